Source: an optimization exercise on an open RTL-to-GDS flow (aim: small area, a short achievable clock period and few clock cycles per item). Production flows keep margins and buffers that such runs may drop. Function was checked by simulation only, so behaviour that the tests miss may differ from the original. Runs are listed by start time; runs that overlapped did not see each other's results, and the first one shown may already differ from the original design. The series may have gaps, and a smaller design here may also do less where the tests do not look.

**flow/design.v**
```verilog
module ssb_resampler #(
    parameter RING_LOG      = 6,       
    parameter SMOOTH_SHIFT  = 8,
    parameter FILL_GAIN     = 4,
    parameter CORR_CAP      = 7
) (
    input  wire        clk,
    input  wire        rst,
    input  wire        cmd_valid,
    input  wire [1:0]  cmd_op,
    input  wire [31:0] cmd_data,
    output wire        cmd_ready,
    output reg         out_valid,
    output reg  [15:0] out_sample,
    output reg  [20:0] out_step
);
    localparam RING_CAP = 1 << RING_LOG;
    localparam [1:0] OP_NOP = 2'd0, OP_PUSH = 2'd1, OP_STEP = 2'd2, OP_SETRATE = 2'd3;
    localparam [1:0] S_IDLE = 2'd0, S_CALC = 2'd1, S_POP = 2'd2;
    localparam [17:0] HOST_RATE_MIN   = 18'd8000;
    localparam [17:0] HOST_RATE_MAX   = 18'd192000;
    localparam [17:0] HOST_RATE_RESET = 18'd48000;
    localparam [20:0] BASE_RESET      = 21'd393216;       
    localparam [31:0] ACC_RESET       = 32'h0600_0000;    
    reg [1:0]  state;
    reg [31:0]         ring [0:RING_CAP-1];
    reg [RING_LOG-1:0] widx, ridx;
    reg [17:0] host_rate;
    reg [20:0] base;           
    reg [31:0] acc;
    reg [20:0] phase;          
    reg [31:0] hist0, hist1, hist2, hist3;
    assign cmd_ready = (state == S_IDLE);
    wire accept = cmd_valid && cmd_ready;
    wire [17:0] rate_clamped = (cmd_data < {14'd0, HOST_RATE_MIN}) ? HOST_RATE_MIN :
                               (cmd_data > {14'd0, HOST_RATE_MAX}) ? HOST_RATE_MAX :
                               cmd_data[17:0];
    wire [27:0] rate_scaled  = {rate_clamped, 10'd0};
    wire [27:0] base_new_w   = rate_scaled / 28'd125;
    wire [RING_LOG-1:0]       fill = widx - ridx;
    wire signed [RING_LOG:0]  dev  = $signed({1'b0, fill}) - $signed(RING_CAP / 2);
    wire signed [31:0] prod  = $signed({1'b0, base}) * dev;
    wire signed [31:0] corr0 = prod >>> (RING_LOG - 1 + FILL_GAIN);
    wire signed [31:0] lim   = $signed({11'd0, base >> CORR_CAP});
    wire signed [31:0] corr  = (corr0 > lim) ? lim : (corr0 < -lim) ? -lim : corr0;
    wire [31:0] target  = {11'd0, base} + corr;
    wire [31:0] acc_new = acc - (acc >> SMOOTH_SHIFT) + target;
    wire [20:0] step    = acc_new[SMOOTH_SHIFT +: 21];
    wire signed [39:0] y2_l, y2_r;
    hermite_ch u_l (.p0(hist0[31:16]), .p1(hist1[31:16]), .p2(hist2[31:16]),
                    .p3(hist3[31:16]), .t(phase[15:0]), .y2(y2_l));
    hermite_ch u_r (.p0(hist0[15:0]),  .p1(hist1[15:0]),  .p2(hist2[15:0]),
                    .p3(hist3[15:0]),  .t(phase[15:0]), .y2(y2_r));
    wire signed [39:0] mono = (y2_l + y2_r) >>> 2;
    wire [15:0] sample = (mono > 40'sd32767)  ? 16'h7fff :
                         (mono < -40'sd32768) ? 16'h8000 : mono[15:0];
    wire        ring_empty = (ridx == widx);
    wire [31:0] pop_frame  = ring_empty ? hist3 : ring[ridx];
    always @(posedge clk) begin
        if (accept && cmd_op == OP_PUSH && (widx + 1'b1) != ridx)
            ring[widx] <= cmd_data;
    end
    always @(posedge clk) begin
        if (rst) begin
            state      <= S_IDLE;
            widx       <= {RING_LOG{1'b0}};
            ridx       <= {RING_LOG{1'b0}};
            host_rate  <= HOST_RATE_RESET;
            base       <= BASE_RESET;
            acc        <= ACC_RESET;
            phase      <= 21'd0;
            hist0      <= 32'd0;
            hist1      <= 32'd0;
            hist2      <= 32'd0;
            hist3      <= 32'd0;
            out_valid  <= 1'b0;
            out_sample <= 16'd0;
            out_step   <= 21'd0;
        end else begin
            out_valid <= 1'b0;
            case (state)
                S_IDLE: begin
                    if (accept) begin
                        case (cmd_op)
                            OP_PUSH:
                                if ((widx + 1'b1) != ridx)
                                    widx <= widx + 1'b1;
                            OP_STEP:
                                state <= S_CALC;
                            OP_SETRATE: begin
                                host_rate <= rate_clamped;
                                base      <= base_new_w[20:0];
                            end
                            default: ;
                        endcase
                    end
                end
                S_CALC: begin
                    acc      <= acc_new;
                    phase    <= phase + step;
                    out_step <= step;
                    state    <= S_POP;
                end
                S_POP: begin
                    if (phase >= 21'd65536) begin
                        hist0 <= hist1;
                        hist1 <= hist2;
                        hist2 <= hist3;
                        hist3 <= pop_frame;
                        if (!ring_empty)
                            ridx <= ridx + 1'b1;
                        phase <= phase - 21'd65536;
                    end else begin
                        out_sample <= sample;
                        out_valid  <= 1'b1;
                        state      <= S_IDLE;
                    end
                end
                default: state <= S_IDLE;
            endcase
        end
    end
endmodule
module hermite_ch (
    input  wire [15:0]        p0,
    input  wire [15:0]        p1,
    input  wire [15:0]        p2,
    input  wire [15:0]        p3,
    input  wire [15:0]        t,
    output wire signed [39:0] y2
);
    wire signed [39:0] s0 = $signed(p0);
    wire signed [39:0] s1 = $signed(p1);
    wire signed [39:0] s2 = $signed(p2);
    wire signed [39:0] s3 = $signed(p3);
    wire signed [39:0] st = $signed({24'd0, t});
    wire signed [39:0] c0 = 2 * s1;
    wire signed [39:0] c1 = s2 - s0;
    wire signed [39:0] c2 = 2 * s0 - 5 * s1 + 4 * s2 - s3;
    wire signed [39:0] c3 = 3 * (s1 - s2) + s3 - s0;
    wire signed [39:0] v1 = (c3 * st) >>> 16;
    wire signed [39:0] v2 = ((v1 + c2) * st) >>> 16;
    wire signed [39:0] v3 = ((v2 + c1) * st) >>> 16;
    assign y2 = v3 + c0;
endmodule
```
**flow/run.sh**
```bash
#!/bin/bash
# synth_recipe.tcl (not shown) runs the flow's synth.tcl, then flattens the netlist and writes it again
# the make line also repeats each setting of config.mk as NAME=value (left out here)
make -C /OpenROAD-flow-scripts/flow DESIGN_CONFIG=/design/flow/config.mk WORK_HOME=/design/flow/orfs CLKGATE_MAP_FILE= SYNTH_SCRIPT=/design/flow/synth_recipe.tcl finish
```
**flow/config.mk**
```make
export PLATFORM = sky130hd
export DESIGN_NAME = ssb_resampler
export DESIGN_NICKNAME = ssb_resampler
export VERILOG_FILES = /design/flow/design.v
export SDC_FILE = /design/flow/constraint.sdc
export NUM_CORES = 4
export LEC_CHECK = 0
export CAP_MARGIN = 20
export CORE_MARGIN = 2
export CORE_UTILIZATION = 40
export SLEW_MARGIN = 20
```
**flow/constraint.sdc**
```tcl
create_clock -name core_clock -period 40.0 [get_ports {clk}]
set_input_delay 8.0000 -clock core_clock [delete_from_list [all_inputs] [get_ports {clk}]]
set_output_delay 8.0000 -clock core_clock [all_outputs]
set_load 0.01 [all_outputs]
```
==> results of run 1 <==
layout make-up:
type                    count  area (um2)
multi-input cells       11093      123000
repair buffers            440        3490
clock buffers             282        6120
inverters                3669       13800
flip-flops and latches   2283       66300
well taps                6757        8450
clock inverters           143        1160
diodes                      8        20.0
fillers                 47420      290000
final timing paths:
| check | start | endpoint | slack (ns) | cells after the start |
|---|---|---|---|---|
| worst min-delay path | hist0[3] | hist0[3] | 0.45 | 2 |
| worst max-delay path | hist2[16] | out_sample[2] | 5.55 | 140 |
| worst max register to register | hist2[16] | out_sample[2] | 5.55 | 140 |
| worst min register to register | hist0[3] | hist0[3] | 0.45 | 2 |
sequential cells by signal (all words and copies together), names as in the netlist:
name / flops
ring: 2048
hist0: 32
hist1: 32
hist2: 32
hist3: 32
base: 21
phase: 21
out_step: 20
out_sample: 16
acc: 14
ridx: 6
widx: 6
state: 2
out_valid: 1
cell families (layout without fill, tap and decap cells):
group,after synthesis,in the layout,share of synthesized area [%]
simple gates,4387,4387,10.2
buf+inv,4496,4534,8.28
mux,755,755,7.81
fa+ha+maj,3964,3964,34.5
other cells,0,8,0
compound gates,1459,1459,4.74
flops,2283,2283,32.2
xor+xnor,528,528,2.28
stage by stage:
stage | cells | hold slack, ns | util (%) | worst slack, ns
after floorplan | 17872 | 0.436 | - | 8.35
after global placement | 24242 | 0.441 | 41.9 | 5.78
after detailed placement | 24242 | 0.447 | 41.9 | 5.55
after CTS | 24667 | 0.455 | 43.3 | 5.55
after global routing | 24670 | 0.479 | 43.3 | 3.62
final | 24675 | 0.454 | 43.4 | 5.55
synth_stat cells (134+ instances only):
master    count  share of area (%)
o21bai_1    138               0.50
xor2_1      134               0.57
o21ai_0     183               0.45
clkbuf_1    711                1.3
a21oi_1     538                1.3
nor2_1      426               0.78
ha_1       1129                6.9
o21a_1      182               0.67
edfxtp_1   2048                 30
and2_1     1023                3.1
nand2_1    2196                4.0
inv_1      3660                6.7
mux4_2      672                7.4
dfxtp_1     235                2.3
fa_1       2834                 28
xnor2_1     388                1.7
nor3_1      223               0.54
worst min-delay path, cell delays in order, from the launching register on:
cell     delay [ns]
dfxtp_1        0.31
nand2_1        0.05
a21oi_1        0.05
routing by layer:
metal  vias to the layer above  track usage, %
li1                      57110               -
met1                     67765            29.6
met2                      4258            36.8
met3                       736            2.70
met4                        10            5.54
met5                         -               0
==> summary.md, run 1 <==
| Metric | Value |
|---|---|
| Result of the run | finished clean |
| Initial Utilization | 40.1% |
| Cell area after layout | 222000 um2 |
| Proportion of synthesized chip area in sequential cells | 32.2% |
| Num rows | 263 |
| CTS tree | done |
| Setup Skew | 0.145 ns |
| Period Utilization, post-route | 86.1% |
| First-pass GRT wire length | 861 mm |
| Data required time of the worst path | 40.75 ns |
| Data arrival time of the critical path | 35.20 ns |
| Crit-path leading delay family | adder cells |
| Class of the worst hold path | flop to flop |
| Max cap viols | 0 |
| Vias per cell | 5.26 |
| Startpoint class of the critical path | flop |
| Number of synthesized register bits | 2283 |
| Most used flip-flop cell after synthesis | edfxtp_1 |
| Most used cells in the layout excluding fill and tap cells | inv_1 (3662), fa_1 (2834), nand2_1 (2193), edfxtp_1 (2048), ha_1 (1128) |
| TNS Setup | 0 ns |
| Setup repair after global routing missed its margin | no |
| Die Height | 721 um |
| Met3 routed WL | 36.3 mm |
| Global-route congestion overflow total | 0 |
| Input/output buffers | 75 |
| Initial antenna violation count | 33 |
| Area added between synthesis and finish | 8.14% |
| Number of buffers between clock root and the deepest sink | 4 |
| Worst path slowest cell | o21ai_0 |
| Highest routed metal layer | met5 |
| H-tree depth | 4 |
| Stage delay of the slowest cell on the critical path | 0.59 ns |
| First-pass iteration count of the detailed router | 6 |
| Maximum fanout along the worst path | 46 |
| Clock edge transition at the registers on the reported setup and hold paths | 0.06 ns |
| Async set-or-reset flop fraction in the synthesized netlist | 0% |
| Netlist area before placement | 205000 um2 |
| Category of the critical setup timing path | flop to flop |
| Met2 wire length | 269 mm |
| Clock insertion delay at the later pin of the skew report | 0.99 ns |
| Detailed-placement wirelength estimate | 394 mm |
| Fraction of final layout cells sized beyond drive strength 1 | 9.58% |
| Horiz. Die Dim | 721 um |
| Vias after detailed routing | 129879 |
| Global placement routability congestion | 0.870 |
| Final setup violation count | 0 |
| Cts bufs inserted | 233 |
| Placed cell areas | 215000 um2 |
| Cell mode on critical path | o21a_1 |
| Syn avg cell area | 11.5 um2 |
| Total Routed Length | 556 mm |
| Number of clock sinks | 2283 |
| Maximum clock rate | 29.0 MHz |
| Pin count of the biggest net entering global routing | 151 |
| Number of instances resized during post-cts repair | 0 |
| Number of enable flip-flop cells after synthesis | 2048 |
| Root Buffer Master | clkbuf_16 |
| Most frequent standard cell in the layout excluding fill and tap cells | inv_1 |
| ANT nets after route | 0 |
| Count of final max-slew check failures | 0 |
| Buffering stage count on the worst path with inverters included | 23 |
| Full die area | 519000 um2 |
| Crit path time final | 34.45 ns |
| Worst Tran Pin Value | 1.14 ns |
| Post-Synthesis Cells | 17872 |
| Critical Path Sink Type | flop |
| # nets final | 21720 |
| Max-Slew Margin vs Limit | 24.1% |
| Hold-fix buffers, CTS | 0 |
| Routed WL per cell | 22.5 um |
| Synthesis Warnings | 1 |
| Post-synth cell types | 143 |
| Floorplan core area | 512000 um2 |
| Vias in the first global route | 138608 |
| Number of DRC violations after detailed routing | 0 |
| Syn Nets | 21872 |
| Num ports | 76 |
| Post-Route M1 WL | 234 mm |
| Starting DRT DRC Count | 10588 |
| Global Route Usage Sum | 21.7% |
| Buffer count from post-CTS setup fixing | 0 |
| Final hold violation count | 0 |
Testbench counts, summed over its fixed seeds: cycles 42,798, steps 3,200.
Power of run 1 is not shown: default switching activity piles up to over one toggle a cycle in this logic, so the estimate is an artifact.
==> run 2, diff against run 1 <==
==> flow/design.v (replaced) <==
module ssb_resampler (
    input  wire        clk,
    input  wire        rst,
    input  wire        cmd_valid,
    input  wire [1:0]  cmd_op,
    input  wire [31:0] cmd_data,
    output wire        cmd_ready,
    output reg         out_valid,
    output reg  [15:0] out_sample,
    output reg  [20:0] out_step
);
    localparam [1:0] OP_NOP = 2'd0, OP_PUSH = 2'd1, OP_STEP = 2'd2, OP_SETRATE = 2'd3;
    reg        rdy;
    reg        q_v;
    reg [1:0]  q_op;
    reg [31:0] q_data;
    assign cmd_ready = rdy;
    reg [5:0]    widx, ridx;
    reg [2047:0] ring;
    reg [21:0]   dq;            
    reg [6:0]    rem;
    reg [3:0]    div_cnt;
    reg [28:0]   acc;
    reg [15:0]   phase;
    reg [31:0]   hist0, hist1, hist2, hist3;
    reg        p_v;
    reg [2:0]  p_cnt;
    reg [5:0]  p_addr;
    reg [1:0]  p_inc;
    reg [1:0]  i_st;            
    reg [15:0] i_t;
    reg [20:0] i_step;
    reg [16:0] i_c1l, i_c1r;
    reg [15:0] i_p1l, i_p1r;
    reg [21:0] w_l, w_r;
    reg        c_pend;
    wire [20:0] base     = dq[20:0];
    wire        div_busy = (div_cnt != 4'd0);
    wire [5:0] fill   = widx - ridx;
    wire       i_free = (i_st == 2'd0) || (i_st == 2'd3);
    wire       xfer   = p_v && (p_cnt <= 3'd1) && i_free;    
    wire       p_free = !p_v || xfer;
    wire       p_rd   = p_v && (p_cnt != 3'd0);
    wire is_push = (q_op == OP_PUSH);
    wire is_step = (q_op == OP_STEP);
    wire is_rate = (q_op == OP_SETRATE);
    wire stall = (is_push && p_rd && (fill >= 6'd60)) ||
                 (is_step && (div_busy || !p_free)) ||
                 (is_rate && div_busy);
    wire exec  = q_v && !stall;
    wire do_push = exec && is_push;
    wire do_step = exec && is_step;
    wire do_rate = exec && is_rate;
    wire div_busy_n = (div_cnt > 4'd1) || do_rate;
    wire step_ok_n  = !div_busy_n && !do_step &&
                      (!p_v || xfer || ((p_cnt <= 3'd2) && (i_st != 2'd1)));
    wire push_ok_n  = !((do_step || (p_v && (p_cnt >= 3'd2))) && (fill >= 6'd59));
    wire rate_ok_n  = !div_busy_n;
    wire take       = rdy && cmd_valid;
    wire [1:0] op_n = take ? cmd_op : q_op;
    wire held_n     = take || (q_v && !exec);
    wire ok_n       = (op_n == OP_PUSH) ? push_ok_n :
                      (op_n == OP_STEP) ? step_ok_n :
                      (op_n == OP_SETRATE) ? rate_ok_n : 1'b1;
    wire rdy_n      = !held_n || ok_n;
    wire [17:0] rate_c = (q_data < 32'd8000)   ? 18'd8000 :
                         (q_data > 32'd192000) ? 18'd192000 : q_data[17:0];
    wire [8:0]  dx = {rem, dq[21:20]};
    wire [1:0]  dg = (dx >= 9'd375) ? 2'd3 : (dx >= 9'd250) ? 2'd2 :
                     (dx >= 9'd125) ? 2'd1 : 2'd0;
    wire [8:0]  dr = dx - dg * 9'd125;
    wire signed [6:0]  dev  = $signed({1'b0, fill}) - 7'sd32;
    wire [13:0]        lim  = base[20:7];
    wire signed [2:0]  dsm  = dev[2:0];
    wire signed [24:0] prd  = $signed({1'b0, base}) * dsm;
    wire signed [15:0] cmid = prd >>> 9;
    wire signed [22:0] corr = (dev >= 7'sd4)  ? $signed({9'd0, lim}) :
                              (dev <= -7'sd4) ? -$signed({9'd0, lim}) : cmid;
    wire [22:0]  target  = {2'b00, base} + corr;
    wire [28:0]  acc_new = acc - {8'd0, acc[28:8]} + target[21:0];
    wire [21:0]  psum    = {6'd0, phase} + {1'b0, acc_new[28:8]};
    wire [5:0]   npop    = psum[21:16];
    wire [5:0]   kpop    = (npop < fill) ? npop : fill;
    wire         big     = (npop > 6'd4);
    wire [5:0]   spop    = big ? (npop - 6'd4) : 6'd0;
    wire [2:0]   rpop    = big ? 3'd4 : npop[2:0];
    wire         s_lt_k  = (spop < kpop);
    wire [5:0]   a0      = s_lt_k ? (ridx + spop) : (ridx + kpop - 6'd1);
    wire [5:0]   incw    = kpop - 6'd1 - spop;
    wire [1:0]   inc0    = s_lt_k ? incw[1:0] : 2'd0;
    wire [31:0] rd = ring[{p_addr, 5'd0} +: 32];
    wire signed [16:0] h0l = $signed(hist0[31:16]), h1l = $signed(hist1[31:16]);
    wire signed [16:0] h2l = $signed(hist2[31:16]), h3l = $signed(hist3[31:16]);
    wire signed [16:0] h0r = $signed(hist0[15:0]),  h1r = $signed(hist1[15:0]);
    wire signed [16:0] h2r = $signed(hist2[15:0]),  h3r = $signed(hist3[15:0]);
    wire signed [21:0] c3l = 3 * ($signed({h1l[16], h1l}) - h2l) + h3l - h0l;
    wire signed [21:0] c3r = 3 * ($signed({h1r[16], h1r}) - h2r) + h3r - h0r;
    wire signed [21:0] c2l = 2 * h0l - 5 * h1l + 4 * h2l - h3l;
    wire signed [21:0] c2r = 2 * h0r - 5 * h1r + 4 * h2r - h3r;
    wire signed [21:0] ma_l = (i_st == 2'd1) ? c3l : $signed(w_l);
    wire signed [21:0] ma_r = (i_st == 2'd1) ? c3r : $signed(w_r);
    wire signed [21:0] ad_l = (i_st == 2'd1) ? c2l :
                              (i_st == 2'd2) ? $signed(i_c1l) : $signed({i_p1l, 1'b0});
    wire signed [21:0] ad_r = (i_st == 2'd1) ? c2r :
                              (i_st == 2'd2) ? $signed(i_c1r) : $signed({i_p1r, 1'b0});
    wire signed [16:0] tt   = $signed({1'b0, i_t});
    wire signed [38:0] pr_l = ma_l * tt + (ad_l <<< 16);
    wire signed [38:0] pr_r = ma_r * tt + (ad_r <<< 16);
    wire signed [22:0] mono_s = $signed(w_l) + $signed(w_r);
    wire signed [20:0] mono   = mono_s[22:2];
    wire [15:0] sample = (mono > 21'sd32767)  ? 16'h7fff :
                         (mono < -21'sd32768) ? 16'h8000 : mono[15:0];
    integer j;
    wire push_ok = do_push && ((widx + 6'd1) != ridx);
    always @(posedge clk) begin
        for (j = 0; j < 64; j = j + 1)
            if (push_ok && widx == j)
                ring[j*32 +: 32] <= q_data;
        if (rst)
            ring[63*32 +: 32] <= 32'd0;
    end
    always @(posedge clk) begin
        if (rdy)
            q_data <= cmd_data;
        if (p_rd) begin
            hist0 <= hist1;
            hist1 <= hist2;
            hist2 <= hist3;
            hist3 <= rd;
        end
        if (xfer) begin
            i_t    <= phase;
            i_step <= acc[28:8];
        end
        if (i_st == 2'd1) begin
            i_c1l <= h2l - h0l;
            i_c1r <= h2r - h0r;
            i_p1l <= hist1[31:16];
            i_p1r <= hist1[15:0];
        end
        if (i_st != 2'd0) begin
            w_l <= pr_l[37:16];
            w_r <= pr_r[37:16];
        end
        if (i_st == 2'd3)
            out_step <= i_step;
        if (c_pend)
            out_sample <= sample;
        if (rst) begin
            rdy       <= 1'b1;
            q_v       <= 1'b0;
            widx      <= 6'd0;
            ridx      <= 6'd0;
            dq        <= 22'd393216;
            rem       <= 7'd0;
            div_cnt   <= 4'd0;
            acc       <= 29'h0600_0000;
            phase     <= 16'd0;
            hist0     <= 32'd0;
            hist1     <= 32'd0;
            hist2     <= 32'd0;
            hist3     <= 32'd0;
            p_v       <= 1'b0;
            i_st      <= 2'd0;
            c_pend    <= 1'b0;
            out_valid <= 1'b0;
        end else begin
            rdy <= rdy_n;
            if (take)
                q_v <= 1'b1;
            else if (exec)
                q_v <= 1'b0;
            if (take)
                q_op <= cmd_op;
            if (push_ok)
                widx <= widx + 6'd1;
            if (do_rate) begin
                rem     <= {1'b0, rate_c[17:12]};
                dq      <= {rate_c[11:0], 10'd0};
                div_cnt <= 4'd11;
            end else if (div_busy) begin
                rem     <= dr[6:0];
                dq      <= {dq[19:0], dg};
                div_cnt <= div_cnt - 4'd1;
            end
            if (p_rd) begin
                p_cnt <= p_cnt - 3'd1;
                if (p_inc != 2'd0) begin
                    p_addr <= p_addr + 6'd1;
                    p_inc  <= p_inc - 2'd1;
                end
            end
            if (do_step) begin
                acc    <= acc_new;
                phase  <= psum[15:0];
                ridx   <= ridx + kpop;
                p_v    <= 1'b1;
                p_cnt  <= rpop;
                p_addr <= a0;
                p_inc  <= inc0;
            end else if (xfer) begin
                p_v <= 1'b0;
            end
            if (xfer)
                i_st <= 2'd1;
            else if (i_st == 2'd3)
                i_st <= 2'd0;
            else if (i_st != 2'd0)
                i_st <= i_st + 2'd1;
            c_pend    <= (i_st == 2'd3);
            out_valid <= c_pend;
        end
    end
endmodule
==> run 2 against run 1 <==
Still clean on timing, DRC and antenna. Worst setup slack improved by 19 ns. Area after synthesis fell by 32%. Non-clock buffer count fell by 188. Cell area fell by 30%.
==> summary.md, run 2 <==
| Metric | Value |
|---|---|
| Fraction of final layout cells sized beyond drive strength 1 | 13.9% |
| Clock insertion delay at the later pin of the skew report | 0.86 ns |
| # nets final | 11506 |
| Number of clock sinks | 2502 |
| Global placement routability congestion | 0.866 |
| Cell with the most instances after synthesis | edfxtp_1 |
| Starting DRT DRC Count | 7330 |
| Root Buffer Master | clkbuf_16 |
| Num rows | 217 |
| Post-synth cell types | 86 |
| Total Routed Length | 359 mm |
| Stage delay of the slowest cell on the critical path | 0.89 ns |
| Number of DRC violations after detailed routing | 0 |
| Area share of the largest cell type after synthesis | 48.2% |
| Synthesis Warnings | 1 |
| Vias per cell | 5.47 |
| Data required time of the worst path | 40.60 ns |
| Number of instances resized during post-cts repair | 0 |
| Most area-hungry cell type in the Yosys netlist | edfxtp_1 |
| Data arrival time of the critical path | 16.22 ns |
| Maximum fanout along the worst path | 17 |
| Count of final max-slew check failures | 0 |
| Global Route Usage Sum | 20.3% |
| Most used flip-flop cell after synthesis | edfxtp_1 |
| Filler instances | 30803 |
| Largest cells by area after synthesis | edfxtp_1 (48%), fa_1 (14%), mux4_2 (11%) |
| Setup Skew | 0.101 ns |
| List of most frequent post-synthesis cells | edfxtp_1 (2245), inv_1 (1108), fa_1 (967), nand2_1 (954), mux4_2 (672) |
| Crit path time final | 15.62 ns |
| Detailed-placement wirelength estimate | 228 mm |
| Maximum clock rate | 64.0 MHz |
| Most flop-heavy register | ring |
| Number of buffers between clock root and the deepest sink | 4 |
| Initial antenna violation count | 18 |
| Multi-input gate area in the final layout | 62100 um2 |
| Die Height | 595 um |
| Floorplan core area | 349000 um2 |
| Area added between synthesis and finish | 11.1% |
| Post-Synthesis Cells | 9724 |
| Most frequent standard cell in the layout excluding fill and tap cells | edfxtp_1 |
| Number of enable flip-flop cells after synthesis | 2245 |
| Proportion of synthesized chip area in sequential cells | 51.9% |
| Setup repair after global routing missed its margin | no |
| Vias in the first global route | 84375 |
| Worst Tran Pin Value | 1.09 ns |
| Full die area | 354000 um2 |
| TNS Setup | 0 ns |
| Total area of sequential cells | 72600 um2 |
| Netlist area before placement | 140000 um2 |
| Final hold violation count | 0 |
| Clock edge transition at the registers on the reported setup and hold paths | 0.07 ns |
| Num ports | 76 |
| Buffer count from post-CTS setup fixing | 0 |
| H-tree depth | 5 |
| Vias after detailed routing | 80096 |
| Flip-flop count of the largest register, all copies and words added | 2048 |
| Startpoint class of the critical path | flop |
| Result of the run | finished clean |
| Syn Nets | 11388 |
| Category of the critical setup timing path | flop to flop |
| Max cap viols | 0 |
| Syn avg cell area | 14.4 um2 |
| ANT nets after route | 0 |
| Global-route congestion overflow total | 0 |
| Routed WL per cell | 24.5 um |
| Critical Path Sink Type | flop |
| Worst path slowest cell | fa_1 |
| Cts bufs inserted | 272 |
| Cell mode on critical path | ha_1 |
| Max-Slew Margin vs Limit | 27.2% |
| Hold-fix buffers, CTS | 0 |
| Final setup violation count | 0 |
| Horiz. Die Dim | 595 um |
| Input/output buffers | 75 |
| Pin count of the biggest net entering global routing | 144 |
| CTS tree | done |
| Initial Utilization | 40.1% |
| First-pass GRT wire length | 541 mm |
| Number of synthesized register bits | 2502 |
| Most used cells in the layout excluding fill and tap cells | edfxtp_1 (2245), inv_1 (1107), fa_1 (967), nand2_1 (954), mux4_2 (672) |
| Class of the worst hold path | flop to flop |
| Period Utilization, post-route | 39.0% |
| Async set-or-reset flop fraction in the synthesized netlist | 0% |
| First-pass iteration count of the detailed router | 5 |
[run 2: cell families (layout without fill, tap and decap cells)]
kind of cell | after synthesis | after routing | synth area share (%)
buffers and inverters | 1518 | 1840 | 4.08
and+or+nand+nor | 2068 | 2068 | 6.86
other | 0 | 2 | 0
adders and majority gates | 1627 | 1627 | 19.8
muxes | 750 | 750 | 11.4
xor gates and xnor gates | 279 | 279 | 1.75
AOI/OAI and AO/OA | 980 | 980 | 4.24
DFF | 2502 | 2502 | 51.9
[run 2: stage by stage]
step	hold WS, ns	cell area (um2)	worst slack, ns	instances	util, %
after global placement	0.401	147000	24.69	14166	42.1
after CTS	0.420	155000	24.33	14644	44.5
after global routing	0.426	155000	23.11	14645	44.5
final	0.417	155000	24.38	14647	44.5
after floorplan	0.400	140000	26.76	9724	-
after detailed placement	0.406	147000	24.48	14166	42.1
[run 2: cell type report]
class,instances,area share (%)
clock buffer,344,4.68
sequential,2502,46.7
clock inverter,134,0.815
tap,4599,3.71
inverter,1110,2.68
antenna,2,0.00322
multi-input combinational,5704,40.0
timing repair buffer,252,1.38
[run 2: worst max-delay path: cells and delay by family (launching register included)]
family | cells | cell delay [ns]
compound gates | 27 | 5.91
xor+xnor | 3 | 0.51
fa+ha+maj | 11 | 4.03
buf+inv | 6 | 0.91
flops | 1 | 0.38
mux | 1 | 0.41
simple gates | 15 | 3.23
[run 2: path summary, 6_finish.rpt]
kind / startpoint / end / slack (ns) / depth (start not counted)
setup reg to reg: widx[0] / p_addr[1] / 24.38 / 63
setup / recovery: widx[0] / p_addr[1] / 24.38 / 63
hold reg to reg: i_step[16] / out_step[16] / 0.42 / 0
hold / removal: i_step[16] / out_step[16] / 0.42 / 0
[run 2: layer usage]
layer / up-vias / wire [um] / global-route usage, %
li1: 34848 / - / -
met1: 42106 / 154000 / 28.2
met2: 2657 / 175000 / 34.0
met3: 481 / 22100 / 2.45
met4: 4 / 9000 / 4.96
met5: - / 31 / 0
Testbench counts for the RTL of run 2, summed over its fixed seeds: cycles 19,141, steps 3,200.
Power of run 2 is left out for the same reason.
==> run 3, diff against run 2 <==
==> flow/design.v (replaced) <==
module ssb_resampler (
    input  wire        clk,
    input  wire        rst,
    input  wire        cmd_valid,
    input  wire [1:0]  cmd_op,
    input  wire [31:0] cmd_data,
    output wire        cmd_ready,
    output reg         out_valid,
    output reg  [15:0] out_sample,
    output reg  [20:0] out_step
);
    localparam [1:0] OP_NOP = 2'd0, OP_PUSH = 2'd1, OP_STEP = 2'd2, OP_SETRATE = 2'd3;
    reg        rdy;
    reg        q_v;
    reg [1:0]  q_op;
    reg [31:0] q_data;
    assign cmd_ready = rdy;
    reg [5:0]    widx, ridx;
    reg [2047:0] ring;
    reg [21:0]   dq;            
    reg [6:0]    rem;
    reg [3:0]    div_cnt;
    reg [28:0]   acc;
    reg [15:0]   phase;
    reg [15:0]   corr_r;        
    reg          f_last;        
    reg [31:0]   hist0, hist1, hist2, hist3;
    reg [18:0]   c3l, c3r;      
    reg [19:0]   c2l, c2r;
    reg        p_v;
    reg [2:0]  p_cnt;
    reg [5:0]  p_addr;
    reg [1:0]  p_inc;
    reg        i_s1, i_s2, i_s3;    
    reg [15:0] i_t;
    reg [20:0] i_step;
    reg [16:0] i_c1l, i_c1r;
    reg [15:0] i_p1l, i_p1r;
    reg [21:0] w_l, w_r;
    reg        c_pend;
    wire [20:0] base     = dq[20:0];
    wire        div_busy = (div_cnt != 4'd0);
    wire [5:0] fill   = widx - ridx;
    wire       i_free = !(i_s1 || i_s2);
    wire       xfer   = p_v && (p_cnt <= 3'd1) && i_free;    
    wire       p_free = !p_v || xfer;
    wire       p_rd   = p_v && (p_cnt != 3'd0);
    wire is_push = (q_op == OP_PUSH);
    wire is_step = (q_op == OP_STEP);
    wire is_rate = (q_op == OP_SETRATE);
    wire stall = (is_push && p_rd && (fill >= 6'd60)) ||
                 (is_step && (div_busy || !p_free || f_last)) ||
                 (is_rate && div_busy);
    wire exec    = q_v && !stall;
    wire do_push = exec && is_push;
    wire do_step = exec && is_step;
    wire do_rate = exec && is_rate;
    wire q_free  = !q_v || exec;
    wire div_busy_n = (div_cnt > 4'd1) || do_rate;
    wire step_ok_n  = !div_busy_n && !do_step &&
                      (!p_v || xfer || ((p_cnt <= 3'd2) && !i_s1));
    wire push_ok_n  = !((do_step || (p_v && (p_cnt >= 3'd2))) && (fill >= 6'd59));
    wire rate_ok_n  = !div_busy_n;
    wire take       = rdy && cmd_valid;
    wire [1:0] op_n = take ? cmd_op : q_op;
    wire held_n     = take || !q_free;
    wire ok_n       = (op_n == OP_PUSH) ? push_ok_n :
                      (op_n == OP_STEP) ? step_ok_n :
                      (op_n == OP_SETRATE) ? rate_ok_n : 1'b1;
    wire rdy_n      = !held_n || ok_n;
    wire [17:0] rate_c = (q_data < 32'd8000)   ? 18'd8000 :
                         (q_data > 32'd192000) ? 18'd192000 : q_data[17:0];
    wire [8:0]  dx = {rem, dq[21:20]};
    wire [1:0]  dg = (dx >= 9'd375) ? 2'd3 : (dx >= 9'd250) ? 2'd2 :
                     (dx >= 9'd125) ? 2'd1 : 2'd0;
    wire [8:0]  dr = dx - dg * 9'd125;
    wire push_ok = do_push && ((widx + 6'd1) != ridx);
    wire [28:0]  corr_x  = {{13{corr_r[15]}}, corr_r};
    wire [28:0]  acc_new = acc - {8'd0, acc[28:8]} + {8'd0, base} + corr_x;
    wire [29:0]  sum4    = {6'd0, phase, 8'd0} + {1'b0, acc} - {9'd0, acc[28:8]} + {9'd0, base} + {corr_x[28], corr_x};
    wire [5:0]   npop    = sum4[29:24];
    wire [5:0]   kpop    = (npop < fill) ? npop : fill;
    wire         big     = (npop > 6'd4);
    wire [5:0]   spop    = big ? (npop - 6'd4) : 6'd0;
    wire [2:0]   rpop    = big ? 3'd4 : npop[2:0];
    wire         s_lt_k  = (spop < kpop);
    wire [5:0]   a0      = s_lt_k ? (ridx + spop) : (ridx + kpop - 6'd1);
    wire [5:0]   incw    = kpop - 6'd1 - spop;
    wire [1:0]   inc0    = s_lt_k ? incw[1:0] : 2'd0;
    wire [5:0]   widx_n  = push_ok ? (widx + 6'd1) : widx;
    wire [5:0]   fill_n  = widx_n - ridx;           
    wire [22:0]  m1 = {2'b00, base};
    wire [22:0]  m2 = {1'b0, base, 1'b0};
    wire [22:0]  m3 = m1 + m2;
    wire [22:0]  m1d = m1 - 23'd1;
    wire [22:0]  m2d = m2 - 23'd1;
    wire [22:0]  m3d = m3 - 23'd1;
    wire [13:0]  lim = base[20:7];
    wire [15:0]  corr_n =
        (fill_n >= 6'd36) ? {2'b00, lim} :
        (fill_n <= 6'd28) ? ~{2'b00, lim} + 16'd1 :
        (fill_n == 6'd35) ? {2'b00, m3[22:9]} :
        (fill_n == 6'd34) ? {2'b00, m2[22:9]} :
        (fill_n == 6'd33) ? {2'b00, m1[22:9]} :
        (fill_n == 6'd32) ? 16'd0 :
        (fill_n == 6'd31) ? ~{2'b00, m1d[22:9]} :
        (fill_n == 6'd30) ? ~{2'b00, m2d[22:9]} : ~{2'b00, m3d[22:9]};
    wire [31:0] rd = ring[{p_addr, 5'd0} +: 32];
    wire signed [16:0] h0l = $signed(hist0[31:16]), h1l = $signed(hist1[31:16]);
    wire signed [16:0] h2l = $signed(hist2[31:16]), h3l = $signed(hist3[31:16]);
    wire signed [16:0] h0r = $signed(hist0[15:0]),  h1r = $signed(hist1[15:0]);
    wire signed [16:0] h2r = $signed(hist2[15:0]),  h3r = $signed(hist3[15:0]);
    wire signed [16:0] rdl = $signed(rd[31:16]),    rdr = $signed(rd[15:0]);
    wire signed [18:0] n3l = 3 * (h2l - h3l) + rdl - h1l;
    wire signed [18:0] n3r = 3 * (h2r - h3r) + rdr - h1r;
    wire signed [19:0] n2l = 2 * h1l - 5 * h2l + 4 * h3l - rdl;
    wire signed [19:0] n2r = 2 * h1r - 5 * h2r + 4 * h3r - rdr;
    wire signed [21:0] ma_l = i_s1 ? $signed(c3l) : $signed(w_l);
    wire signed [21:0] ma_r = i_s1 ? $signed(c3r) : $signed(w_r);
    wire signed [21:0] ad_l = i_s1 ? $signed(c2l) :
                              i_s2 ? $signed(i_c1l) : $signed({i_p1l, 1'b0});
    wire signed [21:0] ad_r = i_s1 ? $signed(c2r) :
                              i_s2 ? $signed(i_c1r) : $signed({i_p1r, 1'b0});
    wire signed [16:0] tt   = $signed({1'b0, i_t});
    wire signed [38:0] pr_l = ma_l * tt + (ad_l <<< 16);
    wire signed [38:0] pr_r = ma_r * tt + (ad_r <<< 16);
    wire signed [22:0] mono_s = $signed(w_l) + $signed(w_r);
    wire signed [20:0] mono   = mono_s[22:2];
    wire [15:0] sample = (mono > 21'sd32767)  ? 16'h7fff :
                         (mono < -21'sd32768) ? 16'h8000 : mono[15:0];
    integer j;
    always @(posedge clk) begin
        for (j = 0; j < 64; j = j + 1)
            if (push_ok && widx == j)
                ring[j*32 +: 32] <= q_data;
        if (rst)
            ring[63*32 +: 32] <= 32'd0;
    end
    always @(posedge clk) begin
        if (q_free)
            q_data <= cmd_data;
        corr_r <= corr_n;
        if (xfer) begin
            i_t    <= phase;
            i_step <= acc[28:8];
        end
        if (i_s1) begin
            i_c1l <= h2l - h0l;
            i_c1r <= h2r - h0r;
            i_p1l <= hist1[31:16];
            i_p1r <= hist1[15:0];
        end
        if (i_s1 || i_s2 || i_s3) begin
            w_l <= pr_l[37:16];
            w_r <= pr_r[37:16];
        end
        if (i_s3)
            out_step <= i_step;
        if (c_pend)
            out_sample <= sample;
        if (rst) begin
            rdy       <= 1'b1;
            q_v       <= 1'b0;
            widx      <= 6'd0;
            ridx      <= 6'd0;
            dq        <= 22'd393216;
            rem       <= 7'd0;
            div_cnt   <= 4'd0;
            acc       <= 29'h0600_0000;
            phase     <= 16'd0;
            f_last    <= 1'b0;
            hist0     <= 32'd0;
            hist1     <= 32'd0;
            hist2     <= 32'd0;
            hist3     <= 32'd0;
            c3l       <= 19'd0;
            c3r       <= 19'd0;
            c2l       <= 20'd0;
            c2r       <= 20'd0;
            p_v       <= 1'b0;
            i_s1      <= 1'b0;
            i_s2      <= 1'b0;
            i_s3      <= 1'b0;
            c_pend    <= 1'b0;
            out_valid <= 1'b0;
        end else begin
            rdy <= rdy_n;
            if (take)
                q_v <= 1'b1;
            else if (exec)
                q_v <= 1'b0;
            if (take)
                q_op <= cmd_op;
            if (push_ok)
                widx <= widx + 6'd1;
            if (do_rate) begin
                rem     <= {1'b0, rate_c[17:12]};
                dq      <= {rate_c[11:0], 10'd0};
                div_cnt <= 4'd12;
            end else if (div_busy) begin
                if (div_cnt != 4'd1) begin
                    rem <= dr[6:0];
                    dq  <= {dq[19:0], dg};
                end
                div_cnt <= div_cnt - 4'd1;
            end
            if (p_rd) begin
                hist0 <= hist1;
                hist1 <= hist2;
                hist2 <= hist3;
                hist3 <= rd;
                c3l   <= n3l;
                c3r   <= n3r;
                c2l   <= n2l;
                c2r   <= n2r;
            end
            if (p_rd) begin
                p_cnt <= p_cnt - 3'd1;
                if (p_inc != 2'd0) begin
                    p_addr <= p_addr + 6'd1;
                    p_inc  <= p_inc - 2'd1;
                end
            end
            f_last <= do_step;
            if (do_step) begin
                acc    <= acc_new;
                phase  <= sum4[23:8];
                ridx   <= ridx + kpop;
                p_v    <= 1'b1;
                p_cnt  <= rpop;
                p_addr <= a0;
                p_inc  <= inc0;
            end else if (xfer) begin
                p_v <= 1'b0;
            end
            i_s1      <= xfer;
            i_s2      <= i_s1;
            i_s3      <= i_s2;
            c_pend    <= i_s3;
            out_valid <= c_pend;
        end
    end
endmodule
==> run 3 against run 2 <==
Count of clock-buffer cells in the layout increased by 24. Sequential cell count up 96. Via count increased by 6.2%. Sequential share of layout area fell by 0.56 points. Wire length is 5.1% higher. Cell count increased by 6.1%. Maximum frequency grew 59%. Area after synthesis rose by 3.8%. Clock skew fell by 0.012 ns.
==> summary.md, run 3 <==
| Metric | Value |
|---|---|
| Clock insertion delay at the later pin of the skew report | 0.91 ns |
| Fraction of final layout cells sized beyond drive strength 1 | 13.4% |
| Number of instances resized during post-cts repair | 0 |
| Routed WL per cell | 24.3 um |
| Initial antenna violation count | 18 |
| Count of final max-slew check failures | 0 |
| Placement-stage worst setup slack | 29.94 ns |
| Most area-hungry cell type in the Yosys netlist | edfxtp_1 |
| Syn Nets | 12090 |
| Detailed-placement wirelength estimate | 240 mm |
| Endpoint with the worst hold slack | out_step[3] |
| Number of enable flip-flop cells after synthesis | 2245 |
| Largest cells by area after synthesis | edfxtp_1 (46%), fa_1 (14%), mux4_2 (10%) |
| Post-Synthesis Cells | 10398 |
| Most flop-heavy register | ring |
| List of cells traversed by the critical path | clkdlybuf4s50_1 |
| Full die area | 368000 um2 |
| Starting DRT DRC Count | 8239 |
| Flip-flop count of the largest register, all copies and words added | 2048 |
| TNS Setup | 0 ns |
| Cell area after layout | 161000 um2 |
| Final hold violation count | 0 |
| Async set-or-reset flop fraction in the synthesized netlist | 0% |
| Global placement routability congestion | 0.866 |
| Buffering stage count on the worst path with inverters included | 1 |
| Worst path slowest cell | clkdlybuf4s50_1 |
| Hold Crit Start | i_step[3] |
| Synthesis Warnings | 1 |
| Post-synth cell types | 101 |
| Placed cell areas | 152000 um2 |
| Setup Skew | 0.0888 ns |
| Data arrival time of the critical path | 1.81 ns |
| ANT nets after route | 0 |
| Most frequent standard cell in the layout excluding fill and tap cells | edfxtp_1 |
| Global-route congestion overflow total | 0 |
| List of most frequent post-synthesis cells | edfxtp_1 (2245), inv_1 (1331), nand2_1 (1073), fa_1 (1001), mux4_2 (672) |
| Count of cells along the worst hold path | 0 |
| Maximum clock rate | 102 MHz |
| CTS tree | done |
| Share of the core filled with cells in the final layout | 44.6% |
| Period Utilization, post-route | 24.5% |
| H-tree depth | 5 |
| Category of the critical setup timing path | flop to output port |
| Cell with the most instances after synthesis | edfxtp_1 |
| Root Buffer Master | clkbuf_16 |
| Max cap viols | 0 |
| Critical Path Sink Type | output port |
| Crit path time final | 9.81 ns |
| Number of synthesized register bits | 2598 |
| Crit-path leading delay family | buffers and inverters |
| Slack of the critical path | 30.19 ns |
| Num ports | 76 |
| Depth of the worst register-to-register path | 23 |
| Global Route Usage Sum | 20.7% |
| Setup repair after global routing missed its margin | no |
| Pin count of the biggest net entering global routing | 184 |
| Most used cells in the layout excluding fill and tap cells | edfxtp_1 (2245), inv_1 (1331), nand2_1 (1072), fa_1 (1001), mux4_2 (672) |
| Initial Utilization | 40.1% |
| Horiz. Die Dim | 606 um |
| First-pass GRT wire length | 569 mm |
| Stage delay of the slowest cell on the critical path | 0.55 ns |
| Setup slack, reg-to-reg | 30.59 ns |
| Data required time of the worst path | 32.00 ns |
| Result of the run | finished clean |
| Max-Slew Margin vs Limit | 15.3% |
| Total Routed Length | 378 mm |
| Die Height | 606 um |
| Proportion of synthesized chip area in sequential cells | 51.3% |
| Floorplan core area | 362000 um2 |
| Cts bufs inserted | 290 |
| First-pass iteration count of the detailed router | 6 |
| Clock edge transition at the registers on the reported setup and hold paths | 0.06 ns |
| Hold-fix buffers, CTS | 0 |
| Worst Tran Pin Value | 1.26 ns |
| Maximum fanout along the worst path | 2 |
| Vias per cell | 5.48 |
| # nets final | 12196 |
| Syn avg cell area | 14.0 um2 |
| Most used flip-flop cell after synthesis | edfxtp_1 |
| Number of clock sinks | 2598 |
| Number of DRC violations after detailed routing | 0 |
| Vias after detailed routing | 85071 |
| Input/output buffers | 75 |
| Area share of the largest cell type after synthesis | 46.5% |
| Startpoint of the lowest-slack register-to-register path | p_addr[0] |
| Buffer count from post-CTS setup fixing | 0 |
| Vias in the first global route | 89391 |
| Startpoint class of the critical path | flop |
| Netlist area before placement | 145000 um2 |
| Num rows | 221 |
| Class of the worst hold path | flop to flop |
| Final setup violation count | 0 |
| Number of buffers between clock root and the deepest sink | 4 |
| Area added between synthesis and finish | 11.2% |
| Destination of the worst register-to-register timing path | c2l[19] |
run 3: changes by cell type after synthesis, moves of 39 or more:
cell	change
nor2_1	-39
dfxtp_1	+96
nand2_1	+119
inv_1	+223
nand3_1	+52
a21oi_1	+57
run 3: metal layers:
layer / vias up / track usage [%] / routed length [um]
met4: 6 / 5.81 / 10900
met3: 540 / 2.95 / 25600
met1: 44565 / 28.3 / 160000
met5: - / 0 / 44
met2: 2951 / 34.3 / 182000
li1: 37009 / - / -
run 3: cell families (layout without fill, tap and decap cells):
| group | after synthesis | after routing | share of synthesized area, % |
|---|---|---|---|
| buffers and inverters | 1780 | 2120 | 4.65 |
| AOI/OAI and AO/OA | 1109 | 1109 | 4.72 |
| and+or+nand+nor | 2223 | 2223 | 7.11 |
| other | 0 | 5 | 0 |
| adders and majority gates | 1656 | 1656 | 19.5 |
| xor gates and xnor gates | 273 | 273 | 1.67 |
| muxes | 759 | 759 | 11.1 |
| DFF | 2598 | 2598 | 51.3 |
run 3: final cells by class:
cell class | count | area (um2)
diodes | 5 | 12.5
clock buffers | 368 | 7810
clock inverters | 158 | 1400
fillers | 32060 | 200000
inverters | 1331 | 5000
multi-input cells | 6020 | 64400
flip-flops and latches | 2598 | 74500
well taps | 4794 | 6000
repair buffers | 263 | 2240
run 3: through the flow:
| stage | hold WS [ns] | std cells |
|---|---|---|
| after floorplan | 0.400 | 10398 |
| after global routing | 0.429 | 15533 |
| final | 0.419 | 15537 |
| after detailed placement | 0.408 | 15006 |
| after CTS | 0.421 | 15532 |
| after global placement | 0.403 | 15006 |
run 3: worst max-delay path by stage:
stage,end,cells past startpoint,start,slack (ns)
after floorplan,w_r[21],29,i_s1,30.60
after global placement,c3l[18],6,rst,29.95
after detailed placement,c3l[18],6,rst,29.94
after CTS,cmd_ready,1,rdy,30.11
after global routing,c2l[19],23,p_addr[0],29.77
final,cmd_ready,1,rdy,30.19
Testbench counts for the RTL of run 3, summed over its fixed seeds: cycles 19,173, steps 3,200.
Power of run 3 is left out for the same reason.
==> run 4, diff against run 3 <==
--- a/flow/design.v
+++ b/flow/design.v
@@ -36,7 +36,7 @@
     reg [20:0] i_step;
     reg [16:0] i_c1l, i_c1r;
     reg [15:0] i_p1l, i_p1r;
-    reg [21:0] w_l, w_r;
+    reg [20:0] w_l, w_r;        
     reg        c_pend;
     wire [20:0] base     = dq[20:0];
     wire        div_busy = (div_cnt != 4'd0);
@@ -106,28 +106,29 @@
         (fill_n == 6'd31) ? ~{2'b00, m1d[22:9]} :
         (fill_n == 6'd30) ? ~{2'b00, m2d[22:9]} : ~{2'b00, m3d[22:9]};
     wire [31:0] rd = ring[{p_addr, 5'd0} +: 32];
-    wire signed [16:0] h0l = $signed(hist0[31:16]), h1l = $signed(hist1[31:16]);
-    wire signed [16:0] h2l = $signed(hist2[31:16]), h3l = $signed(hist3[31:16]);
-    wire signed [16:0] h0r = $signed(hist0[15:0]),  h1r = $signed(hist1[15:0]);
-    wire signed [16:0] h2r = $signed(hist2[15:0]),  h3r = $signed(hist3[15:0]);
-    wire signed [16:0] rdl = $signed(rd[31:16]),    rdr = $signed(rd[15:0]);
-    wire signed [18:0] n3l = 3 * (h2l - h3l) + rdl - h1l;
-    wire signed [18:0] n3r = 3 * (h2r - h3r) + rdr - h1r;
-    wire signed [19:0] n2l = 2 * h1l - 5 * h2l + 4 * h3l - rdl;
-    wire signed [19:0] n2r = 2 * h1r - 5 * h2r + 4 * h3r - rdr;
-    wire signed [21:0] ma_l = i_s1 ? $signed(c3l) : $signed(w_l);
-    wire signed [21:0] ma_r = i_s1 ? $signed(c3r) : $signed(w_r);
-    wire signed [21:0] ad_l = i_s1 ? $signed(c2l) :
+    wire [15:0] b0l = {~hist0[31], hist0[30:16]}, b0r = {~hist0[15], hist0[14:0]};
+    wire [15:0] b1l = {~hist1[31], hist1[30:16]}, b1r = {~hist1[15], hist1[14:0]};
+    wire [15:0] b2l = {~hist2[31], hist2[30:16]}, b2r = {~hist2[15], hist2[14:0]};
+    wire [15:0] b3l = {~hist3[31], hist3[30:16]}, b3r = {~hist3[15], hist3[14:0]};
+    wire [15:0] bdl = {~rd[31], rd[30:16]},       bdr = {~rd[15], rd[14:0]};
+    wire [18:0] n3l = 19'd3 * ({3'd0, b2l} - {3'd0, b3l}) + {3'd0, bdl} - {3'd0, b1l};
+    wire [18:0] n3r = 19'd3 * ({3'd0, b2r} - {3'd0, b3r}) + {3'd0, bdr} - {3'd0, b1r};
+    wire [19:0] n2l = 20'd2 * {4'd0, b1l} - 20'd5 * {4'd0, b2l} + 20'd4 * {4'd0, b3l} - {4'd0, bdl};
+    wire [19:0] n2r = 20'd2 * {4'd0, b1r} - 20'd5 * {4'd0, b2r} + 20'd4 * {4'd0, b3r} - {4'd0, bdr};
+    wire signed [20:0] ma_l = i_s1 ? $signed(c3l) : $signed(w_l);
+    wire signed [20:0] ma_r = i_s1 ? $signed(c3r) : $signed(w_r);
+    wire signed [20:0] ad_l = i_s1 ? $signed(c2l) :
                               i_s2 ? $signed(i_c1l) : $signed({i_p1l, 1'b0});
-    wire signed [21:0] ad_r = i_s1 ? $signed(c2r) :
+    wire signed [20:0] ad_r = i_s1 ? $signed(c2r) :
                               i_s2 ? $signed(i_c1r) : $signed({i_p1r, 1'b0});
-    wire signed [16:0] tt   = $signed({1'b0, i_t});
-    wire signed [38:0] pr_l = ma_l * tt + (ad_l <<< 16);
-    wire signed [38:0] pr_r = ma_r * tt + (ad_r <<< 16);
-    wire signed [22:0] mono_s = $signed(w_l) + $signed(w_r);
-    wire signed [20:0] mono   = mono_s[22:2];
-    wire [15:0] sample = (mono > 21'sd32767)  ? 16'h7fff :
-                         (mono < -21'sd32768) ? 16'h8000 : mono[15:0];
+    wire [20:0] mu_l = {~ma_l[20], ma_l[19:0]};
+    wire [20:0] mu_r = {~ma_r[20], ma_r[19:0]};
+    wire [37:0] pr_l = mu_l * i_t + {ad_l[20], ad_l, 16'd0} - {2'b00, i_t, 20'd0};
+    wire [37:0] pr_r = mu_r * i_t + {ad_r[20], ad_r, 16'd0} - {2'b00, i_t, 20'd0};
+    wire signed [21:0] mono_s = $signed(w_l) + $signed(w_r);
+    wire signed [19:0] mono   = mono_s[21:2];
+    wire [15:0] sample = (mono > 20'sd32767)  ? 16'h7fff :
+                         (mono < -20'sd32768) ? 16'h8000 : mono[15:0];
     integer j;
     always @(posedge clk) begin
         for (j = 0; j < 64; j = j + 1)
@@ -145,14 +146,14 @@
             i_step <= acc[28:8];
         end
         if (i_s1) begin
-            i_c1l <= h2l - h0l;
-            i_c1r <= h2r - h0r;
+            i_c1l <= {1'b0, b2l} - {1'b0, b0l};
+            i_c1r <= {1'b0, b2r} - {1'b0, b0r};
             i_p1l <= hist1[31:16];
             i_p1r <= hist1[15:0];
         end
         if (i_s1 || i_s2 || i_s3) begin
-            w_l <= pr_l[37:16];
-            w_r <= pr_r[37:16];
+            w_l <= pr_l[36:16];
+            w_r <= pr_r[36:16];
         end
         if (i_s3)
             out_step <= i_step;
==> run 4 against run 3 <==
Synthesized cell count shrank 3.7%. Core utilization about the same. Highest routed layer unchanged. Still clean. Sequential share of layout area rose by 1.6 points. First-iteration DRC count fell by 10%. Non-clock buffer count is 2 higher.
==> summary.md, run 4 <==
| Metric | Value |
|---|---|
| Max-Slew Margin vs Limit | 27.7% |
| Initial antenna violation count | 15 |
| Input/output buffers | 75 |
| Number of instances resized during post-cts repair | 0 |
| Vias in the first global route | 85242 |
| Syn avg cell area | 14.0 um2 |
| Initial Utilization | 40.2% |
| Buffer count from post-CTS setup fixing | 0 |
| Final hold violation count | 0 |
| Starting DRT DRC Count | 7415 |
| Most used cells in the layout excluding fill and tap cells | edfxtp_1 (2243), inv_1 (1338), nand2_1 (1070), fa_1 (861), mux4_2 (672) |
| Clock insertion delay at the later pin of the skew report | 0.87 ns |
| Cell with the most instances after synthesis | edfxtp_1 |
| Fraction of final layout cells sized beyond drive strength 1 | 13.8% |
| Period Utilization, post-route | 24.7% |
| Most used flip-flop cell after synthesis | edfxtp_1 |
| Full die area | 356000 um2 |
| Filler instances | 30594 |
| Number of DRC violations after detailed routing | 0 |
| List of most frequent post-synthesis cells | edfxtp_1 (2243), inv_1 (1338), nand2_1 (1070), fa_1 (861), mux4_2 (672) |
| Global placement routability congestion | 0.841 |
| Hold-fix buffers, CTS | 0 |
| Post-Synthesis Cells | 10018 |
| Vias after detailed routing | 81849 |
| ANT nets after route | 0 |
| Global-route congestion overflow total | 0 |
| Floorplan core area | 349000 um2 |
| List of cells traversed by the critical path | buf_8, buf_4, buf_4, a21oi_1 |
| Critical Path Sink Type | flop |
| Num rows | 217 |
| Count of final max-slew check failures | 0 |
| Routed WL per cell | 24.4 um |
| Syn Nets | 11512 |
| Post-synth cell types | 103 |
| Crit path time final | 9.88 ns |
| Final setup violation count | 0 |
| TNS Setup | 0 ns |
| Hold Crit Start | i_step[5] |
| Synthesis Warnings | 1 |
| Proportion of synthesized chip area in sequential cells | 53.0% |
| Setup repair after global routing missed its margin | no |
| Number of buffers between clock root and the deepest sink | 4 |
| Cts bufs inserted | 280 |
| Clock edge transition at the registers on the reported setup and hold paths | 0.06 ns |
| Detailed-placement wirelength estimate | 228 mm |
| Data arrival time of the critical path | 10.38 ns |
| Most area-hungry cell type in the Yosys netlist | edfxtp_1 |
| H-tree depth | 5 |
| Max cap viols | 0 |
| Total area of sequential cells | 74400 um2 |
| Root Buffer Master | clkbuf_16 |
| Maximum clock rate | 101 MHz |
| # nets final | 11628 |
| Startpoint class of the critical path | input pin |
| Flip-flop count of the largest register, all copies and words added | 2048 |
| First-pass iteration count of the detailed router | 7 |
| Horiz. Die Dim | 596 um |
| Worst path slowest cell | buf_4 |
| Die Height | 596 um |
| Global-route layer with the greatest usage | met2 |
| Largest cells by area after synthesis | edfxtp_1 (48%), fa_1 (12%), mux4_2 (11%) |
| First-pass GRT wire length | 548 mm |
| Number of synthesized register bits | 2596 |
| Number of enable flip-flop cells after synthesis | 2243 |
| Setup Skew | 0.0866 ns |
| Class of the worst hold path | flop to flop |
| Num ports | 76 |
| Met1 global-route usage | 28.6% |
| Launching element of the worst setup path | rst |
| Number of clock sinks | 2596 |
| Area share of the largest cell type after synthesis | 48.0% |
| Startpoint of the lowest-slack register-to-register path | p_addr[0] |
| Maximum fanout along the worst path | 98 |
| Worst Tran Pin Value | 1.08 ns |
| Data required time of the worst path | 40.50 ns |
| Stage delay of the slowest cell on the critical path | 0.77 ns |
| Total Routed Length | 365 mm |
| Met2 capacity usage during global routing | 33.8% |
| Most frequent standard cell in the layout excluding fill and tap cells | edfxtp_1 |
| Most flop-heavy register | ring |
| Area added between synthesis and finish | 11.1% |
| Cell mode on critical path | buf_4 |
| Pin count of the biggest net entering global routing | 131 |
| Global-route met3 utilization | 2.66% |
| Result of the run | finished clean |
| Multi-input gate area in the final layout | 59800 um2 |
| Vias per cell | 5.48 |
| Netlist area before placement | 140000 um2 |
| Async set-or-reset flop fraction in the synthesized netlist | 0% |
| Global Route Usage Sum | 20.5% |
| CTS tree | done |
| Category of the critical setup timing path | input pin to flop |
## run 4: cell count changes after synthesis, moves of 16 or more
cell     before  now
fa_1       1001  861
nor2b_1      73   48
o21ai_0     179  223
nand3_1     115   74
mux2i_1      45   61
ha_1        654  596
and2_1      349  266
## run 4: logic make-up (layout without fill, tap and decap cells)
logic type      after synthesis  after routing  synth area share, %
compound gates             1129           1129                 4.91
xor+xnor                    272            272                 1.70
fa+ha+maj                  1457           1457                 17.6
buf+inv                    1774           2103                 4.76
flops                      2596           2596                 53.0
mux                         778            778                 11.6
other cells                   0              2                    0
simple gates               2012           2012                 6.43
## run 4: area by class of cell
type | instances | area share (%)
antenna | 2 | 0.00321
tap | 4599 | 3.69
multi-input combinational | 5648 | 38.3
inverter | 1343 | 3.23
sequential | 2596 | 47.7
timing repair buffer | 265 | 1.46
clock inverter | 150 | 0.769
clock buffer | 345 | 4.79
## run 4: through the flow
step	instances	setup WS (ns)	hold slack (ns)	instance area (um2)	utilization (%)
2_1_floorplan	10018	30.59	0.400	140000	-
3_3_place_gp	14450	29.35	0.403	147000	42.1
3_5_place_dp	14450	29.28	0.405	147000	42.1
4_1_cts	14945	30.19	0.416	156000	44.6
5_1_grt	14947	30.03	0.417	156000	44.6
6_report	14948	30.12	0.415	156000	44.6
## run 4: path summary, 6_finish.rpt
| check | depth (start not counted) | to | slack (ns) |
|---|---|---|---|
| setup / recovery | 4 | p_addr[0] | 30.12 |
| hold / removal | 0 | out_step[5] | 0.41 |
| setup reg to reg | 24 | c2l[17] | 30.94 |
| hold reg to reg | 0 | out_step[5] | 0.41 |
## run 4: critical path: cells and delay by family
kind,cells,cell delay (ns)
buf+inv,3,1.89
compound gates,1,0.34
## run 4: per-layer routing
layer | part of all wire [%] | vias to the layer above
met2 | 48 | 2730
li1 | - | 35651
met5 | 0.0027 | -
met4 | 2.7 | 2
met3 | 6.4 | 529
met1 | 43 | 42937
Testbench counts for the RTL of run 4, summed over its fixed seeds: cycles 19,173, steps 3,200.
Power of run 4 is not shown: the default activity estimate is doubtful for this run.
==> run 5, diff against run 4 <==
--- a/flow/design.v
+++ b/flow/design.v
@@ -10,6 +10,7 @@
     output reg  [20:0] out_step
 );
     localparam [1:0] OP_NOP = 2'd0, OP_PUSH = 2'd1, OP_STEP = 2'd2, OP_SETRATE = 2'd3;
+    reg        rst_q;           
     reg        rdy;
     reg        q_v;
     reg [1:0]  q_op;
@@ -30,6 +31,7 @@
     reg        p_v;
     reg [2:0]  p_cnt;
     reg [5:0]  p_addr;
+    reg [1:0]  p_lo0, p_lo1, p_lo2, p_lo3;    
     reg [1:0]  p_inc;
     reg        i_s1, i_s2, i_s3;    
     reg [15:0] i_t;
@@ -105,7 +107,11 @@
         (fill_n == 6'd32) ? 16'd0 :
         (fill_n == 6'd31) ? ~{2'b00, m1d[22:9]} :
         (fill_n == 6'd30) ? ~{2'b00, m2d[22:9]} : ~{2'b00, m3d[22:9]};
-    wire [31:0] rd = ring[{p_addr, 5'd0} +: 32];
+    wire [31:0] rd;
+    assign rd[7:0]   = ring[{p_addr[5:2], p_lo0, 5'd0} +: 8];
+    assign rd[15:8]  = ring[{p_addr[5:2], p_lo1, 5'd8} +: 8];
+    assign rd[23:16] = ring[{p_addr[5:2], p_lo2, 5'd16} +: 8];
+    assign rd[31:24] = ring[{p_addr[5:2], p_lo3, 5'd24} +: 8];
     wire [15:0] b0l = {~hist0[31], hist0[30:16]}, b0r = {~hist0[15], hist0[14:0]};
     wire [15:0] b1l = {~hist1[31], hist1[30:16]}, b1r = {~hist1[15], hist1[14:0]};
     wire [15:0] b2l = {~hist2[31], hist2[30:16]}, b2r = {~hist2[15], hist2[14:0]};
@@ -134,7 +140,7 @@
         for (j = 0; j < 64; j = j + 1)
             if (push_ok && widx == j)
                 ring[j*32 +: 32] <= q_data;
-        if (rst)
+        if (rst_q)
             ring[63*32 +: 32] <= 32'd0;
     end
     always @(posedge clk) begin
@@ -159,9 +165,26 @@
             out_step <= i_step;
         if (c_pend)
             out_sample <= sample;
+        rst_q <= rst;
         if (rst) begin
+            rdy       <= 1'b0;
+            q_v       <= 1'b0;
+            out_valid <= 1'b0;
+        end else if (rst_q) begin
             rdy       <= 1'b1;
             q_v       <= 1'b0;
+            out_valid <= 1'b0;
+        end else begin
+            rdy <= rdy_n;
+            if (take)
+                q_v <= 1'b1;
+            else if (exec)
+                q_v <= 1'b0;
+            out_valid <= c_pend;
+        end
+        if (take)
+            q_op <= cmd_op;
+        if (rst_q) begin
             widx      <= 6'd0;
             ridx      <= 6'd0;
             dq        <= 22'd393216;
@@ -183,15 +206,7 @@
             i_s2      <= 1'b0;
             i_s3      <= 1'b0;
             c_pend    <= 1'b0;
-            out_valid <= 1'b0;
         end else begin
-            rdy <= rdy_n;
-            if (take)
-                q_v <= 1'b1;
-            else if (exec)
-                q_v <= 1'b0;
-            if (take)
-                q_op <= cmd_op;
             if (push_ok)
                 widx <= widx + 6'd1;
             if (do_rate) begin
@@ -219,6 +234,10 @@
                 p_cnt <= p_cnt - 3'd1;
                 if (p_inc != 2'd0) begin
                     p_addr <= p_addr + 6'd1;
+                    p_lo0  <= p_lo0 + 2'd1;
+                    p_lo1  <= p_lo1 + 2'd1;
+                    p_lo2  <= p_lo2 + 2'd1;
+                    p_lo3  <= p_lo3 + 2'd1;
                     p_inc  <= p_inc - 2'd1;
                 end
             end
@@ -230,6 +249,10 @@
                 p_v    <= 1'b1;
                 p_cnt  <= rpop;
                 p_addr <= a0;
+                p_lo0  <= a0[1:0];
+                p_lo1  <= a0[1:0];
+                p_lo2  <= a0[1:0];
+                p_lo3  <= a0[1:0];
                 p_inc  <= inc0;
             end else if (xfer) begin
                 p_v <= 1'b0;
@@ -238,7 +261,6 @@
             i_s2      <= i_s1;
             i_s3      <= i_s2;
             c_pend    <= i_s3;
-            out_valid <= c_pend;
         end
     end
 endmodule
==> flow/flow/run.sh (new file) <==
#!/bin/bash
# The standard layout (standard.sh), with one change: the port buffers
# that buffer_ports inserts are buf_2 cells instead of the delay buffers
# (clkdlybuf4s50_1) it picks by default, which slowed every output path.
set -euo pipefail
export BUFFER_PORTS_ARGS="-buffer_cell sky130_fd_sc_hd__buf_2"
bash standard.sh > standard_flow.log 2>&1
==> flow/standard.sh (new file) <==
#!/bin/bash
# synth_recipe.tcl (not shown) runs the flow's synth.tcl, then flattens the netlist and writes it again
# the make line also repeats each setting of config.mk as NAME=value (left out here)
make -C /OpenROAD-flow-scripts/flow DESIGN_CONFIG=/design/flow/config.mk WORK_HOME=/design/flow/orfs CLKGATE_MAP_FILE= SYNTH_SCRIPT=/design/flow/synth_recipe.tcl "${@:-finish}"
removed: flow/run.sh
==> run 5 against run 4 <==
Sequential share of layout area fell by 0.078 points. Cell area rose by 0.49%. Via count is 0.21% higher. Synthesized cell count is 0.39% higher. Critical endpoint is now out_valid. Hold slack gained 0.0072 ns. Maximum frequency increased by 4.7%.
==> summary.md, run 5 <==
| Metric | Value |
|---|---|
| Most used cells in the layout excluding fill and tap cells | edfxtp_1 (2249), inv_1 (1309), nand2_1 (1108), fa_1 (861), mux4_2 (672) |
| Period Utilization, post-route | 23.6% |
| Number of clock sinks | 2605 |
| Fraction of final layout cells sized beyond drive strength 1 | 14.7% |
| Post-Synthesis Cells | 10057 |
| Number of instances resized during post-cts repair | 0 |
| Clock edge transition at the registers on the reported setup and hold paths | 0.06 ns |
| Crit-path leading delay family | flip-flops |
| Total Routed Length | 370 mm |
| Worst path slowest cell | dfxtp_1 |
| Category of the critical setup timing path | flop to output port |
| Most frequent standard cell in the layout excluding fill and tap cells | edfxtp_1 |
| Most used flip-flop cell after synthesis | edfxtp_1 |
| Most area-hungry cell type in the Yosys netlist | edfxtp_1 |
| Class of the worst hold path | flop to flop |
| Maximum fanout along the worst path | 1 |
| Input/output buffers | 75 |
| Number of synthesized register bits | 2605 |
| Vias in the first global route | 85994 |
| Critical Path Sink Type | output port |
| Num rows | 217 |
| Share of the core filled with cells in the final layout | 44.8% |
| Buffer count from post-CTS setup fixing | 0 |
| Buffering stage count on the worst path with inverters included | 1 |
| Filler instances | 30810 |
| Detailed-placement wirelength estimate | 239 mm |
| Floorplan core area | 350000 um2 |
| Count of final max-slew check failures | 0 |
| ANT nets after route | 0 |
| Max-Slew Margin vs Limit | 21.8% |
| Max cap viols | 0 |
| Setup slack, reg-to-reg | 31.07 ns |
| Num ports | 76 |
| Stage delay of the slowest cell on the critical path | 0.41 ns |
| Synthesis Warnings | 1 |
| Global placement routability congestion | 0.864 |
| Final setup violation count | 0 |
| Horiz. Die Dim | 597 um |
| Post-synth cell types | 88 |
| Vias after detailed routing | 82022 |
| List of most frequent post-synthesis cells | edfxtp_1 (2249), inv_1 (1309), nand2_1 (1110), fa_1 (861), mux4_2 (672) |
| CTS tree | done |
| Crit path time final | 9.44 ns |
| Proportion of synthesized chip area in sequential cells | 53.0% |
| First-pass iteration count of the detailed router | 7 |
| Worst Tran Pin Value | 1.16 ns |
| Cts bufs inserted | 291 |
| Hold-fix buffers, CTS | 0 |
| Final hold violation count | 0 |
| Initial antenna violation count | 12 |
| Global Route Usage Sum | 20.8% |
| Number of buffers between clock root and the deepest sink | 4 |
| Pin count of the biggest net entering global routing | 210 |
| Cell with the most instances after synthesis | edfxtp_1 |
| Area added between synthesis and finish | 11.4% |
| # nets final | 11690 |
| Die Height | 597 um |
| First-pass GRT wire length | 553 mm |
| Global-route congestion overflow total | 0 |
| H-tree depth | 5 |
| List of cells traversed by the critical path | buf_2 |
| Starting DRT DRC Count | 7267 |
| Most flop-heavy register | ring |
| Netlist area before placement | 141000 um2 |
| Setup Skew | 0.0788 ns |
| Data required time of the worst path | 32.00 ns |
| Startpoint class of the critical path | flop |
| Data arrival time of the critical path | 1.44 ns |
| Initial Utilization | 40.2% |
| TNS Setup | 0 ns |
| Clock insertion delay at the later pin of the skew report | 0.91 ns |
| Non-filler cells in the finished layout | 15022 |
| Vias per cell | 5.46 |
| Setup repair after global routing missed its margin | no |
| Full die area | 357000 um2 |
| Maximum clock rate | 106 MHz |
| Result of the run | finished clean |
| Syn Nets | 11556 |
| Largest cells by area after synthesis | edfxtp_1 (48%), fa_1 (12%), mux4_2 (11%) |
| Syn avg cell area | 14.0 um2 |
| Flip-flop count of the largest register, all copies and words added | 2048 |
| Final hold slack | 0.422 ns |
| Number of enable flip-flop cells after synthesis | 2249 |
| Area share of the largest cell type after synthesis | 48.0% |
| Number of DRC violations after detailed routing | 0 |
| Placed Cells | 14497 |
| Async set-or-reset flop fraction in the synthesized netlist | 0% |
| Routed WL per cell | 24.6 um |
| Root Buffer Master | clkbuf_16 |
-- run 5: cell types whose count changed in the layout (fill, tap and decap cells not counted), sizes merged, moves of 15 or more --
cell | previous run | this run
inv | 1359 | 1325
xor2 | 76 | 93
nand3 | 75 | 99
nand2 | 1070 | 1111
clkbuf | 345 | 377
buf | 191 | 277
nor2 | 322 | 283
xnor2 | 196 | 173
clkdlybuf4s50 | 74 | 0
mux2i | 62 | 47
and2 | 268 | 284
clkinv | 114 | 98
-- run 5: final timing paths --
check,start,cells after the start,end
max reg2reg,dq[20],35,p_lo0[0]
min reg2reg,i_step[10],0,out_step[10]
max,out_valid,1,out_valid
min,i_step[10],0,out_step[10]
-- run 5: area by class of cell --
class	count	area [um2]	share of cell area (%)
Clock inverter	144	1490	0.953
Clock buffer	377	7930	5.06
Antenna cell	4	10.0	0.00639
Inverter	1311	4920	3.14
Multi-Input combinational cell	5705	60000	38.3
Sequential cell	2605	74700	47.6
Tap cell	4599	5750	3.67
Timing Repair Buffer	277	1930	1.23
-- run 5: through the flow --
step / worst slack (ns) / cell area (um2)
6_report: 30.56 / 157000
5_1_grt: 30.37 / 157000
4_1_cts: 30.48 / 157000
3_5_place_dp: 30.98 / 147000
3_3_place_gp: 30.92 / 147000
2_1_floorplan: 30.68 / 141000
-- run 5: cells by family (layout without fill, tap and decap cells) --
group,count (synthesis),in the layout,share of synthesized area [%]
XOR/XNOR,266,266,1.66
AND/OR/NAND/NOR,2103,2103,6.84
multiplexers,763,763,11.4
adder cells (fa/ha/maj),1462,1462,17.6
buffers and inverters,1747,2109,4.68
AO/OA/AOI/OAI,1111,1111,4.75
flip-flops,2605,2605,53.0
other,0,4,0
-- run 5: metal layers --
metal	GRT usage (%)	routed length (um)
met3	3.11	24800
met5	0	13
met1	28.2	156000
met2	34.9	180000
met4	5.27	9480
Testbench counts for the RTL of run 5, summed over its fixed seeds: cycles 19,173, steps 3,200.
Power of run 5 is not shown: the default activity estimate is doubtful for this run.
==> run 6, diff against run 5 <==
--- a/flow/design.v
+++ b/flow/design.v
@@ -18,12 +18,12 @@
     assign cmd_ready = rdy;
     reg [5:0]    widx, ridx;
     reg [2047:0] ring;
-    reg [21:0]   dq;            
+    reg [20:0]   dq;            
     reg [6:0]    rem;
     reg [3:0]    div_cnt;
     reg [28:0]   acc;
     reg [15:0]   phase;
-    reg [15:0]   corr_r;        
+    reg [20:0]   tgt_r;         
     reg          f_last;        
     reg [31:0]   hist0, hist1, hist2, hist3;
     reg [18:0]   c3l, c3r;      
@@ -33,6 +33,7 @@
     reg [5:0]  p_addr;
     reg [1:0]  p_lo0, p_lo1, p_lo2, p_lo3;    
     reg [1:0]  p_inc;
+    reg        p_bc;            
     reg        i_s1, i_s2, i_s3;    
     reg [15:0] i_t;
     reg [20:0] i_step;
@@ -40,7 +41,7 @@
     reg [15:0] i_p1l, i_p1r;
     reg [20:0] w_l, w_r;        
     reg        c_pend;
-    wire [20:0] base     = dq[20:0];
+    wire [20:0] base     = dq;
     wire        div_busy = (div_cnt != 4'd0);
     wire [5:0] fill   = widx - ridx;
     wire       i_free = !(i_s1 || i_s2);
@@ -72,23 +73,33 @@
     wire rdy_n      = !held_n || ok_n;
     wire [17:0] rate_c = (q_data < 32'd8000)   ? 18'd8000 :
                          (q_data > 32'd192000) ? 18'd192000 : q_data[17:0];
-    wire [8:0]  dx = {rem, dq[21:20]};
-    wire [1:0]  dg = (dx >= 9'd375) ? 2'd3 : (dx >= 9'd250) ? 2'd2 :
-                     (dx >= 9'd125) ? 2'd1 : 2'd0;
-    wire [8:0]  dr = dx - dg * 9'd125;
+    wire [9:0]  dx = {rem, dq[20:18]};
+    wire [2:0]  dg = (dx >= 10'd875) ? 3'd7 : (dx >= 10'd750) ? 3'd6 :
+                     (dx >= 10'd625) ? 3'd5 : (dx >= 10'd500) ? 3'd4 :
+                     (dx >= 10'd375) ? 3'd3 : (dx >= 10'd250) ? 3'd2 :
+                     (dx >= 10'd125) ? 3'd1 : 3'd0;
+    wire [9:0]  dr = dx - dg * 10'd125;
     wire push_ok = do_push && ((widx + 6'd1) != ridx);
-    wire [28:0]  corr_x  = {{13{corr_r[15]}}, corr_r};
-    wire [28:0]  acc_new = acc - {8'd0, acc[28:8]} + {8'd0, base} + corr_x;
-    wire [29:0]  sum4    = {6'd0, phase, 8'd0} + {1'b0, acc} - {9'd0, acc[28:8]} + {9'd0, base} + {corr_x[28], corr_x};
+    wire [28:0]  acc_new = acc - {8'd0, acc[28:8]} + {8'd0, tgt_r};
+    wire [29:0]  sum4    = {6'd0, phase, 8'd0} + {1'b0, acc} - {9'd0, acc[28:8]} + {9'd0, tgt_r};
     wire [5:0]   npop    = sum4[29:24];
-    wire [5:0]   kpop    = (npop < fill) ? npop : fill;
     wire         big     = (npop > 6'd4);
-    wire [5:0]   spop    = big ? (npop - 6'd4) : 6'd0;
+    wire         n_le_f  = (npop <= fill);
     wire [2:0]   rpop    = big ? 3'd4 : npop[2:0];
-    wire         s_lt_k  = (spop < kpop);
-    wire [5:0]   a0      = s_lt_k ? (ridx + spop) : (ridx + kpop - 6'd1);
-    wire [5:0]   incw    = kpop - 6'd1 - spop;
-    wire [1:0]   inc0    = s_lt_k ? incw[1:0] : 2'd0;
+    wire         bcast   = ({1'b0, npop} >= {1'b0, fill} + 7'd3);
+    wire         k0      = (npop == 6'd0) || (fill == 6'd0);
+    wire [5:0]   ridx_m1 = ridx - 6'd1;
+    wire [5:0]   widx_m1 = widx - 6'd1;
+    wire [5:0]   ridx_m4 = ridx - 6'd4;
+    wire [5:0]   ridx_np = ridx + npop;
+    wire [5:0]   ridx_s  = ridx_m4 + npop;
+    wire [5:0]   a0      = k0 ? ridx_m1 : bcast ? widx_m1 : big ? ridx_s : ridx;
+    wire [5:0]   ridx_k  = n_le_f ? ridx_np : widx;
+    wire [5:0]   f_m1    = fill - 6'd1;
+    wire [5:0]   f_m1s   = fill + 6'd3 - npop;
+    wire [1:0]   inc0    = (k0 || bcast) ? 2'd0 :
+                           n_le_f ? (big ? 2'd3 : npop[1:0] - 2'd1) :
+                           (big ? f_m1s[1:0] : f_m1[1:0]);
     wire [5:0]   widx_n  = push_ok ? (widx + 6'd1) : widx;
     wire [5:0]   fill_n  = widx_n - ridx;           
     wire [22:0]  m1 = {2'b00, base};
@@ -107,6 +118,7 @@
         (fill_n == 6'd32) ? 16'd0 :
         (fill_n == 6'd31) ? ~{2'b00, m1d[22:9]} :
         (fill_n == 6'd30) ? ~{2'b00, m2d[22:9]} : ~{2'b00, m3d[22:9]};
+    wire [20:0]  tgt_n = base + {{5{corr_n[15]}}, corr_n};
     wire [31:0] rd;
     assign rd[7:0]   = ring[{p_addr[5:2], p_lo0, 5'd0} +: 8];
     assign rd[15:8]  = ring[{p_addr[5:2], p_lo1, 5'd8} +: 8];
@@ -146,7 +158,7 @@
     always @(posedge clk) begin
         if (q_free)
             q_data <= cmd_data;
-        corr_r <= corr_n;
+        tgt_r <= tgt_n;
         if (xfer) begin
             i_t    <= phase;
             i_step <= acc[28:8];
@@ -157,14 +169,11 @@
             i_p1l <= hist1[31:16];
             i_p1r <= hist1[15:0];
         end
-        if (i_s1 || i_s2 || i_s3) begin
-            w_l <= pr_l[36:16];
-            w_r <= pr_r[36:16];
-        end
+        w_l <= pr_l[36:16];
+        w_r <= pr_r[36:16];
         if (i_s3)
             out_step <= i_step;
-        if (c_pend)
-            out_sample <= sample;
+        out_sample <= sample;       
         rst_q <= rst;
         if (rst) begin
             rdy       <= 1'b0;
@@ -187,7 +196,7 @@
         if (rst_q) begin
             widx      <= 6'd0;
             ridx      <= 6'd0;
-            dq        <= 22'd393216;
+            dq        <= 21'd393216;
             rem       <= 7'd0;
             div_cnt   <= 4'd0;
             acc       <= 29'h0600_0000;
@@ -210,25 +219,25 @@
             if (push_ok)
                 widx <= widx + 6'd1;
             if (do_rate) begin
-                rem     <= {1'b0, rate_c[17:12]};
-                dq      <= {rate_c[11:0], 10'd0};
-                div_cnt <= 4'd12;
+                rem     <= rate_c[17:11];
+                dq      <= {rate_c[10:0], 10'd0};
+                div_cnt <= 4'd8;
             end else if (div_busy) begin
                 if (div_cnt != 4'd1) begin
                     rem <= dr[6:0];
-                    dq  <= {dq[19:0], dg};
+                    dq  <= {dq[17:0], dg};
                 end
                 div_cnt <= div_cnt - 4'd1;
             end
             if (p_rd) begin
-                hist0 <= hist1;
-                hist1 <= hist2;
-                hist2 <= hist3;
+                hist0 <= p_bc ? rd : hist1;
+                hist1 <= p_bc ? rd : hist2;
+                hist2 <= p_bc ? rd : hist3;
                 hist3 <= rd;
-                c3l   <= n3l;
-                c3r   <= n3r;
-                c2l   <= n2l;
-                c2r   <= n2r;
+                c3l   <= p_bc ? 19'd0 : n3l;
+                c3r   <= p_bc ? 19'd0 : n3r;
+                c2l   <= p_bc ? 20'd0 : n2l;
+                c2r   <= p_bc ? 20'd0 : n2r;
             end
             if (p_rd) begin
                 p_cnt <= p_cnt - 3'd1;
@@ -245,9 +254,10 @@
             if (do_step) begin
                 acc    <= acc_new;
                 phase  <= sum4[23:8];
-                ridx   <= ridx + kpop;
+                ridx   <= ridx_k;
                 p_v    <= 1'b1;
-                p_cnt  <= rpop;
+                p_cnt  <= bcast ? 3'd1 : rpop;
+                p_bc   <= bcast;
                 p_addr <= a0;
                 p_lo0  <= a0[1:0];
                 p_lo1  <= a0[1:0];
--- a/flow/config.mk
+++ b/flow/config.mk
@@ -7,5 +7,8 @@
 export LEC_CHECK = 0
 export CAP_MARGIN = 20
 export CORE_MARGIN = 2
-export CORE_UTILIZATION = 40
+export CORE_UTILIZATION = 55
+export CTS_CLUSTER_DIAMETER = 100
+export CTS_CLUSTER_SIZE = 24
+export PLACE_DENSITY = 0.65
 export SLEW_MARGIN = 20
==> run 6 against run 5 <==
Count of clock-buffer cells in the layout decreased by 178. Non-clock buffer count decreased by 22. Sequential share of layout area increased by 1.9 points. Critical path type unchanged. Cell count decreased by 11%. Clock skew decreased by 0.019 ns.
==> summary.md, run 6 <==
| Metric | Value |
|---|---|
| Most used flip-flop cell after synthesis | edfxtp_1 |
| Number of instances resized during post-cts repair | 0 |
| Flip-flop count of the largest register, all copies and words added | 2048 |
| Number of synthesized register bits | 2610 |
| Floorplan core area | 254000 um2 |
| Worst path slowest cell | edfxtp_1 |
| Crit path time final | 9.32 ns |
| Cell with the most instances after synthesis | edfxtp_1 |
| Total Routed Length | 347 mm |
| First-pass GRT wire length | 525 mm |
| Input/output buffers | 75 |
| Syn Nets | 11494 |
| Initial Utilization | 55.4% |
| Netlist area before placement | 141000 um2 |
| Depth of the worst register-to-register path | 37 |
| TNS Setup | 0 ns |
| Initial antenna violation count | 18 |
| Data required time of the worst path | 32.00 ns |
| Global-route layer with the greatest usage | met2 |
| Count of final max-slew check failures | 0 |
| Most frequent standard cell in the layout excluding fill and tap cells | edfxtp_1 |
| Starting DRT DRC Count | 8311 |
| Critical path depth | 1 |
| Global-route met3 utilization | 3.83% |
| Number of clock sinks | 2610 |
| ANT nets after route | 0 |
| Count of cells along the worst hold path | 0 |
| Root Buffer Master | clkbuf_16 |
| Vias after detailed routing | 81370 |
| Fraction of final layout cells sized beyond drive strength 1 | 12.7% |
| Most used cells in the layout excluding fill and tap cells | edfxtp_1 (2192), inv_1 (1146), nand2_1 (888), fa_1 (840), mux4_2 (672) |
| Proportion of synthesized chip area in sequential cells | 52.7% |
| Full die area | 260000 um2 |
| Syn avg cell area | 14.1 um2 |
| Crit-path leading delay family | flip-flops |
| Most flop-heavy register | ring |
| Vias per cell | 6.07 |
| Area added between synthesis and finish | 6.38% |
| Final setup violation count | 0 |
| Num rows | 185 |
| First-pass iteration count of the detailed router | 6 |
| Maximum fanout along the worst path | 1 |
| Die Height | 510 um |
| Buffer count from post-CTS setup fixing | 0 |
| Clock insertion delay at the later pin of the skew report | 0.83 ns |
| Data arrival time of the critical path | 1.32 ns |
| CTS tree | done |
| Post-synth cell types | 115 |
| H-tree depth | 4 |
| Buffering stage count on the worst path with inverters included | 1 |
| Vias in the first global route | 82946 |
| Routed WL per cell | 25.9 um |
| Period Utilization, post-route | 23.3% |
| Filler instances | 19592 |
| Setup Skew | 0.0596 ns |
| Largest cells by area after synthesis | edfxtp_1 (47%), fa_1 (12%), mux4_2 (11%) |
| Worst Tran Pin Value | 1.07 ns |
| Maximum clock rate | 107 MHz |
| Horiz. Die Dim | 510 um |
| Post-Synthesis Cells | 10007 |
| Cts bufs inserted | 135 |
| Hold-fix buffers, CTS | 0 |
| Number of enable flip-flop cells after synthesis | 2192 |
| Result of the run | finished clean |
| Number of DRC violations after detailed routing | 0 |
| Max-Slew Margin vs Limit | 28.6% |
| Num ports | 76 |
| Critical Path Sink Type | output port |
| Startpoint class of the critical path | flop |
| Class of the worst hold path | flop to flop |
| Global placement routability congestion | 0.876 |
| Detailed-placement wirelength estimate | 225 mm |
| Global Route Usage Sum | 27.0% |
| # nets final | 11431 |
| Global-route congestion overflow total | 0 |
| List of cells traversed by the critical path | buf_2 |
| List of most frequent post-synthesis cells | edfxtp_1 (2192), inv_1 (1146), nand2_1 (888), fa_1 (840), mux4_2 (672) |
| Final hold violation count | 0 |
| Met1 global-route usage | 38.5% |
| Stage delay of the slowest cell on the critical path | 0.37 ns |
| Setup repair after global routing missed its margin | no |
| Synthesis Warnings | 1 |
| Area share of the largest cell type after synthesis | 46.7% |
| Category of the critical setup timing path | flop to output port |
| Async set-or-reset flop fraction in the synthesized netlist | 0% |
| Clock edge transition at the registers on the reported setup and hold paths | 0.09 ns |
| Max cap viols | 0 |
| Pin count of the biggest net entering global routing | 180 |
| Met2 capacity usage during global routing | 44.4% |
| Most area-hungry cell type in the Yosys netlist | edfxtp_1 |
| Number of buffers between clock root and the deepest sink | 3 |
==> run 6: cell types whose count changed in the layout (fill, tap and decap cells not counted), sizes merged, moves of 50 or more <==
| cell | before | now |
|---|---|---|
| clkbuf | 377 | 199 |
| a22oi | 5 | 55 |
| a221oi | 8 | 64 |
| inv | 1325 | 1166 |
| nor2 | 283 | 423 |
| a21oi | 499 | 445 |
| nand2 | 1111 | 891 |
| edfxtp | 2249 | 2192 |
| clkinv | 98 | 10 |
| dfxtp | 356 | 418 |
==> run 6: area by class of cell <==
class | count | area, um2 | share of cell area (%)
Antenna cell | 2 | 5.00 | 0.00334
Clock buffer | 199 | 3700 | 2.47
Clock inverter | 30 | 437 | 0.291
Inverter | 1150 | 4320 | 2.88
Multi-Input combinational cell | 5792 | 61100 | 40.8
Sequential cell | 2610 | 74200 | 49.5
Tap cell | 3366 | 4210 | 2.81
Timing Repair Buffer | 255 | 1810 | 1.21
==> run 6: path summary, 6_finish.rpt <==
kind | to | start | slack (ns)
max | out_step[7] | out_step[7] | 30.68
min | out_step[17] | i_step[17] | 0.42
max reg2reg | tgt_r[20] | ridx[1] | 30.86
min reg2reg | out_step[17] | i_step[17] | 0.42
==> run 6: metal layers <==
metal | routed length (um) | up-vias
met5 | 56 | -
met4 | 8520 | 8
met3 | 23500 | 450
met2 | 169000 | 2830
met1 | 146000 | 42435
li1 | - | 35647
==> run 6: cells by family after synthesis <==
kind of cell | share of synthesized area [%]
AOI/OAI and AO/OA | 5.62
xor gates and xnor gates | 2.03
adders and majority gates | 17.4
buffers and inverters | 4.30
DFF | 52.7
muxes | 11.4
and+or+nand+nor | 6.57
==> run 6: per-stage QoR <==
step	cell area [um2]	hold slack (ns)	utilization (%)	setup slack, ns	std cells
final	150000	0.420	58.9	30.68	13404
after floorplan	141000	0.400	-	30.87	10007
after detailed placement	146000	0.405	57.3	30.65	13172
after CTS	150000	0.421	58.9	30.59	13401
after global routing	150000	0.424	58.9	30.20	13403
after global placement	146000	0.401	57.3	30.60	13172
Testbench counts for the RTL of run 6, summed over its fixed seeds: cycles 18,847, steps 3,200.
Power of run 6 is left out: the tool's default activity adds up to more than one toggle a clock period on the data nets, which glitch-free logic cannot reach.
==> run 7, diff against run 6 <==
--- a/flow/config.mk
+++ b/flow/config.mk
@@ -8,7 +8,7 @@
 export CAP_MARGIN = 20
 export CORE_MARGIN = 2
 export CORE_UTILIZATION = 55
-export CTS_CLUSTER_DIAMETER = 100
-export CTS_CLUSTER_SIZE = 24
+export CTS_CLUSTER_DIAMETER = 70
+export CTS_CLUSTER_SIZE = 30
 export PLACE_DENSITY = 0.65
 export SLEW_MARGIN = 20
==> run 7 against run 6 <==
Global-route usage about the same. Highest routed layer unchanged. Clock skew up 0.022 ns. Register-to-register slack better by 0.03 ns. Wire length about the same. Die area unchanged. Critical path type unchanged. Critical endpoint unchanged. Sequential cell count unchanged. Largest cell class unchanged. Core utilization up 0.41 points. Synthesized cell count unchanged. Via count up 0.18%.
==> summary.md, run 7 <==
| Metric | Value |
|---|---|
| Global Route Usage Sum | 27.0% |
| Total area of sequential cells | 74200 um2 |
| # nets final | 11440 |
| Flip-flop count of the largest register, all copies and words added | 2048 |
| Class of the worst hold path | flop to flop |
| Number of clock sinks | 2610 |
| Input/output buffers | 75 |
| Buffer count from post-CTS setup fixing | 0 |
| Pin count of the biggest net entering global routing | 180 |
| Area share of the largest cell type after synthesis | 46.7% |
| Filler instances | 19453 |
| Syn avg cell area | 14.1 um2 |
| Setup slack, reg-to-reg | 30.89 ns |
| Number of enable flip-flop cells after synthesis | 2192 |
| Worst path slowest cell | edfxtp_1 |
| List of most frequent post-synthesis cells | edfxtp_1 (2192), inv_1 (1146), nand2_1 (888), fa_1 (840), mux4_2 (672) |
| CTS tree | done |
| Num ports | 76 |
| Final hold violation count | 0 |
| Crit path time final | 9.36 ns |
| Vias in the first global route | 83130 |
| Data required time of the worst path | 32.00 ns |
| Number of DRC violations after detailed routing | 0 |
| Category of the critical setup timing path | flop to output port |
| Cell with the most instances after synthesis | edfxtp_1 |
| Synthesis Warnings | 1 |
| Clock edge transition at the registers on the reported setup and hold paths | 0.10 ns |
| Starting DRT DRC Count | 8087 |
| Data arrival time of the critical path | 1.36 ns |
| Vias after detailed routing | 81519 |
| Detailed-placement wirelength estimate | 225 mm |
| Clock insertion delay at the later pin of the skew report | 0.86 ns |
| Count of final max-slew check failures | 0 |
| Largest cells by area after synthesis | edfxtp_1 (47%), fa_1 (12%), mux4_2 (11%) |
| Multi-input gate area in the final layout | 61100 um2 |
| Global placement routability congestion | 0.876 |
| Routed WL per cell | 25.8 um |
| Post-Synthesis Cells | 10007 |
| Area added between synthesis and finish | 7.13% |
| Final setup violation count | 0 |
| First-pass iteration count of the detailed router | 8 |
| Crit-path leading delay family | flip-flops |
| Cts bufs inserted | 144 |
| Number of instances resized during post-cts repair | 0 |
| ANT nets after route | 0 |
| Horiz. Die Dim | 510 um |
| Hold-fix buffers, CTS | 0 |
| Buffering stage count on the worst path with inverters included | 1 |
| Initial antenna violation count | 14 |
| Vias per cell | 6.07 |
| Max-Slew Margin vs Limit | 27.6% |
| H-tree depth | 4 |
| Netlist area before placement | 141000 um2 |
| Async set-or-reset flop fraction in the synthesized netlist | 0% |
| Result of the run | finished clean |
| List of cells traversed by the critical path | buf_2 |
| Stage delay of the slowest cell on the critical path | 0.38 ns |
| Floorplan core area | 254000 um2 |
| Number of buffers between clock root and the deepest sink | 3 |
| Num rows | 185 |
| Die Height | 510 um |
| Syn Nets | 11494 |
| Most used cells in the layout excluding fill and tap cells | edfxtp_1 (2192), inv_1 (1146), nand2_1 (888), fa_1 (840), mux4_2 (672) |
| Total Routed Length | 347 mm |
| Initial Utilization | 55.4% |
| Most frequent standard cell in the layout excluding fill and tap cells | edfxtp_1 |
| Worst Tran Pin Value | 1.08 ns |
| TNS Setup | 0 ns |
| Setup repair after global routing missed its margin | no |
| Post-synth cell types | 115 |
| Max cap viols | 0 |
| Root Buffer Master | clkbuf_16 |
| Most used flip-flop cell after synthesis | edfxtp_1 |
| Period Utilization, post-route | 23.4% |
| Setup Skew | 0.0815 ns |
| Maximum clock rate | 107 MHz |
| Number of synthesized register bits | 2610 |
| Full die area | 260000 um2 |
| Most area-hungry cell type in the Yosys netlist | edfxtp_1 |
| Critical Path Sink Type | output port |
| Proportion of synthesized chip area in sequential cells | 52.7% |
| First-pass GRT wire length | 525 mm |
| Global-route congestion overflow total | 0 |
| Fraction of final layout cells sized beyond drive strength 1 | 13.4% |
| Startpoint class of the critical path | flop |
| Most flop-heavy register | ring |
| Maximum fanout along the worst path | 1 |
==> run 7: cell counts after synthesis <==
Identical to the previous run, type by type.
==> run 7: cell type report <==
class / count / area share [%]
diodes: 3 / 0.00498
well taps: 3366 / 2.79
flip-flops and latches: 2610 / 49.2
clock buffers: 172 / 2.57
multi-input cells: 5792 / 40.5
repair buffers: 255 / 1.20
clock inverters: 92 / 0.864
inverters: 1150 / 2.86
==> run 7: kinds of logic (layout without fill, tap and decap cells) <==
kind of cell               count (synthesis)  in the layout  share of synthesized area [%]
muxes                                    765            765                           11.4
adders and majority gates               1450           1450                           17.4
other                                      0              3                              0
AOI/OAI and AO/OA                       1246           1246                           5.62
and+or+nand+nor                         2012           2012                           6.57
xor gates and xnor gates                 319            319                           2.03
buffers and inverters                   1605           1669                           4.30
DFF                                     2610           2610                           52.7
==> run 7: metrics by stage <==
stage	utilization, %	setup slack (ns)	cells	hold slack (ns)	instance area (um2)
2_1_floorplan	-	30.87	10007	0.400	141000
3_3_place_gp	57.3	30.60	13172	0.401	146000
3_5_place_dp	57.3	30.65	13172	0.405	146000
4_1_cts	59.3	30.55	13436	0.420	151000
5_1_grt	59.3	30.23	13438	0.417	151000
6_report	59.3	30.64	13440	0.420	151000
==> run 7: metal layers <==
metal / global-route usage, % / part of all wire, % / up-vias / wire length [um]
li1: - / - / 35726 / -
met5: 0 / 0.0086 / - / 30
met1: 38.3 / 42 / 42544 / 146000
met4: 6.46 / 2.5 / 4 / 8520
met3: 3.88 / 6.6 / 427 / 23000
met2: 44.6 / 49 / 2818 / 169000
==> run 7: path summary, 6_finish.rpt <==
path / from / endpoint / depth (start not counted)
worst max-delay path: out_step[7] / out_step[7] / 1
worst min-delay path: i_step[17] / out_step[17] / 0
worst max register to register: ridx[1] / tgt_r[20] / 37
worst min register to register: i_step[17] / out_step[17] / 0
Power of run 7 is left out for the same reason.
==> run 8, diff against run 7 <==
--- a/flow/design.v
+++ b/flow/design.v
@@ -23,7 +23,7 @@
     reg [3:0]    div_cnt;
     reg [28:0]   acc;
     reg [15:0]   phase;
-    reg [20:0]   tgt_r;         
+    reg [15:0]   corr_r;        
     reg          f_last;        
     reg [31:0]   hist0, hist1, hist2, hist3;
     reg [18:0]   c3l, c3r;      
@@ -38,7 +38,7 @@
     reg [15:0] i_t;
     reg [20:0] i_step;
     reg [16:0] i_c1l, i_c1r;
-    reg [15:0] i_p1l, i_p1r;
+    reg [16:0] i_s0;            
     reg [20:0] w_l, w_r;        
     reg        c_pend;
     wire [20:0] base     = dq;
@@ -79,9 +79,10 @@
                      (dx >= 10'd375) ? 3'd3 : (dx >= 10'd250) ? 3'd2 :
                      (dx >= 10'd125) ? 3'd1 : 3'd0;
     wire [9:0]  dr = dx - dg * 10'd125;
-    wire push_ok = do_push && ((widx + 6'd1) != ridx);
-    wire [28:0]  acc_new = acc - {8'd0, acc[28:8]} + {8'd0, tgt_r};
-    wire [29:0]  sum4    = {6'd0, phase, 8'd0} + {1'b0, acc} - {9'd0, acc[28:8]} + {9'd0, tgt_r};
+    wire push_ok = do_push && (fill != 6'd63);      
+    wire [28:0]  corr_x  = {{13{corr_r[15]}}, corr_r};
+    wire [28:0]  acc_new = acc - {8'd0, acc[28:8]} + {8'd0, base} + corr_x;
+    wire [29:0]  sum4    = {6'd0, phase, 8'd0} + {1'b0, acc} - {9'd0, acc[28:8]} + {9'd0, base} + {corr_x[28], corr_x};
     wire [5:0]   npop    = sum4[29:24];
     wire         big     = (npop > 6'd4);
     wire         n_le_f  = (npop <= fill);
@@ -100,8 +101,7 @@
     wire [1:0]   inc0    = (k0 || bcast) ? 2'd0 :
                            n_le_f ? (big ? 2'd3 : npop[1:0] - 2'd1) :
                            (big ? f_m1s[1:0] : f_m1[1:0]);
-    wire [5:0]   widx_n  = push_ok ? (widx + 6'd1) : widx;
-    wire [5:0]   fill_n  = widx_n - ridx;           
+    wire [5:0]   fill_n  = push_ok ? (fill + 6'd1) : fill;    
     wire [22:0]  m1 = {2'b00, base};
     wire [22:0]  m2 = {1'b0, base, 1'b0};
     wire [22:0]  m3 = m1 + m2;
@@ -118,7 +118,6 @@
         (fill_n == 6'd32) ? 16'd0 :
         (fill_n == 6'd31) ? ~{2'b00, m1d[22:9]} :
         (fill_n == 6'd30) ? ~{2'b00, m2d[22:9]} : ~{2'b00, m3d[22:9]};
-    wire [20:0]  tgt_n = base + {{5{corr_n[15]}}, corr_n};
     wire [31:0] rd;
     assign rd[7:0]   = ring[{p_addr[5:2], p_lo0, 5'd0} +: 8];
     assign rd[15:8]  = ring[{p_addr[5:2], p_lo1, 5'd8} +: 8];
@@ -135,15 +134,13 @@
     wire [19:0] n2r = 20'd2 * {4'd0, b1r} - 20'd5 * {4'd0, b2r} + 20'd4 * {4'd0, b3r} - {4'd0, bdr};
     wire signed [20:0] ma_l = i_s1 ? $signed(c3l) : $signed(w_l);
     wire signed [20:0] ma_r = i_s1 ? $signed(c3r) : $signed(w_r);
-    wire signed [20:0] ad_l = i_s1 ? $signed(c2l) :
-                              i_s2 ? $signed(i_c1l) : $signed({i_p1l, 1'b0});
-    wire signed [20:0] ad_r = i_s1 ? $signed(c2r) :
-                              i_s2 ? $signed(i_c1r) : $signed({i_p1r, 1'b0});
+    wire signed [20:0] ad_l = i_s1 ? $signed(c2l) : i_s2 ? $signed(i_c1l) : 21'sd0;
+    wire signed [20:0] ad_r = i_s1 ? $signed(c2r) : i_s2 ? $signed(i_c1r) : 21'sd0;
     wire [20:0] mu_l = {~ma_l[20], ma_l[19:0]};
     wire [20:0] mu_r = {~ma_r[20], ma_r[19:0]};
     wire [37:0] pr_l = mu_l * i_t + {ad_l[20], ad_l, 16'd0} - {2'b00, i_t, 20'd0};
     wire [37:0] pr_r = mu_r * i_t + {ad_r[20], ad_r, 16'd0} - {2'b00, i_t, 20'd0};
-    wire signed [21:0] mono_s = $signed(w_l) + $signed(w_r);
+    wire signed [21:0] mono_s = $signed(w_l) + $signed(w_r) + $signed({i_s0, 1'b0});
     wire signed [19:0] mono   = mono_s[21:2];
     wire [15:0] sample = (mono > 20'sd32767)  ? 16'h7fff :
                          (mono < -20'sd32768) ? 16'h8000 : mono[15:0];
@@ -158,17 +155,15 @@
     always @(posedge clk) begin
         if (q_free)
             q_data <= cmd_data;
-        tgt_r <= tgt_n;
+        corr_r <= corr_n;
         if (xfer) begin
             i_t    <= phase;
             i_step <= acc[28:8];
         end
-        if (i_s1) begin
-            i_c1l <= {1'b0, b2l} - {1'b0, b0l};
-            i_c1r <= {1'b0, b2r} - {1'b0, b0r};
-            i_p1l <= hist1[31:16];
-            i_p1r <= hist1[15:0];
-        end
+        i_c1l <= {1'b0, b2l} - {1'b0, b0l};
+        i_c1r <= {1'b0, b2r} - {1'b0, b0r};
+        if (i_s1)
+            i_s0 <= $signed(hist1[31:16]) + $signed(hist1[15:0]);
         w_l <= pr_l[36:16];
         w_r <= pr_r[36:16];
         if (i_s3)
--- a/flow/config.mk
+++ b/flow/config.mk
@@ -8,7 +8,7 @@
 export CAP_MARGIN = 20
 export CORE_MARGIN = 2
 export CORE_UTILIZATION = 55
-export CTS_CLUSTER_DIAMETER = 70
-export CTS_CLUSTER_SIZE = 30
+export CTS_CLUSTER_DIAMETER = 100
+export CTS_CLUSTER_SIZE = 24
 export PLACE_DENSITY = 0.65
 export SLEW_MARGIN = 20
==> run 8 against run 7 <==
Non-clock buffer count rose by 24. Area after synthesis rose by 0.41%. Sequential cell count fell by 20. Die area rose by 0.40%. Critical endpoint is now out_step[9]. First-iteration DRC count rose by 2.5%. Wire length rose by 3.2%. Register-to-register slack got worse by 0.15 ns. Largest cell class unchanged. Maximum frequency fell by 0.39%.
==> summary.md, run 8 <==
| Metric | Value |
|---|---|
| Result of the run | finished clean |
| Met3 routed WL | 25.2 mm |
| Placement-stage worst setup slack | 30.75 ns |
| Post-Route M1 WL | 151 mm |
| Number of clock sinks | 2590 |
| Number of buffers between clock root and the deepest sink | 3 |
| Syn avg cell area | 13.8 um2 |
| Floorplan core area | 256000 um2 |
| Detailed-placement wirelength estimate | 242 mm |
| Crit path time final | 9.40 ns |
| Number of enable flip-flop cells after synthesis | 2143 |
| Maximum clock rate | 106 MHz |
| Post-synth cell types | 95 |
| Critical Path Sink Type | output port |
| Total area of sequential cells | 73300 um2 |
| Full die area | 261000 um2 |
| Cts bufs inserted | 137 |
| ANT nets after route | 0 |
| Number of synthesized register bits | 2590 |
| Data arrival time of the critical path | 1.40 ns |
| Most flop-heavy register | ring |
| Syn Nets | 11788 |
| Vias per cell | 6.03 |
| Setup repair after global routing missed its margin | no |
| Worst path slowest cell | edfxtp_1 |
| Most frequent standard cell in the layout excluding fill and tap cells | edfxtp_1 |
| Class of the worst hold path | flop to flop |
| Fraction of final layout cells sized beyond drive strength 1 | 12.4% |
| Global Route Usage Sum | 27.6% |
| Cell with the most instances after synthesis | edfxtp_1 |
| Hold-fix buffers, CTS | 0 |
| Synthesis Warnings | 1 |
| Area share of the largest cell type after synthesis | 45.5% |
| Starting DRT DRC Count | 8287 |
| Number of instances resized during post-cts repair | 0 |
| Num ports | 76 |
| Post-Synthesis Cells | 10255 |
| Initial antenna violation count | 11 |
| Global placement routability congestion | 0.907 |
| Met2 wire length | 174 mm |
| H-tree depth | 4 |
| Highest routed metal layer | met5 |
| Routed WL per cell | 26.1 um |
| Horiz. Die Dim | 511 um |
| Crit-path leading delay family | flip-flops |
| Area added between synthesis and finish | 6.77% |
| Startpoint class of the critical path | flop |
| Most used cells in the layout excluding fill and tap cells | edfxtp_1 (2143), inv_1 (1415), fa_1 (883), nand2_1 (847), mux4_2 (672) |
| Final hold violation count | 0 |
| Stage delay of the slowest cell on the critical path | 0.40 ns |
| Die Height | 511 um |
| Buffer count from post-CTS setup fixing | 0 |
| Input/output buffers | 75 |
| TNS Setup | 0 ns |
| List of most frequent post-synthesis cells | edfxtp_1 (2143), inv_1 (1415), fa_1 (883), nand2_1 (848), mux4_2 (672) |
| Clock insertion delay at the later pin of the skew report | 0.86 ns |
| Global-route congestion overflow total | 0 |
| Root Buffer Master | clkbuf_16 |
| Filler instances | 19807 |
| Async set-or-reset flop fraction in the synthesized netlist | 0% |
| List of cells traversed by the critical path | buf_2 |
| First-pass GRT wire length | 540 mm |
| Num rows | 186 |
| Count of final max-slew check failures | 0 |
| Maximum fanout along the worst path | 1 |
| Final setup violation count | 0 |
| CTS tree | done |
| Multi-input gate area in the final layout | 61700 um2 |
| Proportion of synthesized chip area in sequential cells | 51.8% |
| # nets final | 11783 |
| Slack of the critical path | 30.60 ns |
| Buffering stage count on the worst path with inverters included | 1 |
| Max-Slew Margin vs Limit | 26.6% |
| Max cap viols | 0 |
| Data required time of the worst path | 32.00 ns |
| Most area-hungry cell type in the Yosys netlist | edfxtp_1 |
| Period Utilization, post-route | 23.5% |
| Vias in the first global route | 84303 |
| Netlist area before placement | 141000 um2 |
| Number of DRC violations after detailed routing | 0 |
| Worst Tran Pin Value | 1.10 ns |
| Setup Skew | 0.0756 ns |
| Largest cells by area after synthesis | edfxtp_1 (46%), fa_1 (13%), mux4_2 (11%) |
| Pin count of the biggest net entering global routing | 130 |
| Flip-flop count of the largest register, all copies and words added | 2048 |
| Initial Utilization | 55.2% |
| Vias after detailed routing | 82925 |
| First-pass iteration count of the detailed router | 8 |
| Category of the critical setup timing path | flop to output port |
| Total Routed Length | 358 mm |
| Most used flip-flop cell after synthesis | edfxtp_1 |
| Clock edge transition at the registers on the reported setup and hold paths | 0.11 ns |
## run 8: changes by cell type in the layout (fill, tap and decap cells not counted), sizes merged, moves of 26 or more
cell	before	now
inv	1196	1435
nor2	423	549
and2	272	171
edfxtp	2192	2143
fa	840	883
nand2	891	848
clkbuf	172	208
a21oi	445	415
dfxtp	418	447
o21ai	268	242
## run 8: metrics by stage
stage | hold slack, ns | utilization, % | area, um2 | std cells
floorplan | 0.400 | - | 141000 | 10255
global placement | 0.400 | 57.2 | 146000 | 13493
detailed placement | 0.405 | 57.2 | 147000 | 13493
CTS | 0.424 | 58.9 | 151000 | 13735
global route | 0.429 | 58.9 | 151000 | 13738
finish | 0.422 | 58.9 | 151000 | 13742
## run 8: cell families (layout without fill, tap and decap cells)
kind of cell | count (synthesis) | after routing | synth area share (%)
DFF | 2590 | 2590 | 51.8
and+or+nand+nor | 2004 | 2004 | 6.30
buffers and inverters | 1848 | 1946 | 4.92
adders and majority gates | 1497 | 1497 | 17.9
AOI/OAI and AO/OA | 1248 | 1248 | 5.72
muxes | 758 | 758 | 11.4
xor gates and xnor gates | 310 | 310 | 1.94
other | 0 | 5 | 0
## run 8: layer usage
| metal | GRT usage (%) | vias up |
|---|---|---|
| met5 | 0 | - |
| met4 | 6.08 | 2 |
| met3 | 3.82 | 432 |
| met2 | 45.3 | 3066 |
| met1 | 39.5 | 43117 |
| li1 | - | 36308 |
## run 8: worst paths after layout
kind               startpoint           end  slack [ns]  cells past startpoint
hold reg to reg    i_step[19]  out_step[19]        0.42                      0
setup / recovery  out_step[9]   out_step[9]       30.60                      1
setup reg to reg         i_s1       w_l[17]       30.74                     26
hold / removal     i_step[19]  out_step[19]        0.42                      0
## run 8: area by class of cell
| cell class | instances | share of cell area, % |
|---|---|---|
| timing repair buffer | 279 | 1.31 |
| multi-input combinational | 5817 | 40.9 |
| clock buffer | 208 | 2.50 |
| tap | 3384 | 2.80 |
| clock inverter | 34 | 0.416 |
| inverter | 1425 | 3.54 |
| antenna | 5 | 0.00829 |
| sequential | 2590 | 48.6 |
Testbench counts for the RTL of run 8, summed over its fixed seeds: cycles 18,847, steps 3,200.
Power of run 8 is left out for the same reason.
==> run 9, diff against run 8 <==
--- a/flow/design.v
+++ b/flow/design.v
@@ -136,10 +136,9 @@
     wire signed [20:0] ma_r = i_s1 ? $signed(c3r) : $signed(w_r);
     wire signed [20:0] ad_l = i_s1 ? $signed(c2l) : i_s2 ? $signed(i_c1l) : 21'sd0;
     wire signed [20:0] ad_r = i_s1 ? $signed(c2r) : i_s2 ? $signed(i_c1r) : 21'sd0;
-    wire [20:0] mu_l = {~ma_l[20], ma_l[19:0]};
-    wire [20:0] mu_r = {~ma_r[20], ma_r[19:0]};
-    wire [37:0] pr_l = mu_l * i_t + {ad_l[20], ad_l, 16'd0} - {2'b00, i_t, 20'd0};
-    wire [37:0] pr_r = mu_r * i_t + {ad_r[20], ad_r, 16'd0} - {2'b00, i_t, 20'd0};
+    wire [20:0] y_l, y_r;
+    hmul u_mul_l (.a(ma_l), .t(i_t), .ad(ad_l), .y(y_l));
+    hmul u_mul_r (.a(ma_r), .t(i_t), .ad(ad_r), .y(y_r));
     wire signed [21:0] mono_s = $signed(w_l) + $signed(w_r) + $signed({i_s0, 1'b0});
     wire signed [19:0] mono   = mono_s[21:2];
     wire [15:0] sample = (mono > 20'sd32767)  ? 16'h7fff :
@@ -164,8 +163,8 @@
         i_c1r <= {1'b0, b2r} - {1'b0, b0r};
         if (i_s1)
             i_s0 <= $signed(hist1[31:16]) + $signed(hist1[15:0]);
-        w_l <= pr_l[36:16];
-        w_r <= pr_r[36:16];
+        w_l <= y_l;
+        w_r <= y_r;
         if (i_s3)
             out_step <= i_step;
         out_sample <= sample;       
@@ -269,3 +268,952 @@
         end
     end
 endmodule
+module hmul (
+    input  wire [20:0] a,
+    input  wire [15:0] t,
+    input  wire [20:0] ad,
+    output wire [20:0] y
+);
+    wire [20:0] u = {~a[20], a[19:0]};
+    wire s1 = (u[13] & t[0]) ^ (u[12] & t[1]);
+    wire c2 = (u[13] & t[0]) & (u[12] & t[1]);
+    wire x5 = (u[14] & t[0]) ^ (u[13] & t[1]);
+    wire s3 = x5 ^ (u[12] & t[2]);
+    wire c4 = ((u[14] & t[0]) & (u[13] & t[1])) | (x5 & (u[12] & t[2]));
+    wire s6 = (u[11] & t[3]) ^ (u[10] & t[4]);
+    wire c7 = (u[11] & t[3]) & (u[10] & t[4]);
+    wire x10 = (u[15] & t[0]) ^ (u[14] & t[1]);
+    wire s8 = x10 ^ (u[13] & t[2]);
+    wire c9 = ((u[15] & t[0]) & (u[14] & t[1])) | (x10 & (u[13] & t[2]));
+    wire x13 = (u[12] & t[3]) ^ (u[11] & t[4]);
+    wire s11 = x13 ^ (u[10] & t[5]);
+    wire c12 = ((u[12] & t[3]) & (u[11] & t[4])) | (x13 & (u[10] & t[5]));
+    wire s14 = (u[9] & t[6]) ^ (u[8] & t[7]);
+    wire c15 = (u[9] & t[6]) & (u[8] & t[7]);
+    wire x18 = ad[0] ^ (u[16] & t[0]);
+    wire s16 = x18 ^ (u[15] & t[1]);
+    wire c17 = (ad[0] & (u[16] & t[0])) | (x18 & (u[15] & t[1]));
+    wire x21 = (u[14] & t[2]) ^ (u[13] & t[3]);
+    wire s19 = x21 ^ (u[12] & t[4]);
+    wire c20 = ((u[14] & t[2]) & (u[13] & t[3])) | (x21 & (u[12] & t[4]));
+    wire x24 = (u[11] & t[5]) ^ (u[10] & t[6]);
+    wire s22 = x24 ^ (u[9] & t[7]);
+    wire c23 = ((u[11] & t[5]) & (u[10] & t[6])) | (x24 & (u[9] & t[7]));
+    wire s25 = (u[8] & t[8]) ^ (u[7] & t[9]);
+    wire c26 = (u[8] & t[8]) & (u[7] & t[9]);
+    wire x29 = ad[1] ^ (u[17] & t[0]);
+    wire s27 = x29 ^ (u[16] & t[1]);
+    wire c28 = (ad[1] & (u[17] & t[0])) | (x29 & (u[16] & t[1]));
+    wire x32 = (u[15] & t[2]) ^ (u[14] & t[3]);
+    wire s30 = x32 ^ (u[13] & t[4]);
+    wire c31 = ((u[15] & t[2]) & (u[14] & t[3])) | (x32 & (u[13] & t[4]));
+    wire x35 = (u[12] & t[5]) ^ (u[11] & t[6]);
+    wire s33 = x35 ^ (u[10] & t[7]);
+    wire c34 = ((u[12] & t[5]) & (u[11] & t[6])) | (x35 & (u[10] & t[7]));
+    wire x38 = (u[9] & t[8]) ^ (u[8] & t[9]);
+    wire s36 = x38 ^ (u[7] & t[10]);
+    wire c37 = ((u[9] & t[8]) & (u[8] & t[9])) | (x38 & (u[7] & t[10]));
+    wire x41 = ad[2] ^ (u[18] & t[0]);
+    wire s39 = x41 ^ (u[17] & t[1]);
+    wire c40 = (ad[2] & (u[18] & t[0])) | (x41 & (u[17] & t[1]));
+    wire x44 = (u[16] & t[2]) ^ (u[15] & t[3]);
+    wire s42 = x44 ^ (u[14] & t[4]);
+    wire c43 = ((u[16] & t[2]) & (u[15] & t[3])) | (x44 & (u[14] & t[4]));
+    wire x47 = (u[13] & t[5]) ^ (u[12] & t[6]);
+    wire s45 = x47 ^ (u[11] & t[7]);
+    wire c46 = ((u[13] & t[5]) & (u[12] & t[6])) | (x47 & (u[11] & t[7]));
+    wire x50 = (u[10] & t[8]) ^ (u[9] & t[9]);
+    wire s48 = x50 ^ (u[8] & t[10]);
+    wire c49 = ((u[10] & t[8]) & (u[9] & t[9])) | (x50 & (u[8] & t[10]));
+    wire x53 = ad[3] ^ (u[19] & t[0]);
+    wire s51 = x53 ^ (u[18] & t[1]);
+    wire c52 = (ad[3] & (u[19] & t[0])) | (x53 & (u[18] & t[1]));
+    wire x56 = (u[17] & t[2]) ^ (u[16] & t[3]);
+    wire s54 = x56 ^ (u[15] & t[4]);
+    wire c55 = ((u[17] & t[2]) & (u[16] & t[3])) | (x56 & (u[15] & t[4]));
+    wire x59 = (u[14] & t[5]) ^ (u[13] & t[6]);
+    wire s57 = x59 ^ (u[12] & t[7]);
+    wire c58 = ((u[14] & t[5]) & (u[13] & t[6])) | (x59 & (u[12] & t[7]));
+    wire x62 = (u[11] & t[8]) ^ (u[10] & t[9]);
+    wire s60 = x62 ^ (u[9] & t[10]);
+    wire c61 = ((u[11] & t[8]) & (u[10] & t[9])) | (x62 & (u[9] & t[10]));
+    wire x65 = 1'b1 ^ ~t[0];
+    wire s63 = x65 ^ ad[4];
+    wire c64 = (1'b1 & ~t[0]) | (x65 & ad[4]);
+    wire x68 = (u[20] & t[0]) ^ (u[19] & t[1]);
+    wire s66 = x68 ^ (u[18] & t[2]);
+    wire c67 = ((u[20] & t[0]) & (u[19] & t[1])) | (x68 & (u[18] & t[2]));
+    wire x71 = (u[17] & t[3]) ^ (u[16] & t[4]);
+    wire s69 = x71 ^ (u[15] & t[5]);
+    wire c70 = ((u[17] & t[3]) & (u[16] & t[4])) | (x71 & (u[15] & t[5]));
+    wire x74 = (u[14] & t[6]) ^ (u[13] & t[7]);
+    wire s72 = x74 ^ (u[12] & t[8]);
+    wire c73 = ((u[14] & t[6]) & (u[13] & t[7])) | (x74 & (u[12] & t[8]));
+    wire x77 = (u[11] & t[9]) ^ (u[10] & t[10]);
+    wire s75 = x77 ^ (u[9] & t[11]);
+    wire c76 = ((u[11] & t[9]) & (u[10] & t[10])) | (x77 & (u[9] & t[11]));
+    wire x80 = ~t[1] ^ ad[5];
+    wire s78 = x80 ^ (u[20] & t[1]);
+    wire c79 = (~t[1] & ad[5]) | (x80 & (u[20] & t[1]));
+    wire x83 = (u[19] & t[2]) ^ (u[18] & t[3]);
+    wire s81 = x83 ^ (u[17] & t[4]);
+    wire c82 = ((u[19] & t[2]) & (u[18] & t[3])) | (x83 & (u[17] & t[4]));
+    wire x86 = (u[16] & t[5]) ^ (u[15] & t[6]);
+    wire s84 = x86 ^ (u[14] & t[7]);
+    wire c85 = ((u[16] & t[5]) & (u[15] & t[6])) | (x86 & (u[14] & t[7]));
+    wire x89 = (u[13] & t[8]) ^ (u[12] & t[9]);
+    wire s87 = x89 ^ (u[11] & t[10]);
+    wire c88 = ((u[13] & t[8]) & (u[12] & t[9])) | (x89 & (u[11] & t[10]));
+    wire s90 = (u[10] & t[11]) ^ (u[9] & t[12]);
+    wire c91 = (u[10] & t[11]) & (u[9] & t[12]);
+    wire x94 = ~t[2] ^ ad[6];
+    wire s92 = x94 ^ (u[20] & t[2]);
+    wire c93 = (~t[2] & ad[6]) | (x94 & (u[20] & t[2]));
+    wire x97 = (u[19] & t[3]) ^ (u[18] & t[4]);
+    wire s95 = x97 ^ (u[17] & t[5]);
+    wire c96 = ((u[19] & t[3]) & (u[18] & t[4])) | (x97 & (u[17] & t[5]));
+    wire x100 = (u[16] & t[6]) ^ (u[15] & t[7]);
+    wire s98 = x100 ^ (u[14] & t[8]);
+    wire c99 = ((u[16] & t[6]) & (u[15] & t[7])) | (x100 & (u[14] & t[8]));
+    wire x103 = (u[13] & t[9]) ^ (u[12] & t[10]);
+    wire s101 = x103 ^ (u[11] & t[11]);
+    wire c102 = ((u[13] & t[9]) & (u[12] & t[10])) | (x103 & (u[11] & t[11]));
+    wire x106 = ~t[3] ^ ad[7];
+    wire s104 = x106 ^ (u[20] & t[3]);
+    wire c105 = (~t[3] & ad[7]) | (x106 & (u[20] & t[3]));
+    wire x109 = (u[19] & t[4]) ^ (u[18] & t[5]);
+    wire s107 = x109 ^ (u[17] & t[6]);
+    wire c108 = ((u[19] & t[4]) & (u[18] & t[5])) | (x109 & (u[17] & t[6]));
+    wire x112 = (u[16] & t[7]) ^ (u[15] & t[8]);
+    wire s110 = x112 ^ (u[14] & t[9]);
+    wire c111 = ((u[16] & t[7]) & (u[15] & t[8])) | (x112 & (u[14] & t[9]));
+    wire x115 = ~t[4] ^ ad[8];
+    wire s113 = x115 ^ (u[20] & t[4]);
+    wire c114 = (~t[4] & ad[8]) | (x115 & (u[20] & t[4]));
+    wire x118 = (u[19] & t[5]) ^ (u[18] & t[6]);
+    wire s116 = x118 ^ (u[17] & t[7]);
+    wire c117 = ((u[19] & t[5]) & (u[18] & t[6])) | (x118 & (u[17] & t[7]));
+    wire x121 = ~t[5] ^ ad[9];
+    wire s119 = x121 ^ (u[20] & t[5]);
+    wire c120 = (~t[5] & ad[9]) | (x121 & (u[20] & t[5]));
+    wire s122 = (u[9] & t[0]) ^ (u[8] & t[1]);
+    wire c123 = (u[9] & t[0]) & (u[8] & t[1]);
+    wire x126 = (u[10] & t[0]) ^ (u[9] & t[1]);
+    wire s124 = x126 ^ (u[8] & t[2]);
+    wire c125 = ((u[10] & t[0]) & (u[9] & t[1])) | (x126 & (u[8] & t[2]));
+    wire s127 = (u[7] & t[3]) ^ (u[6] & t[4]);
+    wire c128 = (u[7] & t[3]) & (u[6] & t[4]);
+    wire x131 = (u[11] & t[0]) ^ (u[10] & t[1]);
+    wire s129 = x131 ^ (u[9] & t[2]);
+    wire c130 = ((u[11] & t[0]) & (u[10] & t[1])) | (x131 & (u[9] & t[2]));
+    wire x134 = (u[8] & t[3]) ^ (u[7] & t[4]);
+    wire s132 = x134 ^ (u[6] & t[5]);
+    wire c133 = ((u[8] & t[3]) & (u[7] & t[4])) | (x134 & (u[6] & t[5]));
+    wire s135 = (u[5] & t[6]) ^ (u[4] & t[7]);
+    wire c136 = (u[5] & t[6]) & (u[4] & t[7]);
+    wire x139 = (u[12] & t[0]) ^ (u[11] & t[1]);
+    wire s137 = x139 ^ (u[10] & t[2]);
+    wire c138 = ((u[12] & t[0]) & (u[11] & t[1])) | (x139 & (u[10] & t[2]));
+    wire x142 = (u[9] & t[3]) ^ (u[8] & t[4]);
+    wire s140 = x142 ^ (u[7] & t[5]);
+    wire c141 = ((u[9] & t[3]) & (u[8] & t[4])) | (x142 & (u[7] & t[5]));
+    wire x145 = (u[6] & t[6]) ^ (u[5] & t[7]);
+    wire s143 = x145 ^ (u[4] & t[8]);
+    wire c144 = ((u[6] & t[6]) & (u[5] & t[7])) | (x145 & (u[4] & t[8]));
+    wire s146 = (u[3] & t[9]) ^ (u[2] & t[10]);
+    wire c147 = (u[3] & t[9]) & (u[2] & t[10]);
+    wire x150 = (u[11] & t[2]) ^ (u[10] & t[3]);
+    wire s148 = x150 ^ (u[9] & t[4]);
+    wire c149 = ((u[11] & t[2]) & (u[10] & t[3])) | (x150 & (u[9] & t[4]));
+    wire x153 = (u[8] & t[5]) ^ (u[7] & t[6]);
+    wire s151 = x153 ^ (u[6] & t[7]);
+    wire c152 = ((u[8] & t[5]) & (u[7] & t[6])) | (x153 & (u[6] & t[7]));
+    wire x156 = (u[5] & t[8]) ^ (u[4] & t[9]);
+    wire s154 = x156 ^ (u[3] & t[10]);
+    wire c155 = ((u[5] & t[8]) & (u[4] & t[9])) | (x156 & (u[3] & t[10]));
+    wire x159 = (u[2] & t[11]) ^ (u[1] & t[12]);
+    wire s157 = x159 ^ (u[0] & t[13]);
+    wire c158 = ((u[2] & t[11]) & (u[1] & t[12])) | (x159 & (u[0] & t[13]));
+    wire x162 = (u[9] & t[5]) ^ (u[8] & t[6]);
+    wire s160 = x162 ^ (u[7] & t[7]);
+    wire c161 = ((u[9] & t[5]) & (u[8] & t[6])) | (x162 & (u[7] & t[7]));
+    wire x165 = (u[6] & t[8]) ^ (u[5] & t[9]);
+    wire s163 = x165 ^ (u[4] & t[10]);
+    wire c164 = ((u[6] & t[8]) & (u[5] & t[9])) | (x165 & (u[4] & t[10]));
+    wire x168 = (u[3] & t[11]) ^ (u[2] & t[12]);
+    wire s166 = x168 ^ (u[1] & t[13]);
+    wire c167 = ((u[3] & t[11]) & (u[2] & t[12])) | (x168 & (u[1] & t[13]));
+    wire x171 = (u[0] & t[14]) ^ s6;
+    wire s169 = x171 ^ s3;
+    wire c170 = ((u[0] & t[14]) & s6) | (x171 & s3);
+    wire x174 = (u[7] & t[8]) ^ (u[6] & t[9]);
+    wire s172 = x174 ^ (u[5] & t[10]);
+    wire c173 = ((u[7] & t[8]) & (u[6] & t[9])) | (x174 & (u[5] & t[10]));
+    wire x177 = (u[4] & t[11]) ^ (u[3] & t[12]);
+    wire s175 = x177 ^ (u[2] & t[13]);
+    wire c176 = ((u[4] & t[11]) & (u[3] & t[12])) | (x177 & (u[2] & t[13]));
+    wire x180 = (u[1] & t[14]) ^ (u[0] & t[15]);
+    wire s178 = x180 ^ s14;
+    wire c179 = ((u[1] & t[14]) & (u[0] & t[15])) | (x180 & s14);
+    wire x183 = s11 ^ s8;
+    wire s181 = x183 ^ c7;
+    wire c182 = (s11 & s8) | (x183 & c7);
+    wire x186 = (u[6] & t[10]) ^ (u[5] & t[11]);
+    wire s184 = x186 ^ (u[4] & t[12]);
+    wire c185 = ((u[6] & t[10]) & (u[5] & t[11])) | (x186 & (u[4] & t[12]));
+    wire x189 = (u[3] & t[13]) ^ (u[2] & t[14]);
+    wire s187 = x189 ^ (u[1] & t[15]);
+    wire c188 = ((u[3] & t[13]) & (u[2] & t[14])) | (x189 & (u[1] & t[15]));
+    wire x192 = s25 ^ s22;
+    wire s190 = x192 ^ s19;
+    wire c191 = (s25 & s22) | (x192 & s19);
+    wire x195 = s16 ^ c15;
+    wire s193 = x195 ^ c12;
+    wire c194 = (s16 & c15) | (x195 & c12);
+    wire x198 = (u[6] & t[11]) ^ (u[5] & t[12]);
+    wire s196 = x198 ^ (u[4] & t[13]);
+    wire c197 = ((u[6] & t[11]) & (u[5] & t[12])) | (x198 & (u[4] & t[13]));
+    wire x201 = (u[3] & t[14]) ^ (u[2] & t[15]);
+    wire s199 = x201 ^ s36;
+    wire c200 = ((u[3] & t[14]) & (u[2] & t[15])) | (x201 & s36);
+    wire x204 = s33 ^ s30;
+    wire s202 = x204 ^ s27;
+    wire c203 = (s33 & s30) | (x204 & s27);
+    wire x207 = c26 ^ c23;
+    wire s205 = x207 ^ c20;
+    wire c206 = (c26 & c23) | (x207 & c20);
+    wire x210 = (u[7] & t[11]) ^ (u[6] & t[12]);
+    wire s208 = x210 ^ (u[5] & t[13]);
+    wire c209 = ((u[7] & t[11]) & (u[6] & t[12])) | (x210 & (u[5] & t[13]));
+    wire x213 = (u[4] & t[14]) ^ (u[3] & t[15]);
+    wire s211 = x213 ^ s48;
+    wire c212 = ((u[4] & t[14]) & (u[3] & t[15])) | (x213 & s48);
+    wire x216 = s45 ^ s42;
+    wire s214 = x216 ^ s39;
+    wire c215 = (s45 & s42) | (x216 & s39);
+    wire x219 = c37 ^ c34;
+    wire s217 = x219 ^ c31;
+    wire c218 = (c37 & c34) | (x219 & c31);
+    wire x222 = (u[8] & t[11]) ^ (u[7] & t[12]);
+    wire s220 = x222 ^ (u[6] & t[13]);
+    wire c221 = ((u[8] & t[11]) & (u[7] & t[12])) | (x222 & (u[6] & t[13]));
+    wire x225 = (u[5] & t[14]) ^ (u[4] & t[15]);
+    wire s223 = x225 ^ s60;
+    wire c224 = ((u[5] & t[14]) & (u[4] & t[15])) | (x225 & s60);
+    wire x228 = s57 ^ s54;
+    wire s226 = x228 ^ s51;
+    wire c227 = (s57 & s54) | (x228 & s51);
+    wire x231 = c49 ^ c46;
+    wire s229 = x231 ^ c43;
+    wire c230 = (c49 & c46) | (x231 & c43);
+    wire x234 = (u[8] & t[12]) ^ (u[7] & t[13]);
+    wire s232 = x234 ^ (u[6] & t[14]);
+    wire c233 = ((u[8] & t[12]) & (u[7] & t[13])) | (x234 & (u[6] & t[14]));
+    wire x237 = (u[5] & t[15]) ^ s75;
+    wire s235 = x237 ^ s72;
+    wire c236 = ((u[5] & t[15]) & s75) | (x237 & s72);
+    wire x240 = s69 ^ s66;
+    wire s238 = x240 ^ s63;
+    wire c239 = (s69 & s66) | (x240 & s63);
+    wire x243 = c61 ^ c58;
+    wire s241 = x243 ^ c55;
+    wire c242 = (c61 & c58) | (x243 & c55);
+    wire x246 = (u[8] & t[13]) ^ (u[7] & t[14]);
+    wire s244 = x246 ^ (u[6] & t[15]);
+    wire c245 = ((u[8] & t[13]) & (u[7] & t[14])) | (x246 & (u[6] & t[15]));
+    wire x249 = s90 ^ s87;
+    wire s247 = x249 ^ s84;
+    wire c248 = (s90 & s87) | (x249 & s84);
+    wire x252 = s81 ^ s78;
+    wire s250 = x252 ^ c76;
+    wire c251 = (s81 & s78) | (x252 & c76);
+    wire x255 = c73 ^ c70;
+    wire s253 = x255 ^ c67;
+    wire c254 = (c73 & c70) | (x255 & c67);
+    wire x258 = (u[10] & t[12]) ^ (u[9] & t[13]);
+    wire s256 = x258 ^ (u[8] & t[14]);
+    wire c257 = ((u[10] & t[12]) & (u[9] & t[13])) | (x258 & (u[8] & t[14]));
+    wire x261 = (u[7] & t[15]) ^ s101;
+    wire s259 = x261 ^ s98;
+    wire c260 = ((u[7] & t[15]) & s101) | (x261 & s98);
+    wire x264 = s95 ^ s92;
+    wire s262 = x264 ^ c91;
+    wire c263 = (s95 & s92) | (x264 & c91);
+    wire x267 = c88 ^ c85;
+    wire s265 = x267 ^ c82;
+    wire c266 = (c88 & c85) | (x267 & c82);
+    wire x270 = (u[13] & t[10]) ^ (u[12] & t[11]);
+    wire s268 = x270 ^ (u[11] & t[12]);
+    wire c269 = ((u[13] & t[10]) & (u[12] & t[11])) | (x270 & (u[11] & t[12]));
+    wire x273 = (u[10] & t[13]) ^ (u[9] & t[14]);
+    wire s271 = x273 ^ (u[8] & t[15]);
+    wire c272 = ((u[10] & t[13]) & (u[9] & t[14])) | (x273 & (u[8] & t[15]));
+    wire x276 = s110 ^ s107;
+    wire s274 = x276 ^ s104;
+    wire c275 = (s110 & s107) | (x276 & s104);
+    wire x279 = c102 ^ c99;
+    wire s277 = x279 ^ c96;
+    wire c278 = (c102 & c99) | (x279 & c96);
+    wire x282 = (u[16] & t[8]) ^ (u[15] & t[9]);
+    wire s280 = x282 ^ (u[14] & t[10]);
+    wire c281 = ((u[16] & t[8]) & (u[15] & t[9])) | (x282 & (u[14] & t[10]));
+    wire x285 = (u[13] & t[11]) ^ (u[12] & t[12]);
+    wire s283 = x285 ^ (u[11] & t[13]);
+    wire c284 = ((u[13] & t[11]) & (u[12] & t[12])) | (x285 & (u[11] & t[13]));
+    wire x288 = (u[10] & t[14]) ^ (u[9] & t[15]);
+    wire s286 = x288 ^ s116;
+    wire c287 = ((u[10] & t[14]) & (u[9] & t[15])) | (x288 & s116);
+    wire x291 = s113 ^ c111;
+    wire s289 = x291 ^ c108;
+    wire c290 = (s113 & c111) | (x291 & c108);
+    wire x294 = (u[19] & t[6]) ^ (u[18] & t[7]);
+    wire s292 = x294 ^ (u[17] & t[8]);
+    wire c293 = ((u[19] & t[6]) & (u[18] & t[7])) | (x294 & (u[17] & t[8]));
+    wire x297 = (u[16] & t[9]) ^ (u[15] & t[10]);
+    wire s295 = x297 ^ (u[14] & t[11]);
+    wire c296 = ((u[16] & t[9]) & (u[15] & t[10])) | (x297 & (u[14] & t[11]));
+    wire x300 = (u[13] & t[12]) ^ (u[12] & t[13]);
+    wire s298 = x300 ^ (u[11] & t[14]);
+    wire c299 = ((u[13] & t[12]) & (u[12] & t[13])) | (x300 & (u[11] & t[14]));
+    wire x303 = (u[10] & t[15]) ^ s119;
+    wire s301 = x303 ^ c117;
+    wire c302 = ((u[10] & t[15]) & s119) | (x303 & c117);
+    wire x306 = ~t[6] ^ ad[10];
+    wire s304 = x306 ^ (u[20] & t[6]);
+    wire c305 = (~t[6] & ad[10]) | (x306 & (u[20] & t[6]));
+    wire x309 = (u[19] & t[7]) ^ (u[18] & t[8]);
+    wire s307 = x309 ^ (u[17] & t[9]);
+    wire c308 = ((u[19] & t[7]) & (u[18] & t[8])) | (x309 & (u[17] & t[9]));
+    wire x312 = (u[16] & t[10]) ^ (u[15] & t[11]);
+    wire s310 = x312 ^ (u[14] & t[12]);
+    wire c311 = ((u[16] & t[10]) & (u[15] & t[11])) | (x312 & (u[14] & t[12]));
+    wire x315 = (u[13] & t[13]) ^ (u[12] & t[14]);
+    wire s313 = x315 ^ (u[11] & t[15]);
+    wire c314 = ((u[13] & t[13]) & (u[12] & t[14])) | (x315 & (u[11] & t[15]));
+    wire x318 = ~t[7] ^ ad[11];
+    wire s316 = x318 ^ (u[20] & t[7]);
+    wire c317 = (~t[7] & ad[11]) | (x318 & (u[20] & t[7]));
+    wire x321 = (u[19] & t[8]) ^ (u[18] & t[9]);
+    wire s319 = x321 ^ (u[17] & t[10]);
+    wire c320 = ((u[19] & t[8]) & (u[18] & t[9])) | (x321 & (u[17] & t[10]));
+    wire x324 = (u[16] & t[11]) ^ (u[15] & t[12]);
+    wire s322 = x324 ^ (u[14] & t[13]);
+    wire c323 = ((u[16] & t[11]) & (u[15] & t[12])) | (x324 & (u[14] & t[13]));
+    wire x327 = ~t[8] ^ ad[12];
+    wire s325 = x327 ^ (u[20] & t[8]);
+    wire c326 = (~t[8] & ad[12]) | (x327 & (u[20] & t[8]));
+    wire x330 = (u[19] & t[9]) ^ (u[18] & t[10]);
+    wire s328 = x330 ^ (u[17] & t[11]);
+    wire c329 = ((u[19] & t[9]) & (u[18] & t[10])) | (x330 & (u[17] & t[11]));
+    wire x333 = ~t[9] ^ ad[13];
+    wire s331 = x333 ^ (u[20] & t[9]);
+    wire c332 = (~t[9] & ad[13]) | (x333 & (u[20] & t[9]));
+    wire s334 = (u[6] & t[0]) ^ (u[5] & t[1]);
+    wire c335 = (u[6] & t[0]) & (u[5] & t[1]);
+    wire x338 = (u[7] & t[0]) ^ (u[6] & t[1]);
+    wire s336 = x338 ^ (u[5] & t[2]);
+    wire c337 = ((u[7] & t[0]) & (u[6] & t[1])) | (x338 & (u[5] & t[2]));
+    wire s339 = (u[4] & t[3]) ^ (u[3] & t[4]);
+    wire c340 = (u[4] & t[3]) & (u[3] & t[4]);
+    wire x343 = (u[8] & t[0]) ^ (u[7] & t[1]);
+    wire s341 = x343 ^ (u[6] & t[2]);
+    wire c342 = ((u[8] & t[0]) & (u[7] & t[1])) | (x343 & (u[6] & t[2]));
+    wire x346 = (u[5] & t[3]) ^ (u[4] & t[4]);
+    wire s344 = x346 ^ (u[3] & t[5]);
+    wire c345 = ((u[5] & t[3]) & (u[4] & t[4])) | (x346 & (u[3] & t[5]));
+    wire s347 = (u[2] & t[6]) ^ (u[1] & t[7]);
+    wire c348 = (u[2] & t[6]) & (u[1] & t[7]);
+    wire x351 = (u[7] & t[2]) ^ (u[6] & t[3]);
+    wire s349 = x351 ^ (u[5] & t[4]);
+    wire c350 = ((u[7] & t[2]) & (u[6] & t[3])) | (x351 & (u[5] & t[4]));
+    wire x354 = (u[4] & t[5]) ^ (u[3] & t[6]);
+    wire s352 = x354 ^ (u[2] & t[7]);
+    wire c353 = ((u[4] & t[5]) & (u[3] & t[6])) | (x354 & (u[2] & t[7]));
+    wire x357 = (u[1] & t[8]) ^ (u[0] & t[9]);
+    wire s355 = x357 ^ s122;
+    wire c356 = ((u[1] & t[8]) & (u[0] & t[9])) | (x357 & s122);
+    wire x360 = (u[5] & t[5]) ^ (u[4] & t[6]);
+    wire s358 = x360 ^ (u[3] & t[7]);
+    wire c359 = ((u[5] & t[5]) & (u[4] & t[6])) | (x360 & (u[3] & t[7]));
+    wire x363 = (u[2] & t[8]) ^ (u[1] & t[9]);
+    wire s361 = x363 ^ (u[0] & t[10]);
+    wire c362 = ((u[2] & t[8]) & (u[1] & t[9])) | (x363 & (u[0] & t[10]));
+    wire x366 = s127 ^ s124;
+    wire s364 = x366 ^ c123;
+    wire c365 = (s127 & s124) | (x366 & c123);
+    wire x369 = (u[3] & t[8]) ^ (u[2] & t[9]);
+    wire s367 = x369 ^ (u[1] & t[10]);
+    wire c368 = ((u[3] & t[8]) & (u[2] & t[9])) | (x369 & (u[1] & t[10]));
+    wire x372 = (u[0] & t[11]) ^ s135;
+    wire s370 = x372 ^ s132;
+    wire c371 = ((u[0] & t[11]) & s135) | (x372 & s132);
+    wire x375 = s129 ^ c128;
+    wire s373 = x375 ^ c125;
+    wire c374 = (s129 & c128) | (x375 & c125);
+    wire x378 = (u[1] & t[11]) ^ (u[0] & t[12]);
+    wire s376 = x378 ^ s146;
+    wire c377 = ((u[1] & t[11]) & (u[0] & t[12])) | (x378 & s146);
+    wire x381 = s143 ^ s140;
+    wire s379 = x381 ^ s137;
+    wire c380 = (s143 & s140) | (x381 & s137);
+    wire x384 = c136 ^ c133;
+    wire s382 = x384 ^ c130;
+    wire c383 = (c136 & c133) | (x384 & c130);
+    wire x387 = s1 ^ s157;
+    wire s385 = x387 ^ s154;
+    wire c386 = (s1 & s157) | (x387 & s154);
+    wire x390 = s151 ^ s148;
+    wire s388 = x390 ^ c147;
+    wire c389 = (s151 & s148) | (x390 & c147);
+    wire x393 = c144 ^ c141;
+    wire s391 = x393 ^ c138;
+    wire c392 = (c144 & c141) | (x393 & c138);
+    wire x396 = c2 ^ s169;
+    wire s394 = x396 ^ s166;
+    wire c395 = (c2 & s169) | (x396 & s166);
+    wire x399 = s163 ^ s160;
+    wire s397 = x399 ^ c158;
+    wire c398 = (s163 & s160) | (x399 & c158);
+    wire x402 = c155 ^ c152;
+    wire s400 = x402 ^ c149;
+    wire c401 = (c155 & c152) | (x402 & c149);
+    wire x405 = c4 ^ s181;
+    wire s403 = x405 ^ s178;
+    wire c404 = (c4 & s181) | (x405 & s178);
+    wire x408 = s175 ^ s172;
+    wire s406 = x408 ^ c170;
+    wire c407 = (s175 & s172) | (x408 & c170);
+    wire x411 = c167 ^ c164;
+    wire s409 = x411 ^ c161;
+    wire c410 = (c167 & c164) | (x411 & c161);
+    wire x414 = c9 ^ s193;
+    wire s412 = x414 ^ s190;
+    wire c413 = (c9 & s193) | (x414 & s190);
+    wire x417 = s187 ^ s184;
+    wire s415 = x417 ^ c182;
+    wire c416 = (s187 & s184) | (x417 & c182);
+    wire x420 = c179 ^ c176;
+    wire s418 = x420 ^ c173;
+    wire c419 = (c179 & c176) | (x420 & c173);
+    wire x423 = c17 ^ s205;
+    wire s421 = x423 ^ s202;
+    wire c422 = (c17 & s205) | (x423 & s202);
+    wire x426 = s199 ^ s196;
+    wire s424 = x426 ^ c194;
+    wire c425 = (s199 & s196) | (x426 & c194);
+    wire x429 = c191 ^ c188;
+    wire s427 = x429 ^ c185;
+    wire c428 = (c191 & c188) | (x429 & c185);
+    wire x432 = c28 ^ s217;
+    wire s430 = x432 ^ s214;
+    wire c431 = (c28 & s217) | (x432 & s214);
+    wire x435 = s211 ^ s208;
+    wire s433 = x435 ^ c206;
+    wire c434 = (s211 & s208) | (x435 & c206);
+    wire x438 = c203 ^ c200;
+    wire s436 = x438 ^ c197;
+    wire c437 = (c203 & c200) | (x438 & c197);
+    wire x441 = c40 ^ s229;
+    wire s439 = x441 ^ s226;
+    wire c440 = (c40 & s229) | (x441 & s226);
+    wire x444 = s223 ^ s220;
+    wire s442 = x444 ^ c218;
+    wire c443 = (s223 & s220) | (x444 & c218);
+    wire x447 = c215 ^ c212;
+    wire s445 = x447 ^ c209;
+    wire c446 = (c215 & c212) | (x447 & c209);
+    wire x450 = c52 ^ s241;
+    wire s448 = x450 ^ s238;
+    wire c449 = (c52 & s241) | (x450 & s238);
+    wire x453 = s235 ^ s232;
+    wire s451 = x453 ^ c230;
+    wire c452 = (s235 & s232) | (x453 & c230);
+    wire x456 = c227 ^ c224;
+    wire s454 = x456 ^ c221;
+    wire c455 = (c227 & c224) | (x456 & c221);
+    wire x459 = c64 ^ s253;
+    wire s457 = x459 ^ s250;
+    wire c458 = (c64 & s253) | (x459 & s250);
+    wire x462 = s247 ^ s244;
+    wire s460 = x462 ^ c242;
+    wire c461 = (s247 & s244) | (x462 & c242);
+    wire x465 = c239 ^ c236;
+    wire s463 = x465 ^ c233;
+    wire c464 = (c239 & c236) | (x465 & c233);
+    wire x468 = c79 ^ s265;
+    wire s466 = x468 ^ s262;
+    wire c467 = (c79 & s265) | (x468 & s262);
+    wire x471 = s259 ^ s256;
+    wire s469 = x471 ^ c254;
+    wire c470 = (s259 & s256) | (x471 & c254);
+    wire x474 = c251 ^ c248;
+    wire s472 = x474 ^ c245;
+    wire c473 = (c251 & c248) | (x474 & c245);
+    wire x477 = c93 ^ s277;
+    wire s475 = x477 ^ s274;
+    wire c476 = (c93 & s277) | (x477 & s274);
+    wire x480 = s271 ^ s268;
+    wire s478 = x480 ^ c266;
+    wire c479 = (s271 & s268) | (x480 & c266);
+    wire x483 = c263 ^ c260;
+    wire s481 = x483 ^ c257;
+    wire c482 = (c263 & c260) | (x483 & c257);
+    wire x486 = c105 ^ s289;
+    wire s484 = x486 ^ s286;
+    wire c485 = (c105 & s289) | (x486 & s286);
+    wire x489 = s283 ^ s280;
+    wire s487 = x489 ^ c278;
+    wire c488 = (s283 & s280) | (x489 & c278);
+    wire x492 = c275 ^ c272;
+    wire s490 = x492 ^ c269;
+    wire c491 = (c275 & c272) | (x492 & c269);
+    wire x495 = c114 ^ s301;
+    wire s493 = x495 ^ s298;
+    wire c494 = (c114 & s301) | (x495 & s298);
+    wire x498 = s295 ^ s292;
+    wire s496 = x498 ^ c290;
+    wire c497 = (s295 & s292) | (x498 & c290);
+    wire x501 = c287 ^ c284;
+    wire s499 = x501 ^ c281;
+    wire c500 = (c287 & c284) | (x501 & c281);
+    wire x504 = c120 ^ s313;
+    wire s502 = x504 ^ s310;
+    wire c503 = (c120 & s313) | (x504 & s310);
+    wire x507 = s307 ^ s304;
+    wire s505 = x507 ^ c302;
+    wire c506 = (s307 & s304) | (x507 & c302);
+    wire x510 = c299 ^ c296;
+    wire s508 = x510 ^ c293;
+    wire c509 = (c299 & c296) | (x510 & c293);
+    wire x513 = (u[13] & t[14]) ^ (u[12] & t[15]);
+    wire s511 = x513 ^ s322;
+    wire c512 = ((u[13] & t[14]) & (u[12] & t[15])) | (x513 & s322);
+    wire x516 = s319 ^ s316;
+    wire s514 = x516 ^ c314;
+    wire c515 = (s319 & s316) | (x516 & c314);
+    wire x519 = c311 ^ c308;
+    wire s517 = x519 ^ c305;
+    wire c518 = (c311 & c308) | (x519 & c305);
+    wire x522 = (u[16] & t[12]) ^ (u[15] & t[13]);
+    wire s520 = x522 ^ (u[14] & t[14]);
+    wire c521 = ((u[16] & t[12]) & (u[15] & t[13])) | (x522 & (u[14] & t[14]));
+    wire x525 = (u[13] & t[15]) ^ s328;
+    wire s523 = x525 ^ s325;
+    wire c524 = ((u[13] & t[15]) & s328) | (x525 & s325);
+    wire x528 = c323 ^ c320;
+    wire s526 = x528 ^ c317;
+    wire c527 = (c323 & c320) | (x528 & c317);
+    wire x531 = (u[19] & t[10]) ^ (u[18] & t[11]);
+    wire s529 = x531 ^ (u[17] & t[12]);
+    wire c530 = ((u[19] & t[10]) & (u[18] & t[11])) | (x531 & (u[17] & t[12]));
+    wire x534 = (u[16] & t[13]) ^ (u[15] & t[14]);
+    wire s532 = x534 ^ (u[14] & t[15]);
+    wire c533 = ((u[16] & t[13]) & (u[15] & t[14])) | (x534 & (u[14] & t[15]));
+    wire x537 = s331 ^ c329;
+    wire s535 = x537 ^ c326;
+    wire c536 = (s331 & c329) | (x537 & c326);
+    wire x540 = ~t[10] ^ ad[14];
+    wire s538 = x540 ^ (u[20] & t[10]);
+    wire c539 = (~t[10] & ad[14]) | (x540 & (u[20] & t[10]));
+    wire x543 = (u[19] & t[11]) ^ (u[18] & t[12]);
+    wire s541 = x543 ^ (u[17] & t[13]);
+    wire c542 = ((u[19] & t[11]) & (u[18] & t[12])) | (x543 & (u[17] & t[13]));
+    wire x546 = (u[16] & t[14]) ^ (u[15] & t[15]);
+    wire s544 = x546 ^ c332;
+    wire c545 = ((u[16] & t[14]) & (u[15] & t[15])) | (x546 & c332);
+    wire x549 = ~t[11] ^ ad[15];
+    wire s547 = x549 ^ (u[20] & t[11]);
+    wire c548 = (~t[11] & ad[15]) | (x549 & (u[20] & t[11]));
+    wire x552 = (u[19] & t[12]) ^ (u[18] & t[13]);
+    wire s550 = x552 ^ (u[17] & t[14]);
+    wire c551 = ((u[19] & t[12]) & (u[18] & t[13])) | (x552 & (u[17] & t[14]));
+    wire x555 = ~t[12] ^ ad[16];
+    wire s553 = x555 ^ (u[20] & t[12]);
+    wire c554 = (~t[12] & ad[16]) | (x555 & (u[20] & t[12]));
+    wire s556 = (u[4] & t[0]) ^ (u[3] & t[1]);
+    wire c557 = (u[4] & t[0]) & (u[3] & t[1]);
+    wire x560 = (u[5] & t[0]) ^ (u[4] & t[1]);
+    wire s558 = x560 ^ (u[3] & t[2]);
+    wire c559 = ((u[5] & t[0]) & (u[4] & t[1])) | (x560 & (u[3] & t[2]));
+    wire s561 = (u[2] & t[3]) ^ (u[1] & t[4]);
+    wire c562 = (u[2] & t[3]) & (u[1] & t[4]);
+    wire x565 = (u[4] & t[2]) ^ (u[3] & t[3]);
+    wire s563 = x565 ^ (u[2] & t[4]);
+    wire c564 = ((u[4] & t[2]) & (u[3] & t[3])) | (x565 & (u[2] & t[4]));
+    wire x568 = (u[1] & t[5]) ^ (u[0] & t[6]);
+    wire s566 = x568 ^ s334;
+    wire c567 = ((u[1] & t[5]) & (u[0] & t[6])) | (x568 & s334);
+    wire x571 = (u[2] & t[5]) ^ (u[1] & t[6]);
+    wire s569 = x571 ^ (u[0] & t[7]);
+    wire c570 = ((u[2] & t[5]) & (u[1] & t[6])) | (x571 & (u[0] & t[7]));
+    wire x574 = s339 ^ s336;
+    wire s572 = x574 ^ c335;
+    wire c573 = (s339 & s336) | (x574 & c335);
+    wire x577 = (u[0] & t[8]) ^ s347;
+    wire s575 = x577 ^ s344;
+    wire c576 = ((u[0] & t[8]) & s347) | (x577 & s344);
+    wire x580 = s341 ^ c340;
+    wire s578 = x580 ^ c337;
+    wire c579 = (s341 & c340) | (x580 & c337);
+    wire x583 = s355 ^ s352;
+    wire s581 = x583 ^ s349;
+    wire c582 = (s355 & s352) | (x583 & s349);
+    wire x586 = c348 ^ c345;
+    wire s584 = x586 ^ c342;
+    wire c585 = (c348 & c345) | (x586 & c342);
+    wire x589 = s364 ^ s361;
+    wire s587 = x589 ^ s358;
+    wire c588 = (s364 & s361) | (x589 & s358);
+    wire x592 = c356 ^ c353;
+    wire s590 = x592 ^ c350;
+    wire c591 = (c356 & c353) | (x592 & c350);
+    wire x595 = s373 ^ s370;
+    wire s593 = x595 ^ s367;
+    wire c594 = (s373 & s370) | (x595 & s367);
+    wire x598 = c365 ^ c362;
+    wire s596 = x598 ^ c359;
+    wire c597 = (c365 & c362) | (x598 & c359);
+    wire x601 = s382 ^ s379;
+    wire s599 = x601 ^ s376;
+    wire c600 = (s382 & s379) | (x601 & s376);
+    wire x604 = c374 ^ c371;
+    wire s602 = x604 ^ c368;
+    wire c603 = (c374 & c371) | (x604 & c368);
+    wire x607 = s391 ^ s388;
+    wire s605 = x607 ^ s385;
+    wire c606 = (s391 & s388) | (x607 & s385);
+    wire x610 = c383 ^ c380;
+    wire s608 = x610 ^ c377;
+    wire c609 = (c383 & c380) | (x610 & c377);
+    wire x613 = s400 ^ s397;
+    wire s611 = x613 ^ s394;
+    wire c612 = (s400 & s397) | (x613 & s394);
+    wire x616 = c392 ^ c389;
+    wire s614 = x616 ^ c386;
+    wire c615 = (c392 & c389) | (x616 & c386);
+    wire x619 = s409 ^ s406;
+    wire s617 = x619 ^ s403;
+    wire c618 = (s409 & s406) | (x619 & s403);
+    wire x622 = c401 ^ c398;
+    wire s620 = x622 ^ c395;
+    wire c621 = (c401 & c398) | (x622 & c395);
+    wire x625 = s418 ^ s415;
+    wire s623 = x625 ^ s412;
+    wire c624 = (s418 & s415) | (x625 & s412);
+    wire x628 = c410 ^ c407;
+    wire s626 = x628 ^ c404;
+    wire c627 = (c410 & c407) | (x628 & c404);
+    wire x631 = s427 ^ s424;
+    wire s629 = x631 ^ s421;
+    wire c630 = (s427 & s424) | (x631 & s421);
+    wire x634 = c419 ^ c416;
+    wire s632 = x634 ^ c413;
+    wire c633 = (c419 & c416) | (x634 & c413);
+    wire x637 = s436 ^ s433;
+    wire s635 = x637 ^ s430;
+    wire c636 = (s436 & s433) | (x637 & s430);
+    wire x640 = c428 ^ c425;
+    wire s638 = x640 ^ c422;
+    wire c639 = (c428 & c425) | (x640 & c422);
+    wire x643 = s445 ^ s442;
+    wire s641 = x643 ^ s439;
+    wire c642 = (s445 & s442) | (x643 & s439);
+    wire x646 = c437 ^ c434;
+    wire s644 = x646 ^ c431;
+    wire c645 = (c437 & c434) | (x646 & c431);
+    wire x649 = s454 ^ s451;
+    wire s647 = x649 ^ s448;
+    wire c648 = (s454 & s451) | (x649 & s448);
+    wire x652 = c446 ^ c443;
+    wire s650 = x652 ^ c440;
+    wire c651 = (c446 & c443) | (x652 & c440);
+    wire x655 = s463 ^ s460;
+    wire s653 = x655 ^ s457;
+    wire c654 = (s463 & s460) | (x655 & s457);
+    wire x658 = c455 ^ c452;
+    wire s656 = x658 ^ c449;
+    wire c657 = (c455 & c452) | (x658 & c449);
+    wire x661 = s472 ^ s469;
+    wire s659 = x661 ^ s466;
+    wire c660 = (s472 & s469) | (x661 & s466);
+    wire x664 = c464 ^ c461;
+    wire s662 = x664 ^ c458;
+    wire c663 = (c464 & c461) | (x664 & c458);
+    wire x667 = s481 ^ s478;
+    wire s665 = x667 ^ s475;
+    wire c666 = (s481 & s478) | (x667 & s475);
+    wire x670 = c473 ^ c470;
+    wire s668 = x670 ^ c467;
+    wire c669 = (c473 & c470) | (x670 & c467);
+    wire x673 = s490 ^ s487;
+    wire s671 = x673 ^ s484;
+    wire c672 = (s490 & s487) | (x673 & s484);
+    wire x676 = c482 ^ c479;
+    wire s674 = x676 ^ c476;
+    wire c675 = (c482 & c479) | (x676 & c476);
+    wire x679 = s499 ^ s496;
+    wire s677 = x679 ^ s493;
+    wire c678 = (s499 & s496) | (x679 & s493);
+    wire x682 = c491 ^ c488;
+    wire s680 = x682 ^ c485;
+    wire c681 = (c491 & c488) | (x682 & c485);
+    wire x685 = s508 ^ s505;
+    wire s683 = x685 ^ s502;
+    wire c684 = (s508 & s505) | (x685 & s502);
+    wire x688 = c500 ^ c497;
+    wire s686 = x688 ^ c494;
+    wire c687 = (c500 & c497) | (x688 & c494);
+    wire x691 = s517 ^ s514;
+    wire s689 = x691 ^ s511;
+    wire c690 = (s517 & s514) | (x691 & s511);
+    wire x694 = c509 ^ c506;
+    wire s692 = x694 ^ c503;
+    wire c693 = (c509 & c506) | (x694 & c503);
+    wire x697 = s526 ^ s523;
+    wire s695 = x697 ^ s520;
+    wire c696 = (s526 & s523) | (x697 & s520);
+    wire x700 = c518 ^ c515;
+    wire s698 = x700 ^ c512;
+    wire c699 = (c518 & c515) | (x700 & c512);
+    wire x703 = s535 ^ s532;
+    wire s701 = x703 ^ s529;
+    wire c702 = (s535 & s532) | (x703 & s529);
+    wire x706 = c527 ^ c524;
+    wire s704 = x706 ^ c521;
+    wire c705 = (c527 & c524) | (x706 & c521);
+    wire x709 = s544 ^ s541;
+    wire s707 = x709 ^ s538;
+    wire c708 = (s544 & s541) | (x709 & s538);
+    wire x712 = c536 ^ c533;
+    wire s710 = x712 ^ c530;
+    wire c711 = (c536 & c533) | (x712 & c530);
+    wire x715 = (u[16] & t[15]) ^ s550;
+    wire s713 = x715 ^ s547;
+    wire c714 = ((u[16] & t[15]) & s550) | (x715 & s547);
+    wire x718 = c545 ^ c542;
+    wire s716 = x718 ^ c539;
+    wire c717 = (c545 & c542) | (x718 & c539);
+    wire x721 = (u[19] & t[13]) ^ (u[18] & t[14]);
+    wire s719 = x721 ^ (u[17] & t[15]);
+    wire c720 = ((u[19] & t[13]) & (u[18] & t[14])) | (x721 & (u[17] & t[15]));
+    wire x724 = s553 ^ c551;
+    wire s722 = x724 ^ c548;
+    wire c723 = (s553 & c551) | (x724 & c548);
+    wire x727 = ~t[13] ^ ad[17];
+    wire s725 = x727 ^ (u[20] & t[13]);
+    wire c726 = (~t[13] & ad[17]) | (x727 & (u[20] & t[13]));
+    wire x730 = (u[19] & t[14]) ^ (u[18] & t[15]);
+    wire s728 = x730 ^ c554;
+    wire c729 = ((u[19] & t[14]) & (u[18] & t[15])) | (x730 & c554);
+    wire x733 = ~t[14] ^ ad[18];
+    wire s731 = x733 ^ (u[20] & t[14]);
+    wire c732 = (~t[14] & ad[18]) | (x733 & (u[20] & t[14]));
+    wire s734 = (u[3] & t[0]) ^ (u[2] & t[1]);
+    wire c735 = (u[3] & t[0]) & (u[2] & t[1]);
+    wire x738 = (u[2] & t[2]) ^ (u[1] & t[3]);
+    wire s736 = x738 ^ (u[0] & t[4]);
+    wire c737 = ((u[2] & t[2]) & (u[1] & t[3])) | (x738 & (u[0] & t[4]));
+    wire x741 = (u[0] & t[5]) ^ s561;
+    wire s739 = x741 ^ s558;
+    wire c740 = ((u[0] & t[5]) & s561) | (x741 & s558);
+    wire x744 = s566 ^ s563;
+    wire s742 = x744 ^ c562;
+    wire c743 = (s566 & s563) | (x744 & c562);
+    wire x747 = s572 ^ s569;
+    wire s745 = x747 ^ c567;
+    wire c746 = (s572 & s569) | (x747 & c567);
+    wire x750 = s578 ^ s575;
+    wire s748 = x750 ^ c573;
+    wire c749 = (s578 & s575) | (x750 & c573);
+    wire x753 = s584 ^ s581;
+    wire s751 = x753 ^ c579;
+    wire c752 = (s584 & s581) | (x753 & c579);
+    wire x756 = s590 ^ s587;
+    wire s754 = x756 ^ c585;
+    wire c755 = (s590 & s587) | (x756 & c585);
+    wire x759 = s596 ^ s593;
+    wire s757 = x759 ^ c591;
+    wire c758 = (s596 & s593) | (x759 & c591);
+    wire x762 = s602 ^ s599;
+    wire s760 = x762 ^ c597;
+    wire c761 = (s602 & s599) | (x762 & c597);
+    wire x765 = s608 ^ s605;
+    wire s763 = x765 ^ c603;
+    wire c764 = (s608 & s605) | (x765 & c603);
+    wire x768 = s614 ^ s611;
+    wire s766 = x768 ^ c609;
+    wire c767 = (s614 & s611) | (x768 & c609);
+    wire x771 = s620 ^ s617;
+    wire s769 = x771 ^ c615;
+    wire c770 = (s620 & s617) | (x771 & c615);
+    wire x774 = s626 ^ s623;
+    wire s772 = x774 ^ c621;
+    wire c773 = (s626 & s623) | (x774 & c621);
+    wire x777 = s632 ^ s629;
+    wire s775 = x777 ^ c627;
+    wire c776 = (s632 & s629) | (x777 & c627);
+    wire x780 = s638 ^ s635;
+    wire s778 = x780 ^ c633;
+    wire c779 = (s638 & s635) | (x780 & c633);
+    wire x783 = s644 ^ s641;
+    wire s781 = x783 ^ c639;
+    wire c782 = (s644 & s641) | (x783 & c639);
+    wire x786 = s650 ^ s647;
+    wire s784 = x786 ^ c645;
+    wire c785 = (s650 & s647) | (x786 & c645);
+    wire x789 = s656 ^ s653;
+    wire s787 = x789 ^ c651;
+    wire c788 = (s656 & s653) | (x789 & c651);
+    wire x792 = s662 ^ s659;
+    wire s790 = x792 ^ c657;
+    wire c791 = (s662 & s659) | (x792 & c657);
+    wire x795 = s668 ^ s665;
+    wire s793 = x795 ^ c663;
+    wire c794 = (s668 & s665) | (x795 & c663);
+    wire x798 = s674 ^ s671;
+    wire s796 = x798 ^ c669;
+    wire c797 = (s674 & s671) | (x798 & c669);
+    wire x801 = s680 ^ s677;
+    wire s799 = x801 ^ c675;
+    wire c800 = (s680 & s677) | (x801 & c675);
+    wire x804 = s686 ^ s683;
+    wire s802 = x804 ^ c681;
+    wire c803 = (s686 & s683) | (x804 & c681);
+    wire x807 = s692 ^ s689;
+    wire s805 = x807 ^ c687;
+    wire c806 = (s692 & s689) | (x807 & c687);
+    wire x810 = s698 ^ s695;
+    wire s808 = x810 ^ c693;
+    wire c809 = (s698 & s695) | (x810 & c693);
+    wire x813 = s704 ^ s701;
+    wire s811 = x813 ^ c699;
+    wire c812 = (s704 & s701) | (x813 & c699);
+    wire x816 = s710 ^ s707;
+    wire s814 = x816 ^ c705;
+    wire c815 = (s710 & s707) | (x816 & c705);
+    wire x819 = s716 ^ s713;
+    wire s817 = x819 ^ c711;
+    wire c818 = (s716 & s713) | (x819 & c711);
+    wire x822 = s722 ^ s719;
+    wire s820 = x822 ^ c717;
+    wire c821 = (s722 & s719) | (x822 & c717);
+    wire x825 = s728 ^ s725;
+    wire s823 = x825 ^ c723;
+    wire c824 = (s728 & s725) | (x825 & c723);
+    wire x828 = (u[19] & t[15]) ^ s731;
+    wire s826 = x828 ^ c729;
+    wire c827 = ((u[19] & t[15]) & s731) | (x828 & c729);
+    wire x831 = ~t[15] ^ ad[19];
+    wire s829 = x831 ^ (u[20] & t[15]);
+    wire c830 = (~t[15] & ad[19]) | (x831 & (u[20] & t[15]));
+    wire s832 = (u[2] & t[0]) ^ (u[1] & t[1]);
+    wire c833 = (u[2] & t[0]) & (u[1] & t[1]);
+    wire x836 = (u[1] & t[2]) ^ (u[0] & t[3]);
+    wire s834 = x836 ^ s734;
+    wire c835 = ((u[1] & t[2]) & (u[0] & t[3])) | (x836 & s734);
+    wire x839 = s556 ^ s736;
+    wire s837 = x839 ^ c735;
+    wire c838 = (s556 & s736) | (x839 & c735);
+    wire x842 = c557 ^ s739;
+    wire s840 = x842 ^ c737;
+    wire c841 = (c557 & s739) | (x842 & c737);
+    wire x845 = c559 ^ s742;
+    wire s843 = x845 ^ c740;
+    wire c844 = (c559 & s742) | (x845 & c740);
+    wire x848 = c564 ^ s745;
+    wire s846 = x848 ^ c743;
+    wire c847 = (c564 & s745) | (x848 & c743);
+    wire x851 = c570 ^ s748;
+    wire s849 = x851 ^ c746;
+    wire c850 = (c570 & s748) | (x851 & c746);
+    wire x854 = c576 ^ s751;
+    wire s852 = x854 ^ c749;
+    wire c853 = (c576 & s751) | (x854 & c749);
+    wire x857 = c582 ^ s754;
+    wire s855 = x857 ^ c752;
+    wire c856 = (c582 & s754) | (x857 & c752);
+    wire x860 = c588 ^ s757;
+    wire s858 = x860 ^ c755;
+    wire c859 = (c588 & s757) | (x860 & c755);
+    wire x863 = c594 ^ s760;
+    wire s861 = x863 ^ c758;
+    wire c862 = (c594 & s760) | (x863 & c758);
+    wire x866 = c600 ^ s763;
+    wire s864 = x866 ^ c761;
+    wire c865 = (c600 & s763) | (x866 & c761);
+    wire x869 = c606 ^ s766;
+    wire s867 = x869 ^ c764;
+    wire c868 = (c606 & s766) | (x869 & c764);
+    wire x872 = c612 ^ s769;
+    wire s870 = x872 ^ c767;
+    wire c871 = (c612 & s769) | (x872 & c767);
+    wire x875 = c618 ^ s772;
+    wire s873 = x875 ^ c770;
+    wire c874 = (c618 & s772) | (x875 & c770);
+    wire x878 = c624 ^ s775;
+    wire s876 = x878 ^ c773;
+    wire c877 = (c624 & s775) | (x878 & c773);
+    wire x881 = c630 ^ s778;
+    wire s879 = x881 ^ c776;
+    wire c880 = (c630 & s778) | (x881 & c776);
+    wire x884 = c636 ^ s781;
+    wire s882 = x884 ^ c779;
+    wire c883 = (c636 & s781) | (x884 & c779);
+    wire x887 = c642 ^ s784;
+    wire s885 = x887 ^ c782;
+    wire c886 = (c642 & s784) | (x887 & c782);
+    wire x890 = c648 ^ s787;
+    wire s888 = x890 ^ c785;
+    wire c889 = (c648 & s787) | (x890 & c785);
+    wire x893 = c654 ^ s790;
+    wire s891 = x893 ^ c788;
+    wire c892 = (c654 & s790) | (x893 & c788);
+    wire x896 = c660 ^ s793;
+    wire s894 = x896 ^ c791;
+    wire c895 = (c660 & s793) | (x896 & c791);
+    wire x899 = c666 ^ s796;
+    wire s897 = x899 ^ c794;
+    wire c898 = (c666 & s796) | (x899 & c794);
+    wire x902 = c672 ^ s799;
+    wire s900 = x902 ^ c797;
+    wire c901 = (c672 & s799) | (x902 & c797);
+    wire x905 = c678 ^ s802;
+    wire s903 = x905 ^ c800;
+    wire c904 = (c678 & s802) | (x905 & c800);
+    wire x908 = c684 ^ s805;
+    wire s906 = x908 ^ c803;
+    wire c907 = (c684 & s805) | (x908 & c803);
+    wire x911 = c690 ^ s808;
+    wire s909 = x911 ^ c806;
+    wire c910 = (c690 & s808) | (x911 & c806);
+    wire x914 = c696 ^ s811;
+    wire s912 = x914 ^ c809;
+    wire c913 = (c696 & s811) | (x914 & c809);
+    wire x917 = c702 ^ s814;
+    wire s915 = x917 ^ c812;
+    wire c916 = (c702 & s814) | (x917 & c812);
+    wire x920 = c708 ^ s817;
+    wire s918 = x920 ^ c815;
+    wire c919 = (c708 & s817) | (x920 & c815);
+    wire x923 = c714 ^ s820;
+    wire s921 = x923 ^ c818;
+    wire c922 = (c714 & s820) | (x923 & c818);
+    wire x926 = c720 ^ s823;
+    wire s924 = x926 ^ c821;
+    wire c925 = (c720 & s823) | (x926 & c821);
+    wire x929 = c726 ^ s826;
+    wire s927 = x929 ^ c824;
+    wire c928 = (c726 & s826) | (x929 & c824);
+    wire x932 = c732 ^ s829;
+    wire s930 = x932 ^ c827;
+    wire c931 = (c732 & s829) | (x932 & c827);
+    wire x935 = 1'b1 ^ ad[20];
+    wire s933 = x935 ^ c830;
+    wire c934 = (1'b1 & ad[20]) | (x935 & c830);
+    wire s936 = 1'b1 ^ ad[20];
+    wire c937 = 1'b1 & ad[20];
+    wire [37:0] ra = {c934, c931, c928, c925, c922, c919, c916, c913, c910, c907, c904, c901, c898, c895, c892, c889, c886, c883, c880, c877, c874, c871, c868, c865, c862, c859, c856, c853, c850, c847, c844, c841, c838, c835, c833, s832, (u[0] & t[1]), (u[0] & t[0])};
+    wire [37:0] rb = {s936, s933, s930, s927, s924, s921, s918, s915, s912, s909, s906, s903, s900, s897, s894, s891, s888, s885, s882, s879, s876, s873, s870, s867, s864, s861, s858, s855, s852, s849, s846, s843, s840, s837, s834, (u[0] & t[2]), (u[1] & t[0]), 1'b0};
+    wire [37:0] sm = ra + rb;
+    assign y = sm[36:16];
+endmodule
==> run 9 against run 8 <==
Area after synthesis decreased by 2.1%. Still clean. Global-route usage increased by 0.51 points. Hold slack improved by 0.0028 ns. Maximum frequency increased by 0.33%.
==> summary.md, run 9 <==
| Metric | Value |
|---|---|
| Result of the run | finished clean |
| ANT nets after route | 0 |
| Most area-hungry cell type in the Yosys netlist | edfxtp_1 |
| Area added between synthesis and finish | 6.94% |
| Area share of the largest cell type after synthesis | 46.5% |
| Setup repair after global routing missed its margin | no |
| Vias in the first global route | 83288 |
| Stage delay of the slowest cell on the critical path | 0.37 ns |
| Proportion of synthesized chip area in sequential cells | 52.9% |
| Num ports | 76 |
| Final setup violation count | 0 |
| Total Routed Length | 355 mm |
| Fraction of final layout cells sized beyond drive strength 1 | 13.1% |
| Largest cells by area after synthesis | edfxtp_1 (46%), fa_1 (12%), mux4_2 (11%) |
| Syn avg cell area | 14.1 um2 |
| Num rows | 184 |
| Most used cells in the layout excluding fill and tap cells | edfxtp_1 (2143), inv_1 (1134), fa_1 (863), nor2_1 (848), mux4_2 (672) |
| Cell with the most instances after synthesis | edfxtp_1 |
| Routed WL per cell | 26.7 um |
| Global Route Usage Sum | 28.1% |
| Global-route congestion overflow total | 0 |
| Max-Slew Margin vs Limit | 23.3% |
| Number of instances resized during post-cts repair | 0 |
| Clock insertion delay at the later pin of the skew report | 0.85 ns |
| Starting DRT DRC Count | 8182 |
| Horiz. Die Dim | 506 um |
| Period Utilization, post-route | 23.4% |
| Input/output buffers | 75 |
| Worst Tran Pin Value | 1.14 ns |
| First-pass GRT wire length | 535 mm |
| Syn Nets | 11233 |
| Root Buffer Master | clkbuf_16 |
| Most used flip-flop cell after synthesis | edfxtp_1 |
| Die Height | 506 um |
| Vias per cell | 6.09 |
| Clock edge transition at the registers on the reported setup and hold paths | 0.09 ns |
| Critical path depth | 1 |
| Number of clock sinks | 2590 |
| TNS Setup | 0 ns |
| Initial Utilization | 55.2% |
| Multi-input gate area in the final layout | 59700 um2 |
| List of cells traversed by the critical path | buf_2 |
| Hold-fix buffers, CTS | 0 |
| Worst path slowest cell | edfxtp_1 |
| Startpoint class of the critical path | flop |
| Count of cells along the worst hold path | 0 |
| Number of DRC violations after detailed routing | 0 |
| Synthesis Warnings | 1 |
| Final hold violation count | 0 |
| H-tree depth | 4 |
| Most flop-heavy register | ring |
| Max cap viols | 0 |
| Maximum fanout along the worst path | 1 |
| CTS tree | done |
| Most frequent standard cell in the layout excluding fill and tap cells | edfxtp_1 |
| Pin count of the biggest net entering global routing | 164 |
| Depth of the worst register-to-register path | 23 |
| # nets final | 11246 |
| Setup Skew | 0.0482 ns |
| Global placement routability congestion | 0.900 |
| Number of enable flip-flop cells after synthesis | 2143 |
| Maximum clock rate | 107 MHz |
| Detailed-placement wirelength estimate | 231 mm |
| Filler instances | 19333 |
| Total area of sequential cells | 73300 um2 |
| Number of buffers between clock root and the deepest sink | 3 |
| Netlist area before placement | 138000 um2 |
| Critical Path Sink Type | output port |
| List of most frequent post-synthesis cells | edfxtp_1 (2143), inv_1 (1137), nor2_1 (913), fa_1 (863), mux4_2 (672) |
| Data required time of the worst path | 32.00 ns |
| Crit-path leading delay family | flip-flops |
| Vias after detailed routing | 81069 |
| Cts bufs inserted | 137 |
| Number of synthesized register bits | 2590 |
| Full die area | 256000 um2 |
| Floorplan core area | 251000 um2 |
| Buffer count from post-CTS setup fixing | 0 |
| Count of final max-slew check failures | 0 |
| Category of the critical setup timing path | flop to output port |
| Flip-flop count of the largest register, all copies and words added | 2048 |
| Post-synth cell types | 111 |
| Initial antenna violation count | 12 |
| Crit path time final | 9.37 ns |
| Data arrival time of the critical path | 1.37 ns |
| Class of the worst hold path | flop to flop |
| Async set-or-reset flop fraction in the synthesized netlist | 0% |
| Post-Synthesis Cells | 9822 |
| Buffering stage count on the worst path with inverters included | 1 |
| First-pass iteration count of the detailed router | 6 |
## run 9: changes by cell type after synthesis, sizes merged, moves of 20 or more
cell / before / now
ha: 613 / 511
mux2: 44 / 11
nand3: 81 / 61
nand2b: 37 / 86
inv: 1415 / 1143
nor2: 549 / 917
nor2b: 42 / 83
and2: 171 / 63
fa: 883 / 863
nand2: 848 / 520
## run 9: layout make-up
type	instances	share of cell area, %
Timing Repair Buffer	308	1.50
Tap cell	3348	2.83
Antenna cell	8	0.0135
Multi-Input combinational cell	5653	40.3
Clock inverter	38	0.363
Sequential cell	2590	49.5
Clock buffer	214	2.54
Inverter	1145	2.90
## run 9: worst paths after layout
kind,from,endpoint,slack [ns]
min,i_step[9],out_step[9],0.42
min reg2reg,i_step[9],out_step[9],0.42
max reg2reg,i_s1,w_r[20],31.61
max,out_step[8],out_step[8],30.63
## run 9: cell families (layout without fill, tap and decap cells)
group | count (synthesis) | count (layout) | share of synthesized area [%]
muxes | 743 | 743 | 11.5
DFF | 2590 | 2590 | 52.9
xor gates and xnor gates | 292 | 292 | 1.89
and+or+nand+nor | 1979 | 1979 | 6.28
AOI/OAI and AO/OA | 1262 | 1262 | 5.97
adders and majority gates | 1377 | 1377 | 17.1
other | 0 | 8 | 0
buffers and inverters | 1579 | 1705 | 4.32
## run 9: metrics by stage
stage / setup slack [ns] / hold WS, ns / instance area (um2) / util (%) / cells
floorplan: 31.22 / 0.400 / 138000 / - / 9822
global placement: 30.84 / 0.412 / 144000 / 57.3 / 13042
detailed placement: 30.80 / 0.406 / 144000 / 57.3 / 13043
CTS: 30.56 / 0.427 / 148000 / 59.0 / 13295
global route: 30.56 / 0.434 / 148000 / 59.0 / 13303
finish: 30.63 / 0.424 / 148000 / 59.0 / 13304
## run 9: per-layer routing
metal	vias up	wire length [um]	GRT usage, %
li1	35179	-	-
met5	-	26	0
met1	42182	144000	38.9
met2	3117	173000	46.2
met3	587	25200	4.13
met4	4	13000	9.10
Testbench counts for the RTL of run 9, summed over its fixed seeds: cycles 18,847, steps 3,200.
Power of run 9 is not shown: the default activity estimate is doubtful for this run.
==> run 10, diff against run 9 <==
--- a/flow/design.v
+++ b/flow/design.v
@@ -37,9 +37,10 @@
     reg        i_s1, i_s2, i_s3;    
     reg [15:0] i_t;
     reg [20:0] i_step;
-    reg [16:0] i_c1l, i_c1r;
     reg [16:0] i_s0;            
     reg [20:0] w_l, w_r;        
+    reg [20:0] a_l, a_r;        
+    reg [20:0] y_l, y_r;        
     reg        c_pend;
     wire [20:0] base     = dq;
     wire        div_busy = (div_cnt != 4'd0);
@@ -132,14 +133,16 @@
     wire [18:0] n3r = 19'd3 * ({3'd0, b2r} - {3'd0, b3r}) + {3'd0, bdr} - {3'd0, b1r};
     wire [19:0] n2l = 20'd2 * {4'd0, b1l} - 20'd5 * {4'd0, b2l} + 20'd4 * {4'd0, b3l} - {4'd0, bdl};
     wire [19:0] n2r = 20'd2 * {4'd0, b1r} - 20'd5 * {4'd0, b2r} + 20'd4 * {4'd0, b3r} - {4'd0, bdr};
-    wire signed [20:0] ma_l = i_s1 ? $signed(c3l) : $signed(w_l);
-    wire signed [20:0] ma_r = i_s1 ? $signed(c3r) : $signed(w_r);
-    wire signed [20:0] ad_l = i_s1 ? $signed(c2l) : i_s2 ? $signed(i_c1l) : 21'sd0;
-    wire signed [20:0] ad_r = i_s1 ? $signed(c2r) : i_s2 ? $signed(i_c1r) : 21'sd0;
-    wire [20:0] y_l, y_r;
-    hmul u_mul_l (.a(ma_l), .t(i_t), .ad(ad_l), .y(y_l));
-    hmul u_mul_r (.a(ma_r), .t(i_t), .ad(ad_r), .y(y_r));
-    wire signed [21:0] mono_s = $signed(w_l) + $signed(w_r) + $signed({i_s0, 1'b0});
+    wire [18:0] c3l_d = p_rd ? (p_bc ? 19'd0 : n3l) : c3l;
+    wire [18:0] c3r_d = p_rd ? (p_bc ? 19'd0 : n3r) : c3r;
+    wire [19:0] c2l_d = p_rd ? (p_bc ? 20'd0 : n2l) : c2l;
+    wire [19:0] c2r_d = p_rd ? (p_bc ? 20'd0 : n2r) : c2r;
+    wire [16:0] c1l   = {1'b0, b2l} - {1'b0, b0l};
+    wire [16:0] c1r   = {1'b0, b2r} - {1'b0, b0r};
+    wire [20:0] m_l, m_r;
+    hmul u_mul_l (.a(w_l), .t(i_t), .ad(a_l), .y(m_l));
+    hmul u_mul_r (.a(w_r), .t(i_t), .ad(a_r), .y(m_r));
+    wire signed [21:0] mono_s = $signed(y_l) + $signed(y_r) + $signed({i_s0, 1'b0});
     wire signed [19:0] mono   = mono_s[21:2];
     wire [15:0] sample = (mono > 20'sd32767)  ? 16'h7fff :
                          (mono < -20'sd32768) ? 16'h8000 : mono[15:0];
@@ -159,12 +162,14 @@
             i_t    <= phase;
             i_step <= acc[28:8];
         end
-        i_c1l <= {1'b0, b2l} - {1'b0, b0l};
-        i_c1r <= {1'b0, b2r} - {1'b0, b0r};
+        w_l <= xfer ? {{2{c3l_d[18]}}, c3l_d} : m_l;
+        w_r <= xfer ? {{2{c3r_d[18]}}, c3r_d} : m_r;
+        a_l <= xfer ? {c2l_d[19], c2l_d} : i_s1 ? {{4{c1l[16]}}, c1l} : 21'd0;
+        a_r <= xfer ? {c2r_d[19], c2r_d} : i_s1 ? {{4{c1r[16]}}, c1r} : 21'd0;
+        y_l <= m_l;
+        y_r <= m_r;
         if (i_s1)
             i_s0 <= $signed(hist1[31:16]) + $signed(hist1[15:0]);
-        w_l <= y_l;
-        w_r <= y_r;
         if (i_s3)
             out_step <= i_step;
         out_sample <= sample;       
==> run 10 against run 9 <==
Still clean on timing, DRC and antenna. Sequential share of layout area shrank 0.12 points. Cell count grew 0.77%. Worst setup slack lost 0.085 ns. Via count grew 1.5%. Die area grew 1.9%. Global-route usage shrank 0.14 points. Area after synthesis grew 1.9%. First-iteration DRC count grew 4.0%. Synthesized cell count grew 1.8%. Critical path type unchanged. Critical endpoint is now out_valid. Largest cell class unchanged.
==> summary.md, run 10 <==
| Metric | Value |
|---|---|
| TNS Setup | 0 ns |
| Buffering stage count on the worst path with inverters included | 1 |
| Worst Tran Pin Value | 1.09 ns |
| Crit-path leading delay family | flip-flops |
| Full die area | 261000 um2 |
| Maximum fanout along the worst path | 1 |
| Cts bufs inserted | 137 |
| # nets final | 11362 |
| Cell with the most instances after synthesis | edfxtp_1 |
| Num rows | 185 |
| Area share of the largest cell type after synthesis | 45.6% |
| Final setup violation count | 0 |
| Floorplan core area | 255000 um2 |
| Filler instances | 19560 |
| Horiz. Die Dim | 510 um |
| ANT nets after route | 0 |
| Setup Skew | 0.0448 ns |
| Total area of sequential cells | 74300 um2 |
| Number of clock sinks | 2638 |
| Multi-input gate area in the final layout | 61300 um2 |
| Die Height | 510 um |
| Result of the run | finished clean |
| Number of buffers between clock root and the deepest sink | 3 |
| Most area-hungry cell type in the Yosys netlist | edfxtp_1 |
| Flip-flop count of the largest register, all copies and words added | 2048 |
| Maximum clock rate | 106 MHz |
| Initial antenna violation count | 6 |
| Netlist area before placement | 141000 um2 |
| Most used cells in the layout excluding fill and tap cells | edfxtp_1 (2143), inv_1 (1133), fa_1 (863), mux4_2 (672), nand2_1 (610) |
| H-tree depth | 4 |
| Setup repair after global routing missed its margin | no |
| Clock insertion delay at the later pin of the skew report | 0.84 ns |
| Most frequent standard cell in the layout excluding fill and tap cells | edfxtp_1 |
| Vias in the first global route | 83517 |
| Startpoint class of the critical path | flop |
| Data arrival time of the critical path | 1.45 ns |
| Crit path time final | 9.45 ns |
| Max-Slew Margin vs Limit | 27.6% |
| Setup slack, reg-to-reg | 31.37 ns |
| Pin count of the biggest net entering global routing | 130 |
| Syn Nets | 11405 |
| Global Route Usage Sum | 27.9% |
| Data required time of the worst path | 32.00 ns |
| Vias per cell | 6.13 |
| Detailed-placement wirelength estimate | 232 mm |
| Most flop-heavy register | ring |
| First-pass GRT wire length | 540 mm |
| Post-synth cell types | 127 |
| List of most frequent post-synthesis cells | edfxtp_1 (2143), inv_1 (1133), fa_1 (863), mux4_2 (672), nand2_1 (611) |
| Input/output buffers | 75 |
| CTS tree | done |
| Num ports | 76 |
| Period Utilization, post-route | 23.6% |
| Global placement routability congestion | 0.899 |
| Starting DRT DRC Count | 8508 |
| Max cap viols | 0 |
| First-pass iteration count of the detailed router | 5 |
| Proportion of synthesized chip area in sequential cells | 52.6% |
| Fraction of final layout cells sized beyond drive strength 1 | 12.9% |
| Post-Synthesis Cells | 9995 |
| Number of DRC violations after detailed routing | 0 |
| Final hold violation count | 0 |
| Area added between synthesis and finish | 6.56% |
| Async set-or-reset flop fraction in the synthesized netlist | 0% |
| Initial Utilization | 55.4% |
| Most used flip-flop cell after synthesis | edfxtp_1 |
| Global-route congestion overflow total | 0 |
| Clock edge transition at the registers on the reported setup and hold paths | 0.10 ns |
| Number of synthesized register bits | 2638 |
| List of cells traversed by the critical path | buf_2 |
| Hold-fix buffers, CTS | 0 |
| Number of enable flip-flop cells after synthesis | 2143 |
| Root Buffer Master | clkbuf_16 |
| Vias after detailed routing | 82251 |
| Routed WL per cell | 26.9 um |
| Worst path slowest cell | dfxtp_1 |
| Number of instances resized during post-cts repair | 0 |
| Category of the critical setup timing path | flop to output port |
| Total Routed Length | 361 mm |
| Largest cells by area after synthesis | edfxtp_1 (46%), fa_1 (12%), mux4_2 (11%) |
| Syn avg cell area | 14.1 um2 |
| Class of the worst hold path | flop to flop |
| Synthesis Warnings | 1 |
| Buffer count from post-CTS setup fixing | 0 |
| Critical Path Sink Type | output port |
| Stage delay of the slowest cell on the critical path | 0.38 ns |
| Count of final max-slew check failures | 0 |
## run 10: layer usage
| layer | vias up | GRT usage (%) | routed length, um |
|---|---|---|---|
| li1 | 35686 | - | - |
| met4 | 0 | 6.46 | 8770 |
| met5 | - | 0 | 0 |
| met3 | 453 | 3.26 | 24100 |
| met1 | 43112 | 39.8 | 151000 |
| met2 | 3000 | 46.4 | 176000 |
## run 10: area by class of cell
| class | instances | share of cell area [%] |
|---|---|---|
| Sequential cell | 2638 | 49.4 |
| Multi-Input combinational cell | 5765 | 40.8 |
| Inverter | 1139 | 2.85 |
| Antenna cell | 3 | 0.00499 |
| Clock buffer | 190 | 2.45 |
| Clock inverter | 35 | 0.411 |
| Timing Repair Buffer | 271 | 1.30 |
| Tap cell | 3366 | 2.80 |
## run 10: per-stage QoR
| step | cells | util (%) | hold slack [ns] | worst slack [ns] | area (um2) |
|---|---|---|---|---|---|
| 6_report | 13407 | 59.0 | 0.442 | 30.55 | 150000 |
| 5_1_grt | 13405 | 59.0 | 0.434 | 30.48 | 150000 |
| 4_1_cts | 13404 | 59.0 | 0.445 | 30.47 | 150000 |
| 3_5_place_dp | 13179 | 57.3 | 0.431 | 30.72 | 146000 |
| 3_3_place_gp | 13179 | 57.3 | 0.418 | 30.66 | 146000 |
| 2_1_floorplan | 9995 | - | 0.400 | 31.05 | 141000 |
## run 10: worst paths after layout
kind	from	end	cells after the start
setup / recovery	out_valid	out_valid	1
hold / removal	phase[15]	i_t[15]	0
setup reg to reg	p_lo2[1]	a_l[15]	19
hold reg to reg	phase[15]	i_t[15]	0
## run 10: cell families after synthesis
group	after synthesis	synth area share (%)
AND/OR/NAND/NOR	2102	7.42
flip-flops	2638	52.6
buffers and inverters	1592	4.30
adder cells (fa/ha/maj)	1373	16.8
XOR/XNOR	289	1.82
multiplexers	695	10.9
AO/OA/AOI/OAI	1306	6.16
Testbench counts for the RTL of run 10, summed over its fixed seeds: cycles 18,847, steps 3,200.
Power of run 10 is not shown: the default activity estimate is doubtful for this run.
==> run 11, diff against run 10 <==
==> flow/design.v: back to that of run 9 <==
--- a/flow/config.mk
+++ b/flow/config.mk
@@ -7,8 +7,8 @@
 export LEC_CHECK = 0
 export CAP_MARGIN = 20
 export CORE_MARGIN = 2
-export CORE_UTILIZATION = 55
+export CORE_UTILIZATION = 65
 export CTS_CLUSTER_DIAMETER = 100
 export CTS_CLUSTER_SIZE = 24
-export PLACE_DENSITY = 0.65
+export PLACE_DENSITY = 0.74
 export SLEW_MARGIN = 20
==> run 11 against run 10 <==
Wire length is 0.41% lower. Via count is 1.1% higher. First-iteration DRC count is 13% higher. Non-clock buffer count is 37 higher. Sequential share of layout area is 0.40 points higher. Cell count is 4.8% lower. Critical path depth stayed put. Core utilization is 10 points higher. Clock skew is 0.019 ns higher. Area after synthesis is 1.9% lower. Worst setup slack better by 0.095 ns. Maximum frequency is 1.0% higher.
==> summary.md, run 11 <==
| Metric | Value |
|---|---|
| Result of the run | finished clean |
| Number of instances resized during post-cts repair | 0 |
| Met2 wire length | 174 mm |
| Most used flip-flop cell after synthesis | edfxtp_1 |
| Input/output buffers | 75 |
| Period Utilization, post-route | 23.4% |
| Data required time of the worst path | 32.00 ns |
| Startpoint class of the critical path | flop |
| Global-route congestion overflow total | 0 |
| Count of final max-slew check failures | 0 |
| Cts bufs inserted | 131 |
| Met3 routed WL | 32.5 mm |
| Max-Slew Margin vs Limit | 24.6% |
| Syn Nets | 11233 |
| Routed WL per cell | 28.2 um |
| ANT nets after route | 0 |
| Detailed-placement wirelength estimate | 230 mm |
| List of cells traversed by the critical path | buf_2 |
| First-pass GRT wire length | 539 mm |
| Pin count of the biggest net entering global routing | 142 |
| Critical Path Sink Type | output port |
| Most frequent standard cell in the layout excluding fill and tap cells | edfxtp_1 |
| Maximum fanout along the worst path | 1 |
| Number of synthesized register bits | 2590 |
| Cell with the most instances after synthesis | edfxtp_1 |
| Area share of the largest cell type after synthesis | 46.5% |
| Starting DRT DRC Count | 9618 |
| Fraction of final layout cells sized beyond drive strength 1 | 13.0% |
| List of most frequent post-synthesis cells | edfxtp_1 (2143), inv_1 (1137), nor2_1 (913), fa_1 (863), mux4_2 (672) |
| Number of enable flip-flop cells after synthesis | 2143 |
| Buffering stage count on the worst path with inverters included | 1 |
| Area added between synthesis and finish | 6.33% |
| Data arrival time of the critical path | 1.36 ns |
| Most area-hungry cell type in the Yosys netlist | edfxtp_1 |
| Most used cells in the layout excluding fill and tap cells | edfxtp_1 (2143), inv_1 (1136), fa_1 (863), nor2_1 (849), mux4_2 (672) |
| Most flop-heavy register | ring |
| Number of clock sinks | 2590 |
| Category of the critical setup timing path | flop to output port |
| Largest cells by area after synthesis | edfxtp_1 (46%), fa_1 (12%), mux4_2 (11%) |
| Final setup violation count | 0 |
| Root Buffer Master | clkbuf_16 |
| Vias per cell | 6.51 |
| Setup repair after global routing missed its margin | no |
| Setup Skew | 0.0640 ns |
| Setup slack, reg-to-reg | 30.98 ns |
| Global placement routability congestion | 0.932 |
| Syn avg cell area | 14.1 um2 |
| Max cap viols | 0 |
| First-pass iteration count of the detailed router | 6 |
| Vias in the first global route | 84601 |
| Post-Synthesis Cells | 9822 |
| Proportion of synthesized chip area in sequential cells | 52.9% |
| Highest routed metal layer | met5 |
| Async set-or-reset flop fraction in the synthesized netlist | 0% |
| Post-Route M1 WL | 136 mm |
| Horiz. Die Dim | 465 um |
| Number of DRC violations after detailed routing | 0 |
| Worst path slowest cell | edfxtp_1 |
| Initial Utilization | 65.3% |
| Clock insertion delay at the later pin of the skew report | 0.86 ns |
| Worst Tran Pin Value | 1.12 ns |
| Synthesis Warnings | 1 |
| H-tree depth | 4 |
| Num ports | 76 |
| Hold-fix buffers, CTS | 0 |
| Flip-flop count of the largest register, all copies and words added | 2048 |
| Clock edge transition at the registers on the reported setup and hold paths | 0.09 ns |
| TNS Setup | 0 ns |
| Crit path time final | 9.36 ns |
| Initial antenna violation count | 18 |
| Final hold violation count | 0 |
| Number of buffers between clock root and the deepest sink | 3 |
| Crit-path leading delay family | flip-flops |
| CTS tree | done |
| Vias after detailed routing | 83118 |
| Maximum clock rate | 107 MHz |
| Total Routed Length | 359 mm |
| Num rows | 169 |
| Class of the worst hold path | flop to flop |
| Floorplan core area | 212000 um2 |
| Netlist area before placement | 138000 um2 |
| Stage delay of the slowest cell on the critical path | 0.38 ns |
| Global Route Usage Sum | 33.7% |
| Buffer count from post-CTS setup fixing | 0 |
| Post-synth cell types | 111 |
| Die Height | 465 um |
| Full die area | 217000 um2 |
| # nets final | 11240 |
==> run 11: stage by stage <==
step           setup WS, ns  std cells  cell area (um2)  hold WS (ns)  util [%]
2_1_floorplan         31.22       9822           138000         0.400         -
3_3_place_gp          30.93      12515           143000         0.404      67.5
3_5_place_dp          30.95      12516           143000         0.405      67.5
4_1_cts               30.58      12749           147000         0.399      69.4
5_1_grt               30.30      12759           147000         0.418      69.5
6_report              30.64      12760           147000         0.411      69.5
==> run 11: final timing paths <==
| check | startpoint | end | depth (start not counted) |
|---|---|---|---|
| max | out_step[18] | out_step[18] | 1 |
| min | i_step[14] | out_step[14] | 0 |
| max reg2reg | p_lo2[0] | c2l[19] | 22 |
| min reg2reg | i_step[14] | out_step[14] | 0 |
==> run 11: logic make-up (layout without fill, tap and decap cells) <==
logic type	Yosys count	count (layout)	share of synthesized area [%]
and+or+nand+nor	1979	1979	6.28
AOI/OAI and AO/OA	1262	1262	5.97
xor gates and xnor gates	292	292	1.89
DFF	2590	2590	52.9
buffers and inverters	1579	1686	4.32
other	0	10	0
adders and majority gates	1377	1377	17.1
muxes	743	743	11.5
==> run 11: cell type report <==
type                    count  area [um2]
diodes                     10        25.0
clock buffers             203        3570
clock inverters            30         536
fillers                 14128       64700
inverters                1145        4300
multi-input cells        5653       59700
flip-flops and latches   2590       73300
well taps                2821        3530
repair buffers            308        2240
==> run 11: metal layers <==
metal	GRT usage, %	vias to the layer above
met2	54.9	4550
met4	13.3	14
met5	0	-
met3	5.48	848
met1	46.0	42574
li1	-	35132
Testbench counts for the RTL of run 11, summed over its fixed seeds: cycles 18,847, steps 3,200.
Power of run 11 is not shown: the default activity estimate is doubtful for this run.
==> run 12, diff against run 11 <==
--- a/flow/config.mk
+++ b/flow/config.mk
@@ -7,8 +7,8 @@
 export LEC_CHECK = 0
 export CAP_MARGIN = 20
 export CORE_MARGIN = 2
-export CORE_UTILIZATION = 65
+export CORE_UTILIZATION = 72
 export CTS_CLUSTER_DIAMETER = 100
 export CTS_CLUSTER_SIZE = 24
-export PLACE_DENSITY = 0.74
+export PLACE_DENSITY = 0.8
 export SLEW_MARGIN = 20
==> run 12 against run 11 <==
Wire length rose by 14%. Non-clock buffer count fell by 8. Maximum frequency barely moved. First-iteration DRC count rose by 32%. Sequential cell count did not move. Clock skew fell by 0.0027 ns. Via count rose by 6.5%. Core utilization rose by 7.6 points. Sequential share of layout area rose by 0.13 points. Hold slack improved by 0.014 ns. Critical path type unchanged. Highest routed layer unchanged.
==> summary.md, run 12 <==
| Metric | Value |
|---|---|
| Maximum clock rate | 107 MHz |
| Total Routed Length | 410 mm |
| Horiz. Die Dim | 442 um |
| Netlist area before placement | 138000 um2 |
| Count of final max-slew check failures | 0 |
| Crit-path leading delay family | flip-flops |
| Startpoint class of the critical path | flop |
| Number of enable flip-flop cells after synthesis | 2143 |
| First-pass iteration count of the detailed router | 10 |
| Floorplan core area | 191000 um2 |
| Clock insertion delay at the later pin of the skew report | 0.85 ns |
| Initial Utilization | 72.6% |
| Hold-fix buffers, CTS | 0 |
| Number of synthesized register bits | 2590 |
| Proportion of synthesized chip area in sequential cells | 52.9% |
| List of most frequent post-synthesis cells | edfxtp_1 (2143), inv_1 (1137), nor2_1 (913), fa_1 (863), mux4_2 (672) |
| Flip-flop count of the largest register, all copies and words added | 2048 |
| Most area-hungry cell type in the Yosys netlist | edfxtp_1 |
| Buffer count from post-CTS setup fixing | 0 |
| Number of DRC violations after detailed routing | 0 |
| Result of the run | finished clean |
| Worst Tran Pin Value | 1.31 ns |
| List of cells traversed by the critical path | buf_2 |
| TNS Setup | 0 ns |
| Most frequent standard cell in the layout excluding fill and tap cells | edfxtp_1 |
| Routed WL per cell | 32.9 um |
| Vias per cell | 7.11 |
| Crit path time final | 9.36 ns |
| Fraction of final layout cells sized beyond drive strength 1 | 12.9% |
| Met2 capacity usage during global routing | 67.6% |
| Global-route layer with the greatest usage | met2 |
| ANT nets after route | 0 |
| Num rows | 160 |
| Xor and xnor fraction of the mapped netlist area | 1.89% |
| Global-route congestion overflow total | 0 |
| Class of the worst hold path | flop to flop |
| Max cap viols | 0 |
| Number of buffers between clock root and the deepest sink | 3 |
| # nets final | 11234 |
| Area share of the largest cell type after synthesis | 46.5% |
| Synthesis Warnings | 1 |
| H-tree depth | 4 |
| Full die area | 196000 um2 |
| Data arrival time of the critical path | 1.36 ns |
| Buffering stage count on the worst path with inverters included | 1 |
| Post-synthesis simple-gate area fraction | 6.28% |
| Detailed-placement wirelength estimate | 244 mm |
| Largest cells by area after synthesis | edfxtp_1 (46%), fa_1 (12%), mux4_2 (11%) |
| Global-route met3 utilization | 9.98% |
| Input/output buffers | 75 |
| Most used cells in the layout excluding fill and tap cells | edfxtp_1 (2143), inv_1 (1137), fa_1 (863), nor2_1 (848), mux4_2 (672) |
| Data required time of the worst path | 32.00 ns |
| CTS tree | done |
| Setup Skew | 0.0613 ns |
| Cts bufs inserted | 133 |
| Maximum fanout along the worst path | 1 |
| Period Utilization, post-route | 23.4% |
| Cell with the most instances after synthesis | edfxtp_1 |
| Syn avg cell area | 14.1 um2 |
| Final hold violation count | 0 |
| Global Route Usage Sum | 42.4% |
| Post-Synthesis Cells | 9822 |
| Setup repair after global routing missed its margin | no |
| Vias in the first global route | 89887 |
| Root Buffer Master | clkbuf_16 |
| Starting DRT DRC Count | 12668 |
| Share of synthesized cell area in full adder, half adder and majority cells | 17.1% |
| Category of the critical setup timing path | flop to output port |
| Syn Nets | 11233 |
| Die Height | 442 um |
| Stage delay of the slowest cell on the critical path | 0.38 ns |
| Worst path slowest cell | edfxtp_1 |
| Num ports | 76 |
| Number of clock sinks | 2590 |
| Post-synth cell types | 111 |
| Met1 global-route usage | 54.1% |
| Area fraction in compound gates after synthesis | 5.97% |
| First-pass GRT wire length | 603 mm |
| Area added between synthesis and finish | 6.06% |
| Clock edge transition at the registers on the reported setup and hold paths | 0.10 ns |
| Max-Slew Margin vs Limit | 12.8% |
| Initial antenna violation count | 23 |
| Main combinational cell family by area after synthesis | adder cells |
| Vias after detailed routing | 88552 |
| Number of instances resized during post-cts repair | 0 |
| Most flop-heavy register | ring |
| Global placement routability congestion | 0.953 |
| Most used flip-flop cell after synthesis | edfxtp_1 |
| Async set-or-reset flop fraction in the synthesized netlist | 0% |
| Critical Path Sink Type | output port |
| Multiplexer area fraction after synthesis | 11.5% |
| Final setup violation count | 0 |
| Pin count of the biggest net entering global routing | 231 |
[run 12: logic make-up (layout without fill, tap and decap cells)]
| family | Yosys count | after routing |
|---|---|---|
| simple gates | 1979 | 1979 |
| mux | 743 | 743 |
| flops | 2590 | 2590 |
| buf+inv | 1579 | 1687 |
| other cells | 0 | 20 |
| xor+xnor | 292 | 292 |
| fa+ha+maj | 1377 | 1377 |
| compound gates | 1262 | 1262 |
[run 12: final cells by class]
class | count | area [um2]
tap | 2511 | 3140
clock buffer | 216 | 3710
timing repair buffer | 300 | 2170
clock inverter | 26 | 433
sequential | 2590 | 73300
antenna | 20 | 50.0
fill | 10306 | 43800
inverter | 1145 | 4300
multi-input combinational | 5653 | 59700
[run 12: final timing paths]
check	start	to	slack (ns)	depth (start not counted)
worst min register to register	i_step[17]	out_step[17]	0.42	0
worst min-delay path	i_step[17]	out_step[17]	0.42	0
worst max-delay path	out_step[1]	out_step[1]	30.64	1
worst max register to register	i_s1	w_l[20]	31.17	26
[run 12: per-layer routing]
metal	part of all wire (%)	vias up
li1	-	35153
met1	33	44495
met2	48	7164
met3	12	1728
met4	7.3	12
met5	0.020	-
[run 12: stage by stage]
step / worst slack (ns) / hold slack [ns] / util [%] / area (um2) / std cells
after floorplan: 31.22 / 0.400 / - / 138000 / 9822
after global placement: 30.91 / 0.401 / 74.8 / 143000 / 12198
after detailed placement: 30.95 / 0.405 / 74.8 / 143000 / 12198
after CTS: 30.60 / 0.426 / 77.0 / 147000 / 12440
after global routing: 30.57 / 0.436 / 77.0 / 147000 / 12441
final: 30.64 / 0.425 / 77.0 / 147000 / 12461
Power of run 12 is not shown: the default activity estimate is doubtful for this run.
==> run 13, diff against run 12 <==
--- a/flow/design.v
+++ b/flow/design.v
@@ -79,6 +79,7 @@
                      (dx >= 10'd375) ? 3'd3 : (dx >= 10'd250) ? 3'd2 :
                      (dx >= 10'd125) ? 3'd1 : 3'd0;
     wire [9:0]  dr = dx - dg * 10'd125;
+    wire [20:0] base_c = (div_cnt == 4'd1) ? {dq[17:0], dg} : dq;
     wire push_ok = do_push && (fill != 6'd63);      
     wire [28:0]  corr_x  = {{13{corr_r[15]}}, corr_r};
     wire [28:0]  acc_new = acc - {8'd0, acc[28:8]} + {8'd0, base} + corr_x;
@@ -102,13 +103,13 @@
                            n_le_f ? (big ? 2'd3 : npop[1:0] - 2'd1) :
                            (big ? f_m1s[1:0] : f_m1[1:0]);
     wire [5:0]   fill_n  = push_ok ? (fill + 6'd1) : fill;    
-    wire [22:0]  m1 = {2'b00, base};
-    wire [22:0]  m2 = {1'b0, base, 1'b0};
+    wire [22:0]  m1 = {2'b00, base_c};
+    wire [22:0]  m2 = {1'b0, base_c, 1'b0};
     wire [22:0]  m3 = m1 + m2;
     wire [22:0]  m1d = m1 - 23'd1;
     wire [22:0]  m2d = m2 - 23'd1;
     wire [22:0]  m3d = m3 - 23'd1;
-    wire [13:0]  lim = base[20:7];
+    wire [13:0]  lim = base_c[20:7];
     wire [15:0]  corr_n =
         (fill_n >= 6'd36) ? {2'b00, lim} :
         (fill_n <= 6'd28) ? ~{2'b00, lim} + 16'd1 :
@@ -215,12 +216,10 @@
             if (do_rate) begin
                 rem     <= rate_c[17:11];
                 dq      <= {rate_c[10:0], 10'd0};
-                div_cnt <= 4'd8;
+                div_cnt <= 4'd7;
             end else if (div_busy) begin
-                if (div_cnt != 4'd1) begin
-                    rem <= dr[6:0];
-                    dq  <= {dq[17:0], dg};
-                end
+                rem     <= dr[6:0];
+                dq      <= {dq[17:0], dg};
                 div_cnt <= div_cnt - 4'd1;
             end
             if (p_rd) begin
--- a/flow/config.mk
+++ b/flow/config.mk
@@ -7,8 +7,8 @@
 export LEC_CHECK = 0
 export CAP_MARGIN = 20
 export CORE_MARGIN = 2
-export CORE_UTILIZATION = 72
+export CORE_UTILIZATION = 65
 export CTS_CLUSTER_DIAMETER = 100
 export CTS_CLUSTER_SIZE = 24
-export PLACE_DENSITY = 0.8
+export PLACE_DENSITY = 0.74
 export SLEW_MARGIN = 20
==> run 13 against run 12 <==
Critical path type unchanged. Area after synthesis about the same. Via count decreased by 5.3%. Still clean on timing, DRC and antenna. Wire length decreased by 12%. Largest cell class unchanged.
==> summary.md, run 13 <==
| Metric | Value |
|---|---|
| Placed cell areas | 143000 um2 |
| Starting DRT DRC Count | 9917 |
| Setup Skew | 0.0423 ns |
| Vias per cell | 6.56 |
| ANT nets after route | 0 |
| Critical Path Sink Type | output port |
| Stage delay of the slowest cell on the critical path | 0.37 ns |
| Area share of the largest cell type after synthesis | 46.5% |
| Synthesis Warnings | 1 |
| Most used flip-flop cell after synthesis | edfxtp_1 |
| Worst path slowest cell | edfxtp_1 |
| Clock edge transition at the registers on the reported setup and hold paths | 0.09 ns |
| Global-route congestion overflow total | 0 |
| # nets final | 11261 |
| Netlist area before placement | 138000 um2 |
| Most used cells in the layout excluding fill and tap cells | edfxtp_1 (2143), inv_1 (1104), nor2_1 (909), fa_1 (864), mux4_2 (672) |
| Cell with the most instances after synthesis | edfxtp_1 |
| Num rows | 169 |
| H-tree depth | 4 |
| Setup slack, reg-to-reg | 31.33 ns |
| List of cells traversed by the critical path | buf_2 |
| Number of synthesized register bits | 2590 |
| Number of enable flip-flop cells after synthesis | 2143 |
| Crit path time final | 9.33 ns |
| Period Utilization, post-route | 23.3% |
| Final hold violation count | 0 |
| List of most frequent post-synthesis cells | edfxtp_1 (2143), inv_1 (1104), nor2_1 (972), fa_1 (864), mux4_2 (672) |
| Count of final max-slew check failures | 0 |
| Detailed-placement wirelength estimate | 229 mm |
| Floorplan core area | 212000 um2 |
| Most flop-heavy register | ring |
| Area added between synthesis and finish | 6.26% |
| Root Buffer Master | clkbuf_16 |
| Final setup violation count | 0 |
| Most frequent standard cell in the layout excluding fill and tap cells | edfxtp_1 |
| Launching element of the worst setup path | out_step[5] |
| Max cap viols | 0 |
| Syn avg cell area | 14.0 um2 |
| Maximum clock rate | 107 MHz |
| Number of DRC violations after detailed routing | 0 |
| TNS Setup | 0 ns |
| Vias after detailed routing | 83835 |
| Die Height | 465 um |
| Proportion of synthesized chip area in sequential cells | 53.0% |
| Destination of the worst register-to-register timing path | w_r[20] |
| Horiz. Die Dim | 465 um |
| Num ports | 76 |
| Async set-or-reset flop fraction in the synthesized netlist | 0% |
| Routed WL per cell | 28.3 um |
| Worst Tran Pin Value | 1.15 ns |
| Pin count of the biggest net entering global routing | 130 |
| Critical path depth | 1 |
| Number of clock sinks | 2590 |
| Setup repair after global routing missed its margin | no |
| Post-Synthesis Cells | 9855 |
| Placed Cells | 12539 |
| Initial antenna violation count | 13 |
| First-pass GRT wire length | 544 mm |
| Cell area after layout | 147000 um2 |
| Maximum fanout along the worst path | 1 |
| End of the critical path | out_step[5] |
| Startpoint of the lowest-slack register-to-register path | i_s1 |
| Vias in the first global route | 85357 |
| Startpoint class of the critical path | flop |
| Full die area | 216000 um2 |
| Buffer count from post-CTS setup fixing | 0 |
| Largest cells by area after synthesis | edfxtp_1 (47%), fa_1 (13%), mux4_2 (11%) |
| Cts bufs inserted | 131 |
| Buffering stage count on the worst path with inverters included | 1 |
| Number of instances resized during post-cts repair | 0 |
| Data arrival time of the critical path | 1.33 ns |
| First-pass iteration count of the detailed router | 6 |
| Slack of the critical path | 30.67 ns |
| Number of buffers between clock root and the deepest sink | 3 |
| Category of the critical setup timing path | flop to output port |
| Global placement routability congestion | 0.943 |
| Result of the run | finished clean |
| Data required time of the worst path | 32.00 ns |
| Syn Nets | 11265 |
| Non-filler cells in the finished layout | 12774 |
| Placement-stage worst setup slack | 30.50 ns |
| Total Routed Length | 361 mm |
| Post-synth cell types | 92 |
| Hold-fix buffers, CTS | 0 |
| Global Route Usage Sum | 33.9% |
| Initial Utilization | 65.3% |
| Most area-hungry cell type in the Yosys netlist | edfxtp_1 |
| Crit-path leading delay family | flip-flops |
| Class of the worst hold path | flop to flop |
| Flip-flop count of the largest register, all copies and words added | 2048 |
| Max-Slew Margin vs Limit | 21.5% |
| Depth of the worst register-to-register path | 24 |
| Clock insertion delay at the later pin of the skew report | 0.84 ns |
| Fraction of final layout cells sized beyond drive strength 1 | 12.7% |
| Input/output buffers | 75 |
| CTS tree | done |
run 13: cell types whose count changed after synthesis, moves of 17 or more:
cell	before	now
nor2_1	913	972
a31oi_1	31	48
o21ai_0	220	253
nor3_1	108	88
nand2b_1	86	67
nand2_1	518	498
inv_1	1137	1104
a211oi_1	43	65
nand3_1	60	80
run 13: kinds of logic (layout without fill, tap and decap cells):
kind of cell             count (synthesis)  in the layout  synth area share, %
AO/OA/AOI/OAI                         1294           1294                 5.99
XOR/XNOR                               285            285                 1.80
adder cells (fa/ha/maj)               1373           1373                 17.1
buffers and inverters                 1551           1644                 4.24
flip-flops                            2590           2590                 53.0
multiplexers                           739            739                 11.4
other                                    0              5                    0
AND/OR/NAND/NOR                       2023           2023                 6.41
run 13: worst min-delay path by stage:
| stage | slack, ns | to | from | cells past startpoint |
|---|---|---|---|---|
| 4_1_cts | 0.43 | out_step[13] | i_step[13] | 0 |
| 3_5_place_dp | 0.40 | out_step[13] | i_step[13] | 0 |
| 5_1_grt | 0.44 | out_step[2] | i_step[2] | 0 |
| 6_report | 0.42 | out_step[19] | i_step[19] | 0 |
| 2_1_floorplan | 0.40 | out_step[0] | i_step[0] | 0 |
| 3_3_place_gp | 0.40 | out_step[16] | i_step[16] | 0 |
run 13: metal layers:
layer  wire (um)  part of all wire [%]  track usage (%)
met1      135000                    37             46.4
met2      177000                    49             55.9
met3       32700                   9.1             5.17
met4       15700                   4.4             12.7
met5         101                 0.028                0
run 13: per-stage QoR:
stage	utilization [%]	hold slack, ns
2_1_floorplan	-	0.400
3_3_place_gp	67.4	0.400
3_5_place_dp	67.4	0.405
4_1_cts	69.4	0.426
5_1_grt	69.4	0.435
6_report	69.4	0.424
run 13: cell type report:
| type | count | area (um2) |
|---|---|---|
| Fill cell | 14113 | 64900 |
| Clock inverter | 28 | 498 |
| Timing Repair Buffer | 302 | 2150 |
| Tap cell | 2821 | 3530 |
| Antenna cell | 5 | 12.5 |
| Clock buffer | 202 | 3590 |
| Multi-Input combinational cell | 5714 | 59700 |
| Inverter | 1112 | 4180 |
| Sequential cell | 2590 | 73300 |
Testbench counts for the RTL of run 13, summed over its fixed seeds: cycles 18,815, steps 3,200.
Power of run 13 is not shown: the default activity estimate is doubtful for this run.

what the ideal ports hide:
Ports are ideal in the flow. The routed layouts listed here were re-timed in OpenROAD.
Step 1, drivers: a clkbuf_16 drives clk and a buf_2 each remaining input, both assumed.
Step 2, shift: input delay + t, output delay - t, t = (earliest + latest rising clock arrival at the registers) / 2. This alone moves slack from input paths to output paths.
Slacks: ideal / step 1 / step 2; pairs: ideal / step 1.
run	shift t [ns]	slack for setup (ns)	worst setup path at the end	cell pins on the clock port's net
run 1	1.016	5.545 / 5.545 / 5.545	register to register	1
run 2	0.900	24.383 / 24.383 / 24.383	register to register	1
run 3	0.974	30.194 / 30.091 / 29.934	input to register	1
run 4	0.922	30.118 / 30.118 / 29.195	input to register	1
run 5	0.976	30.560 / 30.460 / 30.952	input to register	1
run 6	0.901	30.681 / 30.586 / 30.610	input to register	1
run 7	0.914	30.639 / 30.544 / 30.580	input to register	1
run 8	0.915	30.603 / 30.511 / 30.713	input to register	1
run 9	0.915	30.634 / 30.545 / 30.810	input to register	1
run 10	0.921	30.548 / 30.445 / 30.726	input to register	1
run 11	0.920	30.643 / 30.553 / 30.956	input to register	1
run 12	0.926	30.637 / 30.537 / 30.921	input to register	1
run 13	0.923	30.669 / 30.567 / 30.461	input to register	1
After both steps setup and hold are still met in every run listed. The setup slack of run 4, which loses most, moves by 0.000 ns with the drivers and by -0.923 ns with both steps.
